This is an optimization exercise on Yosys and OpenROAD, whose aim is small area, a short achievable clock period and few clock cycles per item, not a production implementation. RTL that was checked went through simulation tests only; none was proved equivalent to the original. Order is by start time. A run may have started before the one above it ended, and the first run may already hold edits. The series may have gaps, and a smaller design here may also do less where the tests do not look. Function not checked in runs 2 to 5 and 7: the RTL went through the layout flow alone.

File: design/flow/config.mk
export PLATFORM = sky130hd
export DESIGN_NAME = wordcodec
export DESIGN_NICKNAME = wordcodec
export VERILOG_FILES = /design/flow/design.v
export SDC_FILE = /design/flow/constraint.sdc
export NUM_CORES = 4
export LEC_CHECK = 0
export CAP_MARGIN = 20
export CORE_MARGIN = 2
export CORE_UTILIZATION = 40
export SLEW_MARGIN = 20
File: design/flow/constraint.sdc
create_clock -name core_clock -period 12.0 [get_ports {clk}]
set_input_delay 2.4000 -clock core_clock [delete_from_list [all_inputs] [get_ports {clk}]]
set_output_delay 2.4000 -clock core_clock [all_outputs]
set_load 0.01 [all_outputs]
File: design/flow/design.v
module wordcodec (
    input  wire        clk,
    input  wire        rst,         
    input  wire        reg_we,
    input  wire [5:0]  reg_addr,
    input  wire [31:0] reg_wdata,
    output reg  [31:0] reg_rdata,
    output wire        mem_req,
    output wire        mem_we,
    output wire [31:0] mem_addr,
    output wire [7:0]  mem_wdata,
    input  wire        mem_ready,
    input  wire [7:0]  mem_rdata,
    input  wire        mem_err
);
    localparam integer ROT  = 8;
    localparam integer CW   = 16;             
    localparam integer KMAX = 16;
    localparam [31:0]  SEED = 32'h9E3779B9;
    localparam [6:0]   PB   = 7'd60;          
    localparam [6:0]   BB   = 7'd64;      
    localparam [5:0] A_ID = 6'h00, A_PARAM = 6'h01, A_CHUNK = 6'h02, A_KMAX = 6'h03,
                     A_CMD = 6'h04, A_STATUS = 6'h05, A_KEYLEN = 6'h06, A_KEYIDX = 6'h07,
                     A_KEYDATA = 6'h08, A_SRC = 6'h09, A_DST = 6'h0A, A_INLEN = 6'h0B,
                     A_OPA = 6'h0C, A_OPB = 6'h0D, A_RESULT = 6'h0E, A_CKSACC = 6'h0F,
                     A_CKSSTEP = 6'h10, A_DLEFT = 6'h11, A_INCNT = 6'h12, A_OUTCNT = 6'h13,
                     A_PLAIN = 6'h14, A_CHIDX = 6'h15, A_HB = 6'h16, A_HA = 6'h17,
                     A_SEED = 6'h18;
    localparam [1:0] ST_IDLE = 2'd0, ST_STREAM = 2'd1, ST_DONE = 2'd2, ST_ERROR = 2'd3;
    localparam [1:0] RUN_NONE = 2'd0, RUN_ENC = 2'd1, RUN_DEC = 2'd2;
    localparam [3:0] E_IO_IN = 4'd1, E_IO_OUT = 4'd3, E_INV_ARG = 4'd4, E_INV_KEY = 4'd5,
                     E_ILLEGAL = 4'd7, E_MALFORMED = 4'd8;
    localparam [3:0] P_IDLE = 4'd0, P_DIV = 4'd1, P_CHECK = 4'd2, P_SETUP = 4'd3,
                     P_READ = 4'd4, P_ECKS = 4'd5, P_XFORM = 4'd6, P_DCKS = 4'd7,
                     P_WRITE = 4'd8, P_COMMIT = 4'd9, P_FINISH = 4'd10;
    reg [31:0] key [0:KMAX-1];
    reg [31:0] cbuf [0:CW-1];      
    reg [4:0]  key_len;
    reg [31:0] key_idx;
    reg [31:0] src_addr, dst_addr, in_len;
    reg [31:0] opa, opb, result;
    reg [31:0] cks_acc, cks_step;
    reg [4:0]  cks_rot;            
    reg [31:0] data_left, in_count, out_count, plain_len, chunk_idx;
    reg [4:0]  chunk_rot;          
    reg [31:0] hb_acc, ha_acc;
    reg [1:0]  state, last_run;
    reg        st_ok, st_err, st_integ, st_ovr;
    reg [3:0]  err_code;
    reg [2:0]  fbc;
    reg [3:0]  phase;
    reg [6:0]  cnt;                
    reg [6:0]  nbytes;             
    reg [3:0]  nslot;              
    reg        final_c;            
    reg [3:0]  kidx;               
    reg [31:0] facc;               
    reg [32:0] div_q;
    reg [7:0]  div_r;
    reg [5:0]  div_n;
    wire busy   = (state == ST_STREAM);
    wire is_dec = (last_run == RUN_DEC);
    wire [31:0] status = {12'd0, last_run, state, 1'b0, fbc, err_code, 3'd0,
                          st_ovr, st_integ, st_err, st_ok, busy};
    always @(*) begin
        case (reg_addr)
            A_ID:      reg_rdata = 32'h57434443;
            A_PARAM:   reg_rdata = ROT;
            A_CHUNK:   reg_rdata = CW;
            A_KMAX:    reg_rdata = KMAX;
            A_STATUS:  reg_rdata = status;
            A_KEYLEN:  reg_rdata = {27'd0, key_len};
            A_KEYIDX:  reg_rdata = key_idx;
            A_SRC:     reg_rdata = src_addr;
            A_DST:     reg_rdata = dst_addr;
            A_INLEN:   reg_rdata = in_len;
            A_OPA:     reg_rdata = opa;
            A_OPB:     reg_rdata = opb;
            A_RESULT:  reg_rdata = result;
            A_CKSACC:  reg_rdata = cks_acc;
            A_CKSSTEP: reg_rdata = cks_step;
            A_DLEFT:   reg_rdata = data_left;
            A_INCNT:   reg_rdata = in_count;
            A_OUTCNT:  reg_rdata = out_count;
            A_PLAIN:   reg_rdata = plain_len;
            A_CHIDX:   reg_rdata = chunk_idx;
            A_HB:      reg_rdata = hb_acc;
            A_HA:      reg_rdata = ha_acc;
            A_SEED:    reg_rdata = SEED;
            default:   reg_rdata = 32'd0;
        endcase
    end
    wire [31:0] enc_x    = opa ^ opb;
    wire [31:0] codec_e  = {enc_x[31-ROT:0], enc_x[31:32-ROT]};            
    wire [31:0] codec_d  = {opa[ROT-1:0], opa[31:ROT]} ^ opb;               
    wire [31:0] cks_x    = cks_acc ^ opa;
    wire [4:0]  cks_amt  = cks_rot + 5'd1;
    wire [63:0] cks_sh   = {cks_x, cks_x} << cks_amt;
    wire [31:0] cks_next = cks_sh[63:32];
    wire [31:0] slot_w   = cbuf[cnt[3:0]];
    wire [31:0] fold_x   = facc ^ slot_w;
    wire [63:0] fold_sh  = {fold_x, fold_x} << cnt[4:0];
    wire [31:0] fold_nx  = fold_sh[63:32];
    wire [4:0]  int_amt  = chunk_rot + 5'd1;
    wire [31:0] hb_x     = hb_acc ^ cbuf[0];
    wire [31:0] ha_x     = ha_acc ^ facc;
    wire [63:0] hb_sh    = {hb_x, hb_x} << int_amt;
    wire [63:0] ha_sh    = {ha_x, ha_x} << int_amt;
    wire        last_slot = final_c && (cnt[3:0] == nslot);
    wire [31:0] kword     = key[kidx];
    wire [2:0]  fbc_nb    = (nbytes[1:0] == 2'd0) ? 3'd4 : {1'b0, nbytes[1:0]};
    wire [31:0] kx_word   = slot_w ^ kword;
    wire [31:0] enc_word  = {kx_word[31-ROT:0], kx_word[31:32-ROT]};           
    wire [31:0] dec_in    = last_slot ? {slot_w[31-ROT:0], slot_w[31:32-ROT]} : slot_w;
    wire [31:0] dec_word  = {dec_in[ROT-1:0], dec_in[31:ROT]} ^ kword;        
    reg  [31:0] lowmask;
    always @(*) begin
        case (fbc_nb)
            3'd1:    lowmask = 32'h000000FF;
            3'd2:    lowmask = 32'h0000FFFF;
            3'd3:    lowmask = 32'h00FFFFFF;
            default: lowmask = 32'hFFFFFFFF;
        endcase
    end
    wire [31:0] xf_word = !is_dec ? (last_slot ? kx_word : enc_word)
                                  : (last_slot ? (dec_word & lowmask) : dec_word);
    wire [31:0] rd_addr  = src_addr + in_count + {25'd0, cnt};
    wire [31:0] wr_addr  = dst_addr + out_count + {25'd0, cnt};
    wire [3:0]  rd_slot  = is_dec ? cnt[5:2] : (cnt[5:2] + 4'd1);
    wire [3:0]  wr_slot  = is_dec ? (cnt[5:2] + 4'd1) : cnt[5:2];
    wire [31:0] wr_word  = cbuf[wr_slot];
    wire [31:0] wr_shift = wr_word >> {cnt[1:0], 3'b000};
    wire [7:0]  wr_byte  = wr_shift[7:0];
    wire [6:0]  wlen     = is_dec ? (nbytes - 7'd4) : (final_c ? (nbytes + 7'd4) : BB);
    assign mem_req   = (phase == P_READ) || (phase == P_WRITE);
    assign mem_we    = (phase == P_WRITE);
    assign mem_addr  = (phase == P_WRITE) ? wr_addr : rd_addr;
    assign mem_wdata = wr_byte;
    wire mem_done = mem_req && mem_ready;
    wire        enc_final = (data_left <= {25'd0, PB});
    wire        dec_final = (data_left <= {25'd0, BB});
    wire        su_final  = is_dec ? dec_final : enc_final;
    wire [6:0]  su_nbytes = su_final ? data_left[6:0] : (is_dec ? BB : PB);
    wire [6:0]  su_words  = (su_nbytes + 7'd3) >> 2;
    wire [3:0]  su_nslot  = is_dec ? (su_words[3:0] - 4'd1) : su_words[3:0];
    wire [33:0] q4        = {div_q[31:0], 2'b00};
    wire [33:0] out_total = (in_len == 32'd0) ? 34'd0 :
                            is_dec ? ({2'b00, in_len} - q4) : ({2'b00, in_len} + q4);
    wire [31:0] len_m1    = in_len - 32'd1;
    wire        malformed = is_dec && (in_len != 32'd0) && (len_m1[5:0] < 6'd4);
    wire [33:0] src_end   = {2'b00, src_addr} + {2'b00, in_len};
    wire [33:0] dst_end   = {2'b00, dst_addr} + out_total;
    wire        range_bad = (src_end > 34'h100000000) || (dst_end > 34'h100000000);
    wire        overlap   = (in_len != 32'd0) && (out_total != 34'd0) &&
                            ({2'b00, src_addr} < dst_end) && ({2'b00, dst_addr} < src_end);
    wire [7:0]  div_d     = is_dec ? {1'b0, BB} : {1'b0, PB};
    wire [7:0]  div_rs    = {div_r[6:0], div_q[32]};
    wire        div_ge    = (div_rs >= div_d);
    wire [3:0]  kidx_inc  = kidx + 4'd1;
    wire [3:0]  kidx_next = ({1'b0, kidx_inc} == key_len) ? 4'd0 : kidx_inc;
    wire        wr_cmd    = reg_we && (reg_addr == A_CMD);
    wire        wr_locked = reg_we && (reg_addr == A_CMD || reg_addr == A_KEYLEN ||
                                       reg_addr == A_KEYIDX || reg_addr == A_KEYDATA ||
                                       reg_addr == A_SRC || reg_addr == A_DST ||
                                       reg_addr == A_INLEN);
    wire        cmd_illegal = (reg_wdata[31:4] != 28'd0) || reg_wdata[3];
    integer i;
    always @(posedge clk) begin
        if (rst) begin
            for (i = 0; i < KMAX; i = i + 1)
                key[i] <= 32'hFFFFFFFF;
            key_len   <= 5'd0;
            key_idx   <= 32'd0;
            src_addr  <= 32'd0;
            dst_addr  <= 32'd0;
            in_len    <= 32'd0;
            opa       <= 32'd0;
            opb       <= 32'd0;
            result    <= 32'd0;
            cks_acc   <= SEED;
            cks_step  <= 32'd0;
            cks_rot   <= 5'd0;
            data_left <= 32'd0;
            in_count  <= 32'd0;
            out_count <= 32'd0;
            plain_len <= 32'd0;
            chunk_idx <= 32'd0;
            chunk_rot <= 5'd0;
            hb_acc    <= SEED;
            ha_acc    <= SEED;
            state     <= ST_IDLE;
            last_run  <= RUN_NONE;
            st_ok     <= 1'b0;
            st_err    <= 1'b0;
            st_integ  <= 1'b0;
            st_ovr    <= 1'b0;
            err_code  <= 4'd0;
            fbc       <= 3'd0;
            phase     <= P_IDLE;
            cnt       <= 7'd0;
            nbytes    <= 7'd0;
            nslot     <= 4'd0;
            final_c   <= 1'b0;
            kidx      <= 4'd0;
            facc      <= 32'd0;
            div_q     <= 33'd0;
            div_r     <= 8'd0;
            div_n     <= 6'd0;
        end else begin
            if (reg_we) begin
                if (busy && wr_locked) begin
                    st_ovr <= 1'b1;                        
                end else begin
                    case (reg_addr)
                        A_STATUS:  if (reg_wdata[4]) st_ovr <= 1'b0;
                        A_KEYLEN:  key_len <= (reg_wdata > KMAX) ? KMAX[4:0] : reg_wdata[4:0];
                        A_KEYIDX:  key_idx <= reg_wdata;
                        A_KEYDATA: begin
                            if (key_idx < KMAX)
                                key[key_idx[3:0]] <= reg_wdata;
                            key_idx <= key_idx + 32'd1;
                        end
                        A_SRC:     src_addr <= reg_wdata;
                        A_DST:     dst_addr <= reg_wdata;
                        A_INLEN:   in_len   <= reg_wdata;
                        A_OPA:     opa      <= reg_wdata;
                        A_OPB:     opb      <= reg_wdata;
                        default: ;
                    endcase
                end
            end
            if (wr_cmd && !busy) begin
                st_ok    <= 1'b0;
                st_err   <= 1'b0;
                err_code <= 4'd0;
                if (cmd_illegal) begin
                    st_err   <= 1'b1;
                    err_code <= E_ILLEGAL;
                end else begin
                    case (reg_wdata[2:0])
                        3'd0: st_ok <= 1'b1;                               
                        3'd1: begin result <= codec_e; st_ok <= 1'b1; end  
                        3'd2: begin result <= codec_d; st_ok <= 1'b1; end  
                        3'd3: begin                                        
                            cks_acc  <= SEED;
                            cks_step <= 32'd0;
                            cks_rot  <= 5'd0;
                            st_ok    <= 1'b1;
                        end
                        3'd4: begin                                        
                            cks_acc  <= cks_next;
                            cks_step <= cks_step + 32'd1;
                            cks_rot  <= (cks_step == 32'hFFFFFFFF || cks_rot == 5'd30) ? 5'd0 : cks_rot + 5'd1;
                            st_ok    <= 1'b1;
                        end
                        3'd5: begin                                        
                            for (i = 0; i < KMAX; i = i + 1)
                                key[i] <= 32'hFFFFFFFF;
                            key_len <= 5'd0;
                            key_idx <= 32'd0;
                            st_ok   <= 1'b1;
                        end
                        default: begin                                     
                            last_run  <= reg_wdata[0] ? RUN_DEC : RUN_ENC;
                            data_left <= in_len;
                            in_count  <= 32'd0;
                            out_count <= 32'd0;
                            plain_len <= 32'd0;
                            chunk_idx <= 32'd0;
                            chunk_rot <= 5'd0;
                            hb_acc    <= SEED;
                            ha_acc    <= SEED;
                            fbc       <= 3'd0;
                            st_integ  <= 1'b0;
                            state     <= ST_STREAM;
                            phase     <= P_DIV;
                            div_q     <= {1'b0, in_len} + (reg_wdata[0] ? {26'd0, BB - 7'd1}
                                                                        : {26'd0, PB - 7'd1});
                            div_r     <= 8'd0;
                            div_n     <= 6'd0;
                        end
                    endcase
                end
            end
            case (phase)
                P_DIV: begin
                    div_q <= {div_q[31:0], div_ge};
                    div_r <= div_ge ? (div_rs - div_d) : div_rs;
                    div_n <= div_n + 6'd1;
                    if (div_n == 6'd32)
                        phase <= P_CHECK;
                end
                P_CHECK: begin
                    if (src_addr == dst_addr) begin
                        st_err <= 1'b1; err_code <= E_INV_ARG; phase <= P_IDLE; state <= ST_ERROR;
                    end else if (key_len == 5'd0) begin
                        st_err <= 1'b1; err_code <= E_INV_KEY; phase <= P_IDLE; state <= ST_ERROR;
                    end else if (malformed) begin
                        st_err <= 1'b1; err_code <= E_MALFORMED; phase <= P_IDLE; state <= ST_ERROR;
                    end else if (range_bad || overlap) begin
                        st_err <= 1'b1; err_code <= E_INV_ARG; phase <= P_IDLE; state <= ST_ERROR;
                    end else begin
                        phase <= P_SETUP;
                    end
                    if ((src_addr == dst_addr) || (key_len == 5'd0) || malformed || range_bad || overlap) begin
                        for (i = 0; i < KMAX; i = i + 1)
                            key[i] <= 32'hFFFFFFFF;
                        key_len <= 5'd0;
                        key_idx <= 32'd0;
                    end
                end
                P_SETUP: begin
                    if (data_left == 32'd0) begin
                        phase <= P_FINISH;
                    end else begin
                        final_c <= su_final;
                        nbytes  <= su_nbytes;
                        nslot   <= su_nslot;
                        cnt     <= 7'd0;
                        phase   <= P_READ;
                    end
                end
                P_READ: begin
                    if (mem_done) begin
                        if (mem_err) begin
                            st_err <= 1'b1; err_code <= E_IO_IN; phase <= P_IDLE; state <= ST_ERROR;
                            for (i = 0; i < KMAX; i = i + 1)
                                key[i] <= 32'hFFFFFFFF;
                            key_len <= 5'd0;
                            key_idx <= 32'd0;
                        end else begin
                            case (cnt[1:0])
                                2'd0: cbuf[rd_slot] <= {24'd0, mem_rdata};
                                2'd1: cbuf[rd_slot][15:8]  <= mem_rdata;
                                2'd2: cbuf[rd_slot][23:16] <= mem_rdata;
                                default: cbuf[rd_slot][31:24] <= mem_rdata;
                            endcase
                            cnt <= cnt + 7'd1;
                            if (cnt == nbytes - 7'd1) begin
                                if (is_dec) begin
                                    cnt   <= 7'd0;
                                    kidx  <= 4'd0;
                                    phase <= P_XFORM;
                                end else begin
                                    cnt   <= 7'd1;
                                    facc  <= SEED;
                                    phase <= P_ECKS;
                                end
                            end
                        end
                    end
                end
                P_ECKS: begin
                    facc <= fold_nx;
                    cnt  <= cnt + 7'd1;
                    if (cnt[3:0] == nslot) begin
                        cbuf[0] <= fold_nx;
                        cnt     <= 7'd0;
                        kidx    <= 4'd0;
                        phase   <= P_XFORM;
                    end
                end
                P_XFORM: begin
                    cbuf[cnt[3:0]] <= xf_word;
                    kidx <= kidx_next;
                    cnt  <= cnt + 7'd1;
                    if (cnt[3:0] == nslot) begin
                        if (is_dec) begin
                            cnt   <= 7'd1;
                            facc  <= SEED;
                            phase <= P_DCKS;
                        end else begin
                            cnt   <= 7'd0;
                            phase <= P_WRITE;
                        end
                    end
                end
                P_DCKS: begin
                    facc <= fold_nx;
                    cnt  <= cnt + 7'd1;
                    if (cnt[3:0] == nslot) begin
                        cnt   <= 7'd0;
                        phase <= P_WRITE;
                    end
                end
                P_WRITE: begin
                    if (mem_done) begin
                        if (mem_err) begin
                            st_err <= 1'b1; err_code <= E_IO_OUT; phase <= P_IDLE; state <= ST_ERROR;
                            for (i = 0; i < KMAX; i = i + 1)
                                key[i] <= 32'hFFFFFFFF;
                            key_len <= 5'd0;
                            key_idx <= 32'd0;
                        end else begin
                            cnt <= cnt + 7'd1;
                            if (cnt == wlen - 7'd1)
                                phase <= P_COMMIT;
                        end
                    end
                end
                P_COMMIT: begin
                    in_count  <= in_count + {25'd0, nbytes};
                    out_count <= out_count + {25'd0, wlen};
                    plain_len <= plain_len + (is_dec ? {25'd0, wlen} : {25'd0, nbytes});
                    data_left <= data_left - {25'd0, nbytes};
                    chunk_idx <= chunk_idx + 32'd1;
                    chunk_rot <= (chunk_idx == 32'hFFFFFFFF || chunk_rot == 5'd30) ? 5'd0 : chunk_rot + 5'd1;
                    if (is_dec) begin
                        hb_acc <= hb_sh[63:32];
                        ha_acc <= ha_sh[63:32];
                    end
                    if (final_c)
                        fbc <= fbc_nb;
                    phase <= P_SETUP;
                end
                P_FINISH: begin
                    if (is_dec)
                        st_integ <= (hb_acc == ha_acc);
                    for (i = 0; i < KMAX; i = i + 1)
                        key[i] <= 32'hFFFFFFFF;
                    key_len <= 5'd0;
                    key_idx <= 32'd0;
                    st_ok   <= 1'b1;
                    state   <= ST_DONE;
                    phase   <= P_IDLE;
                end
                default: ;
            endcase
        end
    end
endmodule
File: design/flow/run.sh
#!/bin/bash
# synth_recipe.tcl (not shown) runs the flow's synth.tcl, then flattens the netlist and writes it again
# the make line also repeats each setting of config.mk as NAME=value (left out here)
make -C /OpenROAD-flow-scripts/flow DESIGN_CONFIG=/design/flow/config.mk WORK_HOME=/design/flow/orfs CLKGATE_MAP_FILE= SYNTH_SCRIPT=/design/flow/synth_recipe.tcl finish
==> results of run 1 <==
## layout make-up
| type | count | area [um^2] |
|---|---|---|
| clock inverter | 95 | 1190 |
| sequential | 1679 | 43900 |
| multi-input combinational | 7550 | 55000 |
| timing repair buffer | 388 | 3310 |
| fill | 23700 | 140000 |
| antenna | 13 | 32.5 |
| clock buffer | 240 | 4930 |
| inverter | 140 | 527 |
| tap | 3366 | 4210 |
## state kept, by name (all words and copies together) (netlist names), 6 cells and up, named ones only
register	flops
cbuf	512
chunk_idx	32
cks_acc	32
cks_step	32
cnt	7
data_left	32
div_n	6
div_q	33
div_r	7
dst_addr	32
facc	32
ha_acc	32
hb_acc	32
in_count	32
in_len	32
key	512
key_idx	32
nbytes	7
opa	32
opb	32
out_count	32
plain_len	32
result	32
src_addr	32
## path summary, 6_finish.rpt
check,startpoint,end,slack (ps)
worst min register to register,div_r[0]$_SDFFE_PP0P_,div_r[1]$_SDFFE_PP0P_,470
worst max register to register,div_q[0]$_SDFFE_PP0P_,key[13][14]$_SDFFCE_PN1P_,1340
worst max-delay path,div_q[0]$_SDFFE_PP0P_,key[13][14]$_SDFFCE_PN1P_,1340
worst min-delay path,div_r[0]$_SDFFE_PP0P_,div_r[1]$_SDFFE_PP0P_,470
## metal layers
layer / vias up / track usage [%] / wire length [um]
met4: 22 / 20.7 / 33000
met3: 1175 / 7.43 / 47400
met2: 5520 / 48.6 / 187000
li1: 37200 / - / -
met1: 43100 / 42.8 / 166000
met5: - / 0 / 147
## cells by family (layout without fill, tap and decap cells)
| family | count (synthesis) | count (layout) | synth area share [%] |
|---|---|---|---|
| compound gates | 2253 | 2253 | 14.3 |
| xor+xnor | 626 | 626 | 5.39 |
| fa+ha+maj | 351 | 351 | 4.49 |
| buf+inv | 873 | 863 | 3.38 |
| flops | 1679 | 1679 | 43.1 |
| mux | 811 | 811 | 14.0 |
| other cells | 0 | 13 | 0 |
| simple gates | 3509 | 3509 | 15.3 |
## cell usage after synthesis, drive strengths merged (22+ instances only)
| library cell | count |
|---|---|
| nand2 | 1440 |
| a22oi | 97 |
| a31oi | 41 |
| or3 | 58 |
| xnor2 | 312 |
| nor3 | 137 |
| fa | 24 |
| mux4 | 488 |
| nand2b | 112 |
| o221a | 22 |
| a21oi | 772 |
| o21bai | 26 |
| clkbuf | 578 |
| o211ai | 77 |
| edfxtp | 1024 |
| or2 | 48 |
| a211oi | 108 |
| inv | 136 |
| buf | 155 |
| nand4 | 109 |
| nor2 | 1034 |
| a22o | 86 |
| o21ai | 425 |
| nor2b | 56 |
| and3 | 86 |
| nand3 | 252 |
| a222oi | 28 |
| mux2i | 292 |
| o221ai | 27 |
| nor4 | 60 |
| o21a | 60 |
| ha | 327 |
| o31ai | 48 |
| and2 | 29 |
| dfxtp | 655 |
| mux2 | 31 |
| o22ai | 28 |
| a21o | 102 |
| xor2 | 314 |
| a221oi | 134 |
## stage by stage
step	instances	utilization [%]
after global placement	13100	42.1
after floorplan	10100	-
after CTS	13500	44.6
after global routing	13500	44.6
final	13500	44.6
after detailed placement	13100	42.1
## critical path: cells and delay by family, from the launching register on
| kind | cells | cell delay, ps |
|---|---|---|
| flops | 1 | 370 |
| xor+xnor | 2 | 470 |
| compound gates | 13 | 4920 |
| buf+inv | 1 | 80 |
| simple gates | 13 | 3230 |
| fa+ha+maj | 4 | 1100 |
==> results.cfg, run 1 <==
[clock_tree]
cts_root_buf = clkbuf_16
cts.sink_count = 1679
cts_buffers = 181
clk_path_buf_depth = 3
clkTransAtPathRegs_ps = 60
ctsResizeCount = 0
postCtsSetupBuffers = 0
hold_buffers = 0
clk_latency_ps = 920
h-tree-depth = 4
cts_tree = built

[outcome]
status = no timing/DRC/antenna violations

[worst_setup_path]
worst-path-max-fanout = 32
crit_path_start_kind = flop
rr_worst_depth = 33
arrival_ps = 11120
critical_path_class = flop to flop
crit_path_end_kind = flop
cp_common_cell = ha_1
cp_slowest_stage_delay_ps = 1010
required_ps = 12460
slowest_stage = a31o_2

[timing]
worst_pin_slew_ps = 1250
max_freq_ghz = 0.0938
rsz0062_at_grt = false
relSlewSlack_pct = 16.5
fin_tns_setup_ps = 0
report.final.slew_viol_count = 0
finClkSkew_ps = 117
setup_viol = 0
worst_slack_ps = 1340
min_period_ps = 10660
whs_ps = 468
hold_violations = 0
fin_crit_sh_pct = 88.8

[placed_design]
port_buffers = 124
place_area_um2 = 107000
place_congestion = 1.04
place_hpwl_um = 309000
place_ws_ps = 1650

[synthesis]
ys_ff_latch = 1679
synth-edff-count = 1024
synth.largest_area_cell = edfxtp_1
synth.distinct_cells = 98
synth_top_area_share_pct = 30.2
synthFlopType = edfxtp_1
synthCells = 10100
synth_warnings = 1
syn_area_per_cell_um2 = 10.1
synth_area_um2 = 102000
synthesis.nets = 10500
synth_area_leaders = edfxtp_1 (30%), dfxtp_1 (13%), mux4_2 (11%), nand2_1 (5.3%), ha_1 (4.0%)
ys_seq_area_share_pct = 43.1
async_flop_share_pct = 0

[die]
core_area_um2 = 253000
io_pins = 125
rows = 185
die-area_um2 = 258000
die_height_um = 508
chipWidth_um = 508
start_util_pct = 40.1

[detailed_routing]
drt_wl_total_um = 433000
avgViaCountPerCell = 6.46
ant_nets = 0
firstDrtPassIters = 9
drt_drc_violations_left = 0
vias = 87000
wl_per_cell_um = 32.1
drt_iter0_markers = 12200

[global_route]
antenna_found_initial = 28
grt_overflow = 0
gr-usage-all-layers_pct = 32.6
grt_pass1_wl_um = 608000
grt_pass1_vias = 80700
grt_max_degree = 129

[run]
maxCapViolCount = 0

[hold_path]
holdPathStages = 2
hp-class = flop to flop

[layout]
fin_nets = 10300
layout_common_cells = nand2_1 (1434), edfxtp_1 (1024), nor2_1 (998)
syn_to_final_growth_pct = 11.1
fin_area_um2 = 113000
final_common_cell = nand2_1
drive_gt1_share_pct = 12.8
Testbench counts, summed over its fixed seeds: cycles 97,964, bytes 33,832.
Power of run 1 is not shown: the default activity estimate is doubtful for this run.
==> inputs of run 2 (changes only) <==
==> design/flow/design.v (replaced) <==
module wordcodec (
    input  wire        clk,
    input  wire        rst,         
    input  wire        reg_we,
    input  wire [5:0]  reg_addr,
    input  wire [31:0] reg_wdata,
    output reg  [31:0] reg_rdata,
    output wire        mem_req,
    output wire        mem_we,
    output wire [31:0] mem_addr,
    output wire [7:0]  mem_wdata,
    input  wire        mem_ready,
    input  wire [7:0]  mem_rdata,
    input  wire        mem_err
);
    localparam integer ROT  = 8;
    localparam integer CW   = 16;
    localparam integer KMAX = 16;
    localparam [31:0]  SEED = 32'h9E3779B9;
    localparam [5:0] A_ID = 6'h00, A_PARAM = 6'h01, A_CHUNK = 6'h02, A_KMAX = 6'h03,
                     A_CMD = 6'h04, A_STATUS = 6'h05, A_KEYLEN = 6'h06, A_KEYIDX = 6'h07,
                     A_KEYDATA = 6'h08, A_SRC = 6'h09, A_DST = 6'h0A, A_INLEN = 6'h0B,
                     A_OPA = 6'h0C, A_OPB = 6'h0D, A_RESULT = 6'h0E, A_CKSACC = 6'h0F,
                     A_CKSSTEP = 6'h10, A_DLEFT = 6'h11, A_INCNT = 6'h12, A_OUTCNT = 6'h13,
                     A_PLAIN = 6'h14, A_CHIDX = 6'h15, A_HB = 6'h16, A_HA = 6'h17,
                     A_SEED = 6'h18;
    localparam [1:0] ST_IDLE = 2'd0, ST_STREAM = 2'd1, ST_DONE = 2'd2, ST_ERROR = 2'd3;
    localparam [3:0] E_IO_IN = 4'd1, E_IO_OUT = 4'd3, E_INV_ARG = 4'd4, E_INV_KEY = 4'd5,
                     E_ILLEGAL = 4'd7, E_MALFORMED = 4'd8;
    localparam [2:0] P_IDLE = 3'd0, P_DIV = 3'd1, P_FIX = 3'd2, P_SER = 3'd3,
                     P_READ = 3'd4, P_WRITE = 3'd5, P_CHK = 3'd6;
    reg [4:0]  key_len;
    reg [31:0] key_idx;
    reg [31:0] src_addr, dst_addr, in_len;
    reg [31:0] opa, opb, result;
    reg [31:0] cks_acc, cks_step;
    reg [4:0]  cks_amt;            
    reg [31:0] data_left, in_count, out_count;
    reg [26:0] chunk_idx;          
    reg [4:0]  chunk_amt;          
    reg [31:0] hb_acc, ha_acc;
    reg [1:0]  state;
    reg [1:0]  last_run;
    reg        st_ok, st_err, st_integ, st_ovr;
    reg [3:0]  err_code;
    reg [2:0]  fbc;
    reg [2:0]  phase;
    reg [6:0]  cnt;                
    reg [6:0]  nbytes;             
    reg        final_c;
    reg [3:0]  widx;               
    reg [3:0]  kidx;               
    reg [31:0] facc;               
    reg [31:0] hb_new;             
    reg [23:0] asm_w;              
    reg [31:0] addr_a, addr_b;     
    reg [32*15-1:0] fq;            
    reg [14:0]      fv;
    function [31:0] inc32;
        input [31:0] a;
        integer b;
        reg c;
        begin
            c = 1'b1;
            for (b = 0; b < 32; b = b + 1) begin
                inc32[b] = a[b] ^ c;
                c = c & a[b];
            end
        end
    endfunction
    function [31:0] addsub7;
        input [31:0] a;
        input [6:0]  b;
        input        sub;
        integer k;
        reg c, bb;
        begin
            c = sub;
            for (k = 0; k < 32; k = k + 1) begin
                bb = ((k < 7) ? b[k] : 1'b0) ^ sub;
                addsub7[k] = a[k] ^ bb ^ c;
                c = (a[k] & bb) | (a[k] & c) | (bb & c);
            end
        end
    endfunction
    wire busy   = (state == ST_STREAM);
    wire is_dec = last_run[1];
    wire [31:0] status = {12'd0, last_run, state, 1'b0, fbc, err_code, 3'd0,
                          st_ovr, st_integ, st_err, st_ok, busy};
    wire [31:0] plain_len = is_dec ? out_count : in_count;
    wire        key_clr;
    wire        key_wr;
    wire [31:0] key_d = reg_wdata | {32{key_clr}};
    wire [32*16-1:0] key_flat;
    genvar g;
    generate
        for (g = 0; g < KMAX; g = g + 1) begin : kw
            reg [31:0] k;
            always @(posedge clk)
                if (key_clr || (key_wr && key_idx[3:0] == g))
                    k <= key_d;
            assign key_flat[32*g +: 32] = k;
        end
    endgenerate
    always @(*) begin
        case (reg_addr)
            A_ID:      reg_rdata = 32'h57434443;
            A_PARAM:   reg_rdata = ROT;
            A_CHUNK:   reg_rdata = CW;
            A_KMAX:    reg_rdata = KMAX;
            A_STATUS:  reg_rdata = status;
            A_KEYLEN:  reg_rdata = {27'd0, key_len};
            A_KEYIDX:  reg_rdata = key_idx;
            A_SRC:     reg_rdata = src_addr;
            A_DST:     reg_rdata = dst_addr;
            A_INLEN:   reg_rdata = in_len;
            A_OPA:     reg_rdata = opa;
            A_OPB:     reg_rdata = opb;
            A_RESULT:  reg_rdata = result;
            A_CKSACC:  reg_rdata = cks_acc;
            A_CKSSTEP: reg_rdata = cks_step;
            A_DLEFT:   reg_rdata = data_left;
            A_INCNT:   reg_rdata = in_count;
            A_OUTCNT:  reg_rdata = out_count;
            A_PLAIN:   reg_rdata = plain_len;
            A_CHIDX:   reg_rdata = {5'd0, chunk_idx};
            A_HB:      reg_rdata = hb_acc;
            A_HA:      reg_rdata = ha_acc;
            A_SEED:    reg_rdata = SEED;
            default:   reg_rdata = 32'd0;
        endcase
    end
    wire        wr_locked = (reg_addr == A_CMD || reg_addr == A_KEYLEN ||
                             reg_addr == A_KEYIDX || reg_addr == A_KEYDATA ||
                             reg_addr == A_SRC || reg_addr == A_DST ||
                             reg_addr == A_INLEN);
    wire        wr_drop   = reg_we && busy && wr_locked;
    wire        wr_ok     = reg_we && !(busy && wr_locked);
    wire        we_keylen = wr_ok && (reg_addr == A_KEYLEN);
    wire        we_keyidx = wr_ok && (reg_addr == A_KEYIDX);
    wire        we_keydat = wr_ok && (reg_addr == A_KEYDATA);
    wire        we_src    = wr_ok && (reg_addr == A_SRC);
    wire        we_dst    = wr_ok && (reg_addr == A_DST);
    wire        we_inlen  = wr_ok && (reg_addr == A_INLEN);
    wire        we_opa    = wr_ok && (reg_addr == A_OPA);
    wire        we_opb    = wr_ok && (reg_addr == A_OPB);
    wire        we_status = wr_ok && (reg_addr == A_STATUS);
    wire        wr_cmd    = wr_ok && (reg_addr == A_CMD);
    wire        cmd_illegal = (reg_wdata[31:4] != 28'd0) || reg_wdata[3];
    wire        cmd_ok    = wr_cmd && !cmd_illegal;
    wire        cmd_codec = cmd_ok && (reg_wdata[2:1] == 2'b00) && reg_wdata[0] ||
                            cmd_ok && (reg_wdata[2:0] == 3'd2);
    wire        cmd_init  = cmd_ok && (reg_wdata[2:0] == 3'd3);
    wire        cmd_feed  = cmd_ok && (reg_wdata[2:0] == 3'd4);
    wire        cmd_erase = cmd_ok && (reg_wdata[2:0] == 3'd5);
    wire        cmd_run   = cmd_ok && (reg_wdata[2:1] == 2'b11);
    wire        run_dec   = reg_wdata[0];
    wire        len_zero = (in_len == 32'd0);
    wire [15:0] hdiff    = {1'b0, src_addr[31:17]} - {1'b0, dst_addr[31:17]};
    wire        far      = (hdiff != 16'd0) && (hdiff != 16'd1) && (hdiff != 16'hFFFF);
    wire        e_key    = (key_len == 5'd0);
    wire        e_mal    = (in_len[5:0] != 6'd0) && (in_len[5:0] <= 6'd4);
    wire        c_pass   = (in_len[31:16] == 16'd0) && (src_addr[31:16] != 16'hFFFF) &&
                           (dst_addr[31:17] != 15'h7FFF) && far && !e_key && !(run_dec && e_mal);
    reg         ser_cu, ser_uz, ser_vz, ser_uo, ser_vo, ser_lsv, ser_ldu, ser_eq;
    reg  [1:0]  ser_cv;
    wire [5:0]  sbit     = cnt[5:0];
    wire        s_i      = !sbit[5] & src_addr[sbit[4:0]];
    wire        d_i      = !sbit[5] & dst_addr[sbit[4:0]];
    wire        l_i      = !sbit[5] & in_len[sbit[4:0]];
    wire [31:0] xq       = {3'd0, chunk_idx, 2'b00};
    wire        x_i      = (!sbit[5] & xq[sbit[4:0]]) ^ is_dec;    
    wire        u_i      = s_i ^ l_i ^ ser_cu;
    wire [2:0]  v_sum    = {2'b00, d_i} + {2'b00, l_i} + {2'b00, x_i} + {1'b0, ser_cv};
    wire        v_i      = v_sum[0];
    wire        ovl      = !len_zero & ser_lsv & ser_ldu;
    wire        d_err    = ser_eq | e_key | (is_dec & e_mal) | ser_uo | ser_vo | ovl;
    wire [3:0]  d_code   = ser_eq ? E_INV_ARG : e_key ? E_INV_KEY :
                           (is_dec & e_mal) ? E_MALFORMED : E_INV_ARG;
    wire        idle_ph  = (phase == P_IDLE);
    wire        div_ph   = (phase == P_DIV);
    wire        fix_ph   = (phase == P_FIX);
    wire        ser_ph   = (phase == P_SER);
    wire        in_read  = (phase == P_READ);
    wire        in_write = (phase == P_WRITE);
    wire [1:0]  pos      = cnt[1:0];
    wire [6:0]  div_rs   = {nbytes[5:0], data_left[31]};
    wire [6:0]  div_d    = is_dec ? 7'd64 : 7'd60;
    wire        div_ge   = (div_rs >= div_d);
    wire [6:0]  div_rem  = div_ge ? (div_rs - div_d) : div_rs;
    wire        rd_last  = (cnt == nbytes - 7'd1);
    wire        wdone    = (pos == 2'd3) | rd_last;
    wire [31:0] w_asm;
    assign w_asm[7:0]   = (pos == 2'd0) ? mem_rdata : asm_w[7:0];
    assign w_asm[15:8]  = (pos == 2'd1) ? mem_rdata : ((pos > 2'd1) ? asm_w[15:8] : 8'd0);
    assign w_asm[23:16] = (pos == 2'd2) ? mem_rdata : ((pos > 2'd2) ? asm_w[23:16] : 8'd0);
    assign w_asm[31:24] = (pos == 2'd3) ? mem_rdata : 8'd0;
    wire [31:0] kword    = key_flat[32*kidx +: 32];
    wire        lastw    = final_c & rd_last;
    wire [31:0] wk       = w_asm ^ kword;
    reg  [31:0] lmask;
    always @(*) begin
        case (pos)
            2'd0:    lmask = 32'h000000FF;
            2'd1:    lmask = 32'h0000FFFF;
            2'd2:    lmask = 32'h00FFFFFF;
            default: lmask = 32'hFFFFFFFF;
        endcase
    end
    wire [31:0] enc_w    = lastw ? wk : {wk[31-ROT:0], wk[31:32-ROT]};
    wire [31:0] dec_w    = lastw ? (wk & lmask) : ({w_asm[ROT-1:0], w_asm[31:ROT]} ^ kword);
    wire [31:0] push_w   = is_dec ? dec_w : enc_w;
    wire        hb_sel   = is_dec & (widx == 4'd0);
    wire [31:0] rot_a    = idle_ph ? cks_acc : (in_read & hb_sel) ? hb_acc : facc;
    wire [31:0] rot_b    = idle_ph ? opa : in_write ? ha_acc : (is_dec ? dec_w : w_asm);
    wire [4:0]  rot_amt  = idle_ph ? cks_amt : (in_read & !hb_sel) ? {1'b0, widx} : chunk_amt;
    wire [31:0] rx0      = rot_a ^ rot_b;
    wire [31:0] rx1      = rot_amt[0] ? {rx0[30:0], rx0[31]}    : rx0;
    wire [31:0] rx2      = rot_amt[1] ? {rx1[29:0], rx1[31:30]} : rx1;
    wire [31:0] rx3      = rot_amt[2] ? {rx2[27:0], rx2[31:28]} : rx2;
    wire [31:0] rx4      = rot_amt[3] ? {rx3[23:0], rx3[31:24]} : rx3;
    wire [31:0] rot_out  = rot_amt[4] ? {rx4[15:0], rx4[31:16]} : rx4;
    wire        s0       = !is_dec & (cnt[6:2] == 5'd0);
    wire [6:0]  ob_m1    = is_dec ? (nbytes - 7'd5) : (nbytes + 7'd3);
    wire [6:0]  ob_len   = is_dec ? (nbytes - 7'd4) : (nbytes + 7'd4);
    wire [31:0] a_inc    = inc32(addr_a);
    wire [31:0] ci_inc   = inc32({5'd0, chunk_idx});
    wire        wr_last  = (cnt == ob_m1);
    wire [31:0] s0_z     = facc ^ key_flat[31:0];
    wire [31:0] s0_word  = {s0_z[31-ROT:0], s0_z[31:32-ROT]};
    wire [31:0] out_word = s0 ? s0_word : fq[31:0];
    reg  [7:0]  out_byte;
    always @(*) begin
        case (pos)
            2'd0:    out_byte = out_word[7:0];
            2'd1:    out_byte = out_word[15:8];
            2'd2:    out_byte = out_word[23:16];
            default: out_byte = out_word[31:24];
        endcase
    end
    assign mem_req   = in_read | (in_write & (s0 | fv[0]));
    assign mem_we    = in_write;
    assign mem_addr  = addr_a;
    assign mem_wdata = out_byte;
    wire acc_ok   = mem_req & mem_ready & !mem_err;
    wire acc_err  = mem_req & mem_ready & mem_err;
    wire rd_acc   = in_read & acc_ok;
    wire wr_acc   = in_write & acc_ok;
    wire push     = rd_acc & wdone & !hb_sel;
    wire pop      = wr_acc & !s0 & ((pos == 2'd3) | wr_last);
    wire rd_end   = rd_acc & rd_last;
    wire commit   = wr_acc & wr_last;
    wire finish   = commit & final_c;
    wire next_ck  = commit & !final_c;
    wire chk_ph    = (phase == P_CHK);
    wire start     = (cmd_run & c_pass) | (chk_ph & !d_err);
    wire start_dec = chk_ph ? is_dec : run_dec;
    wire start_go  = start & !len_zero;
    wire start_fin = start & len_zero;
    wire run_err   = (chk_ph & d_err) | (acc_err & (in_read | in_write));
    wire [3:0] run_code = in_read ? E_IO_IN : in_write ? E_IO_OUT : d_code;
    wire run_end   = run_err | finish | start_fin;
    assign key_clr = rst | cmd_erase | run_end;
    assign key_wr  = we_keydat & (key_idx[31:4] == 28'd0);
    wire [31:0] dl_next  = addsub7(data_left, nbytes, 1'b1);
    wire [31:0] su_len   = start ? in_len : dl_next;
    wire        su_dec   = start ? start_dec : is_dec;
    wire        su_final = (su_len[31:7] == 25'd0) && (su_dec ? (su_len[6:0] <= 7'd64) : (su_len[6:0] <= 7'd60));
    wire [6:0]  su_nb    = su_final ? su_len[6:0] : (su_dec ? 7'd64 : 7'd60);
    wire        kl_one   = (key_len == 5'd1);
    wire        chunk_go = start_go | next_ck;
    always @(posedge clk) begin
        if (rst | we_src)   src_addr <= rst ? 32'd0 : reg_wdata;
        if (rst | we_dst)   dst_addr <= rst ? 32'd0 : reg_wdata;
        if (rst | we_inlen) in_len   <= rst ? 32'd0 : reg_wdata;
        if (rst | we_opa)   opa      <= rst ? 32'd0 : reg_wdata;
        if (rst | we_opb)   opb      <= rst ? 32'd0 : reg_wdata;
        if (rst | cmd_codec)
            result <= rst ? 32'd0 :
                      reg_wdata[0] ? {opa[31-ROT:0] ^ opb[31-ROT:0], opa[31:32-ROT] ^ opb[31:32-ROT]}
                                   : ({opa[ROT-1:0], opa[31:ROT]} ^ opb);
        if (rst | cmd_init | cmd_feed) begin
            cks_acc  <= (rst | cmd_init) ? SEED : rot_out;
            cks_step <= (rst | cmd_init) ? 32'd0 : inc32(cks_step);
            cks_amt  <= (rst | cmd_init | cks_step == 32'hFFFFFFFF || cks_amt == 5'd31) ? 5'd1
                                                                                       : cks_amt + 5'd1;
        end
        if (key_clr | we_keylen)
            key_len <= key_clr ? 5'd0 : ((reg_wdata[31:5] != 27'd0) || (reg_wdata[4] && reg_wdata[3:0] != 4'd0)) ? 5'd16 : reg_wdata[4:0];
        if (key_clr | we_keyidx | we_keydat)
            key_idx <= key_clr ? 32'd0 : we_keyidx ? reg_wdata : inc32(key_idx);
    end
    always @(posedge clk) begin
        if (rst | cmd_run | div_ph | chk_ph | commit)
            data_left <= (rst | div_ph) ? {data_left[30:0], 1'b0} & {32{~rst}} :
                         (cmd_run | chk_ph) ? in_len : dl_next;
        if (rst | cmd_run | commit) begin
            in_count  <= (rst | cmd_run) ? 32'd0 : addsub7(in_count, nbytes, 1'b0);
            out_count <= (rst | cmd_run) ? 32'd0 : addsub7(out_count, ob_len, 1'b0);
        end
        if (rst | cmd_run | div_ph | chk_ph | commit | (fix_ph & nbytes != 7'd0))
            chunk_idx <= (rst | cmd_run | chk_ph) ? 27'd0 :
                         div_ph ? {chunk_idx[25:0], div_ge} : ci_inc[26:0];
        if (rst | cmd_run | commit)
            chunk_amt <= (rst | cmd_run | chunk_amt == 5'd31) ? 5'd1 : chunk_amt + 5'd1;
        if (rst | cmd_run | (commit & is_dec)) begin
            hb_acc <= (rst | cmd_run) ? SEED : hb_new;
            ha_acc <= (rst | cmd_run) ? SEED : rot_out;
        end
    end
    always @(posedge clk) begin
        if (rst) begin
            state    <= ST_IDLE;
            last_run <= 2'd0;
            st_ok    <= 1'b0;
            st_err   <= 1'b0;
            st_integ <= 1'b0;
            st_ovr   <= 1'b0;
            err_code <= 4'd0;
            fbc      <= 3'd0;
        end else begin
            if (wr_drop)
                st_ovr <= 1'b1;
            else if (we_status && reg_wdata[4])
                st_ovr <= 1'b0;
            if (wr_cmd) begin
                st_ok    <= cmd_ok & !cmd_run;
                st_err   <= !cmd_ok;
                err_code <= cmd_ok ? 4'd0 : E_ILLEGAL;
            end
            if (cmd_run) begin
                last_run <= run_dec ? 2'd2 : 2'd1;
                fbc      <= 3'd0;
                st_integ <= 1'b0;
                state    <= ST_STREAM;
            end
            if (run_err) begin
                st_err   <= 1'b1;
                err_code <= run_code;
                state    <= ST_ERROR;
            end
            if (start_fin) begin
                st_ok    <= 1'b1;
                st_integ <= start_dec;
                state    <= ST_DONE;
            end
            if (finish) begin
                fbc      <= (nbytes[1:0] == 2'd0) ? 3'd4 : {1'b0, nbytes[1:0]};
                st_integ <= is_dec & (hb_new == rot_out);
                st_ok    <= 1'b1;
                state    <= ST_DONE;
            end
        end
    end
    always @(posedge clk) begin
        if (rst) begin
            phase <= P_IDLE;
        end else if (run_end) begin
            phase <= P_IDLE;
        end else if (cmd_run & !c_pass) begin
            phase <= P_DIV;
        end else if (div_ph & (cnt[4:0] == 5'd31)) begin
            phase <= P_FIX;
        end else if (fix_ph) begin
            phase <= P_SER;
        end else if (ser_ph & (cnt[5:0] == 6'd33)) begin
            phase <= P_CHK;
        end else if (chunk_go) begin
            phase <= P_READ;
        end else if (rd_end) begin
            phase <= P_WRITE;
        end
    end
    always @(posedge clk) begin
        if (cmd_run | fix_ph | chunk_go | rd_end | div_ph | ser_ph | rd_acc | wr_acc)
            cnt <= (cmd_run | fix_ph | chunk_go | rd_end) ? 7'd0 : cnt + 7'd1;
        if (cmd_run | div_ph | chunk_go) begin
            nbytes  <= chunk_go ? su_nb : div_ph ? div_rem : 7'd0;
            final_c <= su_final;
        end
        if (chunk_go | (rd_acc & wdone)) begin
            widx <= chunk_go ? {3'd0, !su_dec} : widx + 4'd1;
            kidx <= chunk_go ? {3'd0, !(su_dec | kl_one)} :
                    ({1'b0, kidx} + 5'd1 == key_len) ? 4'd0 : kidx + 4'd1;
        end
        if (chunk_go | (rd_acc & wdone & !hb_sel))
            facc <= chunk_go ? SEED : rot_out;
        if (rd_acc & wdone & hb_sel)
            hb_new <= rot_out;
        if (rd_acc & (pos == 2'd0)) asm_w[7:0]   <= mem_rdata;
        if (rd_acc & (pos == 2'd1)) asm_w[15:8]  <= mem_rdata;
        if (rd_acc & (pos == 2'd2)) asm_w[23:16] <= mem_rdata;
        if (start_go | rd_end | next_ck | rd_acc | wr_acc)
            addr_a <= start_go ? src_addr : (rd_end | next_ck) ? addr_b : a_inc;
        if (start_go | rd_end | next_ck)
            addr_b <= start_go ? dst_addr : a_inc;
    end
    generate
        for (g = 0; g < 14; g = g + 1) begin : fqw
            always @(posedge clk)
                if (pop | !fv[g])
                    fq[32*g +: 32] <= fq[32*(g+1) +: 32];
        end
    endgenerate
    always @(posedge clk)
        if (push)
            fq[32*14 +: 32] <= push_w;
    always @(posedge clk) begin
        if (fix_ph) begin
            ser_cu  <= 1'b0;
            ser_cv  <= {1'b0, is_dec};
            ser_uz  <= 1'b0;
            ser_vz  <= 1'b0;
            ser_lsv <= 1'b0;
            ser_ldu <= 1'b0;
            ser_eq  <= 1'b1;
        end else if (ser_ph) begin
            ser_cu <= (s_i & l_i) | (s_i & ser_cu) | (l_i & ser_cu);
            ser_cv <= v_sum[2:1];
            if (!sbit[5]) begin
                ser_uz <= ser_uz | u_i;
                ser_vz <= ser_vz | v_i;
            end
            if (sbit == 6'd32) begin
                ser_uo <= u_i & ser_uz;
                ser_vo <= v_i & ser_vz;
            end
            if (sbit == 6'd33)
                ser_vo <= v_i | ser_vo;
            if (s_i != v_i) ser_lsv <= v_i;
            if (d_i != u_i) ser_ldu <= u_i;
            if (s_i != d_i) ser_eq  <= 1'b0;
        end
    end
    integer i;
    always @(posedge clk) begin
        if (rst || idle_ph) begin
            fv <= 15'd0;
        end else if (pop) begin
            fv <= {1'b0, fv[14:1]};
        end else begin
            fv[0] <= fv[0] | fv[1];
            for (i = 1; i < 14; i = i + 1)
                fv[i] <= fv[i] ? fv[i - 1] : fv[i + 1];
            fv[14] <= push | (fv[14] & fv[13]);
        end
    end
endmodule
==> run 2 against run 1 <==
- die area down 17%
- utilization up 0.83 points
- maximum frequency up 10%
- register-to-register slack better by 1700 ps
- first-iteration DRC count down 12%
- via count down 29%
- still clean
- synthesized cell count down 35%
- sequential share of layout area up 15 points
- critical endpoint is now kw[2].k[24]$_DFFE_PP_
- routed wire length down 19%
- area after synthesis down 18%
- critical path type is now input port to flop
==> results.cfg, run 2 <==
[detailed_routing]
ant_nets = 0
drt_iter0_markers = 10800
avgViaCountPerCell = 6.42
firstDrtPassIters = 11
vias = 61800
drt_drc_violations_left = 0
drt_wl_total_um = 352000
wl_per_cell_um = 36.6

[layout]
reg_top3 = kw.k (512), fq (480)
postLayoutCoreUtil_pct = 45.4
drive_gt1_share_pct = 11.5
fin_nets = 6951
syn_to_final_growth_pct = 13.3
fin_cells = 9617
layout_common_cells = edfxtp_1 (1660), nand2_1 (660), nor2_1 (419)
final_common_cell = edfxtp_1
regMostFlops = kw.k
largest_register_ffs = 512

[die]
die_height_um = 462
io_pins = 125
chipWidth_um = 462
rows = 168
start_util_pct = 40.1
die-area_um2 = 213000
core_area_um2 = 209000

[timing]
report.final.slew_viol_count = 0
min_period_ps = 9690
relSlewSlack_pct = 10.4
finClkSkew_ps = 55.9
worst_pin_slew_ps = 1340
max_freq_ghz = 0.103
rsz0062_at_grt = false
hold_violations = 0
setup_viol = 0
fin_tns_setup_ps = 0
fin_crit_sh_pct = 80.8

[clock_tree]
h-tree-depth = 4
ctsResizeCount = 0
hold_buffers = 0
cts.sink_count = 1700
clkTransAtPathRegs_ps = 60
cts_buffers = 183
cts_root_buf = clkbuf_16
clk_path_buf_depth = 3
cts_tree = built
clk_latency_ps = 880
postCtsSetupBuffers = 0

[synthesis]
synth_compound_area_share_pct = 12.5
synthCells = 6572
ys_seq_area_share_pct = 60.4
synth_fa_ha_area_share_pct = 4.01
synth.mux.area_fraction_pct = 6.11
synth.distinct_cells = 112
ys_ff_latch = 1700
yosys-top-cells-count = edfxtp_1 (1660), nand2_1 (673), nor2_1 (439)
synth_area_leaders = edfxtp_1 (59%), mux4_2 (3.5%), ha_1 (3.4%), nand2_1 (3.0%), mux2i_1 (2.2%)
synth_area_um2 = 83800
synthFlopType = edfxtp_1
synthesis.nets = 6877
synth_xor_area_share_pct = 2.87
synth-edff-count = 1660
synth_comb_area_leader = compound AO/OA/AOI/OAI gates
synth_top_area_share_pct = 59.5
syn_area_per_cell_um2 = 12.8
synthSimpleGateAreaFrac_pct = 11.2
async_flop_share_pct = 0
synth.largest_area_cell = edfxtp_1
synth.most_common_cell = edfxtp_1
synth_warnings = 1

[hold_path]
holdPathStages = 0
hp-class = flop to flop
worstHoldStart = fq[269]$_DFFE_PP_

[worst_setup_path]
slowest_stage = nor4b_2
crit_cells = 17
critical_path_class = input port to flop
crit_chain = clkdlybuf4s50_1, inv_1, nand2_1, o21ai_0, nand4b_1, nand2_1, nor3_2, and3b_1, nand3_1, nor4b_2, o21ai_0, nand2_1, nor2_1, nand2_1, a31oi_4, buf_4, nand2_2
setup.worst_path.start = reg_addr[2]
cp_common_cell = nand2_1
cp_top_family = simple AND/OR/NAND/NOR gates
cp_slowest_stage_delay_ps = 990
required_ps = 12470
arrival_ps = 10160
rr_worst_depth = 19
worst-path-max-fanout = 32
timing.rr.start = src_addr[17]$_DFFE_PP_
crit_path_start_kind = input port
critical_path_buf_inv_count = 3
crit_path_end_kind = flop

[outcome]
status = no timing/DRC/antenna violations

[global_route]
grt_pass1_vias = 57200
grt_pass1_wl_um = 475000
antenna_found_initial = 33
grt_overflow = 0
grt_max_degree = 108
gr-usage-all-layers_pct = 32.4

[run]
maxCapViolCount = 0

[placed_design]
place_hpwl_um = 262000
place_congestion = 1.09
port_buffers = 124
dp.cells = 9262
-- run 2: cell types whose count changed in the layout (fill, tap and decap cells not counted), moves of 125 or more --
cell,before,now
a21oi_1,749,310
dfxtp_1,644,38
edfxtp_1,1024,1660
mux4_2,488,131
nand2_1,1434,660
nand3_1,251,126
nor2_1,998,419
o21ai_0,421,185
xnor2_1,305,153
xor2_1,307,119
-- run 2: path summary, 6_finish.rpt --
kind / slack (ps) / endpoint
min reg2reg: 390 / fq[237]$_DFFE_PP_
max: 2310 / kw[2].k[24]$_DFFE_PP_
min: 390 / fq[237]$_DFFE_PP_
max reg2reg: 3080 / kw[2].k[24]$_DFFE_PP_
-- run 2: layout make-up --
cell class	count	area (um^2)
tap	2805	3510
antenna	12	30.0
clock inverter	114	1430
multi-input combinational	4288	31200
fill	19000	114000
timing repair buffer	320	2800
sequential	1700	50700
inverter	153	574
clock buffer	225	4760
-- run 2: cell families after synthesis --
| kind of cell | count (synthesis) |
|---|---|
| adder cells (fa/ha/maj) | 254 |
| AND/OR/NAND/NOR | 1951 |
| AO/OA/AOI/OAI | 1466 |
| multiplexers | 344 |
| XOR/XNOR | 273 |
| flip-flops | 1700 |
| buffers and inverters | 584 |
-- run 2: routing by layer --
layer | track usage (%) | vias to the layer above | part of all wire (%)
li1 | - | 25600 | -
met3 | 10.6 | 692 | 13
met2 | 46.4 | 4141 | 42
met5 | 0 | - | 0.028
met1 | 44.7 | 31300 | 40
met4 | 14.6 | 14 | 5.4
-- run 2: stage by stage --
| step | area [um^2] | hold slack (ps) | worst slack (ps) |
|---|---|---|---|
| finish | 94900 | 395 | 2310 |
| global route | 94900 | 411 | 2120 |
| global placement | 88600 | 400 | 1740 |
| floorplan | 83800 | 400 | 3840 |
| detailed placement | 88600 | 405 | 1410 |
| CTS | 94800 | 400 | 2330 |
Power of run 2 is not shown: the default activity estimate is doubtful for this run.
==> inputs of run 3 (changes only) <==
--- a/design/flow/design.v
+++ b/design/flow/design.v
@@ -54,3 +54,2 @@
     reg [31:0] hb_new;             
-    reg [23:0] asm_w;              
     reg [31:0] addr_a, addr_b;     
@@ -61,9 +60,5 @@
         integer b;
-        reg c;
         begin
-            c = 1'b1;
-            for (b = 0; b < 32; b = b + 1) begin
-                inc32[b] = a[b] ^ c;
-                c = c & a[b];
-            end
+            for (b = 0; b < 32; b = b + 1)
+                inc32[b] = a[b] ^ ((b == 0) ? 1'b1 : &(a | ~((32'd1 << b) - 32'd1)));
         end
@@ -74,11 +69,11 @@
         input        sub;
+        reg   [7:0]  lo;
+        reg   [24:0] hi, m;
         integer k;
-        reg c, bb;
         begin
-            c = sub;
-            for (k = 0; k < 32; k = k + 1) begin
-                bb = ((k < 7) ? b[k] : 1'b0) ^ sub;
-                addsub7[k] = a[k] ^ bb ^ c;
-                c = (a[k] & bb) | (a[k] & c) | (bb & c);
-            end
+            lo = sub ? ({1'b0, a[6:0]} - {1'b0, b}) : ({1'b0, a[6:0]} + {1'b0, b});
+            hi = a[31:7] ^ {25{sub}};
+            for (k = 0; k < 25; k = k + 1)
+                m[k] = lo[7] & ((k == 0) ? 1'b1 : &(hi | ~((25'd1 << k) - 25'd1)));
+            addsub7 = {a[31:7] ^ m, lo[6:0]};
         end
@@ -186,2 +181,4 @@
     wire [1:0]  pos      = cnt[1:0];
+    reg         fpend;             
+    reg  [1:0]  fpos;              
     wire [6:0]  div_rs   = {nbytes[5:0], data_left[31]};
@@ -192,26 +189,25 @@
     wire        wdone    = (pos == 2'd3) | rd_last;
-    wire [31:0] w_asm;
-    assign w_asm[7:0]   = (pos == 2'd0) ? mem_rdata : asm_w[7:0];
-    assign w_asm[15:8]  = (pos == 2'd1) ? mem_rdata : ((pos > 2'd1) ? asm_w[15:8] : 8'd0);
-    assign w_asm[23:16] = (pos == 2'd2) ? mem_rdata : ((pos > 2'd2) ? asm_w[23:16] : 8'd0);
-    assign w_asm[31:24] = (pos == 2'd3) ? mem_rdata : 8'd0;
+    wire        rd_lastw = final_c & (cnt[6:2] == nb_m1[6:2]);
+    wire        slot0    = is_dec & (widx == 4'd15);      
+    wire [31:0] ftail    = fq[32*14 +: 32];
+    wire        olast    = final_c & (cnt[6:2] == ob_m1[6:2]);
+    wire [1:0]  bsel     = (in_read ? rd_lastw : olast) ? pos : pos - 2'd1;
     wire [31:0] kword    = key_flat[32*kidx +: 32];
-    wire        lastw    = final_c & rd_last;
-    wire [31:0] wk       = w_asm ^ kword;
-    reg  [31:0] lmask;
+    wire [7:0]  kbyte    = kword[8*bsel +: 8];
+    wire [7:0]  rd_byte  = mem_rdata ^ (is_dec ? kbyte : 8'd0);
+    wire [1:0]  rd_lane  = is_dec ? bsel : pos;
+    reg  [31:0] fmask;
     always @(*) begin
-        case (pos)
-            2'd0:    lmask = 32'h000000FF;
-            2'd1:    lmask = 32'h0000FFFF;
-            2'd2:    lmask = 32'h00FFFFFF;
-            default: lmask = 32'hFFFFFFFF;
+        case (fpos)
+            2'd0:    fmask = 32'h000000FF;
+            2'd1:    fmask = 32'h0000FFFF;
+            2'd2:    fmask = 32'h00FFFFFF;
+            default: fmask = 32'hFFFFFFFF;
         endcase
     end
-    wire [31:0] enc_w    = lastw ? wk : {wk[31-ROT:0], wk[31:32-ROT]};
-    wire [31:0] dec_w    = lastw ? (wk & lmask) : ({w_asm[ROT-1:0], w_asm[31:ROT]} ^ kword);
-    wire [31:0] push_w   = is_dec ? dec_w : enc_w;
-    wire        hb_sel   = is_dec & (widx == 4'd0);
-    wire [31:0] rot_a    = idle_ph ? cks_acc : (in_read & hb_sel) ? hb_acc : facc;
-    wire [31:0] rot_b    = idle_ph ? opa : in_write ? ha_acc : (is_dec ? dec_w : w_asm);
-    wire [4:0]  rot_amt  = idle_ph ? cks_amt : (in_read & !hb_sel) ? {1'b0, widx} : chunk_amt;
+    wire [31:0] fword    = ftail & fmask;
+    wire        fhb      = is_dec & (widx == 4'd0);
+    wire [31:0] rot_a    = idle_ph ? cks_acc : (fpend & fhb) ? hb_acc : facc;
+    wire [31:0] rot_b    = idle_ph ? opa : fpend ? fword : ha_acc;
+    wire [4:0]  rot_amt  = idle_ph ? cks_amt : (fpend & !fhb) ? {1'b0, widx} : chunk_amt;
     wire [31:0] rx0      = rot_a ^ rot_b;
@@ -223,2 +219,3 @@
     wire        s0       = !is_dec & (cnt[6:2] == 5'd0);
+    wire [6:0]  nb_m1    = nbytes - 7'd1;
     wire [6:0]  ob_m1    = is_dec ? (nbytes - 7'd5) : (nbytes + 7'd3);
@@ -228,15 +225,7 @@
     wire        wr_last  = (cnt == ob_m1);
-    wire [31:0] s0_z     = facc ^ key_flat[31:0];
-    wire [31:0] s0_word  = {s0_z[31-ROT:0], s0_z[31:32-ROT]};
-    wire [31:0] out_word = s0 ? s0_word : fq[31:0];
-    reg  [7:0]  out_byte;
-    always @(*) begin
-        case (pos)
-            2'd0:    out_byte = out_word[7:0];
-            2'd1:    out_byte = out_word[15:8];
-            2'd2:    out_byte = out_word[23:16];
-            default: out_byte = out_word[31:24];
-        endcase
-    end
-    assign mem_req   = in_read | (in_write & (s0 | fv[0]));
+    wire [31:0] out_word = s0 ? (fpend ? rot_out : facc) : fq[31:0];
+    wire [1:0]  oidx     = is_dec ? pos : bsel;
+    wire [7:0]  out_byte = out_word[8*oidx +: 8] ^ (is_dec ? 8'd0 : kbyte);
+    wire        wr_hold  = fpend & is_dec & wr_last;
+    assign mem_req   = in_read | (in_write & (s0 | fv[0]) & !wr_hold);
     assign mem_we    = in_write;
@@ -247,4 +236,5 @@
     wire rd_acc   = in_read & acc_ok;
+    wire done_w   = rd_acc & wdone;
     wire wr_acc   = in_write & acc_ok;
-    wire push     = rd_acc & wdone & !hb_sel;
+    wire push     = done_w & !slot0;
     wire pop      = wr_acc & !s0 & ((pos == 2'd3) | wr_last);
@@ -265,6 +255,10 @@
     wire [31:0] dl_next  = addsub7(data_left, nbytes, 1'b1);
-    wire [31:0] su_len   = start ? in_len : dl_next;
+    wire [6:0]  dl_lo    = data_left[6:0] - nbytes;
     wire        su_dec   = start ? start_dec : is_dec;
-    wire        su_final = (su_len[31:7] == 25'd0) && (su_dec ? (su_len[6:0] <= 7'd64) : (su_len[6:0] <= 7'd60));
-    wire [6:0]  su_nb    = su_final ? su_len[6:0] : (su_dec ? 7'd64 : 7'd60);
+    wire        su_final = start ? ((in_len[31:7] == 25'd0) &&
+                                    (su_dec ? (in_len[6:0] <= 7'd64) : (in_len[6:0] <= 7'd60)))
+                                 : ((data_left[31:8] == 24'd0) &&
+                                    (su_dec ? (data_left[7:0] <= 8'd128) : (data_left[7:0] <= 8'd120)));
+    wire [6:0]  su_len7  = start ? in_len[6:0] : dl_lo;
+    wire [6:0]  su_nb    = su_final ? su_len7 : (su_dec ? 7'd64 : 7'd60);
     wire        kl_one   = (key_len == 5'd1);
@@ -380,14 +374,14 @@
         end
-        if (chunk_go | (rd_acc & wdone)) begin
-            widx <= chunk_go ? {3'd0, !su_dec} : widx + 4'd1;
-            kidx <= chunk_go ? {3'd0, !(su_dec | kl_one)} :
+        if (chunk_go | done_w)
+            widx <= chunk_go ? (su_dec ? 4'd15 : 4'd0) : widx + 4'd1;
+        if (chunk_go | rd_end | done_w | (wr_acc & ((pos == 2'd3) | wr_last)))
+            kidx <= (chunk_go | rd_end) ? 4'd0 :
                     ({1'b0, kidx} + 5'd1 == key_len) ? 4'd0 : kidx + 4'd1;
-        end
-        if (chunk_go | (rd_acc & wdone & !hb_sel))
+        if (chunk_go | (fpend & !fhb))
             facc <= chunk_go ? SEED : rot_out;
-        if (rd_acc & wdone & hb_sel)
+        if (fpend & fhb)
             hb_new <= rot_out;
-        if (rd_acc & (pos == 2'd0)) asm_w[7:0]   <= mem_rdata;
-        if (rd_acc & (pos == 2'd1)) asm_w[15:8]  <= mem_rdata;
-        if (rd_acc & (pos == 2'd2)) asm_w[23:16] <= mem_rdata;
+        fpend <= done_w & !rst;
+        if (done_w)
+            fpos <= pos;
         if (start_go | rd_end | next_ck | rd_acc | wr_acc)
@@ -404,5 +398,9 @@
     endgenerate
-    always @(posedge clk)
-        if (push)
-            fq[32*14 +: 32] <= push_w;
+    generate
+        for (g = 0; g < 4; g = g + 1) begin : ftl
+            always @(posedge clk)
+                if (rd_acc && rd_lane == g)
+                    fq[32*14 + 8*g +: 8] <= rd_byte;
+        end
+    endgenerate
     always @(posedge clk) begin
--- a/design/flow/config.mk
+++ b/design/flow/config.mk
@@ -7,5 +7,7 @@
 export LEC_CHECK = 0
+export ABC_CLOCK_PERIOD_IN_PS = 6000
 export CAP_MARGIN = 20
 export CORE_MARGIN = 2
-export CORE_UTILIZATION = 40
+export CORE_UTILIZATION = 50
+export SETUP_SLACK_MARGIN = 5
 export SLEW_MARGIN = 20
==> run 3 against run 2 <==
- die area is 25% lower
- final cell count is 15% lower
- area after synthesis is 7.0% lower
- synthesized cell count is 13% lower
- largest cell class unchanged
- highest routed layer unchanged
==> results.cfg, run 3 <==
[outcome]
status = no timing/DRC/antenna violations

[die]
die_height_um = 399
start_util_pct = 50.5
io_pins = 125
core_area_um2 = 154000
die-area_um2 = 159000
rows = 144
chipWidth_um = 399

[synthesis]
synth.most_common_cell = edfxtp_1
syn_area_per_cell_um2 = 13.7
synth.largest_area_cell = edfxtp_1
yosys-top-cells-count = edfxtp_1 (1638), nor2_1 (462), nand2_1 (437)
synth_area_leaders = edfxtp_1 (63%), mux4_2 (4.8%), nor2_1 (2.2%), nand2_1 (2.1%), xor2_1 (2.0%)
synth.distinct_cells = 112
synth-edff-count = 1638
synth_warnings = 1
synthFlopType = edfxtp_1
synthCells = 5705
async_flop_share_pct = 0
synth_area_um2 = 78000
ys_seq_area_share_pct = 64.1
synthesis.nets = 5847
synth_top_area_share_pct = 63.1
ys_ff_latch = 1679

[detailed_routing]
firstDrtPassIters = 9
wl_per_cell_um = 33.4
avgViaCountPerCell = 6.59
drt_drc_violations_left = 0
drt_wl_total_um = 274000
drt_iter0_markers = 8002
vias = 54100
ant_nets = 0

[clock_tree]
clkTransAtPathRegs_ps = 60
h-tree-depth = 4
hold_buffers = 0
clk_path_buf_depth = 3
cts.sink_count = 1679
cts_root_buf = clkbuf_16
clk_latency_ps = 820
cts_tree = built
cts_buffers = 174

[worst_setup_path]
crit_path_start_kind = flop
arrival_ps = 5140
worst-path-max-fanout = 17
crit_path_end_kind = output port
critical_path_class = flop to output port
required_ps = 9600

[placed_design]
place_congestion = 1.02
dp.cells = 7690
place_ws_ps = 2200
place_area_um2 = 81800
place_hpwl_um = 185000
port_buffers = 124

[global_route]
grt_pass1_vias = 49700
grt_pass1_wl_um = 379000
grt_max_degree = 131
gr-usage-all-layers_pct = 33.8
grt_overflow = 0
antenna_found_initial = 14

[layout]
fin_area_um2 = 91500
largest_register_ffs = 512
fin_cells = 8199
reg_top3 = kw.k (512), fq (480)
fin_nets = 6142
layout_common_cells = edfxtp_1 (1638), nor2_1 (426), nand2_1 (404)
drive_gt1_share_pct = 19.5
regMostFlops = kw.k
syn_to_final_growth_pct = 17.3
final_common_cell = edfxtp_1

[timing]
worst_slack_ps = 4460
worst_pin_slew_ps = 1150
min_period_ps = 7540
finClkSkew_ps = 55.7
hold_violations = 0
fin_tns_setup_ps = 0
max_freq_ghz = 0.133
report.final.slew_viol_count = 0
fin_crit_sh_pct = 62.9
setup_viol = 0
rsz0062_at_grt = true
relSlewSlack_pct = 23.4

[hold_path]
hp-class = flop to flop

[run]
maxCapViolCount = 0
-- run 3: changes by cell type after synthesis, sizes merged, moves of 74 or more --
cell,change
a21oi,-95
clkbuf,-104
nand2,-235
ha,-148
and2,-79
mux2i,-74
-- run 3: routing by layer --
metal / vias to the layer above / part of all wire, % / track usage, %
met2: 3322 / 43 / 48.8
li1: 22700 / - / -
met5: - / 0.022 / 0
met4: 10 / 5.5 / 15.2
met1: 27300 / 39 / 46.5
met3: 658 / 13 / 11.3
-- run 3: metrics by stage --
step	util (%)	hold slack, ps
after CTS	58.5	394
final	59.2	396
after global routing	59.2	393
after detailed placement	53.0	405
after floorplan	-	400
after global placement	53.0	400
-- run 3: final timing paths --
check	start	endpoint	slack, ps	depth (start not counted)
max	widx[0]$_DFFE_PP_	mem_wdata[0]	4460	19
min	fq[301]$_DFFE_PP_	fq[269]$_DFFE_PP_	400	0
max reg2reg	dst_addr[23]$_DFFE_PP_	kw[12].k[25]$_DFFE_PP_	5910	16
min reg2reg	fq[301]$_DFFE_PP_	fq[269]$_DFFE_PP_	400	0
-- run 3: cells by family after synthesis --
group,Yosys count,synth area share (%)
AO/OA/AOI/OAI,1123,10.1
AND/OR/NAND/NOR,1650,10.4
multiplexers,364,7.54
flip-flops,1679,64.1
adder cells (fa/ha/maj),91,1.55
XOR/XNOR,351,3.97
buffers and inverters,447,2.38
-- run 3: final cells by class --
type | instances | area, um^2
Timing Repair Buffer | 444 | 4620
Multi-Input combinational cell | 3585 | 28100
Tap cell | 2044 | 2560
Sequential cell | 1679 | 50000
Fill cell | 12100 | 63000
Clock inverter | 106 | 1060
Inverter | 116 | 449
Antenna cell | 10 | 25.0
Clock buffer | 215 | 4580
-- run 3: timing repair --
action	CTS	global route
endpoints found under the hold margin	0	0
gates resized for setup	461	134
endpoints found under the setup margin	95	34
pin swaps	102	60
setup buffers	109	44
cloned	18	5
-- run 3: critical path, cell delays in order, from the launching register on --
cell      delay (ps)
edfxtp_1         420
inv_2            100
ha_4             190
nor3b_4          280
buf_12           200
buf_4            130
nand3_1          100
a211o_1          300
nand3_1          220
o22ai_2          150
mux2_4           300
mux2i_2          200
o22ai_2          120
a221oi_4         340
inv_2             90
mux4_2           530
nand3_2          130
nand3_4          120
xor2_4           230
buf_2            180
Power of run 3 is not shown: the default activity estimate is doubtful for this run.
==> inputs of run 4 (changes only) <==
--- a/design/flow/design.v
+++ b/design/flow/design.v
@@ -57,2 +57,3 @@
     reg [14:0]      fv;
+    localparam integer JP = 2;
     function [31:0] inc32;
@@ -99,28 +100,25 @@
     endgenerate
+    function [31:0] sel4;
+        input [1:0]  s;
+        input [31:0] a, b, c, d;
+        sel4 = s[1] ? (s[0] ? d : c) : (s[0] ? b : a);
+    endfunction
+    wire [1:0]  ra_lo = reg_addr[1:0];
+    wire [31:0] rg0 = sel4(ra_lo, 32'h57434443, ROT, CW, KMAX);
+    wire [31:0] rg1 = sel4(ra_lo, 32'd0, status, {27'd0, key_len}, key_idx);
+    wire [31:0] rg2 = sel4(ra_lo, 32'd0, src_addr, dst_addr, in_len);
+    wire [31:0] rg3 = sel4(ra_lo, opa, opb, result, cks_acc);
+    wire [31:0] rg4 = sel4(ra_lo, cks_step, data_left, in_count, out_count);
+    wire [31:0] rg5 = sel4(ra_lo, plain_len, {5'd0, chunk_idx}, hb_acc, ha_acc);
+    wire [31:0] rg6 = (ra_lo == 2'd0) ? SEED : 32'd0;
     always @(*) begin
-        case (reg_addr)
-            A_ID:      reg_rdata = 32'h57434443;
-            A_PARAM:   reg_rdata = ROT;
-            A_CHUNK:   reg_rdata = CW;
-            A_KMAX:    reg_rdata = KMAX;
-            A_STATUS:  reg_rdata = status;
-            A_KEYLEN:  reg_rdata = {27'd0, key_len};
-            A_KEYIDX:  reg_rdata = key_idx;
-            A_SRC:     reg_rdata = src_addr;
-            A_DST:     reg_rdata = dst_addr;
-            A_INLEN:   reg_rdata = in_len;
-            A_OPA:     reg_rdata = opa;
-            A_OPB:     reg_rdata = opb;
-            A_RESULT:  reg_rdata = result;
-            A_CKSACC:  reg_rdata = cks_acc;
-            A_CKSSTEP: reg_rdata = cks_step;
-            A_DLEFT:   reg_rdata = data_left;
-            A_INCNT:   reg_rdata = in_count;
-            A_OUTCNT:  reg_rdata = out_count;
-            A_PLAIN:   reg_rdata = plain_len;
-            A_CHIDX:   reg_rdata = {5'd0, chunk_idx};
-            A_HB:      reg_rdata = hb_acc;
-            A_HA:      reg_rdata = ha_acc;
-            A_SEED:    reg_rdata = SEED;
-            default:   reg_rdata = 32'd0;
+        case (reg_addr[5:2])
+            4'd0:    reg_rdata = rg0;
+            4'd1:    reg_rdata = rg1;
+            4'd2:    reg_rdata = rg2;
+            4'd3:    reg_rdata = rg3;
+            4'd4:    reg_rdata = rg4;
+            4'd5:    reg_rdata = rg5;
+            4'd6:    reg_rdata = rg6;
+            default: reg_rdata = 32'd0;
         endcase
@@ -182,2 +180,3 @@
     reg         fpend;             
+    reg  [6:0]  obm1_r;            
     reg  [1:0]  fpos;              
@@ -192,3 +191,3 @@
     wire [31:0] ftail    = fq[32*14 +: 32];
-    wire        olast    = final_c & (cnt[6:2] == ob_m1[6:2]);
+    wire        olast    = final_c & (cnt[6:2] == obm1_r[6:2]);
     wire [1:0]  bsel     = (in_read ? rd_lastw : olast) ? pos : pos - 2'd1;
@@ -220,3 +219,2 @@
     wire [6:0]  nb_m1    = nbytes - 7'd1;
-    wire [6:0]  ob_m1    = is_dec ? (nbytes - 7'd5) : (nbytes + 7'd3);
     wire [6:0]  ob_len   = is_dec ? (nbytes - 7'd4) : (nbytes + 7'd4);
@@ -224,7 +222,7 @@
     wire [31:0] ci_inc   = inc32({5'd0, chunk_idx});
-    wire        wr_last  = (cnt == ob_m1);
-    wire [31:0] out_word = s0 ? (fpend ? rot_out : facc) : fq[31:0];
+    wire        wr_last  = (cnt == obm1_r);
+    wire [31:0] out_word = s0 ? facc : fq[31:0];
     wire [1:0]  oidx     = is_dec ? pos : bsel;
     wire [7:0]  out_byte = out_word[8*oidx +: 8] ^ (is_dec ? 8'd0 : kbyte);
-    wire        wr_hold  = fpend & is_dec & wr_last;
+    wire        wr_hold  = fpend & (s0 | wr_last);
     assign mem_req   = in_read | (in_write & (s0 | fv[0]) & !wr_hold);
@@ -384,2 +382,4 @@
         fpend <= done_w & !rst;
+        if (chunk_go)
+            obm1_r <= su_dec ? (su_nb - 7'd5) : (su_nb + 7'd3);
         if (done_w)
@@ -395,3 +395,3 @@
                 if (pop | !fv[g])
-                    fq[32*g +: 32] <= fq[32*(g+1) +: 32];
+                    fq[32*g +: 32] <= (g == JP && jumpj) ? ftail : fq[32*(g+1) +: 32];
         end
@@ -432,2 +432,3 @@
     end
+    wire jumpj = !pop & fv[14] & (fv[13:JP] == 0);
     integer i;
@@ -441,3 +442,4 @@
             for (i = 1; i < 14; i = i + 1)
-                fv[i] <= fv[i] ? fv[i - 1] : fv[i + 1];
+                fv[i] <= fv[i] ? fv[i - 1] : (i == 13) ? (fv[14] & !jumpj) :
+                         (i == JP) ? (fv[i + 1] | jumpj) : fv[i + 1];
             fv[14] <= push | (fv[14] & fv[13]);
--- a/design/flow/config.mk
+++ b/design/flow/config.mk
@@ -7,3 +7,2 @@
 export LEC_CHECK = 0
-export ABC_CLOCK_PERIOD_IN_PS = 6000
 export CAP_MARGIN = 20
@@ -11,2 +10,4 @@
 export CORE_UTILIZATION = 50
+export CTS_CLUSTER_DIAMETER = 80
+export CTS_CLUSTER_SIZE = 25
 export SETUP_SLACK_MARGIN = 5
==> run 4 against run 3 <==
- still clean on timing, DRC and antenna
- final cell count shrank 3.4%
- area after synthesis grew 2.1%
- final area decreased by 2.7%
- global-route usage increased by 1.1 points
- maximum frequency rose by 5.9%
- critical endpoint is now mem_wdata[7]
- highest routed layer unchanged
==> results.cfg, run 4 <==
[outcome]
status = no timing/DRC/antenna violations

[placed_design]
place_congestion = 1.02
port_buffers = 124
place_hpwl_um = 199000
dp.cells = 7649

[synthesis]
async_flop_share_pct = 0
synthFlopType = edfxtp_1
synth.mux.area_fraction_pct = 11.6
synth_warnings = 1
synth_area_um2 = 79600
synth_compound_area_share_pct = 7.85
synth.largest_area_cell = edfxtp_1
ys_seq_area_share_pct = 63.1
synth_comb_area_leader = multiplexers
syn_area_per_cell_um2 = 14.1
synth_xor_area_share_pct = 3.83
synth_fa_ha_area_share_pct = 1.55
synth.most_common_cell = edfxtp_1
synth-edff-count = 1645
synth_area_leaders = edfxtp_1 (62%), mux4_2 (8.7%), xnor2_1 (2.3%), nor2_1 (2.3%), nand2_1 (2.1%)
synth.distinct_cells = 99
synthCells = 5635
yosys-top-cells-count = edfxtp_1 (1645), nor2_1 (478), nand2_1 (447)
ys_ff_latch = 1686
synthSimpleGateAreaFrac_pct = 9.66
synth_top_area_share_pct = 62.1
synthesis.nets = 5779

[worst_setup_path]
slowest_stage = dfxtp_1
cp_top_family = simple AND/OR/NAND/NOR gates
cp_common_cell = buf_12
arrival_ps = 4730
crit_end = mem_wdata[7]
rr_worst_depth = 14
r2r_setup_slack_ps = 5520
crit_chain = nand2b_1, nor2_2, a21oi_1, xnor2_2, nand3_4, mux2i_4, buf_12, nand2_4, o21ai_4, buf_12, buf_16, buf_12, mux2i_1, mux4_2, xor2_1, buf_2
timing.rr.start = last_run[1]$_SDFFE_PP0P_
worst-path-max-fanout = 12
crit_cells = 16
r2r-end = st_integ$_SDFFE_PP0P_
crit_path_start_kind = flop
required_ps = 9600
crit_path_end_kind = output port
critical_path_class = flop to output port
setup.worst_path.start = phase[1]$_SDFFE_PP0P_
critical_path_buf_inv_count = 5
cp_slowest_stage_delay_ps = 540

[clock_tree]
clk_latency_ps = 770
cts_tree = built
h-tree-depth = 3
cts.sink_count = 1686
hold_buffers = 0
cts_buffers = 100
clkTransAtPathRegs_ps = 90
clk_path_buf_depth = 3
cts_root_buf = clkbuf_16

[die]
chipWidth_um = 403
die_height_um = 403
core_area_um2 = 158000
die-area_um2 = 162000
start_util_pct = 50.3
io_pins = 125
rows = 146

[layout]
regMostFlops = kw.k
reg_top3 = kw.k (512), fq (480)
drive_gt1_share_pct = 18.4
largest_register_ffs = 512
layout_common_cells = edfxtp_1 (1645), nor2_1 (464), nand2_1 (435)
syn_to_final_growth_pct = 11.8
fin_nets = 5906
fin_cells = 7923
final_common_cell = edfxtp_1

[detailed_routing]
firstDrtPassIters = 6
top_layer = met5
drt_iter0_markers = 7876
ant_nets = 0
vias = 52700
drt_wl_total_um = 287000
wl_per_cell_um = 36.2
wl_met3_um = 31500
m1WireLength_um = 119000
drt_drc_violations_left = 0
avgViaCountPerCell = 6.65
wl_met2_um = 124000

[timing]
finClkSkew_ps = 45.7
fin_crit_sh_pct = 59.4
rsz0062_at_grt = true
whs_ps = 414
fin_tns_setup_ps = 0
max_freq_ghz = 0.140
setup_viol = 0
hold_violations = 0
worst_pin_slew_ps = 1280
relSlewSlack_pct = 14.1
min_period_ps = 7130
report.final.slew_viol_count = 0

[hold_path]
hp-class = flop to flop

[global_route]
grt_pass1_vias = 48800
grt_overflow = 0
gr-usage-all-layers_pct = 34.9
grt_max_degree = 131
grt_pass1_wl_um = 393000
antenna_found_initial = 37

[run]
maxCapViolCount = 0
run 4: changes by cell type in the layout (fill, tap and decap cells not counted), moves of 37 or more:
cell and change:
a22oi_1 -91, clkbuf_16 -75, xor2_1 -40, buf_4 -63, nand3_1 -37, clkinv_1 -37, mux4_2 +139, nor2_1 +38
run 4: cells by family after synthesis:
logic type | after synthesis
AOI/OAI and AO/OA | 914
xor gates and xnor gates | 348
adders and majority gates | 93
buffers and inverters | 461
DFF | 1686
muxes | 528
and+or+nand+nor | 1605
run 4: metal layers:
layer,vias to the layer above,GRT usage [%]
met5,-,0
met2,3107,50.4
li1,22000,-
met1,27100,51.4
met3,502,8.32
met4,14,13.0
run 4: repair_timing:
action	in CTS	in global routing
pin swaps	44	19
cloned	16	3
setup buffers	47	15
endpoints found under the setup margin	1246	204
resized for setup	274	46
run 4: metrics by stage:
stage,area (um^2),utilization [%],setup WS [ps]
CTS,88500,56.0,4860
global route,88900,56.2,4740
detailed placement,83400,52.7,2940
floorplan,79600,-,5030
finish,89000,56.2,4870
global placement,83300,52.7,3040
run 4: area by class of cell:
| class | count | area [um^2] |
|---|---|---|
| Tap cell | 2072 | 2590 |
| Clock inverter | 57 | 816 |
| Sequential cell | 1686 | 50200 |
| Timing Repair Buffer | 347 | 3620 |
| Inverter | 137 | 522 |
| Fill cell | 12700 | 69200 |
| Antenna cell | 16 | 40.0 |
| Clock buffer | 118 | 2590 |
| Multi-Input combinational cell | 3490 | 28600 |
run 4: worst min-delay path by stage:
stage / from / depth (start not counted) / to
6_report: fq[211]$_DFFE_PP_ / 0 / fq[179]$_DFFE_PP_
4_1_cts: fq[379]$_DFFE_PP_ / 0 / fq[347]$_DFFE_PP_
3_5_place_dp: fq[166]$_DFFE_PP_ / 0 / fq[134]$_DFFE_PP_
3_3_place_gp: fq[334]$_DFFE_PP_ / 0 / fq[302]$_DFFE_PP_
2_1_floorplan: fq[32]$_DFFE_PP_ / 0 / fq[0]$_DFFE_PP_
5_1_grt: fq[397]$_DFFE_PP_ / 0 / fq[365]$_DFFE_PP_
Power of run 4 is not shown: the default activity estimate is doubtful for this run.
==> inputs of run 5 (changes only) <==
--- a/design/flow/design.v
+++ b/design/flow/design.v
@@ -100,25 +100,28 @@
     endgenerate
-    function [31:0] sel4;
-        input [1:0]  s;
-        input [31:0] a, b, c, d;
-        sel4 = s[1] ? (s[0] ? d : c) : (s[0] ? b : a);
-    endfunction
-    wire [1:0]  ra_lo = reg_addr[1:0];
-    wire [31:0] rg0 = sel4(ra_lo, 32'h57434443, ROT, CW, KMAX);
-    wire [31:0] rg1 = sel4(ra_lo, 32'd0, status, {27'd0, key_len}, key_idx);
-    wire [31:0] rg2 = sel4(ra_lo, 32'd0, src_addr, dst_addr, in_len);
-    wire [31:0] rg3 = sel4(ra_lo, opa, opb, result, cks_acc);
-    wire [31:0] rg4 = sel4(ra_lo, cks_step, data_left, in_count, out_count);
-    wire [31:0] rg5 = sel4(ra_lo, plain_len, {5'd0, chunk_idx}, hb_acc, ha_acc);
-    wire [31:0] rg6 = (ra_lo == 2'd0) ? SEED : 32'd0;
     always @(*) begin
-        case (reg_addr[5:2])
-            4'd0:    reg_rdata = rg0;
-            4'd1:    reg_rdata = rg1;
-            4'd2:    reg_rdata = rg2;
-            4'd3:    reg_rdata = rg3;
-            4'd4:    reg_rdata = rg4;
-            4'd5:    reg_rdata = rg5;
-            4'd6:    reg_rdata = rg6;
-            default: reg_rdata = 32'd0;
+        case (reg_addr)
+            A_ID:      reg_rdata = 32'h57434443;
+            A_PARAM:   reg_rdata = ROT;
+            A_CHUNK:   reg_rdata = CW;
+            A_KMAX:    reg_rdata = KMAX;
+            A_STATUS:  reg_rdata = status;
+            A_KEYLEN:  reg_rdata = {27'd0, key_len};
+            A_KEYIDX:  reg_rdata = key_idx;
+            A_SRC:     reg_rdata = src_addr;
+            A_DST:     reg_rdata = dst_addr;
+            A_INLEN:   reg_rdata = in_len;
+            A_OPA:     reg_rdata = opa;
+            A_OPB:     reg_rdata = opb;
+            A_RESULT:  reg_rdata = result;
+            A_CKSACC:  reg_rdata = cks_acc;
+            A_CKSSTEP: reg_rdata = cks_step;
+            A_DLEFT:   reg_rdata = data_left;
+            A_INCNT:   reg_rdata = in_count;
+            A_OUTCNT:  reg_rdata = out_count;
+            A_PLAIN:   reg_rdata = plain_len;
+            A_CHIDX:   reg_rdata = {5'd0, chunk_idx};
+            A_HB:      reg_rdata = hb_acc;
+            A_HA:      reg_rdata = ha_acc;
+            A_SEED:    reg_rdata = SEED;
+            default:   reg_rdata = 32'd0;
         endcase
@@ -181,2 +184,3 @@
     reg  [6:0]  obm1_r;            
+    reg  [6:0]  nbm1_r;            
     reg  [1:0]  fpos;              
@@ -186,5 +190,5 @@
     wire [6:0]  div_rem  = div_ge ? (div_rs - div_d) : div_rs;
-    wire        rd_last  = (cnt == nbytes - 7'd1);
+    wire        rd_last  = (cnt == nbm1_r);
     wire        wdone    = (pos == 2'd3) | rd_last;
-    wire        rd_lastw = final_c & (cnt[6:2] == nb_m1[6:2]);
+    wire        rd_lastw = final_c & (cnt[6:2] == nbm1_r[6:2]);
     wire        slot0    = is_dec & (widx == 4'd15);      
@@ -218,3 +222,2 @@
     wire        s0       = !is_dec & (cnt[6:2] == 5'd0);
-    wire [6:0]  nb_m1    = nbytes - 7'd1;
     wire [6:0]  ob_len   = is_dec ? (nbytes - 7'd4) : (nbytes + 7'd4);
@@ -382,4 +385,6 @@
         fpend <= done_w & !rst;
-        if (chunk_go)
+        if (chunk_go) begin
             obm1_r <= su_dec ? (su_nb - 7'd5) : (su_nb + 7'd3);
+            nbm1_r <= su_nb - 7'd1;
+        end
         if (done_w)
--- a/design/flow/config.mk
+++ b/design/flow/config.mk
@@ -9,3 +9,3 @@
 export CORE_MARGIN = 2
-export CORE_UTILIZATION = 50
+export CORE_UTILIZATION = 60
 export CTS_CLUSTER_DIAMETER = 80
==> run 5 against run 4 <==
- global-route usage increased by 7.6 points
- register-to-register slack worse by 180 ps
- critical path depth fell by 5
- hold slack worse by 10 ps
- non-clock buffer count is 31 lower
- routed wire length decreased by 0.43%
- area after synthesis down 1.6%
- final area decreased by 3.4%
- count of clock-buffer cells in the layout fell by 18
- sequential cell count is 5 higher
- final cell count fell by 4.4%
==> results.cfg, run 5 <==
[synthesis]
synth.most_common_cell = edfxtp_1
async_flop_share_pct = 0
synth_compound_area_share_pct = 9.17
synth_top_area_share_pct = 63.2
syn_area_per_cell_um2 = 13.7
synth.largest_area_cell = edfxtp_1
synth-edff-count = 1650
synthCells = 5699
synth_xor_area_share_pct = 4.00
synth_area_leaders = edfxtp_1 (63%), mux4_2 (6.1%), nor2_1 (2.5%), nand2_1 (2.1%), xnor2_1 (2.1%)
synthSimpleGateAreaFrac_pct = 10.2
yosys-top-cells-count = edfxtp_1 (1650), nor2_1 (515), nand2_1 (446)
synth.mux.area_fraction_pct = 8.35
synthFlopType = edfxtp_1
synth_fa_ha_area_share_pct = 1.57
synth_warnings = 1
synth_area_um2 = 78300
synth.distinct_cells = 98
ys_ff_latch = 1691
synth_comb_area_leader = simple AND/OR/NAND/NOR gates
ys_seq_area_share_pct = 64.3
synthesis.nets = 5843

[detailed_routing]
ant_nets = 0
drt_drc_violations_left = 0
drt_iter0_markers = 9824
avgViaCountPerCell = 7.17
m1WireLength_um = 106000
drt_wl_total_um = 286000
wl_met2_um = 122000
top_layer = met5
wl_met3_um = 40000
wl_per_cell_um = 37.7
vias = 54300
firstDrtPassIters = 8

[layout]
fin_nets = 5921
reg_top3 = kw.k (512), fq (480)
fin_area_um2 = 85900
drive_gt1_share_pct = 13.1
regMostFlops = kw.k
fillCellCount = 9116
postLayoutCoreUtil_pct = 66.3
layout_common_cells = edfxtp_1 (1650), nor2_1 (495), nand2_1 (418)
largest_register_ffs = 512
final_common_cell = edfxtp_1
syn_to_final_growth_pct = 9.65

[clock_tree]
clk_path_buf_depth = 3
cts_root_buf = clkbuf_16
cts.sink_count = 1691
cts_buffers = 87
h-tree-depth = 3
clkTransAtPathRegs_ps = 110
clk_latency_ps = 770
cts_tree = built
hold_buffers = 0

[worst_setup_path]
arrival_ps = 4770
required_ps = 9600
crit_path_start_kind = input port
crit_path_end_kind = output port
worst-path-max-fanout = 11
critical_path_buf_inv_count = 4
slowest_stage = nand4_1
critical_path_class = input port to output port
cp_top_family = compound AO/OA/AOI/OAI gates
cp_slowest_stage_delay_ps = 450
crit_chain = buf_8, nand2b_4, or2_4, nor3b_4, buf_6, buf_12, a22o_1, a221oi_2, nand4_1, a211o_1, clkdlybuf4s15_2

[placed_design]
place_congestion = 1.08
place_area_um2 = 81600
place_hpwl_um = 200000
place_ws_ps = 3500
port_buffers = 124

[timing]
fin_crit_sh_pct = 59.7
hold_violations = 0
worst_pin_slew_ps = 1260
relSlewSlack_pct = 15.1
report.final.slew_viol_count = 0
min_period_ps = 7170
finClkSkew_ps = 55.0
max_freq_ghz = 0.140
fin_tns_setup_ps = 0
setup_viol = 0
rsz0062_at_grt = true
worst_slack_ps = 4830

[global_route]
antenna_found_initial = 22
grt_pass1_vias = 50000
grt_pass1_wl_um = 390000
grt_overflow = 0
gr-usage-all-layers_pct = 42.5
grt_max_degree = 86

[die]
die-area_um2 = 133000
start_util_pct = 60.5
io_pins = 125
die_height_um = 365
chipWidth_um = 365
core_area_um2 = 129000
rows = 132

[run]
maxCapViolCount = 0

[outcome]
status = no timing/DRC/antenna violations

[hold_path]
hp-class = flop to flop
## run 5: cell types whose count changed in the layout (fill, tap and decap cells not counted), sizes merged, moves of 38 or more
cell,delta
mux4,-93
a22oi,+65
mux2,-40
nor2,+40
a211oi,-38
## run 5: cell type report
| type | count | area (um^2) | share of cell area (%) |
|---|---|---|---|
| antenna | 10 | 25.0 | 0.0291 |
| clock buffer | 100 | 2260 | 2.63 |
| clock inverter | 31 | 432 | 0.502 |
| inverter | 128 | 487 | 0.567 |
| multi-input combinational | 3553 | 26900 | 31.4 |
| sequential | 1691 | 50400 | 58.6 |
| tap | 1742 | 2180 | 2.54 |
| timing repair buffer | 316 | 3220 | 3.74 |
## run 5: path summary, 6_finish.rpt
path                          start                    end  slack (ps)  cells after the start
min               fq[166]$_DFFE_PP_      fq[134]$_DFFE_PP_         400                      0
max                     reg_addr[3]          reg_rdata[22]        4830                     11
max reg2reg  src_addr[18]$_DFFE_PP_  kw[0].k[20]$_DFFE_PP_        5340                     16
min reg2reg       fq[166]$_DFFE_PP_      fq[134]$_DFFE_PP_         400                      0
## run 5: metrics by stage
| stage | std cells | hold slack [ps] |
|---|---|---|
| 2_1_floorplan | 5699 | 400 |
| 3_3_place_gp | 7349 | 400 |
| 3_5_place_dp | 7353 | 405 |
| 4_1_cts | 7524 | 411 |
| 5_1_grt | 7561 | 426 |
| 6_report | 7571 | 404 |
## run 5: kinds of logic (layout without fill, tap and decap cells)
group	after synthesis	count (layout)
flip-flops	1691	1691
AND/OR/NAND/NOR	1674	1674
AO/OA/AOI/OAI	1047	1049
buffers and inverters	457	575
XOR/XNOR	357	357
other	0	10
multiplexers	380	380
adder cells (fa/ha/maj)	93	93
## run 5: layer usage
layer,vias up,track usage (%)
met4,24,22.0
met3,768,12.9
met2,4268,60.6
li1,22100,-
met5,-,0
met1,27200,59.4
## run 5: worst register-to-register path, delay by kind of cell (launching register included)
family                   cells  cell delay (ps)
AO/OA/AOI/OAI                6             2380
adder cells (fa/ha/maj)      1              470
buffers and inverters        2              480
flip-flops                   1              840
multiplexers                 1              300
AND/OR/NAND/NOR              6             1790
## run 5: repair_timing
action / 4_1_cts / 5_1_grt
cloned: 8 / 3
gates resized for setup: 175 / 79
endpoints found under the hold margin: 0 / 0
pin swaps: 26 / 29
setup buffers: 32 / 31
endpoints found under the setup margin: 602 / 1114
Power of run 5 is not shown: the default activity estimate is doubtful for this run.
==> inputs of run 6 (changes only) <==
--- a/design/flow/design.v
+++ b/design/flow/design.v
@@ -184,3 +184,2 @@
     reg  [6:0]  obm1_r;            
-    reg  [6:0]  nbm1_r;            
     reg  [1:0]  fpos;              
@@ -190,5 +189,5 @@
     wire [6:0]  div_rem  = div_ge ? (div_rs - div_d) : div_rs;
-    wire        rd_last  = (cnt == nbm1_r);
+    wire        rd_last  = (cnt == nbytes - 7'd1);
     wire        wdone    = (pos == 2'd3) | rd_last;
-    wire        rd_lastw = final_c & (cnt[6:2] == nbm1_r[6:2]);
+    wire        rd_lastw = final_c & (cnt[6:2] == nb_m1[6:2]);
     wire        slot0    = is_dec & (widx == 4'd15);      
@@ -222,2 +221,3 @@
     wire        s0       = !is_dec & (cnt[6:2] == 5'd0);
+    wire [6:0]  nb_m1    = nbytes - 7'd1;
     wire [6:0]  ob_len   = is_dec ? (nbytes - 7'd4) : (nbytes + 7'd4);
@@ -385,6 +385,4 @@
         fpend <= done_w & !rst;
-        if (chunk_go) begin
+        if (chunk_go)
             obm1_r <= su_dec ? (su_nb - 7'd5) : (su_nb + 7'd3);
-            nbm1_r <= su_nb - 7'd1;
-        end
         if (done_w)
--- a/design/flow/config.mk
+++ b/design/flow/config.mk
@@ -9,3 +9,3 @@
 export CORE_MARGIN = 2
-export CORE_UTILIZATION = 60
+export CORE_UTILIZATION = 50
 export CTS_CLUSTER_DIAMETER = 80
==> run 6 against run 5 <==
- non-clock buffer count grew 42
- first-iteration DRC count fell by 23%
- final cell count rose by 3.8%
- final area up 1.2%
- largest cell class unchanged
==> results.cfg, run 6 <==
[outcome]
status = no timing/DRC/antenna violations

[layout]
largest_register_ffs = 512
reg_top3 = kw.k (512), fq (480)
fin_cells = 7856
regMostFlops = kw.k
final_common_cell = edfxtp_1
layout_common_cells = edfxtp_1 (1645), nor2_1 (440), nand2_1 (431)
fillCellCount = 12300
fin_nets = 5886
syn_to_final_growth_pct = 11.6
drive_gt1_share_pct = 14.1

[synthesis]
synth.largest_area_cell = edfxtp_1
synthFlopType = edfxtp_1
synth.mux.area_fraction_pct = 9.18
synthSimpleGateAreaFrac_pct = 10.1
synth_xor_area_share_pct = 4.06
synth_top_area_share_pct = 63.4
syn_area_per_cell_um2 = 13.9
synth_area_leaders = edfxtp_1 (63%), mux4_2 (6.2%), mux2i_1 (2.3%), xnor2_1 (2.3%), nand2_1 (2.2%)
async_flop_share_pct = 0
synth_compound_area_share_pct = 8.39
synth_comb_area_leader = simple AND/OR/NAND/NOR gates
synth.distinct_cells = 96
synth_area_um2 = 77900
ys_seq_area_share_pct = 64.5
yosys-top-cells-count = edfxtp_1 (1645), nand2_1 (457), nor2_1 (455)
synthesis.nets = 5733
ys_ff_latch = 1686
synthCells = 5589
synth-edff-count = 1645
synth_fa_ha_area_share_pct = 1.58
synth_warnings = 1
synth.most_common_cell = edfxtp_1

[timing]
setup_viol = 0
fin_tns_setup_ps = 0
finClkSkew_ps = 49.6
max_freq_ghz = 0.139
relSlewSlack_pct = 11.7
worst_pin_slew_ps = 1320
hold_violations = 0
fin_crit_sh_pct = 60.0
report.final.slew_viol_count = 0
rsz0062_at_grt = true
min_period_ps = 7200

[hold_path]
hp-class = flop to flop

[worst_setup_path]
worst-path-max-fanout = 32
critical_path_class = input port to output port
crit_path_start_kind = input port
arrival_ps = 4800
slowest_stage = nand4_1
crit_chain = clkbuf_4, nand2b_4, nor4_2, bufbuf_16, nand2_1, o21ai_0, a221oi_1, nand4_1, a21o_1, dlygate4sd2_1
required_ps = 9600
cp_slowest_stage_delay_ps = 500
cp_top_family = simple AND/OR/NAND/NOR gates
critical_path_buf_inv_count = 3
crit_path_end_kind = output port

[global_route]
antenna_found_initial = 25
gr-usage-all-layers_pct = 35.4
grt_pass1_wl_um = 389000
grt_max_degree = 131
grt_overflow = 0
grt_pass1_vias = 48700

[placed_design]
dp.cells = 7596
port_buffers = 124
place_hpwl_um = 198000
place_congestion = 1.06

[die]
die-area_um2 = 159000
rows = 144
die_height_um = 399
chipWidth_um = 399
core_area_um2 = 154000
io_pins = 125
start_util_pct = 50.4

[detailed_routing]
avgViaCountPerCell = 6.64
vias = 52200
drt_drc_violations_left = 0
drt_iter0_markers = 7594
ant_nets = 0
wl_per_cell_um = 36.3
firstDrtPassIters = 9
drt_wl_total_um = 285000

[clock_tree]
clkTransAtPathRegs_ps = 90
cts_tree = built
cts.sink_count = 1686
clk_latency_ps = 790
clk_path_buf_depth = 3
h-tree-depth = 3
cts_root_buf = clkbuf_16
cts_buffers = 99
hold_buffers = 0

[run]
maxCapViolCount = 0
## run 6: cell count changes in the layout (fill, tap and decap cells not counted), sizes merged, moves of 24 or more
| cell | change |
|---|---|
| a22oi | -75 |
| mux2i | +68 |
| nor2 | -62 |
| buf | +43 |
| a211oi | +31 |
| o211ai | -30 |
| nand3 | -26 |
| nand4 | -24 |
## run 6: final timing paths
check | slack [ps] | startpoint | cells past startpoint | end
worst min register to register | 420 | fq[260]$_DFFE_PP_ | 0 | fq[228]$_DFFE_PP_
worst max register to register | 5180 | phase[0]$_SDFFE_PP0P_ | 16 | st_integ$_SDFFE_PP0P_
worst min-delay path | 420 | fq[260]$_DFFE_PP_ | 0 | fq[228]$_DFFE_PP_
worst max-delay path | 4800 | reg_addr[5] | 10 | reg_rdata[20]
## run 6: worst register-to-register path: cells and delay by family (launching register included)
family / cells / cell delay, ps
flip-flops: 1 / 900
AO/OA/AOI/OAI: 3 / 850
AND/OR/NAND/NOR: 7 / 3000
XOR/XNOR: 1 / 230
multiplexers: 2 / 770
buffers and inverters: 3 / 980
## run 6: metal layers
layer  GRT usage, %  wire length [um]  up-vias  share of wire, %
li1               -                 -    21800                 -
met1           48.8            113000    26600                40
met2           51.7            123000     3026                43
met3           9.69             31400      681                11
met4           17.8             18200       14               6.4
met5              0               134        -             0.047
## run 6: layout make-up
class | instances | area, um^2 | area share, %
antenna | 5 | 12.5 | 0.0144
clock buffer | 107 | 2520 | 2.90
clock inverter | 59 | 868 | 0.999
inverter | 126 | 480 | 0.553
multi-input combinational | 3471 | 26600 | 30.7
sequential | 1686 | 50200 | 57.8
tap | 2044 | 2560 | 2.94
timing repair buffer | 358 | 3600 | 4.15
## run 6: logic make-up (layout without fill, tap and decap cells)
logic type	count (synthesis)	after routing
adder cells (fa/ha/maj)	93	93
AO/OA/AOI/OAI	955	955
other	0	5
AND/OR/NAND/NOR	1620	1621
buffers and inverters	435	650
XOR/XNOR	361	361
flip-flops	1686	1686
multiplexers	439	441
## run 6: timing repair
action	CTS	global route
setup buffers	33	40
setup endpoints to repair	64	811
pin swaps	27	30
cloned	7	8
resized for setup	178	73
## run 6: through the flow
step                util (%)  setup slack, ps  hold WS, ps  cell area, um^2
floorplan                  -             5240          400            77900
global placement        53.0             3640          400            81800
detailed placement      53.0             3590          405            81800
CTS                     55.8             4850          407            86100
global route            56.3             4790          414            86900
finish                  56.3             4800          419            86900
Testbench counts for the RTL of run 6, summed over its fixed seeds: cycles 73,658, bytes 33,832.
Power of run 6 is not shown: the default activity estimate is doubtful for this run.
==> inputs of run 7 (changes only) <==
--- a/design/flow/design.v
+++ b/design/flow/design.v
@@ -184,2 +184,3 @@
     reg  [6:0]  obm1_r;            
+    reg  [6:0]  nbm1_r;            
     reg  [1:0]  fpos;              
@@ -189,5 +190,5 @@
     wire [6:0]  div_rem  = div_ge ? (div_rs - div_d) : div_rs;
-    wire        rd_last  = (cnt == nbytes - 7'd1);
+    wire        rd_last  = (cnt == nbm1_r);
     wire        wdone    = (pos == 2'd3) | rd_last;
-    wire        rd_lastw = final_c & (cnt[6:2] == nb_m1[6:2]);
+    wire        rd_lastw = final_c & (cnt[6:2] == nbm1_r[6:2]);
     wire        slot0    = is_dec & (widx == 4'd15);      
@@ -221,3 +222,2 @@
     wire        s0       = !is_dec & (cnt[6:2] == 5'd0);
-    wire [6:0]  nb_m1    = nbytes - 7'd1;
     wire [6:0]  ob_len   = is_dec ? (nbytes - 7'd4) : (nbytes + 7'd4);
@@ -385,4 +385,6 @@
         fpend <= done_w & !rst;
-        if (chunk_go)
+        if (chunk_go) begin
             obm1_r <= su_dec ? (su_nb - 7'd5) : (su_nb + 7'd3);
+            nbm1_r <= su_nb - 7'd1;
+        end
         if (done_w)
==> design/flow/flow/run.sh (new file) <==
#!/bin/bash
set -euo pipefail
bash standard.sh SETUP_SLACK_MARGIN=6 finish > standard_flow.log 2>&1
==> design/flow/standard.sh (new file) <==
#!/bin/bash
# synth_recipe.tcl (not shown) runs the flow's synth.tcl, then flattens the netlist and writes it again
# the make line also repeats each setting of config.mk as NAME=value (left out here)
make -C /OpenROAD-flow-scripts/flow DESIGN_CONFIG=/design/flow/config.mk WORK_HOME=/design/flow/orfs CLKGATE_MAP_FILE= SYNTH_SCRIPT=/design/flow/synth_recipe.tcl "${@:-finish}"
--- a/design/flow/config.mk
+++ b/design/flow/config.mk
@@ -9,6 +9,5 @@
 export CORE_MARGIN = 2
-export CORE_UTILIZATION = 50
+export CORE_UTILIZATION = 60
 export CTS_CLUSTER_DIAMETER = 80
 export CTS_CLUSTER_SIZE = 25
-export SETUP_SLACK_MARGIN = 5
 export SLEW_MARGIN = 20
removed: design/flow/run.sh
==> run 7 against run 6 <==
- still clean
- sequential cell count rose by 5
- final cell count fell by 2.1%
- via count rose by 7.5%
- area after synthesis rose by 0.61%
- clock skew rose by 5.2 ps
- setup slack improved by 140 ps
- hold slack got worse by 34 ps
- largest cell class unchanged
==> results.cfg, run 7 <==
[global_route]
grt_max_degree = 77
grt_overflow = 0
antenna_found_initial = 27
gr-usage-all-layers_pct = 44.5
grt_pass1_vias = 51000
grt_pass1_wl_um = 406000

[layout]
reg_top3 = kw.k (512), fq (480)
largest_register_ffs = 512
fin_area_um2 = 88300
final_common_cell = edfxtp_1
syn_to_final_growth_pct = 12.7
layout_common_cells = edfxtp_1 (1650), nor2_1 (493), nand2_1 (415)
drive_gt1_share_pct = 17.0
fin_nets = 6025
fillCellCount = 8746
regMostFlops = kw.k
multi_input_area_um2 = 27700
seq_area_um2 = 50400

[timing]
hold_violations = 0
min_period_ps = 7060
fin_crit_sh_pct = 58.8
setup_viol = 0
relSlewSlack_pct = 16.4
report.final.slew_viol_count = 0
finClkSkew_ps = 54.8
worst_pin_slew_ps = 1250
rsz0062_at_grt = true
fin_tns_setup_ps = 0
max_freq_ghz = 0.142

[synthesis]
synth-edff-count = 1650
synthesis.nets = 5843
synth_top_area_share_pct = 63.2
synth_area_um2 = 78300
synth.distinct_cells = 98
synth.largest_area_cell = edfxtp_1
synthFlopType = edfxtp_1
yosys-top-cells-count = edfxtp_1 (1650), nor2_1 (515), nand2_1 (446)
ys_ff_latch = 1691
async_flop_share_pct = 0
synth_warnings = 1
synthCells = 5699
syn_area_per_cell_um2 = 13.7
synth.most_common_cell = edfxtp_1
ys_seq_area_share_pct = 64.3
synth_area_leaders = edfxtp_1 (63%), mux4_2 (6.1%), nor2_1 (2.5%), nand2_1 (2.1%), xnor2_1 (2.1%)

[placed_design]
port_buffers = 124
place_congestion = 1.08
place_area_um2 = 81800
place_hpwl_um = 203000

[die]
die_height_um = 365
core_area_um2 = 129000
rows = 132
io_pins = 125
chipWidth_um = 365
die-area_um2 = 133000
start_util_pct = 60.5

[clock_tree]
cts_root_buf = clkbuf_16
cts.sink_count = 1691
cts_buffers = 88
h-tree-depth = 3
cts_tree = built
clk_latency_ps = 790
clk_path_buf_depth = 3
hold_buffers = 0
clkTransAtPathRegs_ps = 90

[hold_path]
worstHoldStart = fq[189]$_DFFE_PP_
hp-class = flop to flop

[detailed_routing]
drt_drc_violations_left = 0
ant_nets = 0
vias = 56100
drt_wl_total_um = 299000
drt_iter0_markers = 10600
firstDrtPassIters = 10
wl_per_cell_um = 38.9
avgViaCountPerCell = 7.29

[outcome]
status = no timing/DRC/antenna violations

[worst_setup_path]
crit_end = reg_rdata[6]
crit_chain = buf_16, buf_12, nand2_4, nor2_2, buf_12, a22o_1, a221oi_2, nand4_1, a211o_1, buf_6
worst-path-max-fanout = 31
arrival_ps = 4660
critical_path_class = input port to output port
rr_worst_depth = 17
r2r-end = kw[4].k[28]$_DFFE_PP_
timing.rr.start = src_addr[18]$_DFFE_PP_
setup.worst_path.start = reg_addr[3]
crit_path_end_kind = output port
required_ps = 9600
slowest_stage = nand4_1
crit_path_start_kind = input port
cp_common_cell = buf_12
cp_slowest_stage_delay_ps = 520
r2r_setup_slack_ps = 5950

[run]
maxCapViolCount = 0
[run 7: timing repair]
action,CTS,global route
endpoints found under the hold margin,0,0
resized for setup,481,130
endpoints found under the setup margin,1748,1075
cloned,23,3
pin swaps,69,72
setup buffers,102,50
[run 7: worst min path at each step]
stage | depth (start not counted) | slack (ps) | endpoint
floorplan | 0 | 400 | fq[0]$_DFFE_PP_
global placement | 0 | 400 | fq[196]$_DFFE_PP_
detailed placement | 0 | 400 | fq[13]$_DFFE_PP_
CTS | 0 | 400 | fq[157]$_DFFE_PP_
global route | 0 | 420 | fq[130]$_DFFE_PP_
finish | 0 | 380 | fq[157]$_DFFE_PP_
[run 7: per-layer routing]
metal / share of wire (%) / up-vias / GRT usage [%]
met5: 0.26 / - / 1.38
met1: 36 / 27900 / 60.8
met2: 43 / 4807 / 63.6
met3: 14 / 977 / 15.8
li1: - / 22300 / -
met4: 6.4 / 29 / 21.6
[run 7: cells by family (layout without fill, tap and decap cells)]
logic type,after synthesis,in the layout,share of synthesized area [%]
adders and majority gates,93,93,1.57
buffers and inverters,457,686,2.45
and+or+nand+nor,1674,1675,10.2
muxes,380,380,8.35
xor gates and xnor gates,357,357,4.00
AOI/OAI and AO/OA,1047,1049,9.17
other,0,16,0
DFF,1691,1691,64.3
[run 7: final cells by class]
type / count / share of cell area, %
Sequential cell: 1691 / 57.0
Multi-Input combinational cell: 3554 / 31.4
Timing Repair Buffer: 418 / 5.28
Clock buffer: 109 / 2.64
Tap cell: 1742 / 2.47
Clock inverter: 31 / 0.565
Inverter: 128 / 0.565
Antenna cell: 16 / 0.0453
[run 7: through the flow]
| step | hold slack (ps) | setup slack, ps | utilization [%] | cells |
|---|---|---|---|---|
| floorplan | 400 | 5720 | - | 5699 |
| global placement | 400 | 3420 | 63.2 | 7354 |
| detailed placement | 405 | 3380 | 63.2 | 7354 |
| CTS | 397 | 5130 | 67.4 | 7619 |
| global route | 419 | 5070 | 68.2 | 7674 |
| finish | 385 | 4940 | 68.2 | 7689 |
[run 7: critical path: cells and delay by family]
| family | cells | cell delay (ps) |
|---|---|---|
| and+or+nand+nor | 3 | 700 |
| AOI/OAI and AO/OA | 3 | 950 |
| buffers and inverters | 4 | 570 |
Power of run 7 is not shown: the default activity estimate is doubtful for this run.
==> inputs of run 8 (changes only) <==
--- a/design/flow/design.v
+++ b/design/flow/design.v
@@ -185,2 +185,3 @@
     reg  [6:0]  nbm1_r;            
+    reg         lastw_q;
     reg  [1:0]  fpos;              
@@ -192,7 +193,6 @@
     wire        wdone    = (pos == 2'd3) | rd_last;
-    wire        rd_lastw = final_c & (cnt[6:2] == nbm1_r[6:2]);
+    wire [4:0]  wnext    = cnt[6:2] + 5'd1;
     wire        slot0    = is_dec & (widx == 4'd15);      
     wire [31:0] ftail    = fq[32*14 +: 32];
-    wire        olast    = final_c & (cnt[6:2] == obm1_r[6:2]);
-    wire [1:0]  bsel     = (in_read ? rd_lastw : olast) ? pos : pos - 2'd1;
+    wire [1:0]  bsel     = lastw_q ? pos : pos - 2'd1;
     wire [31:0] kword    = key_flat[32*kidx +: 32];
@@ -389,2 +389,8 @@
         end
+        if (chunk_go)
+            lastw_q <= su_final & (su_nb <= 7'd4);
+        else if (rd_end)
+            lastw_q <= final_c & (obm1_r[6:2] == 5'd0);
+        else if (done_w | (wr_acc & (pos == 2'd3)))
+            lastw_q <= final_c & (wnext == (in_read ? nbm1_r[6:2] : obm1_r[6:2]));
         if (done_w)
==> design/flow/run.sh (new file) <==
#!/bin/bash
# synth_recipe.tcl (not shown) runs the flow's synth.tcl, then flattens the netlist and writes it again
# the make line also repeats each setting of config.mk as NAME=value (left out here)
make -C /OpenROAD-flow-scripts/flow DESIGN_CONFIG=/design/flow/config.mk WORK_HOME=/design/flow/orfs CLKGATE_MAP_FILE= SYNTH_SCRIPT=/design/flow/synth_recipe.tcl finish
--- a/design/flow/config.mk
+++ b/design/flow/config.mk
@@ -12,2 +12,3 @@
 export CTS_CLUSTER_SIZE = 25
+export SETUP_SLACK_MARGIN = 5
 export SLEW_MARGIN = 20
removed: design/flow/flow/run.sh
removed: design/flow/standard.sh
==> run 8 against run 7 <==
- still clean on timing, DRC and antenna
- die area down 0.59%
- count of clock-buffer cells in the layout down 10
- maximum frequency up 0.77%
- setup slack better by 54 ps
- non-clock buffer count down 140
- utilization down 2.3 points
- sequential share of layout area up 2.2 points
- sequential cell count up 1
- hold slack better by 22 ps
- critical endpoint is now reg_rdata[3]
==> results.cfg, run 8 <==
[outcome]
status = no timing/DRC/antenna violations

[detailed_routing]
m1WireLength_um = 102000
firstDrtPassIters = 10
drt_wl_total_um = 277000
top_layer = met5
avgViaCountPerCell = 7.07
drt_drc_violations_left = 0
drt_iter0_markers = 9547
vias = 53100
ant_nets = 0
wl_met3_um = 35600
wl_met2_um = 118000
wl_per_cell_um = 36.8

[layout]
drive_gt1_share_pct = 12.5
postLayoutCoreUtil_pct = 65.9
syn_to_final_growth_pct = 9.29
final_common_cell = edfxtp_1
reg_top3 = kw.k (512), fq (480)
largest_register_ffs = 512
layout_common_cells = edfxtp_1 (1651), nand2_1 (494), nor2_1 (480)
regMostFlops = kw.k
fin_nets = 5861

[timing]
hold_violations = 0
rsz0062_at_grt = true
fin_tns_setup_ps = 0
min_period_ps = 7010
finClkSkew_ps = 44.2
relSlewSlack_pct = 21.0
whs_ps = 407
max_freq_ghz = 0.143
report.final.slew_viol_count = 0
setup_viol = 0
fin_crit_sh_pct = 58.4
worst_pin_slew_ps = 1180

[synthesis]
synth_area_um2 = 77900
synth.most_common_cell = edfxtp_1
synthesis.nets = 5820
async_flop_share_pct = 0
synth-edff-count = 1651
synthFlopType = edfxtp_1
yosys-top-cells-count = edfxtp_1 (1651), nand2_1 (520), nor2_1 (508)
ys_seq_area_share_pct = 64.7
synth_top_area_share_pct = 63.7
synthCells = 5673
synth_warnings = 1
syn_area_per_cell_um2 = 13.7
synth.largest_area_cell = edfxtp_1
ys_ff_latch = 1692
synth.distinct_cells = 92
synth_area_leaders = edfxtp_1 (64%), mux4_2 (6.0%), nand2_1 (2.5%), xnor2_1 (2.5%), nor2_1 (2.4%)

[global_route]
grt_max_degree = 131
antenna_found_initial = 20
gr-usage-all-layers_pct = 41.6
grt_overflow = 0
grt_pass1_vias = 49100
grt_pass1_wl_um = 382000

[worst_setup_path]
worst-path-max-fanout = 12
critical_path_class = input port to output port
crit_path_end_kind = output port
rr_worst_depth = 17
arrival_ps = 4610
required_ps = 9600
r2r_setup_slack_ps = 5210
r2r-end = kw[7].k[14]$_DFFE_PP_
timing.rr.start = src_addr[17]$_DFFE_PP_
crit_path_start_kind = input port

[clock_tree]
cts_tree = built
cts_buffers = 88
clk_latency_ps = 760
h-tree-depth = 3
clkTransAtPathRegs_ps = 90
cts.sink_count = 1692
clk_path_buf_depth = 3
cts_root_buf = clkbuf_16

[placed_design]
place_hpwl_um = 195000
place_congestion = 1.04
port_buffers = 124

[die]
die-area_um2 = 133000
chipWidth_um = 364
core_area_um2 = 129000
io_pins = 125
die_height_um = 364
start_util_pct = 60.3
rows = 132

[hold_path]
hp-class = flop to flop
holdPathStages = 0
hold_end = fq[288]$_DFFE_PP_
worstHoldStart = fq[320]$_DFFE_PP_

[run]
maxCapViolCount = 0
run 8: cell count changes after synthesis, moves of 22 or more:
| cell | delta |
|---|---|
| nand2_1 | +74 |
| xor2_1 | -25 |
| xnor2_1 | +32 |
| nand4_1 | -25 |
| a222oi_1 | +28 |
| o21ai_0 | -33 |
| and3_1 | +22 |
run 8: how the worst max path moves through the flow:
stage	from	cells after the start	endpoint
floorplan	reg_addr[5]	13	key_idx[0]$_SDFFCE_PP0P_
global placement	reg_addr[0]	10	reg_rdata[3]
finish	reg_addr[4]	12	reg_rdata[3]
global route	reg_wdata[10]	13	kw[1].k[5]$_DFFE_PP_
CTS	reg_addr[4]	11	reg_rdata[3]
detailed placement	reg_addr[0]	10	reg_rdata[3]
run 8: cell families after synthesis:
logic type,count (synthesis),synth area share [%]
multiplexers,371,8.21
AO/OA/AOI/OAI,962,8.59
flip-flops,1692,64.7
XOR/XNOR,363,4.08
adder cells (fa/ha/maj),96,1.63
buffers and inverters,466,2.44
AND/OR/NAND/NOR,1723,10.3
run 8: final cells by class:
cell class	instances	area, um^2
Sequential cell	1692	50400
Fill cell	9311	44000
Multi-Input combinational cell	3515	26400
Timing Repair Buffer	278	2780
Clock buffer	99	2320
Tap cell	1742	2180
Inverter	139	532
Clock inverter	34	493
Antenna cell	16	40.0
run 8: what timing repair did:
item / CTS / global route
hold endpoints to repair: 0 / 0
cloned: 6 / 2
setup buffers: 28 / 4
pin swaps: 49 / 17
endpoints found under the setup margin: 636 / 1108
resized for setup: 193 / 74
hold buffers: 0 / 0
run 8: critical path, stage by stage:
cell and delay, ps:
buf_6 110, nor2_4 70, nand3b_1 150, buf_6 130, nor2_4 50, buf_12 150
buf_4 140, a22o_1 190, a221oi_2 200, nand4_1 430, a211o_1 430, clkbuf_2 130
run 8: per-stage QoR:
stage                     instance area (um^2)  std cells  worst slack (ps)
after floorplan                          77900       5673              5330
after global placement                   81000       7324              3300
after detailed placement                 81000       7324              3230
after CTS                                84700       7491              4800
after global routing                     85100       7499              4950
final                                    85100       7515              4990
run 8: layer usage:
layer | vias up | GRT usage [%]
met5 | - | 0
met4 | 10 | 25.4
met3 | 771 | 10.9
met2 | 4113 | 59.5
met1 | 26500 | 57.4
li1 | 21700 | -
Testbench counts for the RTL of run 8, summed over its fixed seeds: cycles 73,658, bytes 33,832.
Power of run 8 is not shown: the default activity estimate is doubtful for this run.
==> inputs of run 9 (changes only) <==
--- a/design/flow/config.mk
+++ b/design/flow/config.mk
@@ -9,5 +9,5 @@
 export CORE_MARGIN = 2
-export CORE_UTILIZATION = 60
-export CTS_CLUSTER_DIAMETER = 80
-export CTS_CLUSTER_SIZE = 25
+export CORE_UTILIZATION = 65
+export CTS_CLUSTER_DIAMETER = 70
+export CTS_CLUSTER_SIZE = 22
 export SETUP_SLACK_MARGIN = 5
==> run 9 against run 8 <==
- still clean on timing, DRC and antenna
- first-iteration DRC count is 8.9% higher
- final cell count fell by 1.4%
- final area is 0.68% higher
- count of clock-buffer cells in the layout increased by 19
- maximum frequency shrank 0.34%
- critical path depth shrank 2
- die area fell by 7.6%
- largest cell class unchanged
- highest routed layer unchanged
==> results.cfg, run 9 <==
[timing]
relSlewSlack_pct = 9.04
fin_tns_setup_ps = 0
setup_viol = 0
hold_violations = 0
finClkSkew_ps = 66.7
max_freq_ghz = 0.142
min_period_ps = 7030
worst_pin_slew_ps = 1360
report.final.slew_viol_count = 0
rsz0062_at_grt = true
fin_crit_sh_pct = 58.6

[synthesis]
ys_ff_latch = 1692
synthCells = 5673
synth.largest_area_cell = edfxtp_1
syn_area_per_cell_um2 = 13.7
synth.most_common_cell = edfxtp_1
synth_comb_area_leader = simple AND/OR/NAND/NOR gates
synth_warnings = 1
synthesis.nets = 5820
synth_top_area_share_pct = 63.7
yosys-top-cells-count = edfxtp_1 (1651), nand2_1 (520), nor2_1 (508)
ys_seq_area_share_pct = 64.7
synth_compound_area_share_pct = 8.59
synth_area_leaders = edfxtp_1 (64%), mux4_2 (6.0%), nand2_1 (2.5%), xnor2_1 (2.5%), nor2_1 (2.4%)
synth_fa_ha_area_share_pct = 1.63
synth_area_um2 = 77900
synthSimpleGateAreaFrac_pct = 10.3
synthFlopType = edfxtp_1
synth.distinct_cells = 92
synth-edff-count = 1651
synth_xor_area_share_pct = 4.08
synth.mux.area_fraction_pct = 8.21
async_flop_share_pct = 0

[detailed_routing]
vias = 54800
wl_per_cell_um = 37.7
ant_nets = 0
drt_wl_total_um = 279000
drt_iter0_markers = 10400
avgViaCountPerCell = 7.39
drt_drc_violations_left = 0
firstDrtPassIters = 9

[global_route]
grt_pass1_wl_um = 383000
antenna_found_initial = 19
grt_pass1_vias = 50900
grt_max_degree = 87
gr-usage-all-layers_pct = 44.9
grt_overflow = 0

[clock_tree]
clkTransAtPathRegs_ps = 90
cts_tree = built
clk_latency_ps = 780
cts.sink_count = 1692
clk_path_buf_depth = 3
cts_buffers = 103
hold_buffers = 0
h-tree-depth = 3
cts_root_buf = clkbuf_16

[die]
start_util_pct = 65.8
rows = 126
die-area_um2 = 123000
die_height_um = 350
io_pins = 125
core_area_um2 = 118000
chipWidth_um = 350

[worst_setup_path]
cp_slowest_stage_delay_ps = 570
crit_path_end_kind = output port
crit_chain = buf_8, inv_4, or3_4, nor4b_4, bufbuf_16, a22oi_1, nand4_1, nor2_1, nand2_2, clkdlybuf4s50_1
critical_path_class = input port to output port
arrival_ps = 4630
crit_path_start_kind = input port
slowest_stage = clkdlybuf4s50_1
critical_path_buf_inv_count = 4
cp_top_family = buffers and inverters
worst-path-max-fanout = 8
required_ps = 9600

[hold_path]
hp-class = flop to flop

[placed_design]
place_area_um2 = 80800
place_congestion = 1.09
dp.cells = 7181
port_buffers = 124
place_hpwl_um = 190000

[layout]
regMostFlops = kw.k
fin_area_um2 = 85700
postLayoutCoreUtil_pct = 72.4
fin_cells = 7413
drive_gt1_share_pct = 12.9
fin_nets = 5890
layout_common_cells = edfxtp_1 (1651), nand2_1 (493), nor2_1 (479)
largest_register_ffs = 512
fillCellCount = 7442
reg_top3 = kw.k (512), fq (480)
final_common_cell = edfxtp_1
syn_to_final_growth_pct = 10.0

[outcome]
status = no timing/DRC/antenna violations

[run]
maxCapViolCount = 0
run 9: worst paths after layout:
| kind | cells after the start | slack, ps | start | end |
|---|---|---|---|---|
| setup / recovery | 10 | 4970 | reg_addr[4] | reg_rdata[7] |
| hold / removal | 0 | 400 | fq[376]$_DFFE_PP_ | fq[344]$_DFFE_PP_ |
| setup reg to reg | 19 | 5400 | src_addr[17]$_DFFE_PP_ | kw[10].k[9]$_DFFE_PP_ |
| hold reg to reg | 0 | 400 | fq[376]$_DFFE_PP_ | fq[344]$_DFFE_PP_ |
run 9: worst reg2reg max path, stage by stage (launching register included):
cell and delay [ps]:
edfxtp_1 520, inv_1 80, ha_1 230, fa_1 410, nor2b_1 130, o21ai_1 90
a21oi_1 270, nor2_1 90, xnor2_1 140, or4_1 420, nor4b_1 390, nand4_1 510
a31oi_2 310, buf_4 320, nor2b_1 160, and3b_1 230, buf_4 220, o21a_2 170
buf_4 710, nand2b_1 740
run 9: cells by family after synthesis:
| family | Yosys count |
|---|---|
| buffers and inverters | 466 |
| and+or+nand+nor | 1723 |
| DFF | 1692 |
| muxes | 371 |
| adders and majority gates | 96 |
| xor gates and xnor gates | 363 |
| AOI/OAI and AO/OA | 962 |
run 9: metal layers:
layer / share of wire [%] / up-vias / global-route usage (%) / wire length, um
met2: 44 / 5021 / 66.5 / 122000
li1: - / 21800 / - / -
met1: 34 / 26800 / 58.5 / 93700
met3: 15 / 1089 / 14.5 / 41700
met4: 7.9 / 14 / 26.7 / 22000
met5: 0.034 / - / 0 / 96
run 9: repair_timing:
action	CTS	global route
pin swaps	36	27
endpoints found under the setup margin	1161	124
resized for setup	214	63
setup buffers	20	25
cloned	8	4
run 9: area by class of cell:
| cell class | count | area, um^2 | share of cell area (%) |
|---|---|---|---|
| Antenna cell | 12 | 30.0 | 0.0350 |
| Clock buffer | 118 | 2680 | 3.12 |
| Clock inverter | 45 | 657 | 0.767 |
| Inverter | 139 | 538 | 0.628 |
| Multi-Input combinational cell | 3515 | 26300 | 30.7 |
| Sequential cell | 1692 | 50400 | 58.8 |
| Tap cell | 1600 | 2000 | 2.34 |
| Timing Repair Buffer | 292 | 3040 | 3.55 |
run 9: metrics by stage:
stage          hold slack (ps)  setup slack, ps
2_1_floorplan              400             5330
3_3_place_gp               400             3300
3_5_place_dp               405             3270
4_1_cts                    408             4910
5_1_grt                    409             4910
6_report                   403             4970
Power of run 9 is not shown: the default activity estimate is doubtful for this run.
==> inputs of run 10 (changes only) <==
--- a/design/flow/config.mk
+++ b/design/flow/config.mk
@@ -9,5 +9,5 @@
 export CORE_MARGIN = 2
-export CORE_UTILIZATION = 65
-export CTS_CLUSTER_DIAMETER = 70
-export CTS_CLUSTER_SIZE = 22
+export CORE_UTILIZATION = 55
+export CTS_CLUSTER_DIAMETER = 80
+export CTS_CLUSTER_SIZE = 25
 export SETUP_SLACK_MARGIN = 5
==> run 10 against run 9 <==
- non-clock buffer count increased by 9
- final area up 0.27%
- register-to-register slack got worse by 340 ps
- critical path depth unchanged
- still clean
- highest routed layer unchanged
- area after synthesis did not move
==> results.cfg, run 10 <==
[outcome]
status = no timing/DRC/antenna violations

[die]
core_area_um2 = 141000
die-area_um2 = 145000
rows = 138
io_pins = 125
chipWidth_um = 380
die_height_um = 380
start_util_pct = 55.2

[layout]
layout_common_cells = edfxtp_1 (1651), nand2_1 (492), nor2_1 (478)
largest_register_ffs = 512
drive_gt1_share_pct = 13.0
reg_top3 = kw.k (512), fq (480)
syn_to_final_growth_pct = 10.3
regMostFlops = kw.k
fin_nets = 5892
final_common_cell = edfxtp_1

[timing]
fin_tns_setup_ps = 0
rsz0062_at_grt = true
setup_viol = 0
relSlewSlack_pct = 19.9
hold_violations = 0
report.final.slew_viol_count = 0
fin_crit_sh_pct = 59.7
max_freq_ghz = 0.140
min_period_ps = 7170
worst_pin_slew_ps = 1190
finClkSkew_ps = 41.9

[clock_tree]
cts_buffers = 96
clk_path_buf_depth = 3
hold_buffers = 0
cts_tree = built
clk_latency_ps = 760
cts.sink_count = 1692
h-tree-depth = 3
cts_root_buf = clkbuf_16
clkTransAtPathRegs_ps = 90

[worst_setup_path]
crit_path_start_kind = input port
required_ps = 9600
r2r-end = kw[1].k[18]$_DFFE_PP_
worst-path-max-fanout = 5
timing.rr.start = dst_addr[18]$_DFFE_PP_
critical_path_class = input port to output port
rr_worst_depth = 17
arrival_ps = 4770
crit_path_end_kind = output port
r2r_setup_slack_ps = 5060

[synthesis]
syn_area_per_cell_um2 = 13.7
synth.largest_area_cell = edfxtp_1
synth_top_area_share_pct = 63.7
synthCells = 5673
yosys-top-cells-count = edfxtp_1 (1651), nand2_1 (520), nor2_1 (508)
synthFlopType = edfxtp_1
synth-edff-count = 1651
synth.most_common_cell = edfxtp_1
synth_area_leaders = edfxtp_1 (64%), mux4_2 (6.0%), nand2_1 (2.5%), xnor2_1 (2.5%), nor2_1 (2.4%)
ys_ff_latch = 1692
synth_warnings = 1
ys_seq_area_share_pct = 64.7
async_flop_share_pct = 0
synth_area_um2 = 77900
synthesis.nets = 5820
synth.distinct_cells = 92

[global_route]
grt_max_degree = 75
antenna_found_initial = 12
grt_overflow = 0
grt_pass1_wl_um = 380000
gr-usage-all-layers_pct = 37.6
grt_pass1_vias = 48200

[placed_design]
port_buffers = 124
place_hpwl_um = 196000
place_congestion = 1.06

[run]
maxCapViolCount = 0

[detailed_routing]
drt_drc_violations_left = 0
drt_iter0_markers = 8083
firstDrtPassIters = 8
ant_nets = 0
drt_wl_total_um = 277000
wl_per_cell_um = 36.0
vias = 52500
avgViaCountPerCell = 6.81

[hold_path]
holdPathStages = 0
hp-class = flop to flop
worstHoldStart = fq[430]$_DFFE_PP_
hold_end = fq[398]$_DFFE_PP_
-- run 10: cell counts after synthesis --
Identical to the previous run, type by type.
-- run 10: worst max-delay path, stage by stage --
cell	delay [ps]
buf_12	120
clkinv_8	60
nor3_4	30
a21oi_2	170
nor3_4	60
clkbuf_16	160
buf_12	140
a222oi_1	980
nand3_2	380
buf_6	250
-- run 10: stage by stage --
stage                     cells  util (%)  cell area (um^2)  setup slack [ps]  hold WS, ps
final                      7708      60.9             85900              4830          415
after global placement     7482      57.6             81300              3450          400
after global routing       7700      60.9             85900              4860          425
after floorplan            5673         -             77900              5330          400
after CTS                  7670      60.5             85400              4870          417
after detailed placement   7482      57.6             81300              3360          405
-- run 10: worst max path at each step --
stage / cells after the start / slack (ps) / from / endpoint
4_1_cts: 9 / 4870 / reg_addr[0] / reg_rdata[29]
5_1_grt: 17 / 4860 / dst_addr[18]$_DFFE_PP_ / kw[0].k[9]$_DFFE_PP_
3_3_place_gp: 17 / 3450 / reg_wdata[4] / kidx[1]$_SDFFCE_PP0P_
6_report: 10 / 4830 / reg_addr[2] / reg_rdata[29]
3_5_place_dp: 17 / 3360 / reg_wdata[4] / kidx[3]$_SDFFCE_PP0P_
2_1_floorplan: 13 / 5330 / reg_addr[5] / key_idx[0]$_SDFFCE_PP0P_
-- run 10: area by class of cell --
class	count	area (um^2)
Timing Repair Buffer	301	3070
Multi-Input combinational cell	3515	26300
Clock buffer	111	2510
Sequential cell	1692	50400
Clock inverter	52	714
Antenna cell	8	20.0
Fill cell	10900	55100
Inverter	139	542
Tap cell	1890	2360
-- run 10: repair_timing --
item / CTS / global route
pin swaps: 30 / 16
cloned: 5 / 6
setup endpoints to repair: 1186 / 936
endpoints found under the hold margin: 0 / 0
setup buffers: 20 / 22
gates resized for setup: 212 / 49
-- run 10: kinds of logic (layout without fill, tap and decap cells) --
family          count (synthesis)  in the layout  share of synthesized area [%]
simple gates                 1723           1723                           10.3
flops                        1692           1692                           64.7
compound gates                962            962                           8.59
buf+inv                       466            603                           2.44
mux                           371            371                           8.21
xor+xnor                      363            363                           4.08
fa+ha+maj                      96             96                           1.63
other cells                     0              8                              0
-- run 10: routing by layer --
metal | vias to the layer above | routed length, um | part of all wire [%] | GRT usage [%]
met5 | - | 49 | 0.018 | 0
met4 | 8 | 20400 | 7.4 | 23.1
met3 | 668 | 29200 | 11 | 7.82
met2 | 3330 | 120000 | 43 | 54.7
met1 | 26700 | 107000 | 39 | 52.3
li1 | 21800 | - | - | -
Power of run 10 is not shown: the default activity estimate is doubtful for this run.
==> inputs of run 11 (changes only) <==
--- a/design/flow/config.mk
+++ b/design/flow/config.mk
@@ -9,3 +9,3 @@
 export CORE_MARGIN = 2
-export CORE_UTILIZATION = 55
+export CORE_UTILIZATION = 60
 export CTS_CLUSTER_DIAMETER = 80
@@ -14 +14,2 @@
 export SLEW_MARGIN = 20
+export TNS_END_PERCENT = 0
==> run 11 against run 10 <==
- hold slack got worse by 2.9 ps
- die area decreased by 8.2%
- sequential share of layout area grew 1.0 points
- setup slack got worse by 300 ps
- clock skew is 5.1 ps lower
- still clean on timing, DRC and antenna
- maximum frequency fell by 4.0%
- first-iteration DRC count is 16% higher
- final cell count decreased by 3.0%
- routed wire length fell by 1.5%
- critical path type unchanged
- non-clock buffer count fell by 53
==> results.cfg, run 11 <==
[outcome]
status = no timing/DRC/antenna violations

[synthesis]
synth-edff-count = 1651
synthCells = 5673
async_flop_share_pct = 0
synth.distinct_cells = 92
synthFlopType = edfxtp_1
syn_area_per_cell_um2 = 13.7
synth.largest_area_cell = edfxtp_1
synthesis.nets = 5820
synth_top_area_share_pct = 63.7
ys_seq_area_share_pct = 64.7
synth_area_leaders = edfxtp_1 (64%), mux4_2 (6.0%), nand2_1 (2.5%), xnor2_1 (2.5%), nor2_1 (2.4%)
synth.most_common_cell = edfxtp_1
synth_area_um2 = 77900
yosys-top-cells-count = edfxtp_1 (1651), nand2_1 (520), nor2_1 (508)
synth_warnings = 1
ys_ff_latch = 1692

[worst_setup_path]
crit_chain = buf_2, inv_2, nand2_2, nor2_2, buf_6, a222oi_1, nand3_1, nor2_2, nand2_1, clkdlybuf4s50_1
timing.rr.start = cnt[2]$_SDFFCE_PP0P_
crit_path_start_kind = input port
cp_common_cell = nor2_2
required_ps = 9600
arrival_ps = 5060
critical_path_class = input port to output port
r2r_setup_slack_ps = 5440
rr_worst_depth = 14
cp_slowest_stage_delay_ps = 680
setup.worst_path.start = reg_addr[2]
crit_path_end_kind = output port
r2r-end = kw[11].k[9]$_DFFE_PP_
slowest_stage = a222oi_1
worst-path-max-fanout = 33

[timing]
whs_ps = 412
fin_tns_setup_ps = 0
finClkSkew_ps = 36.8
hold_violations = 0
max_freq_ghz = 0.134
min_period_ps = 7460
relSlewSlack_pct = 19.7
rsz0062_at_grt = true
worst_pin_slew_ps = 1200
fin_crit_sh_pct = 62.2
report.final.slew_viol_count = 0
setup_viol = 0

[layout]
reg_top3 = kw.k (512), fq (480)
fin_nets = 5831
drive_gt1_share_pct = 11.4
layout_common_cells = edfxtp_1 (1651), nand2_1 (497), nor2_1 (483)
regMostFlops = kw.k
largest_register_ffs = 512
fillCellCount = 9390
seq_area_um2 = 50400
final_common_cell = edfxtp_1
multi_input_area_um2 = 26100
syn_to_final_growth_pct = 8.40
postLayoutCoreUtil_pct = 65.4

[die]
rows = 132
die-area_um2 = 133000
chipWidth_um = 364
core_area_um2 = 129000
die_height_um = 364
start_util_pct = 60.3
io_pins = 125

[placed_design]
port_buffers = 124
place_congestion = 1.04
place_hpwl_um = 195000

[clock_tree]
clk_latency_ps = 750
cts_tree = built
cts_root_buf = clkbuf_16
clk_path_buf_depth = 3
cts_buffers = 88
clkTransAtPathRegs_ps = 90
h-tree-depth = 3
cts.sink_count = 1692

[global_route]
grt_overflow = 0
gr-usage-all-layers_pct = 41.0
grt_pass1_wl_um = 378000
grt_max_degree = 131
antenna_found_initial = 18
grt_pass1_vias = 48900

[hold_path]
hold_end = fq[288]$_DFFE_PP_
hp-class = flop to flop
worstHoldStart = fq[320]$_DFFE_PP_
holdPathStages = 0

[detailed_routing]
drt_wl_total_um = 273000
vias = 52800
wl_per_cell_um = 36.5
ant_nets = 0
drt_drc_violations_left = 0
firstDrtPassIters = 9
drt_iter0_markers = 9371
avgViaCountPerCell = 7.06

[run]
maxCapViolCount = 0
-- run 11: cell counts after synthesis --
No cell type changed its count.
-- run 11: through the flow --
stage	instance area (um^2)	worst slack, ps	instances
after CTS	84100	4670	7462
after detailed placement	81000	3230	7324
after global placement	81000	3300	7324
after global routing	84400	4620	7469
after floorplan	77900	5330	5673
final	84400	4540	7479
-- run 11: worst max-delay path by stage --
stage	to	slack, ps
6_report	reg_rdata[8]	4540
5_1_grt	reg_rdata[6]	4620
4_1_cts	kw[8].k[2]$_DFFE_PP_	4670
3_5_place_dp	reg_rdata[3]	3230
3_3_place_gp	reg_rdata[3]	3300
2_1_floorplan	key_idx[0]$_SDFFCE_PP0P_	5330
-- run 11: routing by layer --
layer / vias to the layer above / global-route usage, % / routed length (um)
met4: 10 / 24.3 / 20200
met2: 4040 / 59.4 / 117000
met5: - / 0 / 67
li1: 21700 / - / -
met3: 800 / 9.76 / 34500
met1: 26300 / 56.9 / 101000
-- run 11: kinds of logic (layout without fill, tap and decap cells) --
group                      Yosys count  in the layout  share of synthesized area [%]
and+or+nand+nor                   1723           1723                           10.3
DFF                               1692           1692                           64.7
AOI/OAI and AO/OA                  962            962                           8.59
buffers and inverters              466            520                           2.44
muxes                              371            371                           8.21
xor gates and xnor gates           363            363                           4.08
adders and majority gates           96             96                           1.63
other                                0             10                              0
-- run 11: worst max-delay path, delay by kind of cell --
kind,cells,cell delay [ps]
buffers and inverters,4,1110
and+or+nand+nor,5,850
AOI/OAI and AO/OA,1,680
-- run 11: area by class of cell --
| class | instances | area share (%) |
|---|---|---|
| flip-flops and latches | 1692 | 59.7 |
| inverters | 139 | 0.618 |
| repair buffers | 248 | 2.77 |
| well taps | 1742 | 2.58 |
| diodes | 10 | 0.0296 |
| clock inverters | 34 | 0.584 |
| multi-input cells | 3515 | 31.0 |
| clock buffers | 99 | 2.74 |
-- run 11: what timing repair did --
| item | in CTS | in global routing |
|---|---|---|
| gates cloned | 0 | 2 |
| hold buffers | 0 | 0 |
| resized for setup | 89 | 49 |
| setup buffers | 5 | 4 |
| setup endpoints to repair | 636 | 1146 |
| pin swaps | 10 | 15 |
Power of run 11 is not shown: the default activity estimate is doubtful for this run.
==> inputs of run 12 (changes only) <==
--- a/design/flow/config.mk
+++ b/design/flow/config.mk
@@ -10,6 +10,6 @@
 export CORE_UTILIZATION = 60
-export CTS_CLUSTER_DIAMETER = 80
-export CTS_CLUSTER_SIZE = 25
+export CTS_BUF_LIST = sky130_fd_sc_hd__clkbuf_8
+export CTS_CLUSTER_DIAMETER = 60
+export CTS_CLUSTER_SIZE = 18
 export SETUP_SLACK_MARGIN = 5
 export SLEW_MARGIN = 20
-export TNS_END_PERCENT = 0
==> run 12 against run 11 <==
- count of clock-buffer cells in the layout up 43
- largest cell class unchanged
- critical path type unchanged
- final cell count up 1.8%
- area after synthesis is the same
- still clean
- hold slack improved by 9.2 ps
- via count up 1.6%
- register-to-register slack worse by 50 ps
- maximum frequency up 4.4%
==> results.cfg, run 12 <==
[timing]
min_period_ps = 7150
finClkSkew_ps = 57.5
hold_violations = 0
fin_tns_setup_ps = 0
fin_crit_sh_pct = 59.6
setup_viol = 0
worst_pin_slew_ps = 1150
relSlewSlack_pct = 23.1
max_freq_ghz = 0.140
report.final.slew_viol_count = 0
rsz0062_at_grt = true

[detailed_routing]
vias = 53600
firstDrtPassIters = 9
drt_iter0_markers = 9394
avgViaCountPerCell = 7.05
drt_wl_total_um = 277000
ant_nets = 0
wl_per_cell_um = 36.4
drt_drc_violations_left = 0

[layout]
reg_top3 = kw.k (512), fq (480)
final_common_cell = edfxtp_1
fillCellCount = 9355
fin_nets = 5918
multi_input_area_um2 = 26300
seq_area_um2 = 50400
syn_to_final_growth_pct = 9.49
layout_common_cells = edfxtp_1 (1651), nand2_1 (494), nor2_1 (481)
largest_register_ffs = 512
drive_gt1_share_pct = 13.6
regMostFlops = kw.k

[synthesis]
synth_area_um2 = 77900
synthFlopType = edfxtp_1
synth.distinct_cells = 92
syn_area_per_cell_um2 = 13.7
ys_seq_area_share_pct = 64.7
synth_warnings = 1
synthCells = 5673
synth.largest_area_cell = edfxtp_1
synthesis.nets = 5820
synth-edff-count = 1651
synth_top_area_share_pct = 63.7
ys_ff_latch = 1692
synth_area_leaders = edfxtp_1 (64%), mux4_2 (6.0%), nand2_1 (2.5%), xnor2_1 (2.5%), nor2_1 (2.4%)
async_flop_share_pct = 0
synth.most_common_cell = edfxtp_1
yosys-top-cells-count = edfxtp_1 (1651), nand2_1 (520), nor2_1 (508)

[clock_tree]
clk_latency_ps = 950
clkTransAtPathRegs_ps = 100
cts_tree = built
clk_path_buf_depth = 3
cts_root_buf = clkbuf_8
cts_buffers = 139
h-tree-depth = 4
cts.sink_count = 1692

[die]
die-area_um2 = 133000
core_area_um2 = 129000
chipWidth_um = 364
io_pins = 125
start_util_pct = 60.3
rows = 132
die_height_um = 364

[global_route]
grt_pass1_vias = 49400
antenna_found_initial = 22
grt_max_degree = 131
grt_overflow = 0
gr-usage-all-layers_pct = 41.5
grt_pass1_wl_um = 380000

[worst_setup_path]
required_ps = 9600
crit_path_start_kind = input port
setup.worst_path.start = reg_addr[0]
rr_worst_depth = 17
critical_path_class = input port to output port
r2r_setup_slack_ps = 5390
crit_end = reg_rdata[2]
arrival_ps = 4750
crit_path_end_kind = output port
timing.rr.start = src_addr[17]$_DFFE_PP_
worst-path-max-fanout = 33
r2r-end = kw[10].k[19]$_DFFE_PP_

[placed_design]
place_congestion = 1.04
place_hpwl_um = 195000
port_buffers = 124

[run]
maxCapViolCount = 0

[outcome]
status = no timing/DRC/antenna violations

[hold_path]
holdPathStages = 0
hp-class = flop to flop
worstHoldStart = fq[308]$_DFFE_PP_
## run 12: final cells by class
cell class,instances,area share (%)
tap,1742,2.56
timing repair buffer,284,3.44
multi-input combinational,3515,30.8
antenna,15,0.0440
inverter,139,0.618
sequential,1692,59.1
clock buffer,142,2.29
clock inverter,84,1.12
## run 12: layer usage
| layer | vias up | wire, um | GRT usage (%) |
|---|---|---|---|
| li1 | 21900 | - | - |
| met1 | 26800 | 102000 | 57.1 |
| met2 | 4160 | 118000 | 58.6 |
| met3 | 800 | 36400 | 11.3 |
| met4 | 14 | 20700 | 26.4 |
| met5 | - | 85 | 0 |
## run 12: logic make-up after synthesis
group	after synthesis	synth area share (%)
AND/OR/NAND/NOR	1723	10.3
flip-flops	1692	64.7
AO/OA/AOI/OAI	962	8.59
buffers and inverters	466	2.44
multiplexers	371	8.21
XOR/XNOR	363	4.08
adder cells (fa/ha/maj)	96	1.63
## run 12: through the flow
| stage | cell area, um^2 | utilization, % | worst slack [ps] | hold slack, ps | cells |
|---|---|---|---|---|---|
| 2_1_floorplan | 77900 | - | 5330 | 400 | 5673 |
| 3_3_place_gp | 81000 | 62.7 | 3300 | 400 | 7324 |
| 3_5_place_dp | 81000 | 62.7 | 3230 | 405 | 7324 |
| 4_1_cts | 84800 | 65.7 | 4840 | 413 | 7575 |
| 5_1_grt | 85200 | 66.0 | 4860 | 429 | 7599 |
| 6_report | 85300 | 66.0 | 4850 | 421 | 7613 |
## run 12: what timing repair did
item / CTS / global route
hold buffers: 0 / 0
pin swaps: 41 / 29
setup buffers: 18 / 15
setup endpoints to repair: 553 / 992
cloned: 7 / 7
gates resized for setup: 191 / 51
## run 12: worst min-delay path by stage
stage / endpoint / slack (ps)
after floorplan: fq[0]$_DFFE_PP_ / 400
after CTS: fq[353]$_DFFE_PP_ / 410
final: fq[276]$_DFFE_PP_ / 420
after global placement: fq[217]$_DFFE_PP_ / 400
after detailed placement: fq[107]$_DFFE_PP_ / 400
after global routing: fq[227]$_DFFE_PP_ / 430
## run 12: critical path, cell delays in order
cell and delay [ps]:
buf_12 130, nor2b_2 190, nand2_2 140, nor2_2 60, buf_12 190, a222oi_1 450
nand3_1 220, nor2_4 330, nand2_1 130, clkdlybuf4s50_1 490
Power of run 12 is not shown: the default activity estimate is doubtful for this run.
==> inputs of run 13 (changes only) <==
--- a/design/flow/config.mk
+++ b/design/flow/config.mk
@@ -10,5 +10,4 @@
 export CORE_UTILIZATION = 60
-export CTS_BUF_LIST = sky130_fd_sc_hd__clkbuf_8
-export CTS_CLUSTER_DIAMETER = 60
-export CTS_CLUSTER_SIZE = 18
+export CTS_CLUSTER_DIAMETER = 80
+export CTS_CLUSTER_SIZE = 30
 export SETUP_SLACK_MARGIN = 5
==> run 13 against run 12 <==
- count of clock-buffer cells in the layout fell by 49
- area after synthesis did not move
- sequential cell count did not move
- routed wire length barely moved
- hold slack got worse by 7.2 ps
- sequential share of layout area rose by 0.18 points
- final cell count fell by 1.2%
- register-to-register slack got worse by 70 ps
- via count fell by 1.1%
- clock skew rose by 10 ps
- critical path type unchanged
==> results.cfg, run 13 <==
[detailed_routing]
wl_per_cell_um = 36.8
avgViaCountPerCell = 7.05
drt_iter0_markers = 9400
drt_drc_violations_left = 0
vias = 53100
ant_nets = 0
drt_wl_total_um = 277000
firstDrtPassIters = 16

[timing]
finClkSkew_ps = 67.6
report.final.slew_viol_count = 0
max_freq_ghz = 0.142
fin_crit_sh_pct = 58.5
fin_tns_setup_ps = 0
worst_pin_slew_ps = 1230
setup_viol = 0
hold_violations = 0
rsz0062_at_grt = true
min_period_ps = 7020
relSlewSlack_pct = 17.6

[die]
core_area_um2 = 129000
io_pins = 125
die-area_um2 = 133000
chipWidth_um = 364
rows = 132
start_util_pct = 60.3
die_height_um = 364

[clock_tree]
cts.sink_count = 1692
h-tree-depth = 3
clkTransAtPathRegs_ps = 110
cts_buffers = 82
clk_path_buf_depth = 3
cts_root_buf = clkbuf_16
cts_tree = built
clk_latency_ps = 780

[synthesis]
synthCells = 5673
synthFlopType = edfxtp_1
synth_area_leaders = edfxtp_1 (64%), mux4_2 (6.0%), nand2_1 (2.5%), xnor2_1 (2.5%), nor2_1 (2.4%)
yosys-top-cells-count = edfxtp_1 (1651), nand2_1 (520), nor2_1 (508)
synth-edff-count = 1651
synth_area_um2 = 77900
syn_area_per_cell_um2 = 13.7
synth_top_area_share_pct = 63.7
synthesis.nets = 5820
async_flop_share_pct = 0
synth.largest_area_cell = edfxtp_1
ys_seq_area_share_pct = 64.7
synth_warnings = 1
ys_ff_latch = 1692
synth.distinct_cells = 92
synth.most_common_cell = edfxtp_1

[global_route]
grt_overflow = 0
gr-usage-all-layers_pct = 41.7
grt_max_degree = 131
grt_pass1_vias = 49100
grt_pass1_wl_um = 382000
antenna_found_initial = 24

[hold_path]
hp-class = flop to flop

[layout]
reg_top3 = kw.k (512), fq (480)
final_common_cell = edfxtp_1
fin_nets = 5859
syn_to_final_growth_pct = 9.15
regMostFlops = kw.k
drive_gt1_share_pct = 12.4
fin_area_um2 = 85000
layout_common_cells = edfxtp_1 (1651), nand2_1 (495), nor2_1 (480)
largest_register_ffs = 512

[worst_setup_path]
crit_path_end_kind = output port
critical_path_class = input port to output port
worst-path-max-fanout = 12
crit_path_start_kind = input port
arrival_ps = 4620
required_ps = 9600

[placed_design]
place_congestion = 1.04
place_hpwl_um = 195000
port_buffers = 124
place_area_um2 = 81000

[outcome]
status = no timing/DRC/antenna violations

[run]
maxCapViolCount = 0
## run 13: cells by family after synthesis
logic type      synth area share [%]
compound gates                  8.59
buf+inv                         2.44
mux                             8.21
fa+ha+maj                       1.63
xor+xnor                        4.08
simple gates                    10.3
flops                           64.7
## run 13: worst max-delay path, stage by stage
cell and delay [ps]:
buf_6 110, nor2_4 70, nand3b_1 150, buf_6 130, nor2_4 50, buf_12 150, buf_4 140, a22o_1 190
a221oi_2 210, nand4_1 430, a211o_1 420, buf_2 140
## run 13: timing repair
item	in CTS	in global routing
hold buffers	0	0
gates cloned	6	2
endpoints found under the setup margin	636	935
setup buffers	28	9
gates resized for setup	192	56
pin swaps	49	20
## run 13: final timing paths
check	slack [ps]	cells past startpoint	endpoint	startpoint
worst min-delay path	410	0	fq[273]$_DFFE_PP_	fq[305]$_DFFE_PP_
worst min register to register	410	0	fq[273]$_DFFE_PP_	fq[305]$_DFFE_PP_
worst max-delay path	4980	12	reg_rdata[3]	reg_addr[5]
worst max register to register	5320	17	kw[11].k[9]$_DFFE_PP_	src_addr[17]$_DFFE_PP_
## run 13: area by class of cell
cell class,instances,area (um^2)
Sequential cell,1692,50400
Fill cell,9340,44100
Multi-Input combinational cell,3515,26300
Timing Repair Buffer,282,2780
Tap cell,1742,2180
Clock buffer,93,2120
Clock inverter,46,658
Inverter,139,529
Antenna cell,14,35.0
## run 13: stage by stage
step | hold WS (ps) | instances | worst slack (ps) | utilization (%)
after floorplan | 400 | 5673 | 5330 | -
after global placement | 400 | 7324 | 3300 | 62.7
after detailed placement | 405 | 7324 | 3230 | 62.7
after CTS | 418 | 7497 | 4780 | 65.6
after global routing | 413 | 7510 | 4980 | 65.8
final | 414 | 7523 | 4980 | 65.8
## run 13: per-layer routing
layer / routed length [um] / global-route usage (%) / share of wire [%]
met1: 101000 / 57.4 / 36
met2: 119000 / 59.8 / 43
met3: 36100 / 10.8 / 13
met4: 20800 / 25.6 / 7.5
met5: 95 / 0 / 0.034
Power of run 13 is not shown: the default activity estimate is doubtful for this run.
==> inputs of run 14 (changes only) <==
--- a/design/flow/config.mk
+++ b/design/flow/config.mk
@@ -11,3 +11,4 @@
 export CTS_CLUSTER_DIAMETER = 80
-export CTS_CLUSTER_SIZE = 30
+export CTS_CLUSTER_SIZE = 25
+export PLACE_DENSITY = 0.75
 export SETUP_SLACK_MARGIN = 5
==> run 14 against run 13 <==
- area after synthesis stayed put
- setup slack worse by 110 ps
- clock skew fell by 7.8 ps
- final cell count decreased by 0.25%
- routed wire length up 2.7%
- via count increased by 1.3%
- maximum frequency down 1.5%
- global-route usage rose by 0.58 points
- non-clock buffer count down 14
==> results.cfg, run 14 <==
[global_route]
use_met2_pct = 61.6
gr-usage-all-layers_pct = 42.3
grt_pass1_vias = 49000
use_met3_pct = 11.9
antenna_found_initial = 29
grt_max_degree = 76
busiest_layer = met2
use_met1_pct = 59.2
grt_overflow = 0
grt_pass1_wl_um = 386000

[layout]
reg_top3 = kw.k (512), fq (480)
fin_cells = 7504
final_common_cell = edfxtp_1
regMostFlops = kw.k
fin_nets = 5852
syn_to_final_growth_pct = 9.39
layout_common_cells = edfxtp_1 (1651), nand2_1 (494), nor2_1 (478)
drive_gt1_share_pct = 12.4
largest_register_ffs = 512

[worst_setup_path]
r2r_setup_slack_ps = 5560
worst-path-max-fanout = 31
arrival_ps = 4730
required_ps = 9600
crit_path_start_kind = input port
critical_path_class = input port to output port
crit_path_end_kind = output port

[placed_design]
port_buffers = 124
place_congestion = 1.07
place_hpwl_um = 197000
dp.cells = 7325

[timing]
min_period_ps = 7130
relSlewSlack_pct = 18.1
max_freq_ghz = 0.140
hold_violations = 0
rsz0062_at_grt = true
setup_viol = 0
finClkSkew_ps = 59.8
fin_crit_sh_pct = 59.4
report.final.slew_viol_count = 0
fin_tns_setup_ps = 0
worst_pin_slew_ps = 1220

[detailed_routing]
avgViaCountPerCell = 7.16
vias = 53700
drt_iter0_markers = 9570
drt_wl_total_um = 285000
drt_drc_violations_left = 0
wl_per_cell_um = 37.9
firstDrtPassIters = 10
ant_nets = 0

[clock_tree]
clk_path_buf_depth = 3
h-tree-depth = 3
cts.sink_count = 1692
cts_buffers = 88
clkTransAtPathRegs_ps = 90
cts_tree = built
clk_latency_ps = 770
hold_buffers = 0
cts_root_buf = clkbuf_16

[synthesis]
synth.distinct_cells = 92
synth.largest_area_cell = edfxtp_1
async_flop_share_pct = 0
synth.most_common_cell = edfxtp_1
ys_ff_latch = 1692
yosys-top-cells-count = edfxtp_1 (1651), nand2_1 (520), nor2_1 (508)
ys_seq_area_share_pct = 64.7
synthesis.nets = 5820
synth_area_um2 = 77900
synthFlopType = edfxtp_1
synth_top_area_share_pct = 63.7
synth_area_leaders = edfxtp_1 (64%), mux4_2 (6.0%), nand2_1 (2.5%), xnor2_1 (2.5%), nor2_1 (2.4%)
synthCells = 5673
synth-edff-count = 1651
synth_warnings = 1
syn_area_per_cell_um2 = 13.7

[hold_path]
hp-class = flop to flop

[outcome]
status = no timing/DRC/antenna violations

[die]
chipWidth_um = 364
io_pins = 125
rows = 132
die_height_um = 364
start_util_pct = 60.3
core_area_um2 = 129000
die-area_um2 = 133000

[run]
maxCapViolCount = 0
run 14: worst paths after layout:
path	startpoint	end	cells past startpoint
max	reg_addr[2]	reg_rdata[26]	12
min	fq[433]$_DFFE_PP_	fq[401]$_DFFE_PP_	0
max reg2reg	src_addr[17]$_DFFE_PP_	kw[14].k[11]$_DFFE_PP_	19
min reg2reg	fq[433]$_DFFE_PP_	fq[401]$_DFFE_PP_	0
run 14: per-stage QoR:
| step | area [um^2] | util (%) | setup slack, ps | hold WS, ps |
|---|---|---|---|---|
| after floorplan | 77900 | - | 5330 | 400 |
| after global placement | 81000 | 62.7 | 3100 | 400 |
| after detailed placement | 81100 | 62.8 | 3340 | 405 |
| after CTS | 84700 | 65.6 | 4820 | 410 |
| after global routing | 85200 | 65.9 | 4830 | 423 |
| final | 85200 | 66.0 | 4870 | 409 |
run 14: kinds of logic after synthesis:
kind of cell / Yosys count / share of synthesized area [%]
AO/OA/AOI/OAI: 962 / 8.59
multiplexers: 371 / 8.21
XOR/XNOR: 363 / 4.08
adder cells (fa/ha/maj): 96 / 1.63
AND/OR/NAND/NOR: 1723 / 10.3
flip-flops: 1692 / 64.7
buffers and inverters: 466 / 2.44
run 14: timing repair:
item / CTS / global route
setup buffers: 9 / 10
cloned: 5 / 8
hold endpoints to repair: 0 / 0
pin swaps: 25 / 20
setup endpoints to repair: 1150 / 710
gates resized for setup: 205 / 48
run 14: worst max-delay path, cell delays in order:
cell and delay, ps:
buf_4 220, inv_6 60, nor2_2 160, nand2_2 110, nor3b_2 270, buf_12 250
a22oi_1 160, nand4_1 160, a2111oi_2 60, buf_4 180, nand3_1 100, clkdlybuf4s50_1 540
run 14: area by class of cell:
| type | count | area [um^2] |
|---|---|---|
| flip-flops and latches | 1692 | 50400 |
| fillers | 9201 | 44000 |
| multi-input cells | 3516 | 26400 |
| repair buffers | 268 | 2820 |
| clock buffers | 96 | 2250 |
| well taps | 1742 | 2180 |
| clock inverters | 36 | 567 |
| inverters | 139 | 527 |
| diodes | 15 | 37.5 |
run 14: metal layers:
metal / share of wire (%) / wire length (um)
met5: 0.031 / 88
met3: 14 / 39900
met1: 37 / 104000
met4: 6.0 / 17000
met2: 43 / 123000
Power of run 14 is not shown: the default activity estimate is doubtful for this run.
==> inputs of run 15 (changes only) <==
--- a/design/flow/config.mk
+++ b/design/flow/config.mk
@@ -12,3 +12,3 @@
 export CTS_CLUSTER_SIZE = 25
-export PLACE_DENSITY = 0.75
+export PLACE_DENSITY_LB_ADDON = 0.2
 export SETUP_SLACK_MARGIN = 5
==> run 15 against run 14 <==
- final cell count is 0.48% higher
- critical path depth fell by 2
- register-to-register slack improved by 70 ps
- setup slack better by 33 ps
- routed wire length down 4.3%
- first-iteration DRC count down 11%
- final area grew 0.38%
- count of clock-buffer cells in the layout rose by 4
- critical endpoint is now reg_rdata[29]
- highest routed layer unchanged
==> results.cfg, run 15 <==
[worst_setup_path]
crit_path_end_kind = output port
cp_common_cell = buf_6
cp_top_family = compound AO/OA/AOI/OAI gates
slowest_stage = a222oi_1
worst-path-max-fanout = 16
cp_slowest_stage_delay_ps = 780
required_ps = 9600
crit_chain = buf_6, inv_6, nor3_1, a21oi_2, nor3_4, buf_4, buf_6, a222oi_1, nand3_1, dlygate4sd2_1
arrival_ps = 4690
crit_path_start_kind = input port
critical_path_class = input port to output port
critical_path_buf_inv_count = 5

[clock_tree]
h-tree-depth = 3
hold_buffers = 0
cts_buffers = 92
clk_path_buf_depth = 3
clkTransAtPathRegs_ps = 90
cts_root_buf = clkbuf_16
cts.sink_count = 1692
cts_tree = built
clk_latency_ps = 750

[layout]
fin_nets = 5887
drive_gt1_share_pct = 12.7
regMostFlops = kw.k
syn_to_final_growth_pct = 9.81
largest_register_ffs = 512
final_common_cell = edfxtp_1
layout_common_cells = edfxtp_1 (1651), nand2_1 (493), nor2_1 (480)
fillCellCount = 9268
reg_top3 = kw.k (512), fq (480)

[detailed_routing]
drt_drc_violations_left = 0
wl_per_cell_um = 36.1
avgViaCountPerCell = 7.05
ant_nets = 0
drt_iter0_markers = 8473
vias = 53100
drt_wl_total_um = 272000
firstDrtPassIters = 12

[synthesis]
synthFlopType = edfxtp_1
synth.largest_area_cell = edfxtp_1
synth_comb_area_leader = simple AND/OR/NAND/NOR gates
synthSimpleGateAreaFrac_pct = 10.3
synth-edff-count = 1651
yosys-top-cells-count = edfxtp_1 (1651), nand2_1 (520), nor2_1 (508)
synth_area_leaders = edfxtp_1 (64%), mux4_2 (6.0%), nand2_1 (2.5%), xnor2_1 (2.5%), nor2_1 (2.4%)
async_flop_share_pct = 0
synth.most_common_cell = edfxtp_1
synth_fa_ha_area_share_pct = 1.63
synthCells = 5673
synth_top_area_share_pct = 63.7
synth_compound_area_share_pct = 8.59
synth_warnings = 1
synth.mux.area_fraction_pct = 8.21
synthesis.nets = 5820
synth_xor_area_share_pct = 4.08
synth_area_um2 = 77900
synth.distinct_cells = 92
syn_area_per_cell_um2 = 13.7
ys_ff_latch = 1692
ys_seq_area_share_pct = 64.7

[global_route]
grt_overflow = 0
grt_pass1_vias = 49200
antenna_found_initial = 18
gr-usage-all-layers_pct = 40.9
grt_max_degree = 84
grt_pass1_wl_um = 377000

[timing]
max_freq_ghz = 0.141
hold_violations = 0
min_period_ps = 7090
fin_crit_sh_pct = 59.1
finClkSkew_ps = 35.1
worst_pin_slew_ps = 1120
relSlewSlack_pct = 24.9
fin_tns_setup_ps = 0
whs_ps = 414
setup_viol = 0
rsz0062_at_grt = true
report.final.slew_viol_count = 0

[run]
maxCapViolCount = 0

[die]
die-area_um2 = 133000
io_pins = 125
chipWidth_um = 364
start_util_pct = 60.3
core_area_um2 = 129000
rows = 132
die_height_um = 364

[outcome]
status = no timing/DRC/antenna violations

[placed_design]
place_hpwl_um = 191000
place_congestion = 1.04
port_buffers = 124

[hold_path]
hp-class = flop to flop
-- run 15: per-stage QoR --
| stage | utilization (%) | instances | setup WS (ps) | area [um^2] |
|---|---|---|---|---|
| 3_3_place_gp | 62.8 | 7333 | 3350 | 81100 |
| 3_5_place_dp | 62.8 | 7334 | 3270 | 81100 |
| 4_1_cts | 65.9 | 7514 | 4850 | 85200 |
| 6_report | 66.2 | 7540 | 4910 | 85500 |
| 5_1_grt | 66.2 | 7533 | 4930 | 85500 |
| 2_1_floorplan | - | 5673 | 5330 | 77900 |
-- run 15: worst paths after layout --
| check | start | end | slack (ps) | cells past startpoint |
|---|---|---|---|---|
| worst min-delay path | fq[395]$_DFFE_PP_ | fq[363]$_DFFE_PP_ | 410 | 0 |
| worst max register to register | src_addr[17]$_DFFE_PP_ | kw[15].k[10]$_DFFE_PP_ | 5630 | 19 |
| worst min register to register | fq[395]$_DFFE_PP_ | fq[363]$_DFFE_PP_ | 410 | 0 |
| worst max-delay path | reg_addr[2] | reg_rdata[29] | 4910 | 10 |
-- run 15: layer usage --
metal	vias up	global-route usage (%)	wire length, um
li1	21800	-	-
met1	26700	56.2	101000
met2	3904	60.2	119000
met3	717	11.5	35200
met4	16	20.5	16900
met5	-	0	103
-- run 15: worst register-to-register path: stages, from the launching register on --
cell,delay [ps]
edfxtp_1,680
inv_1,90
ha_1,240
fa_1,400
nor2b_1,130
o21ai_1,80
a21oi_1,240
nor2_1,80
xnor2_1,140
or4_1,420
nor4b_1,430
nand4_1,150
buf_4,230
a31oi_2,150
buf_4,320
nor2b_1,140
and3b_1,280
o21a_2,530
buf_6,590
nand2b_1,570
-- run 15: kinds of logic (layout without fill, tap and decap cells) --
group,after synthesis,in the layout
compound gates,962,962
xor+xnor,363,363
fa+ha+maj,96,96
buf+inv,466,584
flops,1692,1692
mux,371,371
other cells,0,7
simple gates,1723,1723
-- run 15: final cells by class --
cell class	instances	area [um^2]	area share [%]
flip-flops and latches	1692	50400	58.9
multi-input cells	3515	26300	30.7
repair buffers	300	3090	3.61
clock buffers	100	2330	2.73
well taps	1742	2180	2.55
clock inverters	45	689	0.806
inverters	139	532	0.622
diodes	7	17.5	0.0205
-- run 15: repair_timing --
item,in CTS,in global routing
gates cloned,8,2
pin swaps,41,20
resized for setup,185,56
setup buffers,27,16
endpoints found under the setup margin,783,876
Power of run 15 is not shown: the default activity estimate is doubtful for this run.

## afterwards: timing with drivers on the ports
Ports are ideal in the flow. The routed layouts listed here were re-timed in OpenROAD. Step 1, drivers: a clkbuf_16 drives clk and a buf_2 each remaining input, both assumed. Step 2 also shifts input and output timing later by t, the mid clock arrival at the registers, as if the neighbouring blocks saw the same clock. Slacks: ideal / step 1 / step 2; pairs: ideal / step 1.
run	t (ns)	setup WS [ns]	latest minus earliest clock arrival (ns)	slew at the worst register clock pin (ns)
run 1	0.947	1.339 / 1.339 / 1.339	0.118 / 0.118	0.07 / 0.07
run 2	0.942	2.306 / 2.372 / 1.430	0.056 / 0.056	0.07 / 0.07
run 3	0.880	4.456 / 4.365 / 4.421	0.055 / 0.056	0.07 / 0.07
run 4	0.842	4.874 / 4.734 / 4.296	0.046 / 0.046	0.10 / 0.10
run 5	0.824	4.833 / 4.768 / 4.450	0.057 / 0.057	0.11 / 0.11
run 6	0.849	4.800 / 4.685 / 4.341	0.050 / 0.050	0.11 / 0.11
run 7	0.849	4.940 / 4.863 / 4.863	0.057 / 0.057	0.11 / 0.11
run 8	0.830	4.993 / 4.913 / 4.278	0.044 / 0.045	0.11 / 0.11
run 9	0.827	4.969 / 4.899 / 4.332	0.067 / 0.067	0.10 / 0.10
run 10	0.837	4.833 / 4.752 / 4.398	0.042 / 0.043	0.11 / 0.11
run 11	0.818	4.537 / 4.478 / 4.040	0.039 / 0.040	0.11 / 0.11
run 12	1.012	4.853 / 4.777 / 4.112	0.058 / 0.059	0.12 / 0.12
run 13	0.828	4.981 / 4.903 / 4.332	0.068 / 0.067	0.12 / 0.12
run 14	0.829	4.872 / 4.848 / 4.332	0.060 / 0.060	0.11 / 0.11
run 15	0.822	4.905 / 4.857 / 4.505	0.036 / 0.036	0.11 / 0.11
After both steps every run listed still meets setup and hold. For run 2, which loses most, drivers alone change the setup slack by +0.066 ns; drivers and shift together by -0.876 ns.
